From an optimization exercise on the open Yosys and OpenROAD flow, aimed at small area; shortcuts taken in it are not production practice.
Where RTL was checked, it was by simulation tests only, not by an equivalence proof against the original.
Order is by start time. A run may have started before the one above it ended, and the first run may already hold edits.
The series may have gaps, and a smaller design here may also do less where the tests do not look.
Function not checked in runs 2 to 4: the RTL went through the layout flow alone.
The clock port is modelled as an ideal driver, which makes a skipped or thinned clock tree look cheaper than it is; a real chip needs a root buffer or a tree.
Power is estimated from default activity; no workload was simulated.

==> flow/design.v <==
module jtag_spi_detector (
    input  wire tck,
    input  wire p_rstn,      
    input  wire p_rti1,      
    input  wire p_ce,        
    input  wire p_shift,     
    output wire sel,
    output wire selected_capture,
    output wire selected_shift
);
    localparam WAIT = 1'b0;
    localparam HELD = 1'b1;
    reg det;
    reg selected;
    always @(posedge tck) begin
        if (!p_rstn) begin
            det      <= WAIT;
            selected <= 1'b0;
        end else if (det == WAIT) begin
            if (p_rti1) begin
                det      <= HELD;
                selected <= p_rti1;
            end else begin
                det      <= WAIT;
                selected <= 1'b0;
            end
        end
    end
    assign sel              = selected;
    assign selected_capture = selected & p_ce & ~p_shift;
    assign selected_shift   = selected & p_shift;
endmodule
module jtag_spi_fsm #(
    parameter W = 16
) (
    input  wire tck,
    input  wire selected_capture,    
    input  wire selected_shift,
    input  wire tdi,
    input  wire miso,
    output wire mosi,
    output wire cs_n,
    output wire tdo
);
    localparam HW = (W > 1) ? $clog2(W) : 1;
    localparam [1:0] IDLE     = 2'd0;
    localparam [1:0] HEADER   = 2'd1;
    localparam [1:0] TRANSFER = 2'd2;
    localparam [HW-1:0] HEAD_INIT = W - 1;
    reg [1:0]    fsm;
    reg [HW-1:0] head;    
    reg [W-1:0]  bits;    
    reg          mosi_q;
    reg          csn_q;
    reg          tdo_q;
    wire [W-1:0] acc_next = {bits[W-2:0], tdi};
    always @(posedge tck) begin
        if (selected_capture) begin
            fsm  <= IDLE;
            head <= HEAD_INIT;
        end else begin
            case (fsm)
                IDLE: begin
                    if (selected_shift && tdi) begin
                        fsm  <= HEADER;
                        head <= HEAD_INIT;
                        bits <= {bits[W-2:0], 1'b1};
                    end
                end
                HEADER: begin
                    if (head <= 1) begin
                        head <= HEAD_INIT;
                        if (acc_next == 0) begin
                            fsm  <= IDLE;
                            bits <= 0;
                        end else begin
                            fsm  <= TRANSFER;
                            bits <= acc_next;
                        end
                    end else begin
                        head <= head - 1'b1;
                        bits <= acc_next;
                    end
                end
                TRANSFER: begin
                    if (bits <= 1) begin
                        fsm  <= IDLE;
                        bits <= 0;
                    end else begin
                        bits <= bits - 1'b1;
                    end
                end
                default: begin
                    fsm <= IDLE;
                end
            endcase
        end
    end
    always @(posedge tck) begin
        mosi_q <= tdi;
        csn_q  <= (fsm != TRANSFER);
    end
    always @(negedge tck) begin
        tdo_q <= miso;
    end
    assign mosi = mosi_q;
    assign cs_n = csn_q;
    assign tdo  = tdo_q;
endmodule
module jtag_spi_bridge (
    input  wire tck,
    input  wire tdi,
    input  wire p_shift,
    input  wire p_ce,
    input  wire p_rstn,
    input  wire p_rti1,
    output wire tdo,
    input  wire miso,
    output wire cs_n,
    output wire mosi,
    output wire spi_oe,      
    output wire wp_n,
    output wire hold_n
);
    wire sel;
    wire selected_capture;
    wire selected_shift;
    jtag_spi_detector u_det (
        .tck              (tck),
        .p_rstn           (p_rstn),
        .p_rti1           (p_rti1),
        .p_ce             (p_ce),
        .p_shift          (p_shift),
        .sel              (sel),
        .selected_capture (selected_capture),
        .selected_shift   (selected_shift)
    );
    jtag_spi_fsm #(.W(16)) u_fsm (
        .tck              (tck),
        .selected_capture (selected_capture),
        .selected_shift   (selected_shift),
        .tdi              (tdi),
        .miso             (miso),
        .mosi             (mosi),
        .cs_n             (cs_n),
        .tdo              (tdo)
    );
    assign spi_oe = sel;
    assign wp_n   = 1'b1;
    assign hold_n = 1'b1;
endmodule
==> flow/run.sh <==
#!/bin/bash
# synth_recipe.tcl (not shown) runs the flow's synth.tcl, then flattens the netlist and writes it again
# the make line also repeats each setting of config.mk as NAME=value (left out here)
make -C /OpenROAD-flow-scripts/flow DESIGN_CONFIG=/design/flow/config.mk WORK_HOME=/design/flow/orfs CLKGATE_MAP_FILE= SYNTH_SCRIPT=/design/flow/synth_recipe.tcl finish
==> flow/config.mk <==
export PLATFORM = sky130hd
export DESIGN_NAME = jtag_spi_bridge
export DESIGN_NICKNAME = jtag_spi_bridge
export VERILOG_FILES = /design/flow/design.v
export SDC_FILE = /design/flow/constraint.sdc
export NUM_CORES = 4
export LEC_CHECK = 0
export CAP_MARGIN = 20
export CORE_MARGIN = 2
export CORE_UTILIZATION = 40
export CTS_BUF_LIST = sky130_fd_sc_hd__clkbuf_8 sky130_fd_sc_hd__clkbuf_16
export SLEW_MARGIN = 20
==> flow/constraint.sdc <==
create_clock -name core_clock -period 10.0 [get_ports {tck}]
set_input_delay 2.0000 -clock core_clock [delete_from_list [all_inputs] [get_ports {tck}]]
set_output_delay 2.0000 -clock core_clock [all_outputs]
set_load 0.01 [all_outputs]
==> flow_summary.json, run 1 <==
{
  "crit-reg2reg-capture": "u_fsm.bits[3]$_DFFE_PP_",
  "combPwrFrac_pct": 43.3,
  "cts_buffers": 3,
  "startpoint_type": "flop",
  "setup_viol": 0,
  "tightest_slew_ns": 0.715,
  "r2r-start": "u_fsm.bits[10]$_DFFE_PP_",
  "synth_cells": 166,
  "syn-cell-area_mm2": 0.00155,
  "synth-seq-area-share_pct": 45.3,
  "grt_usage_pct": 15.5,
  "boundaryPins": 13,
  "start_util_pct": 42.0,
  "min_to": "u_det.selected$_SDFFE_PN0N_",
  "fin_tns_setup_ns": 0,
  "dr.pass1.iters": 4,
  "fin_util_pct": 46.8,
  "initialDrtViolationCount": 53,
  "rsz0062_at_grt": "false",
  "die_area_mm2": 0.00438,
  "clk_pin_slew_ns": 0.08,
  "powerDensity_mw_per_mm2": 317,
  "fp.dieH_um": 66.2,
  "crit_family": "buffers and inverters",
  "drive_gt1_share_pct": 3.98,
  "cp_max_fo": 1,
  "fin_skew_ns": 0.00612,
  "yosysWarnings": 2,
  "irDropWorstVdd_v": 0.000110,
  "outcome": "finished clean",
  "p_int_mw": 0.321,
  "cp_num_buf_inv": 1,
  "drc": 0,
  "drv_cap": 0,
  "grt_antenna_before_repair": 0,
  "root_buffer": "clkbuf_8",
  "cpMaxStageDelayCell": "clkdlybuf4s50_1",
  "wire_per_inst_um": 13.2,
  "worstHoldStart": "u_det.det$_SDFF_PN0_",
  "cp_slowest_stage_delay_ns": 0.53,
  "crit_path_end_kind": "output pin",
  "finalHoldViolations": 0,
  "hold_class": "reg -> reg",
  "cts.sink_count": 27,
  "portBuffers": 10,
  "whs_path_depth": 1,
  "gp_congestion": 0.749,
  "final_common_cell": "nand2_1",
  "die_w_um": 66.2,
  "grt.overflow.total": 0,
  "multiInputGateArea_um2": 762,
  "post_cts_resized": 0,
  "slew_headroom_pct": 51.9,
  "coreArea_mm2": 0.00369,
  "num-fill-cells": 381,
  "clock_latency_ns": 0.27,
  "grt_pass1_vias": 1191,
  "cp.arrival_ns": 6.17,
  "rrSetupSlack_ns": 7.45,
  "worstPathRequired_ns": 8.00,
  "syn2layout_area_growth_pct": 11.6,
  "p_seq_share_pct": 45.4,
  "nets": 192,
  "dp_hpwl_um": 2180,
  "cts_hold_buf": 0,
  "viasPerCell": 5.21,
  "grt_max_degree": 17,
  "wl_um": 2960,
  "rows": 22,
  "cts_max_level": 1,
  "cts.path.max_buffers": 2,
  "ant_nets": 0,
  "reg2regPathDepth": 6,
  "vias": 1168,
  "synth-seq-cells": 27,
  "num_antenna_cells": 0,
  "post-cts-setup-buffers": 0,
  "pwr-share-clk_pct": 11.3,
  "regArea_um2": 701,
  "path_class": "reg -> out",
  "p_leak_nw": 0.711,
  "power_switching_mw": 0.227,
  "final_cell_mix": "nand2_1 (27), edfxtp_1 (16), inv_1 (13), o21ai_1 (11), dfxtp_1 (11)",
  "cts_tree": "done",
  "grt_pass1_wl_um": 5260,
  "switching_share_pct": 41.5,
  "syn_area_per_cell_um2": 9.32,
  "yosysUniqueCellTypes": 37,
  "crit_chain": "clkdlybuf4s50_1",
  "slew_violations": 0
}
-- area by class of cell --
cell class	count	share of cell area, %
clock inverter	2	0.434
clock buffer	3	2.39
timing repair buffer	12	6.66
multi-input combinational	121	44.1
tap	48	3.48
sequential	27	40.6
inverter	11	2.39
-- per-layer routing --
metal	GRT usage, %	routed length, µm	vias to the layer above
li1	-	-	600
met1	18.4	1370	552
met2	27.4	1490	9
met3	2.04	40	7
met4	7.65	65	0
met5	0	0	-
-- worst max path at each step --
stage,startpoint,end,slack (ns),cells past startpoint
2_1_floorplan,u_fsm.tdo_q$_DFF_N_,tdo,2.67,0
3_5_place_dp,u_fsm.tdo_q$_DFF_N_,tdo,2.19,1
3_3_place_gp,u_fsm.tdo_q$_DFF_N_,tdo,2.18,1
4_1_cts,u_fsm.tdo_q$_DFF_N_,tdo,1.82,1
6_report,u_fsm.tdo_q$_DFF_N_,tdo,1.83,1
5_1_grt,u_fsm.tdo_q$_DFF_N_,tdo,1.80,1
-- metrics by stage --
step / setup slack, ns / area (µm²) / power (mW) / hold WS (ns) / std cells
finish: 1.83 / 1730 / 0.548 / 0.452 / 224
floorplan: 2.67 / 1550 / 0.431 / 0.420 / 167
detailed placement: 2.19 / 1680 / 0.492 / 0.456 / 219
global placement: 2.18 / 1680 / 0.478 / 0.424 / 219
CTS: 1.82 / 1720 / 0.555 / 0.461 / 223
global route: 1.80 / 1730 / 0.600 / 0.470 / 224
-- sequential cells by signal, summed over array words and instances, names as in the netlist --
| register | count |
|---|---|
| u_fsm.bits | 16 |
| u_fsm.head | 4 |
| u_fsm.fsm | 2 |
| u_det.det | 1 |
| u_det.selected | 1 |
| u_fsm.csn_q | 1 |
| u_fsm.mosi_q | 1 |
| u_fsm.tdo_q | 1 |
-- cell usage after synthesis --
cell type,n,share of area [%]
a21boi_0,2,0.97
a21o_1,4,1.9
a21oi_1,8,2.6
a31oi_1,1,0.40
a41oi_2,1,1.1
and3_1,4,1.6
and4b_1,1,0.65
buf_2,2,0.65
buf_4,2,0.97
buf_6,1,0.73
clkbuf_1,2,0.49
conb_1,1,0.24
dfxtp_1,11,14
edfxtp_1,16,31
ha_1,8,6.5
inv_1,12,2.9
mux2_2,1,0.73
mux2i_1,5,3.2
nand2_1,27,6.5
nand2b_1,1,0.40
nand3_1,3,0.97
nand3b_1,1,0.49
nor2_1,9,2.2
nor2b_1,1,0.40
nor3_1,4,1.3
nor4_1,2,0.81
nor4b_1,1,0.57
o211ai_1,4,1.9
o21a_1,1,0.49
o21ai_0,5,1.6
o21ai_1,11,3.6
o221ai_1,1,0.57
o31ai_1,1,0.49
o41a_1,1,0.73
or4_1,2,0.97
xnor2_1,5,2.8
xor2_1,4,2.3
-- power by group through the flow --
stage	sequential [mW]	combinational [mW]	clock [mW]
floorplan	0.231	0.199	0.00125
global placement	0.248	0.229	0.00125
detailed placement	0.251	0.240	0.00125
CTS	0.249	0.242	0.0651
global route	0.259	0.272	0.0693
finish	0.249	0.237	0.0620
-- cell families after synthesis --
| kind of cell | count (synthesis) | synth area share [%] |
|---|---|---|
| buf+inv | 19 | 5.74 |
| xor+xnor | 9 | 5.09 |
| other cells | 1 | 0.242 |
| fa+ha+maj | 8 | 6.47 |
| compound gates | 40 | 16.3 |
| simple gates | 56 | 16.9 |
| mux | 6 | 3.96 |
| flops | 27 | 45.3 |
==> run 2, diff against run 1 <==
==> flow/design.v (replaced) <==
module jtag_spi_bridge (
    input  wire tck,
    input  wire tdi,
    input  wire p_shift,
    input  wire p_ce,
    input  wire p_rstn,
    input  wire p_rti1,
    output wire tdo,
    input  wire miso,
    output wire cs_n,
    output wire mosi,
    output wire spi_oe,      
    output wire wp_n,
    output wire hold_n
);
    reg selected;
    always @(posedge tck)
        selected <= p_rstn & (selected | p_rti1);
    wire selected_capture = selected & p_ce & ~p_shift;
    wire selected_shift   = selected & p_shift;
    reg        xfer;      
    reg [15:0] bits;      
    reg        mosi_q;
    reg        csn_q;
    reg        tdo_q;
    wire busy   = |bits[14:1];
    wire hdr    = busy | bits[0];                
    wire last   = bits[0] & ~busy & ~bits[15];   
    wire sin    = tdi & (selected_shift | hdr);
    always @(posedge tck) begin
        if (selected_capture) begin
            xfer <= 1'b0;
            bits <= 16'd0;
        end else if (xfer) begin
            if (last) xfer <= 1'b0;
            bits <= bits - 1'b1;
        end else begin
            if (bits[14]) xfer <= 1'b1;
            bits <= {bits[14:0], sin};
        end
    end
    always @(posedge tck) begin
        mosi_q <= tdi;
        csn_q  <= ~xfer;
    end
    always @(negedge tck)
        tdo_q <= miso;
    assign spi_oe = selected;
    assign mosi   = mosi_q;
    assign cs_n   = csn_q;
    assign tdo    = tdo_q;
    assign wp_n   = 1'b1;
    assign hold_n = 1'b1;
endmodule
--- a/flow/config.mk
+++ b/flow/config.mk
@@ -10,3 +10,3 @@
 export CORE_UTILIZATION = 40
-export CTS_BUF_LIST = sky130_fd_sc_hd__clkbuf_8 sky130_fd_sc_hd__clkbuf_16
+export CTS_BUF_LIST = sky130_fd_sc_hd__clkbuf_2 sky130_fd_sc_hd__clkbuf_4
 export SLEW_MARGIN = 20
==> run 2 against run 1 <==
- power decreased by 41%
- register-to-register slack improved by 0.49 ns
- critical path depth unchanged
- combinational power decreased by 54%
- highest routed layer unchanged
- critical path type unchanged
- first-iteration DRC count decreased by 77%
- die area decreased by 32%
- cell area decreased by 34%
- utilization increased by 0.38 points
- largest cell class unchanged
- via count decreased by 24%
- clock skew decreased by 0.0019 ns
- cell count decreased by 30%
==> flow_summary.json, run 2 <==
{
  "largest_reg_flops": 16,
  "vias": 885,
  "start_util_pct": 41.8,
  "cpMaxStageDelayCell": "clkdlybuf4s50_1",
  "combPwrFrac_pct": 34.0,
  "die_w_um": 54.4,
  "viasPerCell": 5.67,
  "crit_chain": "clkdlybuf4s50_1",
  "finalNonFillerCells": 156,
  "p_leak_nw": 0.452,
  "yosys.area_share.simple_pct": 21.8,
  "slew_headroom_pct": 38.3,
  "yosys.cell_count.top_type": "dfxtp_1",
  "worstPathRequired_ns": 8.00,
  "synth_top_area_share_pct": 41.4,
  "synth-seq-area-share_pct": 41.4,
  "fp.dieH_um": 54.4,
  "crit_family": "buffers and inverters",
  "power_switching_mw": 0.128,
  "root_buffer": "clkbuf_4",
  "post_cts_resized": 0,
  "rows": 18,
  "boundaryPins": 13,
  "dp_hpwl_um": 1420,
  "cts_buffers": 3,
  "grt_pass1_vias": 782,
  "synth_top_flop_cell": "dfxtp_1",
  "pwr-share-clk_pct": 13.8,
  "cp_max_fo": 1,
  "regMostFlops": "bits",
  "syn_area_per_cell_um2": 8.54,
  "cp_slowest_stage_delay_ns": 0.52,
  "switching_share_pct": 39.6,
  "initialDrtViolationCount": 12,
  "rsz0062_at_grt": "false",
  "final_cell_mix": "dfxtp_1 (21), o21ai_0 (13), nor2_1 (10), clkdlybuf4s50_1 (10)",
  "finalHoldViolations": 0,
  "synth_comb_area_leader": "compound AO/OA/AOI/OAI gates",
  "portBuffers": 10,
  "grt_usage_pct": 16.2,
  "synth_top_area_cell": "dfxtp_1",
  "placed_cell_area_mm2": 0.00112,
  "cp.arrival_ns": 6.17,
  "crit_path_end_kind": "output pin",
  "cts_hold_buf": 0,
  "powerDensity_mw_per_mm2": 282,
  "syn2layout_area_growth_pct": 13.1,
  "synth_area_leaders": "dfxtp_1 (41%), o21ai_0 (6.4%), nor2_1 (3.7%), a21oi_1 (3.0%), mux2i_1 (3.0%)",
  "coreArea_mm2": 0.00243,
  "grt_antenna_before_repair": 0,
  "synth-compound-area-share_pct": 24.1,
  "dp_cells": 152,
  "post-route-cell-area_mm2": 0.00115,
  "nets": 135,
  "clock_latency_ns": 0.30,
  "muxShareOfSynthArea_pct": 2.96,
  "wl_um": 2080,
  "slew_violations": 0,
  "cp_num_buf_inv": 1,
  "grt_max_degree": 22,
  "tightest_slew_ns": 0.913,
  "cts_max_level": 1,
  "yosysUniqueCellTypes": 43,
  "final_common_cell": "dfxtp_1",
  "setup_viol": 0,
  "synth_edf_count": 0,
  "irDropWorstVdd_v": 0.000136,
  "grt_pass1_wl_um": 3420,
  "synth_xor_area_share_pct": 1.72,
  "hold_ws_ns": 0.520,
  "num_antenna_cells": 0,
  "startpoint_type": "flop",
  "gp_congestion": 0.739,
  "synth-adder-area-share_pct": 1.23,
  "cts.path.max_buffers": 2,
  "p_seq_share_pct": 52.2,
  "yosysWarnings": 1,
  "fin_tns_setup_ns": 0,
  "wire_per_inst_um": 13.3,
  "outcome": "finished clean",
  "hold_class": "reg -> reg",
  "path_class": "reg -> out",
  "ant_nets": 0,
  "p_int_mw": 0.196,
  "num-fill-cells": 255,
  "cts.sink_count": 21,
  "async_flop_share_pct": 0,
  "grt.overflow.total": 0,
  "clk_pin_slew_ns": 0.11,
  "dr.pass1.iters": 4,
  "yosys-top-cells-count": "dfxtp_1 (21), o21ai_0 (13), nor2_1 (10), inv_1 (7), nand2_1 (7)",
  "synth_cells": 119,
  "total_power_mw": 0.324,
  "cts_tree": "done",
  "die_area_mm2": 0.00296,
  "post-cts-setup-buffers": 0,
  "drive_gt1_share_pct": 8.73,
  "syn-cell-area_mm2": 0.00102,
  "drv_cap": 0,
  "synth-seq-cells": 21,
  "fin_skew_ns": 0.00427,
  "drc": 0
}
-- run 2: cell count changes in the layout (fill, tap and decap cells not counted), sizes merged, moves of 4 or more --
cell	delta
dfxtp	+10
edfxtp	-16
ha	-7
inv	-6
nand2	-20
xor2	-4
-- run 2: kinds of logic (layout without fill, tap and decap cells) --
family,Yosys count,in the layout
XOR/XNOR,2,2
buffers and inverters,15,21
other,1,2
adder cells (fa/ha/maj),1,1
AO/OA/AOI/OAI,38,38
AND/OR/NAND/NOR,38,38
multiplexers,3,3
flip-flops,21,21
-- run 2: metrics by stage --
step,worst slack (ns),util (%)
2_1_floorplan,2.67,-
3_3_place_gp,2.19,46.0
3_5_place_dp,2.19,46.0
4_1_cts,1.81,47.2
5_1_grt,1.75,47.2
6_report,1.83,47.2
-- run 2: path summary, 6_finish.rpt --
| check | start | to | slack, ns | depth (start not counted) |
|---|---|---|---|---|
| max | tdo_q$_DFF_N_ | tdo | 1.83 | 1 |
| min | bits[14]$_SDFF_PP0_ | bits[15]$_SDFF_PP0_ | 0.52 | 2 |
| max reg2reg | bits[0]$_SDFF_PP0_ | bits[12]$_SDFF_PP0_ | 7.94 | 6 |
| min reg2reg | bits[14]$_SDFF_PP0_ | bits[15]$_SDFF_PP0_ | 0.52 | 2 |
-- run 2: tightest hold or removal path, delay by kind of cell (launching register included) --
family	cells	cell delay (ns)
flops	1	0.35
simple gates	1	0.07
compound gates	1	0.07
-- run 2: routing by layer --
layer	vias up	global-route usage [%]	share of wire, %
met5	-	0	0
met4	0	5.00	1.1
met3	4	5.74	4.1
met2	21	26.9	47
met1	419	19.5	48
li1	441	-	-
-- run 2: power by group through the flow --
| stage | Sequential, mW | Clock (mW) | Combinational [mW] |
|---|---|---|---|
| floorplan | 0.157 | 0.00125 | 0.0935 |
| global placement | 0.169 | 0.00125 | 0.106 |
| detailed placement | 0.170 | 0.00125 | 0.110 |
| CTS | 0.168 | 0.0467 | 0.111 |
| global route | 0.175 | 0.0516 | 0.126 |
| finish | 0.169 | 0.0448 | 0.110 |
-- run 2: cell type report --
| class | instances | area [µm²] | share of cell area, % |
|---|---|---|---|
| Multi-Input combinational cell | 84 | 534 | 46.5 |
| Sequential cell | 21 | 420 | 36.6 |
| Timing Repair Buffer | 10 | 100 | 8.71 |
| Tap cell | 30 | 37.5 | 3.27 |
| Clock buffer | 4 | 30.0 | 2.61 |
| Inverter | 6 | 22.5 | 1.96 |
| Clock inverter | 1 | 3.75 | 0.327 |
==> run 3, diff against run 2 <==
--- a/flow/config.mk
+++ b/flow/config.mk
@@ -10,3 +10,3 @@
 export CORE_UTILIZATION = 40
-export CTS_BUF_LIST = sky130_fd_sc_hd__clkbuf_2 sky130_fd_sc_hd__clkbuf_4
+export CTS_BUF_LIST = sky130_fd_sc_hd__clkbuf_8 sky130_fd_sc_hd__clkbuf_16
 export SLEW_MARGIN = 20
==> run 3 against run 2 <==
- count of clock-buffer cells in the layout fell by 1
- critical endpoint unchanged
- wire length shrank 1.2%
- power up 2.9%
- still clean
- largest power group unchanged
- worst hold slack lost 0.0065 ns
- critical path depth stayed put
- clock power rose by 22%
- synthesized area unchanged
- flip-flop and latch count unchanged
==> flow_summary.json, run 3 <==
{
  "final_common_cell": "dfxtp_1",
  "dp_hpwl_um": 1420,
  "boundaryPins": 13,
  "portBuffers": 10,
  "irDropWorstVdd_v": 0.000181,
  "cp_slowest_stage_delay_ns": 0.52,
  "num_antenna_cells": 0,
  "final_cell_mix": "dfxtp_1 (21), o21ai_0 (13), nor2_1 (10), clkdlybuf4s50_1 (10), inv_1 (8)",
  "crit_family": "buffers and inverters",
  "dr.pass1.iters": 4,
  "grt_max_degree": 22,
  "setup_viol": 0,
  "outcome": "finished clean",
  "wl_um": 2050,
  "dp_cells": 152,
  "cts_max_level": 1,
  "p_leak_nw": 0.460,
  "yosys-top-cells-count": "dfxtp_1 (21), o21ai_0 (13), nor2_1 (10), inv_1 (7), nand2_1 (7)",
  "crit-reg2reg-capture": "bits[12]$_SDFF_PP0_",
  "rrSetupSlack_ns": 7.94,
  "die_area_mm2": 0.00296,
  "initialDrtViolationCount": 15,
  "cp_num_buf_inv": 1,
  "grt.overflow.total": 0,
  "whs_path_depth": 2,
  "worstHoldStart": "bits[14]$_SDFF_PP0_",
  "slew_violations": 0,
  "vias": 859,
  "yosysUniqueCellTypes": 43,
  "start_util_pct": 41.8,
  "cts_hold_buf": 0,
  "clk_pin_slew_ns": 0.07,
  "die_w_um": 54.4,
  "root_buffer": "clkbuf_8",
  "regMostFlops": "bits",
  "finalNonFillerCells": 156,
  "min_to": "bits[15]$_SDFF_PP0_",
  "cts_tree": "done",
  "crit_path_end_kind": "output pin",
  "num-fill-cells": 256,
  "grt_pass1_vias": 797,
  "total_power_mw": 0.334,
  "wire_per_inst_um": 13.2,
  "fin_skew_ns": 0.00105,
  "startpoint_type": "flop",
  "crit_chain": "clkdlybuf4s50_1",
  "synth_area_leaders": "dfxtp_1 (41%), o21ai_0 (6.4%), nor2_1 (3.7%), a21oi_1 (3.0%), mux2i_1 (3.0%)",
  "cts_buffers": 3,
  "largest_reg_flops": 16,
  "synth_cells": 119,
  "synth_top_area_share_pct": 41.4,
  "powerDensity_mw_per_mm2": 287,
  "path_class": "reg -> out",
  "synth_edf_count": 0,
  "yosys.cell_count.top_type": "dfxtp_1",
  "drv_cap": 0,
  "grt_antenna_before_repair": 0,
  "cpMaxStageDelayCell": "clkdlybuf4s50_1",
  "async_flop_share_pct": 0,
  "hold_class": "reg -> reg",
  "syn_area_per_cell_um2": 8.54,
  "fin_tns_setup_ns": 0,
  "reg2regPathDepth": 6,
  "ant_nets": 0,
  "yosysWarnings": 1,
  "cp_max_fo": 1,
  "cts.path.max_buffers": 2,
  "drc": 0,
  "post_cts_resized": 0,
  "synth-seq-area-share_pct": 41.4,
  "worstPathRequired_ns": 8.00,
  "grt_usage_pct": 16.4,
  "rows": 18,
  "grt_pass1_wl_um": 3460,
  "syn2layout_area_growth_pct": 14.5,
  "drive_gt1_share_pct": 7.94,
  "viasPerCell": 5.51,
  "finalHoldViolations": 0,
  "rsz0062_at_grt": "false",
  "clock_latency_ns": 0.26,
  "cts.sink_count": 21,
  "post-cts-setup-buffers": 0,
  "tightest_slew_ns": 0.927,
  "coreArea_mm2": 0.00243,
  "gp_congestion": 0.739,
  "nets": 135,
  "fin_util_pct": 47.8,
  "synth_top_area_cell": "dfxtp_1",
  "r2r-start": "bits[0]$_SDFF_PP0_",
  "synth-seq-cells": 21,
  "slew_headroom_pct": 37.4,
  "synth_top_flop_cell": "dfxtp_1",
  "cp.arrival_ns": 6.13,
  "fp.dieH_um": 54.4,
  "syn-cell-area_mm2": 0.00102
}
[run 3: cell counts after synthesis]
Identical to the previous run, type by type.
[run 3: metal layers]
layer  part of all wire [%]  wire, µm  global-route usage, %  vias to the layer above
met5                      0         0                      0                        -
met4                    1.2        24                   5.00                        0
met3                    1.9        38                   5.74                        4
met2                     47       969                   27.3                        4
met1                     50      1020                   19.6                      407
li1                       -         -                      -                      444
[run 3: kinds of logic (layout without fill, tap and decap cells)]
group / count (synthesis) / after routing / synth area share, %
adders and majority gates: 1 / 1 / 1.23
DFF: 21 / 21 / 41.4
other: 1 / 2 / 0.369
xor gates and xnor gates: 2 / 2 / 1.72
and+or+nand+nor: 38 / 38 / 21.8
AOI/OAI and AO/OA: 38 / 38 / 24.1
buffers and inverters: 15 / 21 / 6.40
muxes: 3 / 3 / 2.96
[run 3: final cells by class]
| class | count | area (µm²) | share of cell area, % |
|---|---|---|---|
| clock buffer | 3 | 41.3 | 3.55 |
| clock inverter | 2 | 7.51 | 0.645 |
| inverter | 6 | 22.5 | 1.94 |
| multi-input combinational | 84 | 534 | 45.9 |
| sequential | 21 | 420 | 36.1 |
| tap | 30 | 37.5 | 3.23 |
| timing repair buffer | 10 | 100 | 8.60 |
[run 3: through the flow]
step	cell area [µm²]	setup WS, ns	hold slack [ns]
4_1_cts	1160	1.85	0.521
2_1_floorplan	1020	2.67	0.464
6_report	1160	1.87	0.514
5_1_grt	1160	1.80	0.549
3_5_place_dp	1120	2.19	0.509
3_3_place_gp	1120	2.19	0.479
[run 3: worst max path at each step]
stage,from,end,slack (ns),cells past startpoint
floorplan,tdo_q$_DFF_N_,tdo,2.67,0
global placement,tdo_q$_DFF_N_,tdo,2.19,1
detailed placement,tdo_q$_DFF_N_,tdo,2.19,1
CTS,tdo_q$_DFF_N_,tdo,1.85,1
global route,tdo_q$_DFF_N_,tdo,1.80,1
finish,tdo_q$_DFF_N_,tdo,1.87,1
[run 3: power by group]
| group | switching [mW] | internal, mW |
|---|---|---|
| combinational | 0.0543 | 0.0557 |
| sequential | 0.0474 | 0.121 |
| clock | 0.0268 | 0.0278 |
| total | 0.129 | 0.205 |
==> run 4, diff against run 3 <==
--- a/flow/config.mk
+++ b/flow/config.mk
@@ -7,2 +7,3 @@
 export LEC_CHECK = 0
+export ABC_AREA = 1
 export CAP_MARGIN = 20
@@ -10,3 +11,3 @@
 export CORE_UTILIZATION = 40
-export CTS_BUF_LIST = sky130_fd_sc_hd__clkbuf_8 sky130_fd_sc_hd__clkbuf_16
+export CTS_BUF_LIST = sky130_fd_sc_hd__clkbuf_2 sky130_fd_sc_hd__clkbuf_4
 export SLEW_MARGIN = 20
==> run 4 against run 3 <==
- still clean
- highest routed layer unchanged
- sequential power down 2%
- synthesized cell count up 55%
- synthesized area up 18%
- cell count up 44%
- utilization down 0.52 points
- flip-flop and latch count unchanged
==> flow_summary.json, run 4 <==
{
  "crit_start": "tdo_q$_DFF_N_",
  "fin_tns_setup_ns": 0,
  "async_flop_share_pct": 0,
  "yosys-top-cells-count": "nand2_1 (44), inv_1 (27), nor2_1 (27), dfxtp_1 (21), nand3_1 (13)",
  "start_util_pct": 42.9,
  "cp_slowest_stage_delay_ns": 0.53,
  "drive_gt1_share_pct": 9.84,
  "regMostFlops": "bits",
  "pwr-share-clk_pct": 11.2,
  "dr.pass1.iters": 4,
  "ant_nets": 0,
  "clk_pin_slew_ns": 0.12,
  "crit_family": "buffers and inverters",
  "crit_end": "tdo",
  "gp_congestion": 0.776,
  "p_int_mw": 0.203,
  "portBuffers": 10,
  "fp.dieH_um": 58.8,
  "r2r-start": "selected$_DFF_P_",
  "root_buffer": "clkbuf_4",
  "tightest_slew_ns": 0.844,
  "synth_cells": 184,
  "grt_busiest_layer": "met2",
  "cp_num_cells": 1,
  "synth_top_area_cell": "dfxtp_1",
  "path_class": "reg -> out",
  "drc": 0,
  "initialDrtViolationCount": 27,
  "cts_max_level": 1,
  "synth_top_area_share_pct": 35.0,
  "num_antenna_cells": 0,
  "fin_skew_ns": 0.00560,
  "place_ws_ns": 2.18,
  "drv_cap": 0,
  "combPwrFrac_pct": 45.5,
  "slew_headroom_pct": 43.5,
  "gr-usage-met3_pct": 1.98,
  "hold_class": "reg -> reg",
  "post_cts_resized": 0,
  "rows": 19,
  "grt_pass1_vias": 995,
  "final_cell_mix": "nand2_1 (44), inv_1 (28), nor2_1 (27), dfxtp_1 (21), nand3_1 (13)",
  "largest_reg_flops": 16,
  "syn2layout_area_growth_pct": 10.4,
  "cts.path.max_buffers": 2,
  "wire_per_inst_um": 11.4,
  "synth_top_flop_cell": "dfxtp_1",
  "grt_max_degree": 19,
  "coreArea_mm2": 0.00281,
  "irDropWorstVdd_v": 0.000124,
  "die_area_mm2": 0.00346,
  "clock_latency_ns": 0.31,
  "power_switching_mw": 0.180,
  "cts_buffers": 3,
  "p_seq_share_pct": 43.2,
  "outcome": "finished clean",
  "post-cts-setup-buffers": 0,
  "cp_num_buf_inv": 1,
  "crit_path_end_kind": "output pin",
  "syn-cell-area_mm2": 0.00120,
  "vias": 1075,
  "grt_pass1_wl_um": 4260,
  "yosysWarnings": 1,
  "synth-seq-cells": 21,
  "viasPerCell": 4.80,
  "total_power_mw": 0.382,
  "slew_violations": 0,
  "yosys.cell_count.top_type": "nand2_1",
  "dp_hpwl_um": 1870,
  "multiInputGateArea_um2": 629,
  "crit-reg2reg-capture": "bits[10]$_SDFF_PP0_",
  "crit_chain": "clkdlybuf4s50_1",
  "met1_usage_pct": 20.7,
  "setup_ws_ns": 1.81,
  "p_leak_nw": 0.688,
  "final_common_cell": "nand2_1",
  "regArea_um2": 420,
  "synth_area_leaders": "dfxtp_1 (35%), nand2_1 (14%), inv_1 (8.4%), nor2_1 (8.4%), nand3_1 (5.4%)",
  "cp.arrival_ns": 6.19,
  "grt.overflow.total": 0,
  "cts_tree": "done",
  "rrSetupSlack_ns": 8.23,
  "synth-seq-area-share_pct": 35.0,
  "num-fill-cells": 297,
  "startpoint_type": "flop",
  "nets": 202,
  "powerDensity_mw_per_mm2": 288,
  "cpMaxStageDelayCell": "clkdlybuf4s50_1",
  "grt_antenna_before_repair": 0,
  "setup_viol": 0,
  "worstPathRequired_ns": 8.00,
  "switching_share_pct": 47.0,
  "die_w_um": 58.8,
  "synth_edf_count": 0,
  "boundaryPins": 13,
  "grt_usage_pct": 16.3,
  "cts.sink_count": 21,
  "grtUsageMet2_pct": 28.3,
  "reg2regPathDepth": 5,
  "syn_area_per_cell_um2": 6.53,
  "wl_um": 2550,
  "yosysUniqueCellTypes": 26,
  "cp_max_fo": 1,
  "finalHoldViolations": 0,
  "rsz0062_at_grt": "false",
  "cts_hold_buf": 0
}
-- run 4: worst min path at each step --
stage / startpoint / to / slack [ns] / depth (start not counted)
floorplan: bits[1]$_SDFF_PP0_ / bits[2]$_SDFF_PP0_ / 0.50 / 2
global placement: selected$_DFF_P_ / selected$_DFF_P_ / 0.50 / 1
detailed placement: selected$_DFF_P_ / selected$_DFF_P_ / 0.51 / 1
CTS: bits[1]$_SDFF_PP0_ / bits[2]$_SDFF_PP0_ / 0.54 / 2
global route: selected$_DFF_P_ / selected$_DFF_P_ / 0.57 / 1
finish: selected$_DFF_P_ / selected$_DFF_P_ / 0.54 / 1
-- run 4: area by class of cell --
cell class	count	share of cell area, %
tap	31	2.92
sequential	21	31.7
clock inverter	2	0.566
clock buffer	3	1.70
timing repair buffer	10	7.54
inverter	29	8.20
multi-input combinational	128	47.4
-- run 4: layer usage --
metal | vias up | share of wire, % | wire length, µm
met1 | 468 | 47 | 1210
met2 | 22 | 48 | 1210
li1 | 581 | - | -
met4 | 0 | 1.2 | 30
met3 | 4 | 3.8 | 96
met5 | - | 0 | 0
-- run 4: logic make-up (layout without fill, tap and decap cells) --
family                   Yosys count  in the layout  share of synthesized area [%]
adder cells (fa/ha/maj)            1              1                           1.04
AND/OR/NAND/NOR                  100            100                           38.8
other                              1              2                          0.312
AO/OA/AOI/OAI                     23             23                           10.4
buffers and inverters             36             44                           13.0
XOR/XNOR                           2              2                           1.46
flip-flops                        21             21                           35.0
-- run 4: per-stage QoR --
step	hold WS (ns)	utilization, %	instance area [µm²]	cells
6_report	0.539	47.3	1330	224
5_1_grt	0.567	47.3	1330	224
4_1_cts	0.544	47.3	1330	224
3_5_place_dp	0.514	46.4	1300	220
3_3_place_gp	0.503	46.4	1300	220
2_1_floorplan	0.498	-	1210	185
-- run 4: power groups by stage --
stage	sequential (mW)	combinational (mW)	clock [mW]
finish	0.165	0.174	0.0430
global route	0.170	0.202	0.0471
CTS	0.165	0.175	0.0443
detailed placement	0.167	0.174	0.00125
global placement	0.166	0.169	0.00125
floorplan	0.154	0.150	0.00125
==> run 5, diff against run 4 <==
--- a/flow/design.v
+++ b/flow/design.v
@@ -20,4 +20,5 @@
     wire selected_shift   = selected & p_shift;
-    reg        xfer;      
-    reg [15:0] bits;      
+    localparam W = 16;    
+    reg        mode;
+    reg [W-1:0] bits;      
     reg        mosi_q;
@@ -25,17 +26,13 @@
     reg        tdo_q;
-    wire busy   = |bits[14:1];
-    wire hdr    = busy | bits[0];                
-    wire last   = bits[0] & ~busy & ~bits[15];   
-    wire sin    = tdi & (selected_shift | hdr);
+    wire nz   = |bits;
+    wire xfer = mode & nz;
+    wire sin  = tdi & (selected_shift | nz);
     always @(posedge tck) begin
-        if (selected_capture) begin
-            xfer <= 1'b0;
-            bits <= 16'd0;
-        end else if (xfer) begin
-            if (last) xfer <= 1'b0;
+        mode <= xfer | bits[W-2];
+        if (selected_capture)
+            bits <= {W{1'b0}};
+        else if (xfer)
             bits <= bits - 1'b1;
-        end else begin
-            if (bits[14]) xfer <= 1'b1;
-            bits <= {bits[14:0], sin};
-        end
+        else
+            bits <= {bits[W-2:0], sin};
     end
==> flow/flow/run.sh (new file) <==
#!/bin/bash
# Own layout flow: the standard flow, with three changes to how the
# layout is made:
#  1. after the standard synthesis, the combinational gates between the
#     registers are re-mapped by ABC for area (registers, their names and
#     cell types are kept as the standard synthesis made them);
#  2. the port buffers are the smallest buffer cell (buf_1);
#  3. clock tree synthesis adds no dummy loads.
# Each tool's output goes to a log file of its own in the work folder.
set -euo pipefail
WORK=$(pwd)
RES=$WORK/orfs/results/$FLOW_PLATFORM/jtag_spi_bridge/base
LIB=$FLOW_HOME/platforms/$FLOW_PLATFORM/lib/sky130_fd_sc_hd__tt_025C_1v80.lib

# 1. standard synthesis
bash standard.sh synth > "$WORK/log_1_synth_standard.log" 2>&1
cp "$RES/1_2_yosys.v" "$WORK/synth_standard.v"

# 2. re-map the combinational logic
REOPT_LIB=$LIB REOPT_IN=$WORK/synth_standard.v REOPT_TOP=$FLOW_TOP \
REOPT_STAT=$WORK/reopt_stat.txt REOPT_OUT=$WORK/synth_reopt.v \
  yosys -c "$WORK/flow/reopt.tcl" > "$WORK/log_2_reopt.log" 2>&1
sleep 1
cp "$WORK/synth_reopt.v" "$RES/1_2_yosys.v"
touch "$RES/1_2_yosys.v"
rm -f "$RES/1_synth.odb" "$RES/1_synth.sdc"
bash standard.sh synth > "$WORK/log_3_synth_odb.log" 2>&1

# 3. the rest of the standard flow
export BUFFER_PORTS_ARGS="-buffer_cell sky130_fd_sc_hd__buf_1"
export CTS_ARGS="-sink_clustering_enable -repair_clock_nets -dont_use_dummy_load -sink_clustering_size 30 -sink_clustering_max_diameter 200 -buf_list sky130_fd_sc_hd__clkbuf_8"
bash standard.sh > "$WORK/log_4_layout.log" 2>&1
test -f "$WORK/out/final.def"
==> flow/flow/reopt.tcl (new file) <==
# Re-map the combinational logic of the standard synthesis netlist for area.
# Registers and tie cells are kept as they are (same instances, names and
# cell types); only the gates between them are re-mapped by ABC.
yosys -import
set LIB $::env(REOPT_LIB)
read_liberty -ignore_miss_func $LIB
read_verilog $::env(REOPT_IN)
hierarchy -top $::env(REOPT_TOP)
setattr -mod -set keep_hierarchy 1 sky130_fd_sc_hd__df* sky130_fd_sc_hd__edf* sky130_fd_sc_hd__sdf* sky130_fd_sc_hd__sed* sky130_fd_sc_hd__dl* sky130_fd_sc_hd__conb*
flatten
opt_clean -purge
techmap
opt -purge
abc -liberty $LIB -dont_use sky130_fd_sc_hd__lpflow_* -dont_use sky130_fd_sc_hd__probe* -script "+strash;dch,-f;map,-a;strash;dch,-f;map,-a;topo"
opt_clean -purge
splitnets
opt_clean -purge
tee -o $::env(REOPT_STAT) stat -liberty $LIB
select $::env(REOPT_TOP)
# drop the cell library's modules, keep only the design
foreach m [tee -q -s result.string select -list-mod sky130_fd_sc_hd__*] { }
write_verilog -noattr -noexpr -nohex -nodec -selected $::env(REOPT_OUT)
==> flow/standard.sh (new file) <==
#!/bin/bash
# synth_recipe.tcl (not shown) runs the flow's synth.tcl, then flattens the netlist and writes it again
# the make line also repeats each setting of config.mk as NAME=value (left out here)
make -C /OpenROAD-flow-scripts/flow DESIGN_CONFIG=/design/flow/config.mk WORK_HOME=/design/flow/orfs CLKGATE_MAP_FILE= SYNTH_SCRIPT=/design/flow/synth_recipe.tcl "${@:-finish}"
--- a/flow/config.mk
+++ b/flow/config.mk
@@ -7,7 +7,8 @@
 export LEC_CHECK = 0
-export ABC_AREA = 1
 export CAP_MARGIN = 20
-export CORE_MARGIN = 2
-export CORE_UTILIZATION = 40
-export CTS_BUF_LIST = sky130_fd_sc_hd__clkbuf_2 sky130_fd_sc_hd__clkbuf_4
+export CORE_AREA = 2 2 62 62
+export CTS_BUF_LIST = sky130_fd_sc_hd__clkbuf_8
+export CTS_CLUSTER_DIAMETER = 200
+export CTS_CLUSTER_SIZE = 30
+export DIE_AREA = 0 0 64 64
 export SLEW_MARGIN = 20
removed: flow/run.sh
==> run 5 against run 4 <==
- count of clock-buffer cells in the layout did not move
- combinational power down 68%
- still clean on timing, DRC and antenna
- largest power group is now registers
- highest routed layer is now met3
- synthesized cell count shrank 40%
- critical endpoint unchanged
==> flow_summary.json, run 5 <==
{
  "coreArea_mm2": 0.00339,
  "grt_max_degree": 14,
  "cts_hold_buf": 0,
  "root_buffer": "clkbuf_8",
  "final_common_cell": "dfxtp_1",
  "syn2layout_area_growth_pct": 16.6,
  "rrSetupSlack_ns": 6.13,
  "dr.pass1.iters": 3,
  "finalNonFillerCells": 170,
  "p_leak_nw": 0.359,
  "cp_slowest_stage_delay_ns": 0.29,
  "drv_cap": 0,
  "cts_max_level": 1,
  "p_seq_share_pct": 54.7,
  "drive_gt1_share_pct": 2.42,
  "start_util_pct": 24.8,
  "synth_cells": 110,
  "final_cell_mix": "dfxtp_1 (21), nor2_1 (17), clkinv_1 (17), o21ai_0 (15), a21oi_1 (12)",
  "irDropWorstVdd_v": 0.000119,
  "regMostFlops": "bits",
  "cts_buffers": 3,
  "grt_pass1_vias": 722,
  "grt_usage_pct": 9.23,
  "combPwrFrac_pct": 23.1,
  "drc": 0,
  "path_class": "reg -> out",
  "clk_pin_slew_ns": 0.07,
  "grt_antenna_before_repair": 0,
  "crit_family": "flip-flops",
  "die_w_um": 64,
  "syn-cell-area_um2": 842,
  "r2r-start": "bits[0]$_SDFF_PP0_",
  "dp_hpwl_um": 1240,
  "crit-reg2reg-capture": "bits[8]$_SDFF_PP0_",
  "crit_end": "tdo",
  "whs_path_depth": 1,
  "outcome": "finished clean",
  "ant_nets": 0,
  "p_int_mw": 0.166,
  "placed_cell_area_um2": 941,
  "dp_cells": 167,
  "cts.sink_count": 21,
  "clock_latency_ns": 0.25,
  "rsz0062_at_grt": "false",
  "gp_congestion": 0.690,
  "fp.dieH_um": 64,
  "cts.path.max_buffers": 2,
  "startpoint_type": "flop",
  "cts_tree": "done",
  "cp.arrival_ns": 5.75,
  "worstPathRequired_ns": 8.00,
  "fin_skew_ns": 0.00139,
  "grt_pass1_wl_um": 3040,
  "largest_reg_flops": 16,
  "cpMaxStageDelayCell": "dfxtp_1",
  "nets": 133,
  "num_antenna_cells": 0,
  "vias": 775,
  "cp_num_cells": 1,
  "crit_chain": "buf_1",
  "finalHoldViolations": 0,
  "cp_max_fo": 1,
  "wire_per_inst_um": 9.98,
  "portBuffers": 10,
  "powerDensity_mw_per_mm2": 247,
  "pwr-share-clk_pct": 22.1,
  "die_area_mm2": 0.00410,
  "hold_class": "reg -> reg",
  "viasPerCell": 4.56,
  "rows": 21,
  "yosysWarnings": 1,
  "boundaryPins": 13,
  "fin_tns_setup_ns": 0,
  "wl_um": 1700,
  "initialDrtViolationCount": 13,
  "hold_ws_ns": 0.482,
  "slew_violations": 0,
  "crit_path_end_kind": "output pin",
  "setup_viol": 0,
  "cp_num_buf_inv": 1,
  "crit_start": "tdo_q$_DFF_N_",
  "grt.overflow.total": 0,
  "switching_share_pct": 31.7,
  "post-cts-setup-buffers": 0,
  "syn_area_per_cell_um2": 7.66,
  "power_switching_mw": 0.0771,
  "post-route-cell-area_um2": 982,
  "reg2regPathDepth": 18,
  "post_cts_resized": 0
}
run 5: layer usage:
layer / track usage (%) / share of wire, % / vias up
met1: 11.0 / 51 / 360
met2: 16.5 / 45 / 14
met4: 0.815 / 0 / 0
met5: 0 / 0 / -
met3: 3.17 / 4.2 / 0
li1: - / - / 401
run 5: layout make-up:
type	instances	area [µm²]
well taps	46	57.6
flip-flops and latches	21	420
clock inverters	1	3.75
repair buffers	10	37.5
clock buffers	3	41.3
fillers	372	2410
inverters	16	60.1
multi-input cells	73	362
run 5: worst reg2reg max path, stage by stage, from the launching register on:
cell      delay (ns)
dfxtp_1         0.33
nor2_1          0.11
clkinv_1        0.10
nor2_1          0.19
nand3_1         0.12
nor2_1          0.32
nand2_1         0.17
nor3_1          0.30
clkinv_1        0.13
nor2_1          0.15
clkinv_1        0.12
nor3_1          0.22
clkinv_1        0.12
nor2_1          0.18
nand2_1         0.11
nand2_1         0.35
clkinv_1        0.37
o21ai_0         0.30
a21oi_1         0.06
run 5: stage by stage:
stage | setup WS, ns | power [mW] | util (%)
2_1_floorplan | 2.67 | 0.178 | -
3_3_place_gp | 2.57 | 0.187 | 27.8
3_5_place_dp | 2.57 | 0.192 | 27.8
4_1_cts | 2.24 | 0.245 | 29.0
5_1_grt | 2.21 | 0.264 | 29.0
6_report | 2.25 | 0.243 | 29.0
run 5: worst min path at each step:
| stage | slack, ns | endpoint | start |
|---|---|---|---|
| after CTS | 0.49 | bits[1]$_SDFF_PP0_ | bits[0]$_SDFF_PP0_ |
| final | 0.48 | bits[1]$_SDFF_PP0_ | bits[0]$_SDFF_PP0_ |
| after global placement | 0.46 | bits[1]$_SDFF_PP0_ | bits[0]$_SDFF_PP0_ |
| after floorplan | 0.44 | mode$_DFF_P_ | bits[14]$_SDFF_PP0_ |
| after global routing | 0.52 | bits[14]$_SDFF_PP0_ | bits[14]$_SDFF_PP0_ |
| after detailed placement | 0.47 | bits[1]$_SDFF_PP0_ | bits[0]$_SDFF_PP0_ |
run 5: power by group through the flow:
stage                     registers (mW)  clock network [mW]  logic (mW)
after floorplan                    0.130             0.00136      0.0471
after global placement             0.133             0.00136      0.0526
after detailed placement           0.135             0.00136      0.0562
after CTS                          0.133              0.0560      0.0567
after global routing               0.138              0.0608      0.0650
final                              0.133              0.0538      0.0562
==> run 6, diff against run 5 <==
--- a/flow/flow/run.sh
+++ b/flow/flow/run.sh
@@ -7,3 +7,4 @@
 #  2. the port buffers are the smallest buffer cell (buf_1);
-#  3. clock tree synthesis adds no dummy loads.
+#  3. the clock tree is a single root buffer (no second level, no dummy
+#     loads).
 # Each tool's output goes to a log file of its own in the work folder.
@@ -30,2 +31,4 @@
 export BUFFER_PORTS_ARGS="-buffer_cell sky130_fd_sc_hd__buf_1"
+export POST_CTS_TCL="$WORK/flow/post_cts.tcl"
+export FLOW_CLOCK_PORT=tck
 export CTS_ARGS="-sink_clustering_enable -repair_clock_nets -dont_use_dummy_load -sink_clustering_size 30 -sink_clustering_max_diameter 200 -buf_list sky130_fd_sc_hd__clkbuf_8"
==> flow/flow/post_cts.tcl (new file) <==
# After clock tree synthesis: a design this small needs only the root clock
# buffer. Move every load of the second-level clock buffers onto the root
# buffer's output and remove those buffers, so that a single buffer drives
# every register's clock pin (all registers get the same clock arrival).
set block [ord::get_db_block]
set tck_net [$block findNet $::env(FLOW_CLOCK_PORT)]
set root ""
foreach it [$tck_net getITerms] {
  set inst [$it getInst]
  if { [string match "*clkbuf*" [[$inst getMaster] getName]] } { set root $inst }
}
if { $root ne "" } {
  set root_net [[$root findITerm X] getNet]
  set leaves {}
  foreach it [$root_net getITerms] {
    set inst [$it getInst]
    if { $inst ne $root && [string match "*clkbuf*" [[$inst getMaster] getName]] } {
      lappend leaves $inst
    }
  }
  foreach leaf $leaves {
    set leaf_net [[$leaf findITerm X] getNet]
    foreach it [$leaf_net getITerms] {
      if { [$it getInst] ne $leaf } {
        $it disconnect
        $it connect $root_net
      }
    }
    [$leaf findITerm A] disconnect
    [$leaf findITerm X] disconnect
    odb::dbInst_destroy $leaf
    odb::dbNet_destroy $leaf_net
  }
  puts "post_cts: removed [llength $leaves] second-level clock buffers"
}
estimate_parasitics -placement
report_clock_skew
==> run 6 against run 5 <==
- worst hold slack improved by 0.0092 ns
- still clean
- worst setup slack improved by 0.089 ns
- critical endpoint unchanged
- wire length up 1.2%
- critical path depth did not move
- sequential power is essentially flat
- sequential share of layout area increased by 1.2 points
- utilization down 0.81 points
- global-route usage is 1.3 points higher
- flip-flop and latch count unchanged
==> flow_summary.json, run 6 <==
{
  "outcome": "finished clean",
  "cp.arrival_ns": 5.66,
  "finalHoldViolations": 0,
  "initialDrtViolationCount": 81,
  "hold_class": "reg -> reg",
  "grt.overflow.total": 0,
  "coreArea_mm2": 0.00339,
  "boundaryPins": 13,
  "crit_chain": "buf_1",
  "crit_path_end_kind": "output pin",
  "gp_congestion": 0.690,
  "power_switching_mw": 0.0741,
  "yosysWarnings": 1,
  "cp_slowest_stage_delay_ns": 0.29,
  "die_area_mm2": 0.00410,
  "p_leak_nw": 0.344,
  "final_cell_mix": "dfxtp_1 (21), nor2_1 (17), clkinv_1 (17), o21ai_0 (15), a21oi_1 (12)",
  "powerDensity_mw_per_mm2": 233,
  "wl_um": 1720,
  "regMostFlops": "bits",
  "worstPathRequired_ns": 8.00,
  "grt_pass1_vias": 710,
  "grt_max_degree": 22,
  "p_seq_share_pct": 59.8,
  "nets": 131,
  "syn-cell-area_um2": 842,
  "rrSetupSlack_ns": 6.09,
  "setup_viol": 0,
  "portBuffers": 10,
  "cp_max_fo": 1,
  "die_w_um": 64,
  "total_power_mw": 0.222,
  "viasPerCell": 4.79,
  "setup_ws_ns": 2.34,
  "switching_share_pct": 33.3,
  "cp_num_buf_inv": 1,
  "fin_skew_ns": 0.00275,
  "grt_antenna_before_repair": 0,
  "rsz0062_at_grt": "false",
  "syn_area_per_cell_um2": 7.66,
  "pwr-share-clk_pct": 14.7,
  "slew_violations": 0,
  "path_class": "reg -> out",
  "ant_nets": 0,
  "clock_latency_ns": 0.18,
  "p_int_mw": 0.148,
  "fin_util_pct": 28.2,
  "crit_family": "flip-flops",
  "irDropWorstVdd_v": 0.0000822,
  "startpoint_type": "flop",
  "wire_per_inst_um": 10.2,
  "drive_gt1_share_pct": 0.820,
  "syn2layout_area_growth_pct": 13.4,
  "place_ws_ns": 2.57,
  "combPwrFrac_pct": 25.5,
  "rows": 21,
  "vias": 804,
  "largest_reg_flops": 16,
  "dr.pass1.iters": 5,
  "grt_pass1_wl_um": 3000,
  "fin_tns_setup_ns": 0,
  "drc": 0,
  "drv_cap": 0,
  "num_antenna_cells": 0,
  "synth_cells": 110,
  "num-fill-cells": 375,
  "final_common_cell": "dfxtp_1",
  "start_util_pct": 24.8,
  "clk_pin_slew_ns": 0.13,
  "grt_usage_pct": 10.6,
  "cts.sink_count": 21,
  "dp_hpwl_um": 1240,
  "cpMaxStageDelayCell": "dfxtp_1",
  "fp.dieH_um": 64
}
==> run 6: power by group through the flow <==
| stage | Sequential [mW] | Clock (mW) | Combinational, mW |
|---|---|---|---|
| after floorplan | 0.130 | 0.00136 | 0.0471 |
| after global placement | 0.133 | 0.00136 | 0.0526 |
| after detailed placement | 0.135 | 0.00136 | 0.0562 |
| after global routing | 0.138 | 0.0378 | 0.0650 |
| final | 0.133 | 0.0327 | 0.0568 |
==> run 6: worst paths after layout <==
check / start / to / depth (start not counted)
setup reg to reg: bits[0]$_SDFF_PP0_ / bits[8]$_SDFF_PP0_ / 18
hold reg to reg: bits[14]$_SDFF_PP0_ / bits[14]$_SDFF_PP0_ / 2
hold / removal: bits[14]$_SDFF_PP0_ / bits[14]$_SDFF_PP0_ / 2
setup / recovery: tdo_q$_DFF_N_ / tdo / 1
==> run 6: metal layers <==
layer	GRT usage, %	wire length (µm)
met5	0	0
met4	0	10
met3	1.58	123
met2	19.0	770
met1	14.1	814
==> run 6: area by class of cell <==
type	count	area (µm²)	share of cell area, %
sequential	21	420	44.0
multi-input combinational	73	362	37.9
inverter	16	60.1	6.29
tap	46	57.6	6.03
timing repair buffer	10	37.5	3.93
clock buffer	1	13.8	1.44
clock inverter	1	3.75	0.393
==> run 6: worst reg2reg max path: cells and delay by family (launching register included) <==
family / cells / cell delay [ns]
AO/OA/AOI/OAI: 2 / 0.38
AND/OR/NAND/NOR: 11 / 2.20
flip-flops: 1 / 0.35
buffers and inverters: 5 / 0.86
==> run 6: metrics by stage <==
step,cell area [µm²],std cells,hold WS [ns]
3_5_place_dp,941,167,0.469
3_3_place_gp,941,167,0.461
2_1_floorplan,846,111,0.441
6_report,955,168,0.491
5_1_grt,955,168,0.524
==> run 7, diff against run 6 <==
--- a/flow/flow/post_cts.tcl
+++ b/flow/flow/post_cts.tcl
@@ -34,2 +34,19 @@
   puts "post_cts: removed [llength $leaves] second-level clock buffers"
+  # put the root buffer at the centre of its loads
+  set sx 0; set sy 0; set n 0
+  foreach it [$root_net getITerms] {
+    set inst [$it getInst]
+    if { $inst ne $root } {
+      set bb [$inst getBBox]
+      set sx [expr { $sx + ([$bb xMin] + [$bb xMax]) / 2 }]
+      set sy [expr { $sy + ([$bb yMin] + [$bb yMax]) / 2 }]
+      incr n
+    }
+  }
+  if { $n > 0 } {
+    $root setPlacementStatus PLACED
+    $root setLocation [expr { $sx / $n }] [expr { $sy / $n }]
+    detailed_placement
+    check_placement -verbose
+  }
 }
==> run 7 against run 6 <==
- largest power group unchanged
- flip-flop and latch count stayed put
- utilization unchanged
- clock skew shrank 0.00099 ns
- highest routed layer is now met3
- register-to-register slack is essentially flat
- largest cell class unchanged
- sequential power barely moved
- critical path depth is the same
- worst hold slack about the same
- worst setup slack barely moved
==> flow_summary.json, run 7 <==
{
  "grt_pass1_vias": 710,
  "yosysWarnings": 1,
  "reg2regPathDepth": 18,
  "num_antenna_cells": 0,
  "regArea_um2": 420,
  "finalHoldViolations": 0,
  "crit_end": "tdo",
  "syn-cell-area_um2": 842,
  "grt.overflow.total": 0,
  "num-fill-cells": 374,
  "cts.sink_count": 21,
  "syn2layout_area_growth_pct": 13.4,
  "nets": 131,
  "rsz0062_at_grt": "false",
  "wire_per_inst_um": 10.3,
  "coreArea_mm2": 0.00339,
  "portBuffers": 10,
  "hold_class": "reg -> reg",
  "final_cell_mix": "dfxtp_1 (21), nor2_1 (17), clkinv_1 (17), o21ai_0 (15), a21oi_1 (12)",
  "rrSetupSlack_ns": 6.10,
  "boundaryPins": 13,
  "die_area_mm2": 0.00410,
  "dr.pass1.iters": 4,
  "drv_cap": 0,
  "drive_gt1_share_pct": 0.820,
  "outcome": "finished clean",
  "final_common_cell": "dfxtp_1",
  "slew_violations": 0,
  "fin_tns_setup_ns": 0,
  "worstHoldStart": "bits[14]$_SDFF_PP0_",
  "drc": 0,
  "cp_slowest_stage_delay_ns": 0.29,
  "startpoint_type": "flop",
  "viasPerCell": 4.77,
  "worstPathRequired_ns": 8.00,
  "start_util_pct": 24.8,
  "initialDrtViolationCount": 84,
  "crit-reg2reg-capture": "bits[8]$_SDFF_PP0_",
  "crit_start": "tdo_q$_DFF_N_",
  "rows": 21,
  "gp_congestion": 0.690,
  "clk_pin_slew_ns": 0.13,
  "largest_reg_flops": 16,
  "hold_ws_ns": 0.491,
  "cp_num_cells": 1,
  "crit_chain": "buf_1",
  "grt_usage_pct": 10.6,
  "vias": 801,
  "cp.arrival_ns": 5.66,
  "setup_viol": 0,
  "r2r-start": "bits[0]$_SDFF_PP0_",
  "regMostFlops": "bits",
  "powerDensity_mw_per_mm2": 233,
  "cp_num_buf_inv": 1,
  "crit_path_end_kind": "output pin",
  "p_leak_nw": 0.344,
  "grt_pass1_wl_um": 3000,
  "grt_antenna_before_repair": 0,
  "clock_latency_ns": 0.18,
  "grt_max_degree": 22,
  "multiInputGateArea_um2": 362,
  "crit_family": "flip-flops",
  "wl_um": 1730,
  "dp_hpwl_um": 1240,
  "synth_cells": 110,
  "path_class": "reg -> out",
  "ant_nets": 0,
  "cp_max_fo": 1,
  "syn_area_per_cell_um2": 7.66,
  "fp.dieH_um": 64,
  "cpMaxStageDelayCell": "dfxtp_1",
  "fin_skew_ns": 0.00177,
  "irDropWorstVdd_v": 0.0000785,
  "die_w_um": 64
}
## run 7: where the power goes
part	leakage, nW	switching (mW)	internal (mW)
clock network	0.00876	0.0227	0.0100
registers	0.174	0.0229	0.110
logic	0.162	0.0288	0.0280
total	0.344	0.0744	0.148
## run 7: per-stage QoR
stage | cell area (µm²) | std cells | util, % | worst slack [ns] | total power [mW]
floorplan | 846 | 111 | - | 2.67 | 0.178
global route | 955 | 168 | 28.2 | 2.30 | 0.241
detailed placement | 941 | 167 | 27.8 | 2.57 | 0.192
finish | 955 | 168 | 28.2 | 2.34 | 0.223
global placement | 941 | 167 | 27.8 | 2.57 | 0.187
## run 7: how the worst min path moves through the flow
stage / to / slack (ns) / cells after the start
6_report: bits[14]$_SDFF_PP0_ / 0.49 / 2
5_1_grt: bits[14]$_SDFF_PP0_ / 0.52 / 2
3_5_place_dp: bits[1]$_SDFF_PP0_ / 0.47 / 1
3_3_place_gp: bits[1]$_SDFF_PP0_ / 0.46 / 1
2_1_floorplan: mode$_DFF_P_ / 0.44 / 2
## run 7: layout make-up
type | count | share of cell area (%)
Clock buffer | 1 | 1.44
Clock inverter | 1 | 0.393
Inverter | 16 | 6.29
Multi-Input combinational cell | 73 | 37.9
Sequential cell | 21 | 44.0
Tap cell | 46 | 6.03
Timing Repair Buffer | 10 | 3.93
## run 7: routing by layer
metal	GRT usage [%]	up-vias	routed length (µm)
met5	0	-	0
met4	0	0	0
met3	1.58	0	139
met2	19.0	33	769
met1	14.1	367	819
li1	-	401	-
==> run 8, diff against run 7 <==
--- a/flow/flow/run.sh
+++ b/flow/flow/run.sh
@@ -33,2 +33,3 @@
 export FLOW_CLOCK_PORT=tck
+export ROOT_CLKBUF=sky130_fd_sc_hd__clkbuf_16
 export CTS_ARGS="-sink_clustering_enable -repair_clock_nets -dont_use_dummy_load -sink_clustering_size 30 -sink_clustering_max_diameter 200 -buf_list sky130_fd_sc_hd__clkbuf_8"
--- a/flow/flow/post_cts.tcl
+++ b/flow/flow/post_cts.tcl
@@ -34,2 +34,5 @@
   puts "post_cts: removed [llength $leaves] second-level clock buffers"
+  if { [info exists ::env(ROOT_CLKBUF)] } {
+    $root swapMaster [[ord::get_db] findMaster $::env(ROOT_CLKBUF)]
+  }
   # put the root buffer at the centre of its loads
==> run 8 against run 7 <==
- worst hold slack worse by 0.0052 ns
- non-clock buffer count stayed put
- cell area is 1.2% higher
- critical path depth stayed put
- still clean
==> flow_summary.json, run 8 <==
{
  "crit_chain": "buf_1",
  "irDropWorstVdd_v": 0.0000787,
  "dr.pass1.iters": 4,
  "num-fill-cells": 375,
  "combPwrFrac_pct": 24.5,
  "p_int_mw": 0.157,
  "drv_cap": 0,
  "grt_usage_pct": 10.9,
  "die_w_um": 64,
  "clk_pin_slew_ns": 0.09,
  "vias": 798,
  "syn2layout_area_growth_pct": 14.7,
  "rrSetupSlack_ns": 6.12,
  "cp_num_buf_inv": 1,
  "rows": 21,
  "num_antenna_cells": 0,
  "slew_violations": 0,
  "worstHoldStart": "bits[14]$_SDFF_PP0_",
  "placed_cell_area_um2": 941,
  "wl_um": 1790,
  "whs_path_depth": 2,
  "p_seq_share_pct": 57.2,
  "worstPathRequired_ns": 8.00,
  "cts.sink_count": 21,
  "startpoint_type": "flop",
  "largest_reg_flops": 16,
  "cpMaxStageDelayCell": "dfxtp_1",
  "rsz0062_at_grt": "false",
  "grt_pass1_vias": 737,
  "power_switching_mw": 0.0756,
  "coreArea_mm2": 0.00339,
  "crit_path_end_kind": "output pin",
  "grt_pass1_wl_um": 3080,
  "dp_hpwl_um": 1240,
  "drive_gt1_share_pct": 0.820,
  "path_class": "reg -> out",
  "multiInputGateArea_um2": 362,
  "fin_skew_ns": 0.00977,
  "wire_per_inst_um": 10.6,
  "final_common_cell": "dfxtp_1",
  "fp.dieH_um": 64,
  "viasPerCell": 4.75,
  "yosysWarnings": 1,
  "regMostFlops": "bits",
  "syn_area_per_cell_um2": 7.66,
  "hold_ws_ns": 0.486,
  "finalHoldViolations": 0,
  "crit-reg2reg-capture": "bits[8]$_SDFF_PP0_",
  "ant_nets": 0,
  "switching_share_pct": 32.5,
  "nets": 131,
  "grt_antenna_before_repair": 0,
  "syn-cell-area_um2": 842,
  "start_util_pct": 24.8,
  "final_cell_mix": "dfxtp_1 (21), nor2_1 (17), clkinv_1 (17), o21ai_0 (15), a21oi_1 (12)",
  "clock_latency_ns": 0.16,
  "cp_slowest_stage_delay_ns": 0.29,
  "finalNonFillerCells": 168,
  "portBuffers": 10,
  "reg2regPathDepth": 18,
  "pwr-share-clk_pct": 18.3,
  "hold_class": "reg -> reg",
  "r2r-start": "bits[0]$_SDFF_PP0_",
  "die_area_mm2": 0.00410,
  "drc": 0,
  "synth_cells": 110,
  "boundaryPins": 13,
  "regArea_um2": 420,
  "min_to": "bits[14]$_SDFF_PP0_",
  "grt.overflow.total": 0,
  "dp_cells": 167,
  "outcome": "finished clean",
  "post-route-cell-area_um2": 966,
  "cp_max_fo": 1,
  "crit_family": "flip-flops",
  "setup_viol": 0,
  "powerDensity_mw_per_mm2": 241,
  "initialDrtViolationCount": 63,
  "fin_tns_setup_ns": 0,
  "gp_congestion": 0.690,
  "p_leak_nw": 0.350,
  "grt_max_degree": 22,
  "cp.arrival_ns": 5.64
}
## run 8: area by class of cell
class | instances | share of cell area (%)
inverters | 16 | 6.22
well taps | 46 | 5.96
flip-flops and latches | 21 | 43.5
clock inverters | 1 | 0.389
multi-input cells | 73 | 37.4
repair buffers | 10 | 3.89
clock buffers | 1 | 2.59
## run 8: through the flow
stage	setup WS, ns	util (%)	total power [mW]
final	2.36	28.5	0.233
after global routing	2.32	28.5	0.251
after detailed placement	2.57	27.8	0.192
after global placement	2.57	27.8	0.187
after floorplan	2.67	-	0.178
## run 8: worst max-delay path by stage
stage	startpoint	end	slack (ns)	cells after the start
6_report	tdo_q$_DFF_N_	tdo	2.36	1
5_1_grt	tdo_q$_DFF_N_	tdo	2.32	1
3_5_place_dp	tdo_q$_DFF_N_	tdo	2.57	1
3_3_place_gp	tdo_q$_DFF_N_	tdo	2.57	1
2_1_floorplan	tdo_q$_DFF_N_	tdo	2.67	0
## run 8: power groups by stage
stage	Clock (mW)	Sequential, mW	Combinational, mW
after global placement	0.00136	0.133	0.0526
after detailed placement	0.00136	0.135	0.0562
after global routing	0.0475	0.138	0.0655
after floorplan	0.00136	0.130	0.0471
final	0.0426	0.133	0.0570
## run 8: metal layers
layer / vias to the layer above / GRT usage [%] / wire [µm]
met5: - / 0 / 0
met4: 0 / 0.272 / 0
met3: 0 / 1.58 / 97
met2: 27 / 18.6 / 851
met1: 371 / 15.2 / 838
li1: 400 / - / -
==> run 9, diff against run 8 <==
--- a/flow/flow/run.sh
+++ b/flow/flow/run.sh
@@ -33,3 +33,2 @@
 export FLOW_CLOCK_PORT=tck
-export ROOT_CLKBUF=sky130_fd_sc_hd__clkbuf_16
 export CTS_ARGS="-sink_clustering_enable -repair_clock_nets -dont_use_dummy_load -sink_clustering_size 30 -sink_clustering_max_diameter 200 -buf_list sky130_fd_sc_hd__clkbuf_8"
--- a/flow/config.mk
+++ b/flow/config.mk
@@ -13,2 +13,3 @@
 export DIE_AREA = 0 0 64 64
+export PLACE_DENSITY = 0.9
 export SLEW_MARGIN = 20
==> run 9 against run 8 <==
- largest cell class unchanged
- synthesized cell count did not move
- cell count stayed put
- flip-flop and latch count is the same
- clock power is 26% lower
- via count decreased by 3.8%
- worst hold slack lost 0.0028 ns
- sequential share of layout area rose by 0.51 points
- critical path depth did not move
- register-to-register slack improved by 0.12 ns
- global-route usage down 1.3 points
- critical path type unchanged
==> flow_summary.json, run 9 <==
{
  "path_class": "reg -> out",
  "portBuffers": 10,
  "p_leak_nw": 0.344,
  "syn_area_per_cell_um2": 7.66,
  "dp_cells": 167,
  "start_util_pct": 24.8,
  "die_area_mm2": 0.00410,
  "place_ws_ns": 2.56,
  "wl_um": 1550,
  "powerDensity_mw_per_mm2": 230,
  "grt_busiest_layer": "met2",
  "nets": 131,
  "dp_hpwl_um": 1130,
  "setup_ws_ns": 2.34,
  "crit_chain": "buf_1",
  "ant_nets": 0,
  "startpoint_type": "flop",
  "vias": 768,
  "coreArea_mm2": 0.00339,
  "fin_tns_setup_ns": 0,
  "grt_max_degree": 22,
  "syn2layout_area_growth_pct": 13.4,
  "grt_antenna_before_repair": 0,
  "rsz0062_at_grt": "false",
  "viasPerCell": 4.57,
  "largest_reg_flops": 16,
  "cp_slowest_stage_delay_ns": 0.30,
  "setup_viol": 0,
  "placed_cell_area_um2": 941,
  "initialDrtViolationCount": 29,
  "fp.dieH_um": 64,
  "boundaryPins": 13,
  "met1_usage_pct": 11.9,
  "clk_pin_slew_ns": 0.12,
  "final_common_cell": "dfxtp_1",
  "hold_ws_ns": 0.483,
  "regMostFlops": "bits",
  "synth_cells": 110,
  "cp_num_buf_inv": 1,
  "hold_class": "reg -> reg",
  "dr.pass1.iters": 4,
  "grt_pass1_wl_um": 2700,
  "final_cell_mix": "dfxtp_1 (21), nor2_1 (17), clkinv_1 (17), o21ai_0 (15), a21oi_1 (12)",
  "finalNonFillerCells": 168,
  "grt_usage_pct": 9.56,
  "drive_gt1_share_pct": 0.820,
  "drv_cap": 0,
  "irDropWorstVdd_v": 0.0000702,
  "gp_congestion": 0.709,
  "worstPathRequired_ns": 8.00,
  "rows": 21,
  "finalHoldViolations": 0,
  "num-fill-cells": 368,
  "clock_latency_ns": 0.17,
  "num_antenna_cells": 0,
  "fin_util_pct": 28.2,
  "drc": 0,
  "gr-usage-met3_pct": 1.76,
  "crit_path_end_kind": "output pin",
  "total_power_mw": 0.220,
  "slew_violations": 0,
  "cts.sink_count": 21,
  "yosysWarnings": 1,
  "cp.arrival_ns": 5.66,
  "cp_max_fo": 1,
  "grt.overflow.total": 0,
  "die_w_um": 64,
  "wire_per_inst_um": 9.21,
  "post-route-cell-area_um2": 955,
  "cpMaxStageDelayCell": "dfxtp_1",
  "outcome": "finished clean",
  "crit_family": "flip-flops",
  "grt_pass1_vias": 658,
  "syn-cell-area_um2": 842,
  "fin_skew_ns": 0.00358,
  "grtUsageMet2_pct": 16.4
}
==> run 9: area by class of cell <==
| cell class | instances | area [µm²] | share of cell area [%] |
|---|---|---|---|
| Multi-Input combinational cell | 73 | 362 | 37.9 |
| Sequential cell | 21 | 420 | 44.0 |
| Clock inverter | 1 | 3.75 | 0.393 |
| Inverter | 16 | 60.1 | 6.29 |
| Tap cell | 46 | 57.6 | 6.03 |
| Timing Repair Buffer | 10 | 37.5 | 3.93 |
| Clock buffer | 1 | 13.8 | 1.44 |
==> run 9: path summary, 6_finish.rpt <==
| check | from | endpoint | slack (ns) | cells past startpoint |
|---|---|---|---|---|
| max | tdo_q$_DFF_N_ | tdo | 2.34 | 1 |
| min | bits[14]$_SDFF_PP0_ | mode$_DFF_P_ | 0.48 | 2 |
| min reg2reg | bits[14]$_SDFF_PP0_ | mode$_DFF_P_ | 0.48 | 2 |
| max reg2reg | bits[0]$_SDFF_PP0_ | bits[6]$_SDFF_PP0_ | 6.24 | 18 |
==> run 9: worst reg2reg max path, stage by stage, from the launching register on <==
cell      delay, ns
dfxtp_1        0.36
nor2_1         0.12
clkinv_1       0.11
nor2_1         0.18
nand3_1        0.12
nor2_1         0.27
nand2_1        0.15
nor3_1         0.29
clkinv_1       0.13
nor2_1         0.16
clkinv_1       0.13
nor3_1         0.23
clkinv_1       0.13
nor2_1         0.17
nand2_1        0.09
nand2_1        0.33
clkinv_1       0.37
o21ai_0        0.25
a21oi_1        0.06
==> run 9: power by group <==
part | switching, mW | internal [mW]
combinational | 0.0278 | 0.0280
clock | 0.0217 | 0.00998
sequential | 0.0222 | 0.110
total | 0.0717 | 0.148
==> run 9: metal layers <==
metal | vias up | wire [µm]
met4 | 0 | 36
met3 | 6 | 107
li1 | 401 | -
met1 | 338 | 678
met2 | 23 | 726
met5 | - | 0
==> run 10, diff against run 9 <==
--- a/flow/design.v
+++ b/flow/design.v
@@ -15,2 +15,5 @@
 );
+    localparam W = 16;    
+    localparam [31:0]  PAT = 32'hAAAA_AAAB;
+    localparam [W-1:0] INV = PAT[W-1:0];
     reg selected;
@@ -20,8 +23,8 @@
     wire selected_shift   = selected & p_shift;
-    localparam W = 16;    
-    reg        mode;
-    reg [W-1:0] bits;      
-    reg        mosi_q;
-    reg        csn_q;
-    reg        tdo_q;
+    reg          mode;
+    reg  [W-1:0] q;                   
+    wire [W-1:0] bits = q ^ INV;      
+    reg          mosi_q;
+    reg          csn_q;
+    reg          tdo_q;
     wire nz   = |bits;
@@ -29,10 +32,14 @@
     wire sin  = tdi & (selected_shift | nz);
+    reg [W-1:0] bits_next;
+    always @(*) begin
+        if (selected_capture)
+            bits_next = {W{1'b0}};
+        else if (xfer)
+            bits_next = bits - 1'b1;
+        else
+            bits_next = {bits[W-2:0], sin};
+    end
     always @(posedge tck) begin
         mode <= xfer | bits[W-2];
-        if (selected_capture)
-            bits <= {W{1'b0}};
-        else if (xfer)
-            bits <= bits - 1'b1;
-        else
-            bits <= {bits[W-2:0], sin};
+        q    <= bits_next ^ INV;
     end
==> run 10 against run 9 <==
- power is 24% higher
- sequential power up 5%
- synthesized area grew 5.2%
- count of clock-buffer cells in the layout did not move
- wire length up 15%
- first-iteration DRC count is 6.9% higher
- cell count is 3.6% higher
- still clean
- global-route usage is 1.3 points higher
- critical endpoint unchanged
- utilization increased by 1.3 points
==> flow_summary.json, run 10 <==
{
  "clk_pin_slew_ns": 0.13,
  "worstPathRequired_ns": 8.00,
  "yosysWarnings": 1,
  "start_util_pct": 26.1,
  "drv_cap": 0,
  "grt_pass1_wl_um": 3160,
  "viasPerCell": 4.96,
  "path_class": "reg -> out",
  "finalNonFillerCells": 174,
  "cp_slowest_stage_delay_ns": 0.29,
  "die_area_mm2": 0.00410,
  "cts.sink_count": 21,
  "crit_path_end_kind": "output pin",
  "crit_family": "flip-flops",
  "cp_max_fo": 1,
  "num-fill-cells": 359,
  "dr.pass1.iters": 4,
  "fin_skew_ns": 0.000837,
  "slew_violations": 0,
  "drive_gt1_share_pct": 0.781,
  "place_ws_ns": 2.57,
  "wl_um": 1780,
  "num_antenna_cells": 0,
  "cp_num_buf_inv": 1,
  "powerDensity_mw_per_mm2": 273,
  "dp_cells": 173,
  "hold_ws_ns": 0.469,
  "rsz0062_at_grt": "false",
  "rows": 21,
  "wire_per_inst_um": 10.2,
  "syn2layout_area_growth_pct": 12.7,
  "setup_ws_ns": 2.35,
  "die_w_um": 64,
  "drc": 0,
  "hold_class": "reg -> reg",
  "vias": 863,
  "grt_antenna_before_repair": 0,
  "syn_area_per_cell_um2": 7.64,
  "cpMaxStageDelayCell": "dfxtp_1",
  "syn-cell-area_um2": 886,
  "startpoint_type": "flop",
  "dp_hpwl_um": 1250,
  "outcome": "finished clean",
  "clock_latency_ns": 0.18,
  "coreArea_mm2": 0.00339,
  "irDropWorstVdd_v": 0.000183,
  "grt_usage_pct": 10.8,
  "fin_util_pct": 29.5,
  "initialDrtViolationCount": 31,
  "cp.arrival_ns": 5.65,
  "p_leak_nw": 0.355,
  "crit_chain": "buf_1",
  "gp_congestion": 0.773,
  "largest_reg_flops": 16,
  "regMostFlops": "q",
  "synth_cells": 116,
  "fin_tns_setup_ns": 0,
  "finalHoldViolations": 0,
  "portBuffers": 10,
  "grt_max_degree": 22,
  "final_common_cell": "clkinv_1",
  "nets": 137,
  "grt.overflow.total": 0,
  "final_cell_mix": "clkinv_1 (22), dfxtp_1 (21), nor2_1 (16), nand2_1 (11), buf_1 (10)",
  "grt_pass1_vias": 776,
  "ant_nets": 0,
  "setup_viol": 0,
  "boundaryPins": 13,
  "fp.dieH_um": 64
}
run 10: per-layer routing:
| layer | part of all wire (%) | vias up | global-route usage, % |
|---|---|---|---|
| li1 | - | 430 | - |
| met1 | 41 | 382 | 12.9 |
| met2 | 48 | 42 | 20.3 |
| met3 | 7.7 | 9 | 1.06 |
| met4 | 3.7 | 0 | 2.99 |
| met5 | 0 | - | 0 |
run 10: path summary, 6_finish.rpt:
check / slack, ns / depth (start not counted) / endpoint / startpoint
hold / removal: 0.47 / 1 / q[10]$_SDFF_PP0_ / q[9]$_DFF_P_
hold reg to reg: 0.47 / 1 / q[10]$_SDFF_PP0_ / q[9]$_DFF_P_
setup reg to reg: 7.24 / 16 / q[1]$_DFF_P_ / q[0]$_DFF_P_
setup / recovery: 2.35 / 1 / tdo / tdo_q$_DFF_N_
run 10: power by group:
group / internal (mW) / total (mW) / switching [mW]
clock network: 0.0100 / 0.0329 / 0.0229
logic: 0.0420 / 0.101 / 0.0594
registers: 0.114 / 0.139 / 0.0245
total: 0.166 / 0.273 / 0.107
run 10: area by class of cell:
class                      count  area, µm²  area share (%)
clock buffer                   1       13.8            1.38
tap                           46       57.6            5.76
timing repair buffer          10       37.5            3.76
multi-input combinational     74        387            38.7
sequential                    21        420            42.1
clock inverter                 1       3.75           0.376
inverter                      21       78.8            7.89
run 10: per-stage QoR:
step	power (mW)	area (µm²)
after floorplan	0.220	890
after global placement	0.237	985
after detailed placement	0.241	985
after global routing	0.298	998
final	0.273	998
==> run 11, diff against run 10 <==
==> flow/flow/run.sh (replaced) <==
#!/bin/bash
# Own layout flow: the standard flow, with these changes to how the
# layout is made:
#  1. after the standard synthesis, the gates between the registers are
#     replaced by a hand-mapped netlist of the same design (flow/
#     hand_netlist.v, made by gen/gen_netlist.py); the registers keep the
#     names and cell types the standard synthesis gave them. If the
#     registers do not match, ABC re-maps the standard netlist for area
#     instead (flow/reopt.tcl);
#  2. the port buffers are the smallest buffer cell (buf_1);
#  3. the clock tree is one level of CLK_NBUF buffers driven by the clock
#     port (flow/post_cts.tcl).
# Each tool's output goes to a log file of its own in the work folder.
set -euo pipefail
WORK=$(pwd)
RES=$WORK/orfs/results/$FLOW_PLATFORM/jtag_spi_bridge/base
LIB=$FLOW_HOME/platforms/$FLOW_PLATFORM/lib/sky130_fd_sc_hd__tt_025C_1v80.lib

# 1. standard synthesis
bash standard.sh synth > "$WORK/log_1_synth_standard.log" 2>&1
cp "$RES/1_2_yosys.v" "$WORK/synth_standard.v"

# 2. the hand-mapped netlist, with the standard synthesis's register names
if python3 "$WORK/flow/place_ffs.py" "$WORK/flow/hand_netlist.v" "$WORK/synth_standard.v" \
     "$WORK/synth_new.v" > "$WORK/log_2_netlist.log" 2>&1; then
  echo "hand-mapped netlist" >> "$WORK/log_2_netlist.log"
else
  REOPT_LIB=$LIB REOPT_IN=$WORK/synth_standard.v REOPT_TOP=$FLOW_TOP \
  REOPT_STAT=$WORK/reopt_stat.txt REOPT_OUT=$WORK/synth_new.v \
    yosys -c "$WORK/flow/reopt.tcl" > "$WORK/log_2_reopt.log" 2>&1
fi
sleep 1
cp "$WORK/synth_new.v" "$RES/1_2_yosys.v"
touch "$RES/1_2_yosys.v"
rm -f "$RES/1_synth.odb" "$RES/1_synth.sdc"
bash standard.sh synth > "$WORK/log_3_synth_odb.log" 2>&1

# 3. the rest of the standard flow
export BUFFER_PORTS_ARGS="-buffer_cell sky130_fd_sc_hd__buf_1"
export POST_CTS_TCL="$WORK/flow/post_cts.tcl"
export FLOW_CLOCK_PORT=tck
export CLK_NBUF=3
export CLK_BUF=sky130_fd_sc_hd__clkbuf_4
export CTS_ARGS="-sink_clustering_enable -repair_clock_nets -dont_use_dummy_load -sink_clustering_size 30 -sink_clustering_max_diameter 200 -buf_list sky130_fd_sc_hd__clkbuf_8"
bash standard.sh > "$WORK/log_4_layout.log" 2>&1
test -f "$WORK/out/final.def"
==> flow/flow/hand_netlist.v (new file) <==
// Generated by gen/gen_netlist.py: hand-mapped netlist of rtl/jtag_spi_bridge.v
module jtag_spi_bridge(tck, tdi, p_shift, p_ce, p_rstn, p_rti1, tdo, miso, cs_n, mosi, spi_oe, wp_n, hold_n);
  input tck;
  input tdi;
  input p_shift;
  input p_ce;
  input p_rstn;
  input p_rti1;
  output tdo;
  input miso;
  output cs_n;
  output mosi;
  output spi_oe;
  output wp_n;
  output hold_n;
  wire S1;
  wire S2;
  wire X;
  wire b10;
  wire b12;
  wire b14;
  wire b2;
  wire b4;
  wire b6;
  wire b8;
  wire gsh;
  wire mode;
  wire mode_d;
  wire nX;
  wire nb0;
  wire nb1;
  wire nb11;
  wire nb13;
  wire nb15;
  wire nb3;
  wire nb5;
  wire nb7;
  wire nb9;
  wire ncap;
  wire ns1;
  wire ns2;
  wire nt10;
  wire nt12;
  wire nt14;
  wire nt2;
  wire nt4;
  wire nt6;
  wire nt8;
  wire nz10;
  wire nz12;
  wire nz14;
  wire nz16;
  wire nz2;
  wire nz4;
  wire nz6;
  wire nz8;
  wire q_d0;
  wire q_d1;
  wire q_d10;
  wire q_d11;
  wire q_d12;
  wire q_d13;
  wire q_d14;
  wire q_d15;
  wire q_d2;
  wire q_d3;
  wire q_d4;
  wire q_d5;
  wire q_d6;
  wire q_d7;
  wire q_d8;
  wire q_d9;
  wire sel_d;
  wire t1;
  wire t11;
  wire t13;
  wire t15;
  wire t3;
  wire t5;
  wire t7;
  wire t9;
  wire tck_n;
  wire z11;
  wire z13;
  wire z15;
  wire z3;
  wire z5;
  wire z7;
  wire z9;
  sky130_fd_sc_hd__dfxtp_1 {FF:selected} (.CLK(tck), .D(sel_d), .Q(spi_oe));
  sky130_fd_sc_hd__dfxtp_1 {FF:mode} (.CLK(tck), .D(mode_d), .Q(mode));
  sky130_fd_sc_hd__dfxtp_1 {FF:q[0]} (.CLK(tck), .D(q_d0), .Q(nb0));
  sky130_fd_sc_hd__dfxtp_1 {FF:q[1]} (.CLK(tck), .D(q_d1), .Q(nb1));
  sky130_fd_sc_hd__dfxtp_1 {FF:q[2]} (.CLK(tck), .D(q_d2), .Q(b2));
  sky130_fd_sc_hd__dfxtp_1 {FF:q[3]} (.CLK(tck), .D(q_d3), .Q(nb3));
  sky130_fd_sc_hd__dfxtp_1 {FF:q[4]} (.CLK(tck), .D(q_d4), .Q(b4));
  sky130_fd_sc_hd__dfxtp_1 {FF:q[5]} (.CLK(tck), .D(q_d5), .Q(nb5));
  sky130_fd_sc_hd__dfxtp_1 {FF:q[6]} (.CLK(tck), .D(q_d6), .Q(b6));
  sky130_fd_sc_hd__dfxtp_1 {FF:q[7]} (.CLK(tck), .D(q_d7), .Q(nb7));
  sky130_fd_sc_hd__dfxtp_1 {FF:q[8]} (.CLK(tck), .D(q_d8), .Q(b8));
  sky130_fd_sc_hd__dfxtp_1 {FF:q[9]} (.CLK(tck), .D(q_d9), .Q(nb9));
  sky130_fd_sc_hd__dfxtp_1 {FF:q[10]} (.CLK(tck), .D(q_d10), .Q(b10));
  sky130_fd_sc_hd__dfxtp_1 {FF:q[11]} (.CLK(tck), .D(q_d11), .Q(nb11));
  sky130_fd_sc_hd__dfxtp_1 {FF:q[12]} (.CLK(tck), .D(q_d12), .Q(b12));
  sky130_fd_sc_hd__dfxtp_1 {FF:q[13]} (.CLK(tck), .D(q_d13), .Q(nb13));
  sky130_fd_sc_hd__dfxtp_1 {FF:q[14]} (.CLK(tck), .D(q_d14), .Q(b14));
  sky130_fd_sc_hd__dfxtp_1 {FF:q[15]} (.CLK(tck), .D(q_d15), .Q(nb15));
  sky130_fd_sc_hd__dfxtp_1 {FF:csn_q} (.CLK(tck), .D(nX), .Q(cs_n));
  sky130_fd_sc_hd__dfxtp_1 {FF:mosi_q} (.CLK(tck), .D(tdi), .Q(mosi));
  sky130_fd_sc_hd__clkinv_1 g_tckn (.A(tck), .Y(tck_n));
  sky130_fd_sc_hd__dfxtp_1 {FF:tdo_q} (.CLK(tck_n), .D(miso), .Q(tdo));
  sky130_fd_sc_hd__conb_1 g_tie (.HI(hold_n));
  sky130_fd_sc_hd__o21a_1 g_sel (.A1(spi_oe), .A2(p_rti1), .B1(p_rstn), .X(sel_d));
  sky130_fd_sc_hd__nand3b_1 g_ncap (.A_N(p_shift), .B(spi_oe), .C(p_ce), .Y(ncap));
  sky130_fd_sc_hd__nand2_1 g_z2 (.A(nb0), .B(nb1), .Y(nz2));
  sky130_fd_sc_hd__nor2_1 g_z3 (.A(nz2), .B(b2), .Y(z3));
  sky130_fd_sc_hd__nand2_1 g_z4 (.A(z3), .B(nb3), .Y(nz4));
  sky130_fd_sc_hd__nor2_1 g_z5 (.A(nz4), .B(b4), .Y(z5));
  sky130_fd_sc_hd__nand2_1 g_z6 (.A(z5), .B(nb5), .Y(nz6));
  sky130_fd_sc_hd__nor2_1 g_z7 (.A(nz6), .B(b6), .Y(z7));
  sky130_fd_sc_hd__nand2_1 g_z8 (.A(z7), .B(nb7), .Y(nz8));
  sky130_fd_sc_hd__nor2_1 g_z9 (.A(nz8), .B(b8), .Y(z9));
  sky130_fd_sc_hd__nand2_1 g_z10 (.A(z9), .B(nb9), .Y(nz10));
  sky130_fd_sc_hd__nor2_1 g_z11 (.A(nz10), .B(b10), .Y(z11));
  sky130_fd_sc_hd__nand2_1 g_z12 (.A(z11), .B(nb11), .Y(nz12));
  sky130_fd_sc_hd__nor2_1 g_z13 (.A(nz12), .B(b12), .Y(z13));
  sky130_fd_sc_hd__nand2_1 g_z14 (.A(z13), .B(nb13), .Y(nz14));
  sky130_fd_sc_hd__nor2_1 g_z15 (.A(nz14), .B(b14), .Y(z15));
  sky130_fd_sc_hd__nand2_1 g_z16 (.A(z15), .B(nb15), .Y(nz16));
  sky130_fd_sc_hd__nand2_1 g_nx (.A(mode), .B(nz16), .Y(nX));
  sky130_fd_sc_hd__inv_1 g_x (.A(nX), .Y(X));
  sky130_fd_sc_hd__nand2_1 g_ns1 (.A(ncap), .B(nX), .Y(ns1));
  sky130_fd_sc_hd__nand2_1 g_ns2 (.A(ncap), .B(X), .Y(ns2));
  sky130_fd_sc_hd__inv_1 g_s1 (.A(ns1), .Y(S1));
  sky130_fd_sc_hd__inv_1 g_s2 (.A(ns2), .Y(S2));
  sky130_fd_sc_hd__or2_0 g_mode (.A(X), .B(b14), .X(mode_d));
  sky130_fd_sc_hd__a21o_1 g_g (.A1(spi_oe), .A2(p_shift), .B1(nz16), .X(gsh));
  sky130_fd_sc_hd__a32oi_1 g_d0 (.A1(S1), .A2(tdi), .A3(gsh), .B1(S2), .B2(nb0), .Y(q_d0));
  sky130_fd_sc_hd__xnor2_1 g_t1 (.A(nb1), .B(nb0), .Y(t1));
  sky130_fd_sc_hd__a2bb2oi_1 g_d1 (.A1_N(nb0), .A2_N(ns1), .B1(S2), .B2(t1), .Y(q_d1));
  sky130_fd_sc_hd__xor2_1 g_t2 (.A(b2), .B(nz2), .X(nt2));
  sky130_fd_sc_hd__o22ai_1 g_d2 (.A1(ns1), .A2(nb1), .B1(ns2), .B2(nt2), .Y(q_d2));
  sky130_fd_sc_hd__xnor2_1 g_t3 (.A(nb3), .B(z3), .Y(t3));
  sky130_fd_sc_hd__a22oi_1 g_d3 (.A1(S1), .A2(b2), .B1(S2), .B2(t3), .Y(q_d3));
  sky130_fd_sc_hd__xor2_1 g_t4 (.A(b4), .B(nz4), .X(nt4));
  sky130_fd_sc_hd__o22ai_1 g_d4 (.A1(ns1), .A2(nb3), .B1(ns2), .B2(nt4), .Y(q_d4));
  sky130_fd_sc_hd__xnor2_1 g_t5 (.A(nb5), .B(z5), .Y(t5));
  sky130_fd_sc_hd__a22oi_1 g_d5 (.A1(S1), .A2(b4), .B1(S2), .B2(t5), .Y(q_d5));
  sky130_fd_sc_hd__xor2_1 g_t6 (.A(b6), .B(nz6), .X(nt6));
  sky130_fd_sc_hd__o22ai_1 g_d6 (.A1(ns1), .A2(nb5), .B1(ns2), .B2(nt6), .Y(q_d6));
  sky130_fd_sc_hd__xnor2_1 g_t7 (.A(nb7), .B(z7), .Y(t7));
  sky130_fd_sc_hd__a22oi_1 g_d7 (.A1(S1), .A2(b6), .B1(S2), .B2(t7), .Y(q_d7));
  sky130_fd_sc_hd__xor2_1 g_t8 (.A(b8), .B(nz8), .X(nt8));
  sky130_fd_sc_hd__o22ai_1 g_d8 (.A1(ns1), .A2(nb7), .B1(ns2), .B2(nt8), .Y(q_d8));
  sky130_fd_sc_hd__xnor2_1 g_t9 (.A(nb9), .B(z9), .Y(t9));
  sky130_fd_sc_hd__a22oi_1 g_d9 (.A1(S1), .A2(b8), .B1(S2), .B2(t9), .Y(q_d9));
  sky130_fd_sc_hd__xor2_1 g_t10 (.A(b10), .B(nz10), .X(nt10));
  sky130_fd_sc_hd__o22ai_1 g_d10 (.A1(ns1), .A2(nb9), .B1(ns2), .B2(nt10), .Y(q_d10));
  sky130_fd_sc_hd__xnor2_1 g_t11 (.A(nb11), .B(z11), .Y(t11));
  sky130_fd_sc_hd__a22oi_1 g_d11 (.A1(S1), .A2(b10), .B1(S2), .B2(t11), .Y(q_d11));
  sky130_fd_sc_hd__xor2_1 g_t12 (.A(b12), .B(nz12), .X(nt12));
  sky130_fd_sc_hd__o22ai_1 g_d12 (.A1(ns1), .A2(nb11), .B1(ns2), .B2(nt12), .Y(q_d12));
  sky130_fd_sc_hd__xnor2_1 g_t13 (.A(nb13), .B(z13), .Y(t13));
  sky130_fd_sc_hd__a22oi_1 g_d13 (.A1(S1), .A2(b12), .B1(S2), .B2(t13), .Y(q_d13));
  sky130_fd_sc_hd__xor2_1 g_t14 (.A(b14), .B(nz14), .X(nt14));
  sky130_fd_sc_hd__o22ai_1 g_d14 (.A1(ns1), .A2(nb13), .B1(ns2), .B2(nt14), .Y(q_d14));
  sky130_fd_sc_hd__nor2_1 g_t15 (.A(nb15), .B(z15), .Y(t15));
  sky130_fd_sc_hd__a22oi_1 g_d15 (.A1(S1), .A2(b14), .B1(S2), .B2(t15), .Y(q_d15));
  assign wp_n = hold_n;
endmodule
==> flow/flow/place_ffs.py (new file) <==
#!/usr/bin/env python3
"""place_ffs.py TEMPLATE STANDARD OUT: writes OUT, the hand-mapped netlist
TEMPLATE with each register placeholder {FF:<reg>} replaced by the instance
name the standard synthesis (netlist STANDARD) gave register <reg>. Fails
unless every register of STANDARD is matched exactly once, with the same cell
type as in TEMPLATE."""
import re, sys

tmpl, std, out = sys.argv[1:4]
t = open(tmpl).read()
s = open(std).read()

# registers of the standard synthesis: sequential cells (flip-flops, latches)
std_ff = {}
for m in re.finditer(r'^\s*(sky130_fd_sc_hd__(?:df|edf|sdf|dl)\w*)\s+(\\\S+|\w+)\s*\(', s, re.M):
    typ, name = m.group(1), m.group(2)
    base = name[1:] if name.startswith('\\') else name
    base = base.split('$')[0]
    if base in std_ff:
        sys.exit('register %s appears twice in the standard netlist' % base)
    std_ff[base] = (typ, name)

tmpl_ff = {}
for m in re.finditer(r'^\s*(sky130_fd_sc_hd__\w+)\s+\{FF:([^}]*)\}', t, re.M):
    tmpl_ff[m.group(2)] = m.group(1)

if set(std_ff) != set(tmpl_ff):
    sys.exit('register sets differ: standard %s, template %s' % (sorted(std_ff), sorted(tmpl_ff)))
for reg, typ in tmpl_ff.items():
    if std_ff[reg][0] != typ:
        sys.exit('register %s: standard cell %s, template %s' % (reg, std_ff[reg][0], typ))

t = re.sub(r'\{FF:([^}]*)\}', lambda m: std_ff[m.group(1)][1] + ' ', t)
open(out, 'w').write(t)
print('placed %d registers' % len(std_ff))
==> flow/flow/post_cts.tcl (replaced) <==
# After clock tree synthesis. A design this small needs no clock tree of
# several levels: every clock load (register clock pins and the clock
# inverter of the falling-edge register) is driven by one of CLK_NBUF
# buffers of type CLK_BUF, all driven directly by the clock port, with the
# loads split between them by position. Every register's clock then passes
# through exactly one buffer of the same type with about the same load.
set block [ord::get_db_block]
set db [ord::get_db]
set port_net [$block findNet $::env(FLOW_CLOCK_PORT)]
set nbuf $::env(CLK_NBUF)
set master [$db findMaster $::env(CLK_BUF)]

# collect the clock buffers CTS made and the loads they drive
set bufs {}
set frontier [list $port_net]
set loads {}
while { [llength $frontier] > 0 } {
  set net [lindex $frontier 0]
  set frontier [lrange $frontier 1 end]
  foreach it [$net getITerms] {
    if { ![$it isInputSignal] } { continue }
    set inst [$it getInst]
    if { [string match "*clkbuf*" [[$inst getMaster] getName]] } {
      lappend bufs $inst
      lappend frontier [[$inst findITerm X] getNet]
    } else {
      lappend loads $it
    }
  }
}
# remove them
foreach b $bufs {
  set out [[$b findITerm X] getNet]
  foreach it [$b getITerms] { if { [$it getNet] ne "NULL" } { $it disconnect } }
  odb::dbInst_destroy $b
  if { $out ne $port_net } { odb::dbNet_destroy $out }
}
foreach it $loads { if { [$it getNet] ne "NULL" } { $it disconnect } }

# order the loads by position (x, then y) and split them into nbuf groups
set keyed {}
foreach it $loads {
  set bb [[$it getInst] getBBox]
  lappend keyed [list [expr { ([$bb xMin] + [$bb xMax]) / 2 }] [expr { ([$bb yMin] + [$bb yMax]) / 2 }] $it]
}
set keyed [lsort -integer -index 0 $keyed]
set n [llength $keyed]
for { set g 0 } { $g < $nbuf } { incr g } {
  set lo [expr { ($g * $n) / $nbuf }]
  set hi [expr { (($g + 1) * $n) / $nbuf - 1 }]
  set buf [odb::dbInst_create $block $master "clkbuf_root_$g"]
  set net [odb::dbNet_create $block "clknet_root_$g"]
  $net setSigType CLOCK
  [$buf findITerm A] connect $port_net
  [$buf findITerm X] connect $net
  set sx 0; set sy 0
  foreach k [lrange $keyed $lo $hi] {
    [lindex $k 2] connect $net
    set sx [expr { $sx + [lindex $k 0] }]
    set sy [expr { $sy + [lindex $k 1] }]
  }
  set cnt [expr { $hi - $lo + 1 }]
  $buf setLocation [expr { $sx / $cnt }] [expr { $sy / $cnt }]
  $buf setPlacementStatus PLACED
  $buf setSourceType TIMING
}
global_connect
puts "post_cts: replaced [llength $bufs] clock buffers by $nbuf $::env(CLK_BUF) for $n loads"
detailed_placement
check_placement -verbose
estimate_parasitics -placement
report_clock_skew
==> run 11 against run 10 <==
- register-to-register slack worse by 0.59 ns
- worst hold slack got worse by 0.048 ns
- utilization shrank 3.0 points
- clock power up 14%
- flip-flop and latch count did not move
- largest cell class unchanged
- cell area is 10% lower
- via count is 35% lower
==> flow_summary.json, run 11 <==
{
  "outcome": "finished clean",
  "total_power_mw": 0.263,
  "drive_gt1_share_pct": 3.23,
  "setup_viol": 0,
  "power_switching_mw": 0.0919,
  "startpoint_type": "flop",
  "cp_slowest_stage_delay_ns": 0.29,
  "syn-cell-area_um2": 776,
  "grt_pass1_wl_um": 2390,
  "num-fill-cells": 356,
  "gp_congestion": 0.713,
  "start_util_pct": 22.9,
  "vias": 563,
  "cts_tree": "done",
  "fin_skew_ns": 0.0133,
  "grt_pass1_vias": 561,
  "powerDensity_mw_per_mm2": 293,
  "cpMaxStageDelayCell": "dfxtp_1",
  "place_ws_ns": 2.57,
  "clk_pin_slew_ns": 0.09,
  "hold_class": "reg -> reg",
  "switching_share_pct": 34.9,
  "crit_family": "flip-flops",
  "grt_usage_pct": 7.64,
  "rsz0062_at_grt": "false",
  "initialDrtViolationCount": 15,
  "die_w_um": 64,
  "p_int_mw": 0.171,
  "drc": 0,
  "finalHoldViolations": 0,
  "combPwrFrac_pct": 34.2,
  "cp.arrival_ns": 5.63,
  "p_seq_share_pct": 51.6,
  "final_common_cell": "dfxtp_1",
  "setup_ws_ns": 2.37,
  "nets": 102,
  "path_class": "reg -> out",
  "largest_reg_flops": 16,
  "regMostFlops": "q",
  "crit_chain": "buf_1",
  "synth_cells": 79,
  "num_antenna_cells": 0,
  "viasPerCell": 4.05,
  "hold_ws_ns": 0.420,
  "dr.pass1.iters": 4,
  "grt_max_degree": 10,
  "portBuffers": 10,
  "wire_per_inst_um": 9.79,
  "syn2layout_area_growth_pct": 15.6,
  "yosysWarnings": 1,
  "coreArea_mm2": 0.00339,
  "worstPathRequired_ns": 8.00,
  "die_area_mm2": 0.00410,
  "cp_num_buf_inv": 1,
  "grt_antenna_before_repair": 0,
  "wl_um": 1360,
  "cp_max_fo": 1,
  "multiInputGateArea_um2": 344,
  "fp.dieH_um": 64,
  "fin_util_pct": 26.5,
  "regArea_um2": 420,
  "irDropWorstVdd_v": 0.0000972,
  "slew_violations": 0,
  "p_leak_nw": 0.333,
  "drv_cap": 0,
  "dp_hpwl_um": 986,
  "crit_path_end_kind": "output pin",
  "ant_nets": 0,
  "pwr-share-clk_pct": 14.2,
  "clock_latency_ns": 0.15,
  "fin_tns_setup_ns": 0,
  "final_cell_mix": "dfxtp_1 (21), nand2_1 (11), buf_1 (10), nor2_1 (8)",
  "syn_area_per_cell_um2": 9.82,
  "rows": 21,
  "grt.overflow.total": 0,
  "boundaryPins": 13,
  "cts.sink_count": 21
}
[run 11: stage by stage]
step / std cells / area [µm²]
after global routing: 139 / 897
after global placement: 136 / 875
after floorplan: 80 / 779
final: 139 / 897
after detailed placement: 136 / 875
[run 11: worst paths after layout]
path | startpoint | end | slack [ns] | cells past startpoint
setup / recovery | tdo_q$_DFF_N_ | tdo | 2.37 | 1
hold reg to reg | mode$_DFF_P_ | csn_q$_DFF_P_ | 0.42 | 1
setup reg to reg | q[0]$_DFF_P_ | q[5]$_DFF_P_ | 6.65 | 20
hold / removal | mode$_DFF_P_ | csn_q$_DFF_P_ | 0.42 | 1
[run 11: area by class of cell]
class | instances | share of cell area [%]
clock inverter | 1 | 0.418
inverter | 3 | 1.26
multi-input combinational | 55 | 38.4
sequential | 21 | 46.9
tap | 46 | 6.42
timing repair buffer | 10 | 4.18
[run 11: per-layer routing]
| layer | part of all wire [%] | GRT usage, % |
|---|---|---|
| met1 | 43 | 8.25 |
| met2 | 49 | 12.5 |
| met5 | 0 | 0 |
| met3 | 5.5 | 3.87 |
| met4 | 1.9 | 3.26 |
[run 11: power groups by stage]
stage                     combinational, mW  clock (mW)  sequential, mW
after global routing                  0.103      0.0419           0.140
after detailed placement             0.0896     0.00136           0.138
final                                0.0900      0.0374           0.136
after global placement               0.0851     0.00136           0.137
after floorplan                      0.0725     0.00136           0.135
==> run 12, diff against run 11 <==
--- a/flow/flow/run.sh
+++ b/flow/flow/run.sh
@@ -41,4 +41,4 @@
 export FLOW_CLOCK_PORT=tck
-export CLK_NBUF=3
-export CLK_BUF=sky130_fd_sc_hd__clkbuf_4
+export CLK_NBUF=1
+export CLK_BUF=sky130_fd_sc_hd__clkbuf_16
 export CTS_ARGS="-sink_clustering_enable -repair_clock_nets -dont_use_dummy_load -sink_clustering_size 30 -sink_clustering_max_diameter 200 -buf_list sky130_fd_sc_hd__clkbuf_8"
==> run 12 against run 11 <==
- still clean on timing, DRC and antenna
- cell area up 0.28%
- sequential share of layout area is 0.13 points lower
- clock skew shrank 0.010 ns
- wire length down 2.5%
- critical path depth unchanged
- via count is 1.1% lower
- cell count decreased by 1.4%
- synthesized cell count unchanged
- synthesized area is the same
- register-to-register slack barely moved
- first-iteration DRC count fell by 13%
- power rose by 1.6%
- largest cell class unchanged
==> flow_summary.json, run 12 <==
{
  "outcome": "finished clean",
  "r2r-start": "q[0]$_DFF_P_",
  "p_int_mw": 0.175,
  "drc": 0,
  "crit-reg2reg-capture": "q[5]$_DFF_P_",
  "fin_skew_ns": 0.00298,
  "wl_um": 1330,
  "fin_util_pct": 26.5,
  "die_area_mm2": 0.00410,
  "portBuffers": 10,
  "cpMaxStageDelayCell": "dfxtp_1",
  "path_class": "reg -> out",
  "cts.sink_count": 21,
  "whs_path_depth": 1,
  "drive_gt1_share_pct": 1.10,
  "syn_area_per_cell_um2": 9.82,
  "cp_num_buf_inv": 1,
  "p_leak_nw": 0.332,
  "num_antenna_cells": 0,
  "combPwrFrac_pct": 33.7,
  "setup_viol": 0,
  "initialDrtViolationCount": 13,
  "switching_share_pct": 34.5,
  "grt.overflow.total": 0,
  "largest_reg_flops": 16,
  "nets": 100,
  "ant_nets": 0,
  "dp_cells": 136,
  "cp_slowest_stage_delay_ns": 0.29,
  "die_w_um": 64,
  "grt_max_degree": 22,
  "boundaryPins": 13,
  "final_common_cell": "dfxtp_1",
  "rsz0062_at_grt": "false",
  "finalNonFillerCells": 137,
  "syn-cell-area_um2": 776,
  "dp_hpwl_um": 986,
  "clock_latency_ns": 0.15,
  "worstHoldStart": "mode$_DFF_P_",
  "syn2layout_area_growth_pct": 16.0,
  "grt_antenna_before_repair": 0,
  "crit_path_end_kind": "output pin",
  "p_seq_share_pct": 50.8,
  "gp_congestion": 0.713,
  "min_to": "csn_q$_DFF_P_",
  "clk_pin_slew_ns": 0.09,
  "cp.arrival_ns": 5.63,
  "finalHoldViolations": 0,
  "cp_max_fo": 1,
  "drv_cap": 0,
  "rows": 21,
  "crit_chain": "buf_1",
  "final_cell_mix": "dfxtp_1 (21), nand2_1 (11), buf_1 (10), nor2_1 (8)",
  "viasPerCell": 4.07,
  "slew_violations": 0,
  "irDropWorstVdd_v": 0.0000867,
  "power_switching_mw": 0.0922,
  "dr.pass1.iters": 4,
  "placed_cell_area_um2": 875,
  "crit_family": "flip-flops",
  "total_power_mw": 0.268,
  "grt_pass1_wl_um": 2330,
  "synth_cells": 79,
  "start_util_pct": 22.9,
  "startpoint_type": "flop",
  "fin_tns_setup_ns": 0,
  "hold_class": "reg -> reg",
  "grt_pass1_vias": 537,
  "worstPathRequired_ns": 8.00,
  "regMostFlops": "q",
  "wire_per_inst_um": 9.69,
  "coreArea_mm2": 0.00339,
  "post-route-cell-area_um2": 900,
  "rrSetupSlack_ns": 6.65,
  "fp.dieH_um": 64,
  "pwr-share-clk_pct": 15.5,
  "yosysWarnings": 1,
  "grt_usage_pct": 7.08,
  "powerDensity_mw_per_mm2": 297,
  "reg2regPathDepth": 20,
  "vias": 557
}
==> run 12: power by group through the flow <==
stage / registers, mW / logic (mW) / clock network (mW)
floorplan: 0.135 / 0.0725 / 0.00136
global placement: 0.137 / 0.0851 / 0.00136
detailed placement: 0.138 / 0.0896 / 0.00136
global route: 0.140 / 0.103 / 0.0457
finish: 0.136 / 0.0902 / 0.0414
==> run 12: how the worst max path moves through the flow <==
stage	depth (start not counted)	slack [ns]	start	endpoint
after floorplan	0	2.67	tdo_q$_DFF_N_	tdo
after global placement	1	2.57	tdo_q$_DFF_N_	tdo
after detailed placement	1	2.57	tdo_q$_DFF_N_	tdo
after global routing	1	2.32	tdo_q$_DFF_N_	tdo
final	1	2.37	tdo_q$_DFF_N_	tdo
==> run 12: through the flow <==
stage               hold slack, ns  worst slack (ns)
floorplan                    0.383              2.67
finish                       0.423              2.37
detailed placement           0.405              2.57
global placement             0.402              2.57
global route                 0.475              2.32
==> run 12: layout make-up <==
type	instances	area [µm²]
Sequential cell	21	420
Multi-Input combinational cell	55	344
Clock inverter	1	3.75
Fill cell	356	2490
Timing Repair Buffer	10	37.5
Tap cell	46	57.6
Inverter	3	11.3
==> run 12: layer usage <==
metal  GRT usage (%)  part of all wire [%]  vias to the layer above
met5               0                     0                        -
met4            1.63                  0.98                        0
met3            2.29                   4.1                        2
met2            12.1                    50                        6
met1            8.58                    45                      255
li1                -                     -                      294
==> run 13, diff against run 12 <==
--- a/flow/design.v
+++ b/flow/design.v
@@ -23,3 +23,2 @@
     wire selected_shift   = selected & p_shift;
-    reg          mode;
     reg  [W-1:0] q;                   
@@ -30,3 +29,3 @@
     wire nz   = |bits;
-    wire xfer = mode & nz;
+    wire xfer = nz & (~csn_q | bits[W-1]);    
     wire sin  = tdi & (selected_shift | nz);
@@ -41,6 +40,4 @@
     end
-    always @(posedge tck) begin
-        mode <= xfer | bits[W-2];
-        q    <= bits_next ^ INV;
-    end
+    always @(posedge tck)
+        q <= bits_next ^ INV;
     always @(posedge tck) begin
--- a/flow/flow/run.sh
+++ b/flow/flow/run.sh
@@ -41,4 +41,4 @@
 export FLOW_CLOCK_PORT=tck
-export CLK_NBUF=1
-export CLK_BUF=sky130_fd_sc_hd__clkbuf_16
+export CLK_NBUF=3
+export CLK_BUF=sky130_fd_sc_hd__clkbuf_4
 export CTS_ARGS="-sink_clustering_enable -repair_clock_nets -dont_use_dummy_load -sink_clustering_size 30 -sink_clustering_max_diameter 200 -buf_list sky130_fd_sc_hd__clkbuf_8"
--- a/flow/flow/hand_netlist.v
+++ b/flow/flow/hand_netlist.v
@@ -26,4 +26,2 @@
   wire gsh;
-  wire mode;
-  wire mode_d;
   wire nX;
@@ -51,3 +49,2 @@
   wire nz14;
-  wire nz16;
   wire nz2;
@@ -90,3 +87,2 @@
   sky130_fd_sc_hd__dfxtp_1 {FF:selected} (.CLK(tck), .D(sel_d), .Q(spi_oe));
-  sky130_fd_sc_hd__dfxtp_1 {FF:mode} (.CLK(tck), .D(mode_d), .Q(mode));
   sky130_fd_sc_hd__dfxtp_1 {FF:q[0]} (.CLK(tck), .D(q_d0), .Q(nb0));
@@ -128,5 +124,4 @@
   sky130_fd_sc_hd__nor2_1 g_z15 (.A(nz14), .B(b14), .Y(z15));
-  sky130_fd_sc_hd__nand2_1 g_z16 (.A(z15), .B(nb15), .Y(nz16));
-  sky130_fd_sc_hd__nand2_1 g_nx (.A(mode), .B(nz16), .Y(nX));
-  sky130_fd_sc_hd__inv_1 g_x (.A(nX), .Y(X));
+  sky130_fd_sc_hd__o21ai_1 g_x (.A1(z15), .A2(cs_n), .B1(nb15), .Y(X));
+  sky130_fd_sc_hd__inv_1 g_nx (.A(X), .Y(nX));
   sky130_fd_sc_hd__nand2_1 g_ns1 (.A(ncap), .B(nX), .Y(ns1));
@@ -135,4 +130,3 @@
   sky130_fd_sc_hd__inv_1 g_s2 (.A(ns2), .Y(S2));
-  sky130_fd_sc_hd__or2_0 g_mode (.A(X), .B(b14), .X(mode_d));
-  sky130_fd_sc_hd__a21o_1 g_g (.A1(spi_oe), .A2(p_shift), .B1(nz16), .X(gsh));
+  sky130_fd_sc_hd__a211o_1 g_g (.A1(spi_oe), .A2(p_shift), .B1(nz14), .C1(b14), .X(gsh));
   sky130_fd_sc_hd__a32oi_1 g_d0 (.A1(S1), .A2(tdi), .A3(gsh), .B1(S2), .B2(nb0), .Y(q_d0));
==> run 13 against run 12 <==
- worst setup slack gained 0.0084 ns
- cell area decreased by 3.3%
- via count unchanged
- synthesized cell count down 3.8%
- critical path type unchanged
==> flow_summary.json, run 13 <==
{
  "setup_viol": 0,
  "largest_reg_flops": 16,
  "crit_start": "tdo_q$_DFF_N_",
  "powerDensity_mw_per_mm2": 303,
  "vias": 557,
  "gp_congestion": 0.734,
  "hold_class": "reg -> reg",
  "reg2regPathDepth": 19,
  "outcome": "finished clean",
  "start_util_pct": 22.1,
  "clk_pin_slew_ns": 0.08,
  "placed_cell_area_um2": 847,
  "yosysWarnings": 1,
  "crit_family": "flip-flops",
  "combPwrFrac_pct": 37.0,
  "total_power_mw": 0.264,
  "regMostFlops": "q",
  "die_w_um": 64,
  "syn-cell-area_um2": 748,
  "cp.arrival_ns": 5.62,
  "p_int_mw": 0.168,
  "cp_slowest_stage_delay_ns": 0.30,
  "p_seq_share_pct": 49.6,
  "cpMaxStageDelayCell": "dfxtp_1",
  "grt_pass1_wl_um": 2180,
  "synth_cells": 76,
  "path_class": "reg -> out",
  "power_switching_mw": 0.0955,
  "worstHoldStart": "q[5]$_DFF_P_",
  "syn2layout_area_growth_pct": 16.2,
  "fin_skew_ns": 0.00734,
  "grt_antenna_before_repair": 0,
  "cts.sink_count": 20,
  "ant_nets": 0,
  "cp_num_cells": 1,
  "clock_latency_ns": 0.14,
  "rows": 21,
  "num_antenna_cells": 0,
  "cts_tree": "done",
  "coreArea_mm2": 0.00339,
  "viasPerCell": 4.10,
  "grt_usage_pct": 6.93,
  "worstPathRequired_ns": 8.00,
  "post-route-cell-area_um2": 870,
  "wire_per_inst_um": 9.23,
  "final_common_cell": "dfxtp_1",
  "drv_cap": 0,
  "whs_path_depth": 1,
  "die_area_mm2": 0.00410,
  "grt_max_degree": 10,
  "num-fill-cells": 359,
  "dp_hpwl_um": 912,
  "startpoint_type": "flop",
  "finalHoldViolations": 0,
  "rsz0062_at_grt": "false",
  "portBuffers": 10,
  "fin_tns_setup_ns": 0,
  "wl_um": 1260,
  "crit_path_end_kind": "output pin",
  "nets": 99,
  "initialDrtViolationCount": 7,
  "crit_chain": "buf_1",
  "boundaryPins": 13,
  "grt.overflow.total": 0,
  "drc": 0,
  "pwr-share-clk_pct": 13.4,
  "switching_share_pct": 36.2,
  "regArea_um2": 400,
  "multiInputGateArea_um2": 337,
  "final_cell_mix": "dfxtp_1 (20), buf_1 (10), nand2_1 (9), nor2_1 (8)",
  "drive_gt1_share_pct": 3.33,
  "fp.dieH_um": 64,
  "cp_num_buf_inv": 1,
  "slew_violations": 0,
  "irDropWorstVdd_v": 0.0000866,
  "grt_pass1_vias": 508,
  "cp_max_fo": 1,
  "r2r-start": "q[0]$_DFF_P_",
  "dr.pass1.iters": 4,
  "syn_area_per_cell_um2": 9.84,
  "p_leak_nw": 0.322
}
==> run 13: path summary, 6_finish.rpt <==
| kind | endpoint | slack [ns] |
|---|---|---|
| worst max register to register | q[3]$_DFF_P_ | 6.69 |
| worst min register to register | q[6]$_SDFF_PP0_ | 0.48 |
| worst max-delay path | tdo | 2.38 |
| worst min-delay path | q[6]$_SDFF_PP0_ | 0.48 |
==> run 13: through the flow <==
| step | hold WS (ns) | setup slack, ns | utilization [%] | cells |
|---|---|---|---|---|
| 2_1_floorplan | 0.459 | 2.67 | - | 77 |
| 3_3_place_gp | 0.470 | 2.55 | 25.0 | 133 |
| 3_5_place_dp | 0.478 | 2.55 | 25.0 | 133 |
| 5_1_grt | 0.522 | 2.32 | 25.7 | 136 |
| 6_report | 0.479 | 2.38 | 25.7 | 136 |
==> run 13: worst register-to-register path, stage by stage (launching register included) <==
cell     delay [ns]
dfxtp_1        0.38
nand2_1        0.11
nor2_1         0.17
nand2_1        0.10
nor2_1         0.17
nand2_1        0.11
nor2_1         0.18
nand2_1        0.11
nor2_1         0.17
nand2_1        0.10
nor2_1         0.19
nand2_1        0.11
nor2_1         0.19
nand2_1        0.13
nor2_1         0.15
o21ai_1        0.10
inv_1          0.07
nand2_1        0.20
inv_1          0.27
a22oi_1        0.15
==> run 13: power by group through the flow <==
| stage | Sequential, mW | Clock, mW | Combinational, mW |
|---|---|---|---|
| after detailed placement | 0.133 | 0.00136 | 0.0961 |
| after global routing | 0.136 | 0.0417 | 0.108 |
| after global placement | 0.131 | 0.00136 | 0.0934 |
| final | 0.131 | 0.0352 | 0.0976 |
| after floorplan | 0.130 | 0.00136 | 0.0777 |
==> run 13: routing by layer <==
layer	global-route usage (%)	vias to the layer above	share of wire, %
li1	-	293	-
met1	7.17	254	43
met2	11.8	7	51
met3	3.17	3	4.5
met4	3.26	0	2.2
met5	0	-	0
==> run 13: cell type report <==
cell class                      instances  share of cell area [%]
Multi-Input combinational cell         53                    38.7
Sequential cell                        20                    46.0
Clock inverter                          1                   0.432
Inverter                                3                    1.29
Timing Repair Buffer                   10                    4.32
Tap cell                               46                    6.62
==> run 14, diff against run 13 <==
--- a/flow/flow/run.sh
+++ b/flow/flow/run.sh
@@ -41,4 +41,4 @@
 export FLOW_CLOCK_PORT=tck
-export CLK_NBUF=3
-export CLK_BUF=sky130_fd_sc_hd__clkbuf_4
+export CLK_NBUF=1
+export CLK_BUF=sky130_fd_sc_hd__clkbuf_16
 export CTS_ARGS="-sink_clustering_enable -repair_clock_nets -dont_use_dummy_load -sink_clustering_size 30 -sink_clustering_max_diameter 200 -buf_list sky130_fd_sc_hd__clkbuf_8"
==> run 14 against run 13 <==
- still clean
- global-route usage decreased by 0.19 points
- flip-flop and latch count is the same
- cell area increased by 0.29%
- die area unchanged
- register-to-register slack lost 0.03 ns
- critical path depth unchanged
- synthesized area unchanged
- critical path type unchanged
- critical endpoint unchanged
- largest cell class unchanged
- largest power group unchanged
==> flow_summary.json, run 14 <==
{
  "outcome": "finished clean",
  "num_antenna_cells": 0,
  "grt_pass1_wl_um": 2230,
  "p_leak_nw": 0.320,
  "slew_violations": 0,
  "wl_um": 1270,
  "fp.dieH_um": 64,
  "nets": 97,
  "hold_class": "reg -> reg",
  "finalNonFillerCells": 134,
  "fin_util_pct": 25.7,
  "setup_viol": 0,
  "gp_congestion": 0.734,
  "dp_cells": 133,
  "fin_tns_setup_ns": 0,
  "viasPerCell": 4.05,
  "irDropWorstVdd_v": 0.0000743,
  "crit_family": "flip-flops",
  "grt_max_degree": 21,
  "portBuffers": 10,
  "drc": 0,
  "die_w_um": 64,
  "cp.arrival_ns": 5.64,
  "rsz0062_at_grt": "false",
  "syn_area_per_cell_um2": 9.84,
  "initialDrtViolationCount": 6,
  "rrSetupSlack_ns": 6.66,
  "switching_share_pct": 35.7,
  "start_util_pct": 22.1,
  "dr.pass1.iters": 4,
  "grt_usage_pct": 6.75,
  "p_seq_share_pct": 49.0,
  "startpoint_type": "flop",
  "clk_pin_slew_ns": 0.08,
  "p_int_mw": 0.172,
  "combPwrFrac_pct": 36.6,
  "setup_ws_ns": 2.36,
  "grtUsageMet2_pct": 12.0,
  "num-fill-cells": 359,
  "rows": 21,
  "place_ws_ns": 2.55,
  "die_area_mm2": 0.00410,
  "hold_ws_ns": 0.491,
  "cp_max_fo": 1,
  "cp_slowest_stage_delay_ns": 0.30,
  "cp_num_buf_inv": 1,
  "gr-usage-met3_pct": 1.58,
  "yosysWarnings": 1,
  "path_class": "reg -> out",
  "worstPathRequired_ns": 8.00,
  "vias": 543,
  "coreArea_mm2": 0.00339,
  "syn2layout_area_growth_pct": 16.6,
  "final_common_cell": "dfxtp_1",
  "clock_latency_ns": 0.14,
  "regMostFlops": "q",
  "final_cell_mix": "dfxtp_1 (20), buf_1 (10), nand2_1 (9), nor2_1 (8)",
  "met1_usage_pct": 7.82,
  "crit_chain": "buf_1",
  "wire_per_inst_um": 9.45,
  "cts.sink_count": 20,
  "cpMaxStageDelayCell": "dfxtp_1",
  "pwr-share-clk_pct": 14.4,
  "ant_nets": 0,
  "grt_busiest_layer": "met2",
  "largest_reg_flops": 16,
  "grt_pass1_vias": 507,
  "dp_hpwl_um": 912,
  "syn-cell-area_um2": 748,
  "grt.overflow.total": 0,
  "crit_path_end_kind": "output pin",
  "power_switching_mw": 0.0956,
  "drv_cap": 0,
  "boundaryPins": 13,
  "fin_skew_ns": 0.00249,
  "synth_cells": 76,
  "finalHoldViolations": 0,
  "powerDensity_mw_per_mm2": 307,
  "grt_antenna_before_repair": 0,
  "drive_gt1_share_pct": 1.14
}
-- run 14: metal layers --
metal	vias to the layer above	wire, µm
met5	-	0
met3	2	35
met2	5	643
met4	0	14
met1	249	572
li1	287	-
-- run 14: final timing paths --
| path | from | endpoint | cells after the start |
|---|---|---|---|
| min reg2reg | q[5]$_DFF_P_ | q[6]$_SDFF_PP0_ | 1 |
| max | tdo_q$_DFF_N_ | tdo | 1 |
| max reg2reg | q[0]$_DFF_P_ | q[3]$_DFF_P_ | 19 |
| min | q[5]$_DFF_P_ | q[6]$_SDFF_PP0_ | 1 |
-- run 14: area by class of cell --
cell class | count | area (µm²) | share of cell area, %
well taps | 46 | 57.6 | 6.60
repair buffers | 10 | 37.5 | 4.30
inverters | 3 | 11.3 | 1.29
multi-input cells | 53 | 337 | 38.6
flip-flops and latches | 20 | 400 | 45.9
clock inverters | 1 | 3.75 | 0.430
-- run 14: power by group through the flow --
stage	logic (mW)	clock network [mW]	registers [mW]
floorplan	0.0777	0.00136	0.130
global placement	0.0934	0.00136	0.131
detailed placement	0.0961	0.00136	0.133
global route	0.109	0.0459	0.136
finish	0.0980	0.0386	0.131
-- run 14: stage by stage --
stage / power [mW] / cell area [µm²]
floorplan: 0.209 / 752
global placement: 0.226 / 847
detailed placement: 0.230 / 847
global route: 0.291 / 872
finish: 0.268 / 872
==> run 15, diff against run 14 <==
--- a/flow/flow/run.sh
+++ b/flow/flow/run.sh
@@ -42,3 +42,4 @@
 export CLK_NBUF=1
-export CLK_BUF=sky130_fd_sc_hd__clkbuf_16
+export CLK_BUF=sky130_fd_sc_hd__clkinv_8
+export CLK_PRE_INV=sky130_fd_sc_hd__clkinv_2
 export CTS_ARGS="-sink_clustering_enable -repair_clock_nets -dont_use_dummy_load -sink_clustering_size 30 -sink_clustering_max_diameter 200 -buf_list sky130_fd_sc_hd__clkbuf_8"
--- a/flow/flow/post_cts.tcl
+++ b/flow/flow/post_cts.tcl
@@ -50,7 +50,20 @@
   set hi [expr { (($g + 1) * $n) / $nbuf - 1 }]
-  set buf [odb::dbInst_create $block $master "clkbuf_root_$g"]
   set net [odb::dbNet_create $block "clknet_root_$g"]
   $net setSigType CLOCK
-  [$buf findITerm A] connect $port_net
-  [$buf findITerm X] connect $net
+  if { [info exists ::env(CLK_PRE_INV)] } {
+    # the buffer is a pair of inverters: a small one at the port, then the
+    # driver of the loads
+    set pre [odb::dbInst_create $block [$db findMaster $::env(CLK_PRE_INV)] "clkinv_pre_$g"]
+    set mid [odb::dbNet_create $block "clknet_pre_$g"]
+    $mid setSigType CLOCK
+    [$pre findITerm A] connect $port_net
+    [$pre findITerm Y] connect $mid
+    set buf [odb::dbInst_create $block $master "clkinv_root_$g"]
+    [$buf findITerm A] connect $mid
+    [$buf findITerm Y] connect $net
+  } else {
+    set buf [odb::dbInst_create $block $master "clkbuf_root_$g"]
+    [$buf findITerm A] connect $port_net
+    [$buf findITerm X] connect $net
+  }
   set sx 0; set sy 0
@@ -62,5 +75,7 @@
   set cnt [expr { $hi - $lo + 1 }]
-  $buf setLocation [expr { $sx / $cnt }] [expr { $sy / $cnt }]
-  $buf setPlacementStatus PLACED
-  $buf setSourceType TIMING
+  foreach b [concat $buf [expr { [info exists pre] ? $pre : {} }]] {
+    $b setLocation [expr { $sx / $cnt }] [expr { $sy / $cnt }]
+    $b setPlacementStatus PLACED
+    $b setSourceType TIMING
+  }
 }
==> run 15 against run 14 <==
- still clean on timing, DRC and antenna
- via count grew 1.5%
- sequential share of layout area is 0.20 points higher
- wire length decreased by 2.2%
- critical path type unchanged
- highest routed layer unchanged
==> flow_summary.json, run 15 <==
{
  "clk_pin_slew_ns": 0.08,
  "grt_max_degree": 21,
  "worstPathRequired_ns": 8.00,
  "irDropWorstVdd_v": 0.0000975,
  "setup_ws_ns": 2.35,
  "hold_ws_ns": 0.491,
  "crit_start": "tdo_q$_DFF_N_",
  "post-route-cell-area_um2": 868,
  "hold_class": "reg -> reg",
  "drv_cap": 0,
  "cp.arrival_ns": 5.65,
  "synth_cells": 76,
  "die_w_um": 64,
  "final_cell_mix": "dfxtp_1 (20), buf_1 (10), nand2_1 (9), nor2_1 (8)",
  "num_antenna_cells": 0,
  "fin_util_pct": 25.6,
  "reg2regPathDepth": 19,
  "startpoint_type": "flop",
  "die_area_mm2": 0.00410,
  "fin_tns_setup_ns": 0,
  "ant_nets": 0,
  "syn-cell-area_um2": 748,
  "clock_latency_ns": 0.17,
  "fp.dieH_um": 64,
  "dp_hpwl_um": 912,
  "outcome": "finished clean",
  "vias": 551,
  "crit-reg2reg-capture": "q[3]$_DFF_P_",
  "place_ws_ns": 2.55,
  "slew_violations": 0,
  "p_leak_nw": 0.319,
  "cp_num_buf_inv": 1,
  "boundaryPins": 13,
  "syn_area_per_cell_um2": 9.84,
  "placed_cell_area_um2": 847,
  "grt.overflow.total": 0,
  "min_to": "q[6]$_SDFF_PP0_",
  "rsz0062_at_grt": "false",
  "crit_path_end_kind": "output pin",
  "coreArea_mm2": 0.00339,
  "cp_slowest_stage_delay_ns": 0.30,
  "finalNonFillerCells": 135,
  "grt_antenna_before_repair": 0,
  "powerDensity_mw_per_mm2": 302,
  "nets": 98,
  "yosysWarnings": 1,
  "wl_um": 1240,
  "grt_pass1_wl_um": 2150,
  "worstHoldStart": "q[5]$_DFF_P_",
  "dp_cells": 133,
  "r2r-start": "q[0]$_DFF_P_",
  "fin_skew_ns": 0.00234,
  "grt_usage_pct": 6.45,
  "portBuffers": 10,
  "cts_tree": "done",
  "path_class": "reg -> out",
  "gp_congestion": 0.734,
  "rrSetupSlack_ns": 6.67,
  "largest_reg_flops": 16,
  "whs_path_depth": 1,
  "cp_num_cells": 1,
  "regMostFlops": "q",
  "final_common_cell": "dfxtp_1",
  "cpMaxStageDelayCell": "dfxtp_1",
  "syn2layout_area_growth_pct": 16.1,
  "viasPerCell": 4.08,
  "start_util_pct": 22.1,
  "cts.sink_count": 20,
  "drc": 0,
  "total_power_mw": 0.263,
  "rows": 21,
  "dr.pass1.iters": 4,
  "cp_max_fo": 1,
  "drive_gt1_share_pct": 2.25,
  "initialDrtViolationCount": 11,
  "grt_pass1_vias": 500,
  "setup_viol": 0,
  "crit_chain": "buf_1",
  "wire_per_inst_um": 9.17,
  "crit_family": "flip-flops",
  "finalHoldViolations": 0
}
==> run 15: area by class of cell <==
type                       instances  area (µm²)
clock inverter                     3        25.0
sequential                        20         400
multi-input combinational         53         337
tap                               46        57.6
timing repair buffer              10        37.5
fill                             359        2520
inverter                           3        11.3
==> run 15: per-layer routing <==
metal / part of all wire [%] / global-route usage, % / up-vias
met3: 2.8 / 1.58 / 2
li1: - / - / 291
met1: 44 / 7.71 / 253
met5: 0 / 0 / -
met4: 0.65 / 2.17 / 0
met2: 52 / 11.2 / 5
==> run 15: worst max path at each step <==
| stage | to | slack [ns] |
|---|---|---|
| final | tdo | 2.35 |
| after global routing | tdo | 2.28 |
| after detailed placement | tdo | 2.55 |
| after global placement | tdo | 2.55 |
| after floorplan | tdo | 2.67 |
==> run 15: where the power goes <==
| group | internal [mW] | switching [mW] | total (mW) | leakage, nW |
|---|---|---|---|---|
| clock network | 0.00601 | 0.0280 | 0.0340 | 0.0124 |
| registers | 0.109 | 0.0219 | 0.131 | 0.167 |
| logic | 0.0445 | 0.0532 | 0.0977 | 0.140 |
==> run 16, diff against run 15 <==
--- a/flow/flow/run.sh
+++ b/flow/flow/run.sh
@@ -42,4 +42,4 @@
 export CLK_NBUF=1
-export CLK_BUF=sky130_fd_sc_hd__clkinv_8
-export CLK_PRE_INV=sky130_fd_sc_hd__clkinv_2
+export CLK_BUF=sky130_fd_sc_hd__inv_6
+export CLK_PRE_INV=sky130_fd_sc_hd__inv_1
 export CTS_ARGS="-sink_clustering_enable -repair_clock_nets -dont_use_dummy_load -sink_clustering_size 30 -sink_clustering_max_diameter 200 -buf_list sky130_fd_sc_hd__clkbuf_8"
==> run 16 against run 15 <==
- critical endpoint unchanged
- cell count unchanged
- combinational power rose by 1%
- flip-flop and latch count unchanged
- sequential power about the same
- cell area shrank 1.0%
- clock skew is 0.00062 ns lower
- sequential share of layout area up 0.47 points
- worst hold slack better by 0.0072 ns
- clock power shrank 15%
- register-to-register slack got worse by 0.04 ns
==> flow_summary.json, run 16 <==
{
  "cp.arrival_ns": 5.67,
  "start_util_pct": 22.1,
  "syn-cell-area_um2": 748,
  "power_switching_mw": 0.101,
  "die_w_um": 64,
  "nets": 98,
  "outcome": "finished clean",
  "drive_gt1_share_pct": 1.12,
  "crit_path_end_kind": "output pin",
  "irDropWorstVdd_v": 0.0000728,
  "dp_hpwl_um": 912,
  "num_antenna_cells": 0,
  "rsz0062_at_grt": "false",
  "die_area_mm2": 0.00410,
  "p_seq_share_pct": 50.7,
  "dr.pass1.iters": 3,
  "path_class": "reg -> out",
  "syn2layout_area_growth_pct": 14.9,
  "synth_cells": 76,
  "fp.dieH_um": 64,
  "finalHoldViolations": 0,
  "regMostFlops": "q",
  "portBuffers": 10,
  "coreArea_mm2": 0.00339,
  "post-route-cell-area_um2": 860,
  "ant_nets": 0,
  "grt_antenna_before_repair": 0,
  "largest_reg_flops": 16,
  "grt_pass1_wl_um": 2190,
  "worstPathRequired_ns": 8.00,
  "boundaryPins": 13,
  "clock_latency_ns": 0.18,
  "viasPerCell": 4.10,
  "cpMaxStageDelayCell": "dfxtp_1",
  "pwr-share-clk_pct": 11.2,
  "worstHoldStart": "q[5]$_DFF_P_",
  "fin_skew_ns": 0.00172,
  "switching_share_pct": 39.2,
  "startpoint_type": "flop",
  "final_common_cell": "dfxtp_1",
  "wire_per_inst_um": 9.44,
  "num-fill-cells": 363,
  "powerDensity_mw_per_mm2": 301,
  "fin_tns_setup_ns": 0,
  "wl_um": 1280,
  "drv_cap": 0,
  "syn_area_per_cell_um2": 9.84,
  "drc": 0,
  "grt.overflow.total": 0,
  "setup_viol": 0,
  "cp_max_fo": 1,
  "cts.sink_count": 20,
  "p_leak_nw": 0.318,
  "yosysWarnings": 1,
  "cp_num_buf_inv": 1,
  "grt_pass1_vias": 519,
  "placed_cell_area_um2": 847,
  "grt_usage_pct": 6.60,
  "slew_violations": 0,
  "combPwrFrac_pct": 38.2,
  "p_int_mw": 0.157,
  "crit_family": "flip-flops",
  "final_cell_mix": "dfxtp_1 (20), buf_1 (10), nand2_1 (9), nor2_1 (8)",
  "rows": 21,
  "crit_chain": "buf_1",
  "initialDrtViolationCount": 7,
  "hold_class": "reg -> reg",
  "clk_pin_slew_ns": 0.12,
  "cp_slowest_stage_delay_ns": 0.30,
  "gp_congestion": 0.734,
  "cts_tree": "done",
  "r2r-start": "q[0]$_DFF_P_",
  "grt_max_degree": 21,
  "vias": 553,
  "crit_start": "tdo_q$_DFF_N_"
}
## run 16: area by class of cell
class	instances	area, µm²	share of cell area, %
sequential	20	400	46.6
inverter	3	11.3	1.31
clock inverter	3	16.3	1.89
multi-input combinational	53	337	39.2
timing repair buffer	10	37.5	4.37
tap	46	57.6	6.70
## run 16: power by group through the flow
| stage | clock network (mW) | registers (mW) | logic [mW] |
|---|---|---|---|
| after global placement | 0.00136 | 0.131 | 0.0934 |
| final | 0.0289 | 0.131 | 0.0987 |
| after global routing | 0.0353 | 0.136 | 0.109 |
| after floorplan | 0.00136 | 0.130 | 0.0777 |
| after detailed placement | 0.00136 | 0.133 | 0.0961 |
## run 16: layer usage
layer,wire length [µm],GRT usage [%]
met4,17,2.72
met1,572,7.27
met2,650,12.0
met3,35,1.58
met5,0,0
## run 16: worst paths after layout
path	to	slack, ns	cells after the start
max	tdo	2.33	1
min reg2reg	q[6]$_SDFF_PP0_	0.50	1
max reg2reg	q[3]$_DFF_P_	6.63	19
min	q[6]$_SDFF_PP0_	0.50	1
## run 16: stage by stage
step	power [mW]	instances	worst slack (ns)	utilization, %	hold WS [ns]
2_1_floorplan	0.209	77	2.67	-	0.459
3_3_place_gp	0.226	133	2.55	25.0	0.470
3_5_place_dp	0.230	133	2.55	25.0	0.478
5_1_grt	0.280	135	2.25	25.4	0.529
6_report	0.259	135	2.33	25.4	0.498
==> run 17, diff against run 16 <==
--- a/flow/flow/run.sh
+++ b/flow/flow/run.sh
@@ -42,3 +42,3 @@
 export CLK_NBUF=1
-export CLK_BUF=sky130_fd_sc_hd__inv_6
+export CLK_BUF=sky130_fd_sc_hd__inv_8
 export CLK_PRE_INV=sky130_fd_sc_hd__inv_1
==> run 17 against run 16 <==
- cell area increased by 0.29%
- highest routed layer unchanged
- combinational power down 1%
- first-iteration DRC count is 43% higher
- power is 0.62% higher
==> flow_summary.json, run 17 <==
{
  "initialDrtViolationCount": 10,
  "coreArea_mm2": 0.00339,
  "syn_area_per_cell_um2": 9.84,
  "regMostFlops": "q",
  "grt_antenna_before_repair": 0,
  "finalHoldViolations": 0,
  "p_seq_share_pct": 50.3,
  "powerDensity_mw_per_mm2": 302,
  "setup_viol": 0,
  "fin_tns_setup_ns": 0,
  "viasPerCell": 4.10,
  "irDropWorstVdd_v": 0.0000964,
  "die_area_mm2": 0.00410,
  "crit_chain": "buf_1",
  "reg2regPathDepth": 19,
  "syn2layout_area_growth_pct": 15.2,
  "grt_max_degree": 21,
  "start_util_pct": 22.1,
  "grt_pass1_vias": 500,
  "yosysWarnings": 1,
  "wl_um": 1240,
  "rsz0062_at_grt": "false",
  "cpMaxStageDelayCell": "dfxtp_1",
  "crit_path_end_kind": "output pin",
  "outcome": "finished clean",
  "hold_class": "reg -> reg",
  "drv_cap": 0,
  "multiInputGateArea_um2": 337,
  "drive_gt1_share_pct": 1.12,
  "cp_max_fo": 1,
  "cp_num_buf_inv": 1,
  "grt_usage_pct": 6.45,
  "fp.dieH_um": 64,
  "wire_per_inst_um": 9.15,
  "finalNonFillerCells": 135,
  "slew_violations": 0,
  "final_cell_mix": "dfxtp_1 (20), buf_1 (10), nand2_1 (9), nor2_1 (8)",
  "fin_util_pct": 25.4,
  "num-fill-cells": 361,
  "vias": 554,
  "power_switching_mw": 0.102,
  "largest_reg_flops": 16,
  "placed_cell_area_um2": 847,
  "die_w_um": 64,
  "grt_pass1_wl_um": 2150,
  "cp.arrival_ns": 5.70,
  "cp_slowest_stage_delay_ns": 0.30,
  "combPwrFrac_pct": 37.5,
  "cts_tree": "done",
  "path_class": "reg -> out",
  "syn-cell-area_um2": 748,
  "switching_share_pct": 39.2,
  "clock_latency_ns": 0.19,
  "worstPathRequired_ns": 8.00,
  "dr.pass1.iters": 4,
  "dp_cells": 133,
  "regArea_um2": 400,
  "ant_nets": 0,
  "drc": 0,
  "nets": 98,
  "pwr-share-clk_pct": 12.2,
  "num_antenna_cells": 0,
  "p_int_mw": 0.158,
  "final_common_cell": "dfxtp_1",
  "portBuffers": 10,
  "fin_skew_ns": 0.00278,
  "boundaryPins": 13,
  "clk_pin_slew_ns": 0.10,
  "startpoint_type": "flop",
  "grt.overflow.total": 0,
  "rows": 21,
  "dp_hpwl_um": 912,
  "p_leak_nw": 0.319,
  "synth_cells": 76,
  "cts.sink_count": 20,
  "post-route-cell-area_um2": 862,
  "whs_path_depth": 1,
  "gp_congestion": 0.734,
  "cp_num_cells": 1,
  "crit_family": "flip-flops",
  "rrSetupSlack_ns": 6.68
}
==> run 17: cell types whose count changed in the layout (fill, tap and decap cells not counted) <==
cell	before	now
inv_6	1	0
inv_8	0	1
==> run 17: layout make-up <==
type	instances	area share (%)
sequential	20	46.4
multi-input combinational	53	39.0
tap	46	6.68
timing repair buffer	10	4.35
clock inverter	3	2.18
inverter	3	1.31
==> run 17: routing by layer <==
metal | global-route usage [%] | up-vias | share of wire (%)
li1 | - | 291 | -
met1 | 7.71 | 256 | 44
met2 | 11.2 | 5 | 53
met3 | 1.58 | 2 | 2.8
met4 | 2.17 | 0 | 0.65
met5 | 0 | - | 0
==> run 17: final timing paths <==
check | endpoint | from
max | tdo | tdo_q$_DFF_N_
min reg2reg | q[6]$_SDFF_PP0_ | q[5]$_DFF_P_
max reg2reg | q[3]$_DFF_P_ | q[0]$_DFF_P_
min | q[6]$_SDFF_PP0_ | q[5]$_DFF_P_
==> run 17: power by group through the flow <==
stage	clock network, mW	registers, mW	logic (mW)
final	0.0318	0.131	0.0976
after global routing	0.0391	0.136	0.108
after detailed placement	0.00136	0.133	0.0961
after global placement	0.00136	0.131	0.0934
after floorplan	0.00136	0.130	0.0777
==> run 17: per-stage QoR <==
stage	setup WS (ns)	power (mW)	hold slack, ns
after floorplan	2.67	0.209	0.459
after global placement	2.55	0.226	0.470
after detailed placement	2.55	0.230	0.478
after global routing	2.22	0.283	0.528
final	2.30	0.260	0.495
==> run 18, diff against run 17 <==
--- a/flow/flow/run.sh
+++ b/flow/flow/run.sh
@@ -38,2 +38,3 @@
 # 3. the rest of the standard flow
+export SKIP_REPAIR_TIE_FANOUT=1
 export BUFFER_PORTS_ARGS="-buffer_cell sky130_fd_sc_hd__buf_1"
==> run 18 against run 17 <==
- still clean on timing, DRC and antenna
- cell count is 0.74% lower
- first-iteration DRC count is 40% lower
- global-route usage is 0.26 points higher
- utilization is 0.11 points lower
- die area stayed put
- critical path depth stayed put
- power is 0.77% higher
- clock skew is 0.00064 ns lower
- critical endpoint unchanged
==> flow_summary.json, run 18 <==
{
  "fin_tns_setup_ns": 0,
  "largest_reg_flops": 16,
  "cp_slowest_stage_delay_ns": 0.30,
  "rrSetupSlack_ns": 6.63,
  "initialDrtViolationCount": 6,
  "cp_num_buf_inv": 1,
  "syn2layout_area_growth_pct": 14.7,
  "irDropWorstVdd_v": 0.0000968,
  "crit-reg2reg-capture": "q[3]$_DFF_P_",
  "p_int_mw": 0.158,
  "grt_antenna_before_repair": 0,
  "p_leak_nw": 0.316,
  "ant_nets": 0,
  "fin_util_pct": 25.3,
  "combPwrFrac_pct": 37.8,
  "syn-cell-area_um2": 748,
  "place_ws_ns": 2.55,
  "finalHoldViolations": 0,
  "finalNonFillerCells": 134,
  "grt_max_degree": 21,
  "regMostFlops": "q",
  "grt.overflow.total": 0,
  "viasPerCell": 4.17,
  "post-route-cell-area_um2": 858,
  "rsz0062_at_grt": "false",
  "grt_pass1_wl_um": 2220,
  "whs_path_depth": 1,
  "r2r-start": "q[0]$_DFF_P_",
  "clk_pin_slew_ns": 0.10,
  "start_util_pct": 22.1,
  "cp.arrival_ns": 5.70,
  "switching_share_pct": 39.7,
  "setup_ws_ns": 2.30,
  "placed_cell_area_um2": 843,
  "reg2regPathDepth": 19,
  "startpoint_type": "flop",
  "slew_violations": 0,
  "dp_cells": 132,
  "cpMaxStageDelayCell": "dfxtp_1",
  "min_to": "q[6]$_SDFF_PP0_",
  "fin_skew_ns": 0.00215,
  "drc": 0,
  "rows": 21,
  "pwr-share-clk_pct": 12.2,
  "cts.sink_count": 20,
  "path_class": "reg -> out",
  "wire_per_inst_um": 9.69,
  "nets": 97,
  "die_w_um": 64,
  "grt_usage_pct": 6.71,
  "crit_chain": "buf_1",
  "portBuffers": 10,
  "crit_family": "flip-flops",
  "syn_area_per_cell_um2": 9.84,
  "cts_tree": "done",
  "worstHoldStart": "q[5]$_DFF_P_",
  "setup_viol": 0,
  "grt_pass1_vias": 512,
  "num_antenna_cells": 0,
  "drv_cap": 0,
  "multiInputGateArea_um2": 333,
  "die_area_mm2": 0.00410,
  "crit_path_end_kind": "output pin",
  "dr.pass1.iters": 4,
  "cp_max_fo": 1,
  "powerDensity_mw_per_mm2": 306,
  "gp_congestion": 0.729,
  "vias": 559,
  "boundaryPins": 13,
  "num-fill-cells": 359,
  "p_seq_share_pct": 50.0,
  "power_switching_mw": 0.104,
  "wl_um": 1300,
  "worstPathRequired_ns": 8.00,
  "regArea_um2": 400,
  "coreArea_mm2": 0.00339,
  "final_common_cell": "dfxtp_1",
  "final_cell_mix": "dfxtp_1 (20), buf_1 (10), nand2_1 (9), nor2_1 (8)",
  "hold_class": "reg -> reg",
  "dp_hpwl_um": 918,
  "drive_gt1_share_pct": 1.14,
  "yosysWarnings": 1,
  "fp.dieH_um": 64,
  "clock_latency_ns": 0.19,
  "outcome": "finished clean",
  "synth_cells": 76
}
-- run 18: worst max path at each step --
| stage | slack (ns) | from | end | cells after the start |
|---|---|---|---|---|
| 2_1_floorplan | 2.67 | tdo_q$_DFF_N_ | tdo | 0 |
| 3_3_place_gp | 2.55 | tdo_q$_DFF_N_ | tdo | 1 |
| 5_1_grt | 2.23 | tdo_q$_DFF_N_ | tdo | 1 |
| 6_report | 2.30 | tdo_q$_DFF_N_ | tdo | 1 |
| 3_5_place_dp | 2.55 | tdo_q$_DFF_N_ | tdo | 1 |
-- run 18: layout make-up --
type,count,share of cell area [%]
Sequential cell,20,46.6
Multi-Input combinational cell,52,38.8
Tap cell,46,6.71
Timing Repair Buffer,10,4.37
Clock inverter,3,2.19
Inverter,3,1.31
-- run 18: routing by layer --
metal	GRT usage [%]	vias up	routed length [µm]
li1	-	287	-
met1	7.71	266	582
met2	11.8	4	663
met3	1.58	2	34
met4	2.72	0	18
met5	0	-	0
-- run 18: power by group through the flow --
stage	registers, mW	clock network [mW]	logic (mW)
after global routing	0.136	0.0385	0.109
after detailed placement	0.133	0.00136	0.0967
after global placement	0.131	0.00136	0.0934
after floorplan	0.130	0.00136	0.0777
final	0.131	0.0320	0.0990
-- run 18: per-stage QoR --
step / hold slack (ns) / total power [mW]
2_1_floorplan: 0.459 / 0.209
3_3_place_gp: 0.472 / 0.226
3_5_place_dp: 0.477 / 0.231
5_1_grt: 0.523 / 0.284
6_report: 0.495 / 0.262
==> run 19, diff against run 18 <==
--- a/flow/flow/hand_netlist.v
+++ b/flow/flow/hand_netlist.v
@@ -132,29 +132,29 @@
   sky130_fd_sc_hd__a32oi_1 g_d0 (.A1(S1), .A2(tdi), .A3(gsh), .B1(S2), .B2(nb0), .Y(q_d0));
-  sky130_fd_sc_hd__xnor2_1 g_t1 (.A(nb1), .B(nb0), .Y(t1));
+  sky130_fd_sc_hd__o21ai_1 g_t1 (.A1(nb1), .A2(nb0), .B1(nz2), .Y(t1));
   sky130_fd_sc_hd__a2bb2oi_1 g_d1 (.A1_N(nb0), .A2_N(ns1), .B1(S2), .B2(t1), .Y(q_d1));
-  sky130_fd_sc_hd__xor2_1 g_t2 (.A(b2), .B(nz2), .X(nt2));
+  sky130_fd_sc_hd__a21oi_1 g_t2 (.A1(b2), .A2(nz2), .B1(z3), .Y(nt2));
   sky130_fd_sc_hd__o22ai_1 g_d2 (.A1(ns1), .A2(nb1), .B1(ns2), .B2(nt2), .Y(q_d2));
-  sky130_fd_sc_hd__xnor2_1 g_t3 (.A(nb3), .B(z3), .Y(t3));
+  sky130_fd_sc_hd__o21ai_1 g_t3 (.A1(nb3), .A2(z3), .B1(nz4), .Y(t3));
   sky130_fd_sc_hd__a22oi_1 g_d3 (.A1(S1), .A2(b2), .B1(S2), .B2(t3), .Y(q_d3));
-  sky130_fd_sc_hd__xor2_1 g_t4 (.A(b4), .B(nz4), .X(nt4));
+  sky130_fd_sc_hd__a21oi_1 g_t4 (.A1(b4), .A2(nz4), .B1(z5), .Y(nt4));
   sky130_fd_sc_hd__o22ai_1 g_d4 (.A1(ns1), .A2(nb3), .B1(ns2), .B2(nt4), .Y(q_d4));
-  sky130_fd_sc_hd__xnor2_1 g_t5 (.A(nb5), .B(z5), .Y(t5));
+  sky130_fd_sc_hd__o21ai_1 g_t5 (.A1(nb5), .A2(z5), .B1(nz6), .Y(t5));
   sky130_fd_sc_hd__a22oi_1 g_d5 (.A1(S1), .A2(b4), .B1(S2), .B2(t5), .Y(q_d5));
-  sky130_fd_sc_hd__xor2_1 g_t6 (.A(b6), .B(nz6), .X(nt6));
+  sky130_fd_sc_hd__a21oi_1 g_t6 (.A1(b6), .A2(nz6), .B1(z7), .Y(nt6));
   sky130_fd_sc_hd__o22ai_1 g_d6 (.A1(ns1), .A2(nb5), .B1(ns2), .B2(nt6), .Y(q_d6));
-  sky130_fd_sc_hd__xnor2_1 g_t7 (.A(nb7), .B(z7), .Y(t7));
+  sky130_fd_sc_hd__o21ai_1 g_t7 (.A1(nb7), .A2(z7), .B1(nz8), .Y(t7));
   sky130_fd_sc_hd__a22oi_1 g_d7 (.A1(S1), .A2(b6), .B1(S2), .B2(t7), .Y(q_d7));
-  sky130_fd_sc_hd__xor2_1 g_t8 (.A(b8), .B(nz8), .X(nt8));
+  sky130_fd_sc_hd__a21oi_1 g_t8 (.A1(b8), .A2(nz8), .B1(z9), .Y(nt8));
   sky130_fd_sc_hd__o22ai_1 g_d8 (.A1(ns1), .A2(nb7), .B1(ns2), .B2(nt8), .Y(q_d8));
-  sky130_fd_sc_hd__xnor2_1 g_t9 (.A(nb9), .B(z9), .Y(t9));
+  sky130_fd_sc_hd__o21ai_1 g_t9 (.A1(nb9), .A2(z9), .B1(nz10), .Y(t9));
   sky130_fd_sc_hd__a22oi_1 g_d9 (.A1(S1), .A2(b8), .B1(S2), .B2(t9), .Y(q_d9));
-  sky130_fd_sc_hd__xor2_1 g_t10 (.A(b10), .B(nz10), .X(nt10));
+  sky130_fd_sc_hd__a21oi_1 g_t10 (.A1(b10), .A2(nz10), .B1(z11), .Y(nt10));
   sky130_fd_sc_hd__o22ai_1 g_d10 (.A1(ns1), .A2(nb9), .B1(ns2), .B2(nt10), .Y(q_d10));
-  sky130_fd_sc_hd__xnor2_1 g_t11 (.A(nb11), .B(z11), .Y(t11));
+  sky130_fd_sc_hd__o21ai_1 g_t11 (.A1(nb11), .A2(z11), .B1(nz12), .Y(t11));
   sky130_fd_sc_hd__a22oi_1 g_d11 (.A1(S1), .A2(b10), .B1(S2), .B2(t11), .Y(q_d11));
-  sky130_fd_sc_hd__xor2_1 g_t12 (.A(b12), .B(nz12), .X(nt12));
+  sky130_fd_sc_hd__a21oi_1 g_t12 (.A1(b12), .A2(nz12), .B1(z13), .Y(nt12));
   sky130_fd_sc_hd__o22ai_1 g_d12 (.A1(ns1), .A2(nb11), .B1(ns2), .B2(nt12), .Y(q_d12));
-  sky130_fd_sc_hd__xnor2_1 g_t13 (.A(nb13), .B(z13), .Y(t13));
+  sky130_fd_sc_hd__o21ai_1 g_t13 (.A1(nb13), .A2(z13), .B1(nz14), .Y(t13));
   sky130_fd_sc_hd__a22oi_1 g_d13 (.A1(S1), .A2(b12), .B1(S2), .B2(t13), .Y(q_d13));
-  sky130_fd_sc_hd__xor2_1 g_t14 (.A(b14), .B(nz14), .X(nt14));
+  sky130_fd_sc_hd__a21oi_1 g_t14 (.A1(b14), .A2(nz14), .B1(z15), .Y(nt14));
   sky130_fd_sc_hd__o22ai_1 g_d14 (.A1(ns1), .A2(nb13), .B1(ns2), .B2(nt14), .Y(q_d14));
==> run 19 against run 18 <==
- still clean on timing, DRC and antenna
- critical path depth is the same
- cell area shrank 6.1%
- cell count unchanged
- via count is 6.3% higher
- synthesized cell count stayed put
- die area unchanged
- global-route usage is 0.72 points lower
- clock skew rose by 0.00080 ns
- register-to-register slack got worse by 0.14 ns
- clock power down 5%
- utilization fell by 1.6 points
- wire length is 7.5% lower
- critical endpoint unchanged
- largest power group unchanged
- highest routed layer unchanged
==> flow_summary.json, run 19 <==
{
  "outcome": "finished clean",
  "final_cell_mix": "dfxtp_1 (20), buf_1 (10), nand2_1 (9), o21ai_1 (8), nor2_1 (8)",
  "hold_class": "reg -> reg",
  "wl_um": 1200,
  "dp_hpwl_um": 861,
  "cp_slowest_stage_delay_ns": 0.30,
  "fin_tns_setup_ns": 0,
  "coreArea_mm2": 0.00339,
  "p_leak_nw": 0.300,
  "syn2layout_area_growth_pct": 15.8,
  "slew_violations": 0,
  "regArea_um2": 400,
  "multiInputGateArea_um2": 280,
  "final_common_cell": "dfxtp_1",
  "setup_viol": 0,
  "grt_pass1_wl_um": 1980,
  "startpoint_type": "flop",
  "clk_pin_slew_ns": 0.09,
  "die_w_um": 64,
  "cts.sink_count": 20,
  "cp_num_buf_inv": 1,
  "ant_nets": 0,
  "irDropWorstVdd_v": 0.000110,
  "grt_antenna_before_repair": 0,
  "crit_family": "flip-flops",
  "num-fill-cells": 367,
  "finalHoldViolations": 0,
  "gp_congestion": 0.742,
  "crit_path_end_kind": "output pin",
  "grt_max_degree": 21,
  "rsz0062_at_grt": "false",
  "path_class": "reg -> out",
  "wire_per_inst_um": 8.96,
  "num_antenna_cells": 0,
  "grt_pass1_vias": 477,
  "portBuffers": 10,
  "pwr-share-clk_pct": 11.5,
  "clock_latency_ns": 0.18,
  "die_area_mm2": 0.00410,
  "regMostFlops": "q",
  "worstPathRequired_ns": 8.00,
  "p_seq_share_pct": 49.9,
  "p_int_mw": 0.158,
  "synth_cells": 76,
  "combPwrFrac_pct": 38.6,
  "largest_reg_flops": 16,
  "place_ws_ns": 2.55,
  "cts_tree": "done",
  "drc": 0,
  "powerDensity_mw_per_mm2": 330,
  "nets": 97,
  "syn_area_per_cell_um2": 9.15,
  "setup_ws_ns": 2.31,
  "boundaryPins": 13,
  "start_util_pct": 20.5,
  "syn-cell-area_um2": 696,
  "switching_share_pct": 40.8,
  "fin_skew_ns": 0.00295,
  "cp.arrival_ns": 5.69,
  "vias": 594,
  "drive_gt1_share_pct": 1.14,
  "yosysWarnings": 1,
  "drv_cap": 0,
  "cp_max_fo": 1,
  "crit_chain": "buf_1",
  "viasPerCell": 4.43,
  "dr.pass1.iters": 4,
  "grt_usage_pct": 6.00,
  "fp.dieH_um": 64,
  "initialDrtViolationCount": 25,
  "power_switching_mw": 0.109,
  "rows": 21,
  "cpMaxStageDelayCell": "dfxtp_1",
  "grt.overflow.total": 0
}
==> run 19: power by group through the flow <==
stage	registers (mW)	logic, mW	clock network, mW
after global routing	0.137	0.117	0.0368
final	0.133	0.103	0.0305
after floorplan	0.132	0.0807	0.00136
after global placement	0.133	0.0984	0.00136
after detailed placement	0.135	0.102	0.00136
==> run 19: path summary, 6_finish.rpt <==
| check | startpoint | end | slack (ns) | cells after the start |
|---|---|---|---|---|
| setup / recovery | tdo_q$_DFF_N_ | tdo | 2.31 | 1 |
| hold / removal | q[3]$_DFF_P_ | q[4]$_SDFF_PP0_ | 0.47 | 1 |
| setup reg to reg | q[0]$_DFF_P_ | q[0]$_DFF_P_ | 6.49 | 19 |
| hold reg to reg | q[3]$_DFF_P_ | q[4]$_SDFF_PP0_ | 0.47 | 1 |
==> run 19: routing by layer <==
layer | GRT usage [%] | up-vias | part of all wire [%]
met4 | 2.45 | 0 | 1.2
met2 | 9.51 | 7 | 47
met1 | 7.67 | 275 | 48
met3 | 1.58 | 2 | 3.7
li1 | - | 310 | -
met5 | 0 | - | 0
==> run 19: stage by stage <==
stage	utilization (%)	cell area [µm²]	instances	power, mW	hold WS, ns
5_1_grt	23.8	806	134	0.290	0.495
3_5_place_dp	23.3	791	132	0.238	0.463
2_1_floorplan	-	696	76	0.214	0.444
3_3_place_gp	23.3	791	132	0.233	0.452
6_report	23.8	806	134	0.266	0.474
==> run 19: final cells by class <==
class | count | area share [%]
tap | 46 | 7.14
sequential | 20 | 49.7
clock inverter | 3 | 2.33
timing repair buffer | 10 | 4.66
multi-input combinational | 52 | 34.8
inverter | 3 | 1.40
